Background: an optimization exercise with open tools, aiming at small area. Do not read the settings as production practice.
At most, simulation tests tie the RTL to the original design; equivalence was not proved.
Runs are listed by start time; runs that overlapped did not see each other's results, and the first one shown may already differ from the original design.
The series may have gaps, and a smaller design here may also do less where the tests do not look.
Function not checked in runs 2 to 6: the RTL went through the layout flow alone.

**flow/run.sh**
```bash
#!/bin/bash
# synth_recipe.tcl (not shown) runs the flow's synth.tcl, then flattens the netlist and writes it again
# the make line also repeats each setting of config.mk as NAME=value (left out here)
make -C /OpenROAD-flow-scripts/flow DESIGN_CONFIG=/design/flow/config.mk WORK_HOME=/design/flow/orfs CLKGATE_MAP_FILE= SYNTH_SCRIPT=/design/flow/synth_recipe.tcl finish
```
**flow/config.mk**
```make
export PLATFORM = sky130hd
export DESIGN_NAME = ldsdk_pll
export DESIGN_NICKNAME = ldsdk_pll
export VERILOG_FILES = /design/flow/design.v
export SDC_FILE = /design/flow/constraint.sdc
export NUM_CORES = 4
export LEC_CHECK = 0
export CAP_MARGIN = 20
export CORE_MARGIN = 2
export CORE_UTILIZATION = 40
export SLEW_MARGIN = 20
```
**flow/design.v**
```verilog
module ldsdk_pll #(
    parameter integer P_TICKS   = 240000,
    parameter integer REF_POINT = 1000,
    parameter integer TC        = 10,
    parameter integer K_CLIP    = 2,
    parameter integer G_LEAD    = 3,
    parameter integer G_CLIP    = 1,
    parameter integer G_INT     = 24,
    parameter integer SCALE     = 5,
    parameter integer TRIM_BITS = 10
) (
    input  wire                 clk,
    input  wire                 rst,
    input  wire                 in_valid,
    output wire                 in_ready,
    input  wire [15:0]          in_fn,
    input  wire [31:0]          in_t,
    input  wire                 in_wait_sync,
    input  wire                 in_sf_valid,
    input  wire [15:0]          in_sf_frame,
    output reg                  done,
    output reg                  start,
    output reg  [TRIM_BITS-1:0] trim_out,
    output reg                  sat,
    output reg  [31:0]          phase,
    output reg  [31:0]          err,
    output reg  [15:0]          last_fn,
    output reg  [31:0]          last_fts,
    output reg                  fault
);
    localparam signed [63:0] ACC_MAX  =  64'sd2147483647;
    localparam signed [63:0] ACC_MIN  = -64'sd2147483648;
    localparam signed [63:0] TRIM_MAX =  (64'sd1 <<< (TRIM_BITS - 1)) - 1;
    localparam signed [63:0] TRIM_MIN = -(64'sd1 <<< (TRIM_BITS - 1));
    reg signed [31:0] pll_lp;
    reg signed [31:0] pll_int;
    reg        busy;
    reg [15:0] e_fn;
    reg [31:0] e_t;
    reg        e_wait_sync;
    reg        e_sf_valid;
    reg [15:0] e_sf_frame;
    assign in_ready = !busy;
    wire [31:0] t_mod = e_t % P_TICKS;
    wire [31:0] raw   = (t_mod >= REF_POINT) ? (t_mod - REF_POINT)
                                             : (t_mod + P_TICKS - REF_POINT);
    wire signed [31:0] ph = ({raw, 1'b0} >= {1'b0, P_TICKS[31:0]})
                          ? $signed(raw - P_TICKS) : $signed(raw);
    wire signed [63:0] lp_sum  = $signed(pll_lp) + $signed(ph);
    wire               lp_ovf  = (lp_sum > ACC_MAX) || (lp_sum < ACC_MIN);
    wire signed [31:0] lp1     = lp_sum[31:0];
    wire signed [31:0] lead    = lp1 / $signed(TC);
    wire signed [63:0] lp_sub  = $signed(lp1) - $signed(lead);
    wire               lp2_ovf = (lp_sub > ACC_MAX) || (lp_sub < ACC_MIN);
    wire signed [31:0] lp2     = lp_sub[31:0];
    wire signed [31:0] clip    = (ph > 0) ? $signed(K_CLIP)
                               : (ph < 0) ? -$signed(K_CLIP) : 32'sd0;
    wire signed [63:0] it_sum  = $signed(pll_int) + $signed(ph);
    wire               it_ovf  = (it_sum > ACC_MAX) || (it_sum < ACC_MIN);
    wire signed [31:0] it      = it_sum[31:0];
    wire signed [31:0] t_lead  = lead / $signed(G_LEAD);
    wire signed [31:0] t_clip  = clip / $signed(G_CLIP);
    wire signed [31:0] t_int   = it / $signed(G_INT);
    wire signed [63:0] sum     = $signed(t_lead) + $signed(t_clip) + $signed(t_int);
    wire               sum_ovf = (sum > ACC_MAX) || (sum < ACC_MIN);
    wire signed [31:0] e_val   = $signed(sum[31:0]) / $signed(SCALE);
    wire signed [63:0] want     = -$signed({{32{e_val[31]}}, e_val});
    wire               want_ovf = (want > ACC_MAX) || (want < ACC_MIN);
    wire signed [63:0] trim     = (want > TRIM_MAX) ? TRIM_MAX
                                : (want < TRIM_MIN) ? TRIM_MIN : want;
    wire               trim_sat = (trim != want);
    wire gate = e_wait_sync && (!e_sf_valid || (e_sf_frame == e_fn));
    always @(posedge clk) begin
        if (rst) begin
            busy     <= 1'b0;
            done     <= 1'b0;
            start    <= 1'b0;
            pll_lp   <= 32'sd0;
            pll_int  <= 32'sd0;
            trim_out <= {TRIM_BITS{1'b0}};
            sat      <= 1'b0;
            phase    <= 32'd0;
            err      <= 32'd0;
            last_fn  <= 16'd0;
            last_fts <= 32'd0;
            fault    <= 1'b0;
        end else begin
            done  <= 1'b0;
            start <= 1'b0;
            if (!busy) begin
                if (in_valid) begin
                    busy        <= 1'b1;
                    e_fn        <= in_fn;
                    e_t         <= in_t;
                    e_wait_sync <= in_wait_sync;
                    e_sf_valid  <= in_sf_valid;
                    e_sf_frame  <= in_sf_frame;
                end
            end else begin
                busy <= 1'b0;
                done <= 1'b1;
                if (!fault) begin
                    phase <= ph;
                    if (lp_ovf || lp2_ovf) begin
                        fault <= 1'b1;
                    end else begin
                        pll_lp <= lp2;
                        if (it_ovf) begin
                            fault <= 1'b1;
                        end else begin
                            pll_int <= it;
                            if (sum_ovf) begin
                                fault <= 1'b1;
                            end else begin
                                err <= e_val;
                                if (want_ovf) begin
                                    fault <= 1'b1;
                                end else begin
                                    sat      <= trim_sat;
                                    trim_out <= trim[TRIM_BITS-1:0];
                                    last_fn  <= e_fn;
                                    last_fts <= e_t - ph;
                                    start    <= gate;
                                end
                            end
                        end
                    end
                end
            end
        end
    end
endmodule
```
**flow/constraint.sdc**
```tcl
create_clock -name core_clock -period 70.0 [get_ports {clk}]
set_input_delay 14.0000 -clock core_clock [delete_from_list [all_inputs] [get_ports {clk}]]
set_output_delay 14.0000 -clock core_clock [all_outputs]
set_load 0.01 [all_outputs]
```
==> reports/metrics.cfg, run 1 <==
[yosys]
synth-main-ff-cell=dfxtp_1
synth_comb_area_leader=compound AO/OA/AOI/OAI gates
synth_xor_area_frac=0.121
synth_top_area_share=0.0804
synth-simple-area-share=0.255
synth_seq_cells=254
netlist_instances=6587
async_flop_share=0
synth-adder-area-share=0.0657
seq_area_frac_synth=0.123
synth_top_area_cell=dfxtp_1
synth_compound_area_frac=0.328
synth_area_leaders=dfxtp_1 8.0%, xnor2_1 7.6%, nor2_1 6.1%
synth.yosys.warnings=1
syn_avg_cell_area_sq_um=7.10
synth_edf_count=66
synth.lib_cells_used.distinct=156
synth_mux_area_frac=0.0572
syn_area_sq_um=46800

[outcome]
status=timing/DRC/antenna clean

[clocking]
cts_sinks=254
clock-root-buffer=clkbuf_16
cts_max_path_buffers=3
clk_pin_slew_ns=0.06
cts_tree=done
clkLatencyLatePin_ns=0.62
htreeDepth=1
cts-buffers-inserted=31

[global_routing]
grt_pass1_vias=46600
grt_max_degree=82
antenna_found_initial=2
grt_pass1_wl_mm=257
gr-total-overflow=0
grtUsageTotal=0.255

[placement]
place_congestion=0.976
dp_hpwl_mm=128
portBuffers=192

[die]
floorplan.rows=125
die_x_microns=346
io_pins=196
core_area_sq_um=116000
fp.dieH_microns=346
die-area_sq_um=120000
initial_core_util=0.403

[worst_setup_path]
max_stage_delay_ns=0.64
cp_num_buf_inv=20
r2r_cells=263
endpoint_kind=flop
crit_type=flop to flop
r2r-start=e_t[23]$_DFFE_PP_
crit_family=compound AO/OA/AOI/OAI gates
start_kind=flop
critical_path.max_fanout=23
r2r_end=trim_out[5]$_SDFFE_PP0P_
critPathRequiredTime_ns=70.45
startpoint=e_t[23]$_DFFE_PP_
cp_slowest_cell=or4_1
cp.arrival_ns=66.17
ff2ff_setup_slack_ns=4.27

[drt]
wirelength_mm=164
drc_errors=0
detail_route.first_pass.iterations=6
num_vias=51600
drt_iter0_markers=4508
wl_per_cell_microns=19.7
ant_nets=0
vias_per_cell=6.20

[sta]
hold_viol=0
setup_violations=0
period_minus_slack_ns=65.73
fin_worst_skew_ns=0.0273
slew_violations=0
fmax_mhz=15.2
worst_pin_slew_ns=1.20
maxSlewHeadroom=0.190
finalCritPeriodShare=0.939
hold-worst-slack_ns=0.454

[finish]
layout_common_cells=743 x nor2_1, 592 x nand2_1, 486 x a21oi_1
mostFrequentLayoutCell=nor2_1
n_antenna_cell=0
final_util=0.463
fillers=11800
nets=7063
drive_gt1_frac=0.112
syn2layout_area_growth_pct=14.7

[hold_path]
min-delay-start=phase[13]$_SDFFE_PP0P_
holdPathStages=2
worstHoldPathType=flop to flop
hold_end=phase[13]$_SDFFE_PP0P_

[run]
drv_cap=0

## per-stage QoR
step | setup TNS (ns) | std cells | setup WS, ns | instance area, sq um
floorplan | 0 | 6589 | 7.19 | 46800
global placement | 0 | 8232 | 0.360 | 51300
detailed placement | -8.98 | 8232 | -0.337 | 51300
CTS | 0 | 8290 | 0.227 | 52300
global route | -8.80 | 8331 | -0.372 | 53700
finish | 0 | 8331 | 4.27 | 53700
## sequential cells by signal (all words and copies together), names as in the netlist, 10 cells and up
| name | cells |
|---|---|
| trim_out | 10 |
| pll_lp | 32 |
| phase | 32 |
| last_fts | 29 |
| pll_int | 32 |
| e_sf_frame | 16 |
| e_fn | 16 |
| last_fn | 16 |
| e_t | 32 |
| err | 32 |
## cell type report
| class | count | area, sq um | share of cell area |
|---|---|---|---|
| Clock buffer | 42 | 857 | 0.0160 |
| Clock inverter | 16 | 119 | 0.00221 |
| Inverter | 260 | 976 | 0.0182 |
| Multi-Input combinational cell | 5755 | 39900 | 0.744 |
| Sequential cell | 254 | 5750 | 0.107 |
| Tap cell | 1524 | 1910 | 0.0355 |
| Timing Repair Buffer | 480 | 4140 | 0.0770 |
## logic make-up after synthesis
group	count (synthesis)
other	1
muxes	257
AOI/OAI and AO/OA	2173
adders and majority gates	228
buffers and inverters	581
xor gates and xnor gates	637
and+or+nand+nor	2456
DFF	254
## tightest hold or removal path: stages (launching register included)
cell and delay, ns:
dfxtp_1 0.31, nand2_1 0.05, a21oi_1 0.05
## per-layer routing
metal | wire length, microns | vias up | track usage
met2 | 78200 | 1779 | 0.436
met3 | 8340 | 274 | 0.0158
met1 | 72400 | 24500 | 0.343
li1 | - | 25000 | -
met5 | 13 | - | 0
met4 | 5400 | 2 | 0.0768
## cell usage after synthesis (24+ instances only)
master / instances
a221oi_1: 37
or2_2: 45
a41oi_1: 25
xor2_1: 220
a211o_1: 37
mux2_2: 33
xnor2_1: 406
o21ai_1: 61
a21o_1: 107
mux2i_1: 216
and2_1: 95
o21a_1: 59
ha_1: 177
a22oi_1: 29
o2111ai_1: 34
a2111oi_0: 24
nand2_1: 599
a211oi_1: 94
a31oi_1: 109
a21oi_1: 494
o221ai_1: 32
nand2b_1: 77
buf_2: 45
nor3_1: 216
o21bai_1: 67
dfxtp_1: 188
o21ai_0: 357
clkbuf_1: 236
and3_1: 47
fa_1: 35
nand3_1: 179
o31ai_1: 75
o32ai_1: 25
edfxtp_1: 66
inv_1: 250
nand4_1: 77
nor4_1: 76
nor2_1: 755
or3_1: 71
o22ai_1: 36
nor2b_1: 50
o211ai_1: 70
o31a_1: 29
## worst max path at each step
stage | to | slack [ns] | cells after the start
after global routing | trim_out[3]$_SDFFE_PP0P_ | -0.37 | 266
after CTS | trim_out[0]$_SDFFE_PP0P_ | 0.23 | 261
after detailed placement | trim_out[0]$_SDFFE_PP0P_ | -0.34 | 259
after global placement | trim_out[5]$_SDFFE_PP0P_ | 0.36 | 263
after floorplan | trim_out[0]$_SDFFE_PP0P_ | 7.19 | 275
final | trim_out[5]$_SDFFE_PP0P_ | 4.27 | 263
## repair_timing
item,CTS,global route
gates resized for setup,7,205
hold buffers,0,0
gates cloned,0,1
pin swaps,0,34
setup endpoints to repair,57,90
setup buffers,0,40
Power of run 1 is not shown: default switching activity piles up to over one toggle a cycle in this logic, so the estimate is an artifact.
==> run 2: changes to the inputs <==
==> flow/design.v (replaced) <==
module ldsdk_pll #(
    parameter integer P_TICKS   = 240000,
    parameter integer REF_POINT = 1000,
    parameter integer TC        = 10,
    parameter integer K_CLIP    = 2,
    parameter integer G_LEAD    = 3,
    parameter integer G_CLIP    = 1,
    parameter integer G_INT     = 24,
    parameter integer SCALE     = 5,
    parameter integer TRIM_BITS = 10
) (
    input  wire                 clk,
    input  wire                 rst,
    input  wire                 in_valid,
    output wire                 in_ready,
    input  wire [15:0]          in_fn,
    input  wire [31:0]          in_t,
    input  wire                 in_wait_sync,
    input  wire                 in_sf_valid,
    input  wire [15:0]          in_sf_frame,
    output reg                  done,
    output reg                  start,
    output wire [TRIM_BITS-1:0] trim_out,
    output wire                 sat,
    output wire [31:0]          phase,
    output wire [31:0]          err,
    output reg  [15:0]          last_fn,
    output wire [31:0]          last_fts,
    output reg                  fault
);
    function [5:0] inc6(input [5:0] x);
        integer i;
        reg c;
        begin
            c = 1'b1;
            for (i = 0; i < 6; i = i + 1) begin
                inc6[i] = x[i] ^ c;
                c = c & x[i];
            end
        end
    endfunction
    function ge_c(input [31:0] x, input [31:0] c, input integer n);
        integer i;
        reg r;
        begin
            r = 1'b1;
            for (i = 0; i < 32; i = i + 1)
                if (i < n) r = (x[i] & ~c[i]) | (~(x[i] ^ c[i]) & r);
            ge_c = r;
        end
    endfunction
    function [31:0] add_n(input [31:0] a, input [31:0] b, input cin, input integer n);
        integer i;
        reg c;
        begin
            c = cin;
            add_n = 32'd0;
            for (i = 0; i < 32; i = i + 1)
                if (i < n) begin
                    add_n[i] = a[i] ^ b[i] ^ c;
                    c = (a[i] & b[i]) | (c & (a[i] ^ b[i]));
                end
            if (n < 32) add_n[n] = c;
        end
    endfunction
    function [1:0] add3(input [1:0] a, input [1:0] w);
        reg [3:0] x;
        begin
            x = {a, w};
            add3[0] = (x == 4'd1) |
                (x == 4'd4) |
                (x == 4'd10);
            add3[1] = (x == 4'd2) |
                (x == 4'd5) |
                (x == 4'd8);
        end
    endfunction
    function [2:0] add5(input [2:0] a, input [2:0] w);
        reg [5:0] x;
        begin
            x = {a, w};
            add5[0] = (x == 6'd1) |
                (x == 6'd3) |
                (x == 6'd8) |
                (x == 6'd10) |
                (x == 6'd17) |
                (x == 6'd20) |
                (x == 6'd24) |
                (x == 6'd27) |
                (x == 6'd34) |
                (x == 6'd36);
            add5[1] = (x == 6'd2) |
                (x == 6'd3) |
                (x == 6'd9) |
                (x == 6'd10) |
                (x == 6'd16) |
                (x == 6'd17) |
                (x == 6'd24) |
                (x == 6'd28) |
                (x == 6'd35) |
                (x == 6'd36);
            add5[2] = (x == 6'd4) |
                (x == 6'd11) |
                (x == 6'd18) |
                (x == 6'd25) |
                (x == 6'd32);
        end
    endfunction
    function [3:0] f_c5(input [2:0] h5, input lp0, input s);
        reg [4:0] x;
        begin
            x = {h5, lp0, s};
            f_c5[0] = (x == 5'd3) |
                (x == 5'd4) |
                (x == 5'd6) |
                (x == 5'd9) |
                (x == 5'd11) |
                (x == 5'd12) |
                (x == 5'd14) |
                (x == 5'd17) |
                (x == 5'd19);
            f_c5[1] = (x == 5'd4) |
                (x == 5'd6) |
                (x == 5'd8) |
                (x == 5'd9) |
                (x == 5'd10) |
                (x == 5'd11) |
                (x == 5'd13) |
                (x == 5'd15);
            f_c5[2] = (x == 5'd3) |
                (x == 5'd4) |
                (x == 5'd5) |
                (x == 5'd6) |
                (x == 5'd7) |
                (x == 5'd8) |
                (x == 5'd10) |
                (x == 5'd12) |
                (x == 5'd14) |
                (x == 5'd16) |
                (x == 5'd18);
            f_c5[3] = (x == 5'd4) |
                (x == 5'd6) |
                (x == 5'd8) |
                (x == 5'd10) |
                (x == 5'd12) |
                (x == 5'd14) |
                (x == 5'd16) |
                (x == 5'd18);
        end
    endfunction
    function [2:0] f_n3(input [1:0] h3, input [2:0] h5, input lp0, input s);
        reg [6:0] x;
        begin
            x = {h3, h5, lp0, s};
            f_n3[0] = (x == 7'd4) |
                (x == 7'd5) |
                (x == 7'd6) |
                (x == 7'd7) |
                (x == 7'd16) |
                (x == 7'd17) |
                (x == 7'd18) |
                (x == 7'd19) |
                (x == 7'd33) |
                (x == 7'd40) |
                (x == 7'd41) |
                (x == 7'd42) |
                (x == 7'd43) |
                (x == 7'd64) |
                (x == 7'd66) |
                (x == 7'd67) |
                (x == 7'd76) |
                (x == 7'd77) |
                (x == 7'd78) |
                (x == 7'd79);
            f_n3[1] = (x == 7'd3) |
                (x == 7'd4) |
                (x == 7'd6) |
                (x == 7'd8) |
                (x == 7'd10) |
                (x == 7'd13) |
                (x == 7'd15) |
                (x == 7'd16) |
                (x == 7'd18) |
                (x == 7'd32) |
                (x == 7'd34) |
                (x == 7'd37) |
                (x == 7'd39) |
                (x == 7'd40) |
                (x == 7'd42) |
                (x == 7'd44) |
                (x == 7'd46) |
                (x == 7'd49) |
                (x == 7'd51) |
                (x == 7'd64) |
                (x == 7'd65) |
                (x == 7'd66) |
                (x == 7'd68) |
                (x == 7'd70) |
                (x == 7'd73) |
                (x == 7'd75) |
                (x == 7'd76) |
                (x == 7'd78) |
                (x == 7'd80) |
                (x == 7'd82);
            f_n3[2] = (x == 7'd4) |
                (x == 7'd6) |
                (x == 7'd8) |
                (x == 7'd10) |
                (x == 7'd16) |
                (x == 7'd18) |
                (x == 7'd32) |
                (x == 7'd34) |
                (x == 7'd40) |
                (x == 7'd42) |
                (x == 7'd44) |
                (x == 7'd46) |
                (x == 7'd64) |
                (x == 7'd66) |
                (x == 7'd68) |
                (x == 7'd70) |
                (x == 7'd76) |
                (x == 7'd78) |
                (x == 7'd80) |
                (x == 7'd82);
        end
    endfunction
    function [4:0] f_c3(input [1:0] m3, input nz, input s, input [1:0] cl);
        reg [5:0] x;
        begin
            x = {m3, nz, s, cl};
            f_c3[0] = (x == 6'd12) |
                (x == 6'd13) |
                (x == 6'd14) |
                (x == 6'd16) |
                (x == 6'd17) |
                (x == 6'd18) |
                (x == 6'd24) |
                (x == 6'd25) |
                (x == 6'd26) |
                (x == 6'd36) |
                (x == 6'd37) |
                (x == 6'd38) |
                (x == 6'd44) |
                (x == 6'd45) |
                (x == 6'd46);
            f_c3[1] = (x == 6'd1) |
                (x == 6'd2) |
                (x == 6'd5) |
                (x == 6'd6) |
                (x == 6'd9) |
                (x == 6'd10) |
                (x == 6'd12) |
                (x == 6'd16) |
                (x == 6'd20) |
                (x == 6'd24) |
                (x == 6'd28) |
                (x == 6'd32) |
                (x == 6'd37) |
                (x == 6'd38) |
                (x == 6'd40) |
                (x == 6'd45) |
                (x == 6'd46);
            f_c3[2] = (x == 6'd1) |
                (x == 6'd5) |
                (x == 6'd9) |
                (x == 6'd14) |
                (x == 6'd16) |
                (x == 6'd17) |
                (x == 6'd22) |
                (x == 6'd24) |
                (x == 6'd25) |
                (x == 6'd30) |
                (x == 6'd32) |
                (x == 6'd33) |
                (x == 6'd37) |
                (x == 6'd40) |
                (x == 6'd41) |
                (x == 6'd45);
            f_c3[3] = (x == 6'd2) |
                (x == 6'd6) |
                (x == 6'd10) |
                (x == 6'd13) |
                (x == 6'd14) |
                (x == 6'd16) |
                (x == 6'd18) |
                (x == 6'd21) |
                (x == 6'd22) |
                (x == 6'd24) |
                (x == 6'd26) |
                (x == 6'd29) |
                (x == 6'd30) |
                (x == 6'd32) |
                (x == 6'd34) |
                (x == 6'd38) |
                (x == 6'd40) |
                (x == 6'd42) |
                (x == 6'd46);
            f_c3[4] = (x == 6'd2) |
                (x == 6'd6) |
                (x == 6'd10) |
                (x == 6'd14) |
                (x == 6'd16) |
                (x == 6'd18) |
                (x == 6'd22) |
                (x == 6'd24) |
                (x == 6'd26) |
                (x == 6'd30) |
                (x == 6'd32) |
                (x == 6'd34) |
                (x == 6'd38) |
                (x == 6'd40) |
                (x == 6'd42) |
                (x == 6'd46);
        end
    endfunction
    function [3:0] f_n5(input [2:0] m5, input s);
        reg [3:0] x;
        begin
            x = {m5, s};
            f_n5[0] = (x == 4'd2) |
                (x == 4'd5) |
                (x == 4'd6) |
                (x == 4'd9);
            f_n5[1] = (x == 4'd2) |
                (x == 4'd4) |
                (x == 4'd5) |
                (x == 4'd7);
            f_n5[2] = (x == 4'd2) |
                (x == 4'd3) |
                (x == 4'd4) |
                (x == 4'd6) |
                (x == 4'd8);
            f_n5[3] = (x == 4'd2) |
                (x == 4'd4) |
                (x == 4'd6) |
                (x == 4'd8);
        end
    endfunction
    localparam [2:0] S_IDLE = 3'd0, S_D0 = 3'd1, S_DSTEP = 3'd2,
                     S_PA = 3'd3, S_PB = 3'd4, S_RDY = 3'd5;
    reg [2:0] st;
    reg [5:0] k;
    wire [4:0] k5 = k[4:0];
    reg [17:0] phase_r;
    reg [25:0] err_r;
    reg [24:0] fts_r;
    reg        fts_f;
    assign phase    = {{14{phase_r[17]}}, phase_r};
    assign err      = {{6{err_r[25]}}, err_r};
    assign last_fts = {fts_r, fts_f, fts_f, 1'b0, fts_f, 3'b000};
    wire e_lo  = err_r[25] & ~((&err_r[24:9]) & (|err_r[8:0]));           
    wire e_hi  = ~err_r[25] & ((|err_r[24:10]) | (err_r[9] & (|err_r[8:0])));  
    wire [31:0] neg_e = add_n({22'd0, ~err_r[9:0]}, 32'd0, 1'b1, 10);
    assign trim_out = e_lo ? 10'h1ff : e_hi ? 10'h200 : neg_e[9:0];
    assign sat      = e_lo | e_hi;
    reg  [10:0] ph_hi;       
    reg  [6:0]  ph_lo;       
    wire [17:0] ph = {ph_hi, ph_lo};
    reg  [22:0] lpr;         
    reg  [31:0] intr;        
    reg  [27:0] er;          
    reg         zf;          
    reg         ovf;
    wire rdy = (st == S_RDY) && (k == 6'd0);
    assign in_ready = ~in_valid | fault | rdy;
    wire accept = in_valid & in_ready & ~rst;
    reg  [14:0] trev;
    integer ti;
    always @* for (ti = 0; ti < 15; ti = ti + 1) trev[ti] = in_t[21 - ti];
    wire        d0_bit = trev[k[3:0]];
    wire [11:0] d0_y   = {ph_hi, d0_bit};
    wire        d0_ge  = ge_c({20'd0, d0_y}, 32'd1875, 12);
    wire [31:0] d0_z   = add_n({20'd0, d0_y}, ~32'd1875, 1'b1, 11);
    wire [10:0] d0_nx  = d0_ge ? d0_z[10:0] : d0_y[10:0];
    wire [6:0]  t0     = in_t[6:0];
    wire        cwrap  = ge_c({14'd0, ph_hi, t0}, 32'd121000, 18);
    wire        tlow   = ~ge_c({25'd0, t0}, 32'd104, 7);
    wire [10:0] dsub   = cwrap ? (tlow ? 11'd1883 : 11'd1882) : (tlow ? 11'd8 : 11'd7);
    wire [31:0] d_hi   = add_n({21'd0, ph_hi}, {21'd0, ~dsub}, 1'b1, 11);
    wire [31:0] d_lo   = add_n({25'd0, t0}, 32'd24, 1'b0, 7);
    wire k_ge18 = ge_c({27'd0, k5}, 32'd18, 5);
    wire k_ge23 = ge_c({27'd0, k5}, 32'd23, 5);
    wire ph_k   = k_ge18 ? ph[17] : ph[k5];
    reg  sgn_lp;
    wire lp_src = k_ge23 ? sgn_lp : lpr[0];
    wire LP_k   = ~zf & lp_src;
    wire INT_k  = ~zf & intr[0];
    wire k0     = (k5 == 5'd0);
    wire k_ge3  = ge_c({27'd0, k5}, 32'd3, 5);
    reg  cl, ci;                                 
    wire cl_in  = ~k0 & cl;
    wire ci_in  = ~k0 & ci;
    wire lp_k   = LP_k ^ ph_k ^ cl_in;
    wire lp_c   = (LP_k & ph_k) | (cl_in & (LP_k ^ ph_k));
    wire it_k   = INT_k ^ ph_k ^ ci_in;
    wire it_c   = (INT_k & ph_k) | (ci_in & (INT_k ^ ph_k));
    reg  [1:0] h3, m3t;
    reg  [2:0] h5;
    reg        lp0, sl, si, inz;
    wire k31 = (k5 == 5'd31);
    wire [1:0] w3h = (k31 | ~k5[0]) ? 2'd2 : 2'd1;
    wire [2:0] w5h = k31 ? 3'd1 :
                     (k5[1:0] == 2'd1) ? 3'd1 : (k5[1:0] == 2'd2) ? 3'd2 :
                     (k5[1:0] == 2'd3) ? 3'd4 : 3'd3;
    wire [1:0] w3t = (k31 | ~k5[0]) ? 2'd2 : 2'd1;
    wire       phz   = (ph == 18'd0);
    wire       phn   = ph[17];
    wire [1:0] clp   = phz ? 2'd0 : phn ? 2'd2 : 2'd1;
    wire [3:0] c5    = f_c5(h5, lp0, sl);
    wire [2:0] n3    = f_n3(h3, h5, lp0, sl);
    wire [4:0] c3    = f_c3(m3t, inz, si, clp);
    reg  [2:0] m5s;
    reg        ss;
    wire [3:0] n5    = f_n5(m5s, ss);
    wire       in_c   = (st == S_PB) && ge_c({26'd0, k}, 32'd31, 6);
    wire       k_lo32 = ~k[5];
    wire       k_ge1  = ~k0;
    wire k1     = (k5 == 5'd1);
    wire k3     = (k5 == 5'd3);
    reg  cy;                                          
    wire c5_k  = (k5 == 5'd1) ? c5[0] : (k5 == 5'd2) ? c5[1] :
                 (k5 == 5'd3) ? c5[2] : c5[3];
    wire cy_in = ~k1 & cy;
    wire y_k   = lp_k ^ c5_k ^ cy_in;
    wire y_c   = (lp_k & c5_k) | (cy_in & (lp_k ^ c5_k));
    reg  cw;                                          
    wire jc0   = (k == 6'd31);
    wire n5_k  = (k == 6'd31) ? n5[0] : (k == 6'd32) ? n5[1] :
                 (k == 6'd33) ? n5[2] : n5[3];
    wire cw_in = ~jc0 & cw;
    wire w_k   = er[0] ^ n5_k ^ cw_in;
    wire w_c   = (er[0] & n5_k) | (cw_in & (er[0] ^ n5_k));
    reg  q1, q2, b5;
    wire d5_start = in_c ? jc0 : k1;
    wire d5_x  = in_c ? w_k : y_k;
    wire q2_in = ~d5_start & q2;
    wire q1_in = ~d5_start & q1;
    wire b5_in = ~d5_start & b5;
    wire d5_q  = d5_x ^ q2_in ^ b5_in;
    wire d5_b  = (~d5_x & (q2_in | b5_in)) | (q2_in & b5_in);
    wire lead  = d5_q;                                
    reg  lpd, bl;
    wire bl_in = ~k1 & bl;
    wire lpn   = lpd ^ lead ^ bl_in;
    wire lpn_b = (~lpd & (lead | bl_in)) | (lead & bl_in);
    reg  cu, a1, b3a;
    wire n3_k  = (k5 == 5'd1) ? n3[0] : (k5 == 5'd2) ? n3[1] : n3[2];
    wire cu_in = ~k1 & cu;
    wire u_k   = lead ^ n3_k ^ cu_in;
    wire u_c   = (lead & n3_k) | (cu_in & (lead ^ n3_k));
    wire a1_in = ~k1 & a1;
    wire b3a_in= ~k1 & b3a;
    wire a_k   = u_k ^ a1_in ^ b3a_in;
    wire a_b   = (~u_k & (a1_in | b3a_in)) | (a1_in & b3a_in);
    reg  cv, c1, b3c;
    wire c3_k  = (k5 == 5'd3) ? c3[0] : (k5 == 5'd4) ? c3[1] :
                 (k5 == 5'd5) ? c3[2] : (k5 == 5'd6) ? c3[3] : c3[4];
    wire cv_in = ~k3 & cv;
    wire v_k   = it_k ^ c3_k ^ cv_in;
    wire v_c   = (it_k & c3_k) | (cv_in & (it_k ^ c3_k));
    wire c1_in = ~k3 & c1;
    wire b3c_in= ~k3 & b3c;
    wire c_k   = v_k ^ c1_in ^ b3c_in;
    wire c_b   = (~v_k & (c1_in | b3c_in)) | (c1_in & b3c_in);
    reg  ad1, ad2, cs;
    wire cs_in = ~k3 & cs;
    wire s_k   = ad2 ^ c_k ^ cs_in;
    wire s_c   = (ad2 & c_k) | (cs_in & (ad2 ^ c_k));
    wire [2:0] w5s = (k5 == 5'd30) ? 3'd2 :
                     (k5[1:0] == 2'd3) ? 3'd1 : (k5[1:0] == 2'd0) ? 3'd2 :
                     (k5[1:0] == 2'd1) ? 3'd4 : 3'd3;
    wire gate = in_wait_sync & (~in_sf_valid | (in_sf_frame == in_fn));
    wire        fts_bor = ge_c({25'd0, ph_lo}, 32'd24, 7);
    wire [31:0] fts_new = add_n({7'd0, in_t[31:7]}, {7'd0, ~{{14{ph_hi[10]}}, ph_hi}},
                                ~fts_bor, 25);
    wire e_wr_s = (st == S_PB) && ~in_c && k_ge3;
    always @(posedge clk) begin
        er <= {e_wr_s ? s_k : in_c ? d5_q : er[0], er[27:1]};
        if (rst) begin
            st      <= S_IDLE;
            k       <= 6'd0;
            zf      <= 1'b1;
            done    <= 1'b0;
            start   <= 1'b0;
            fault   <= 1'b0;
            phase_r <= 18'd0;
            err_r   <= 26'd0;
            fts_r   <= 25'd0;
            fts_f   <= 1'b0;
            last_fn <= 16'd0;
        end else begin
            done  <= accept;
            start <= accept & ~fault & ~ovf & gate;
            if (accept && !fault) begin
                phase_r <= ph;
                if (ovf) begin
                    fault <= 1'b1;
                end else begin
                    err_r   <= er[25:0];
                    last_fn <= in_fn;
                    fts_r   <= fts_new[24:0];
                    fts_f   <= 1'b1;
                end
            end
            case (st)
            S_IDLE: begin
                if (in_valid && !fault) begin
                    ph_hi <= {1'b0, in_t[31:22]};
                    k     <= 6'd0;
                    st    <= S_D0;
                end
            end
            S_D0: begin
                if (!in_valid) begin
                    st <= S_IDLE;
                end else begin
                    ph_hi <= d0_nx;
                    k     <= inc6(k);
                    if (k == 6'd14) st <= S_DSTEP;
                end
            end
            S_DSTEP: begin
                if (!in_valid) begin
                    st <= S_IDLE;
                end else begin
                    ph_hi <= d_hi[10:0];
                    ph_lo <= d_lo[6:0];
                    k     <= 6'd0;
                    st    <= S_PA;
                end
            end
            S_PA: begin
                k  <= inc6(k);
                cl <= lp_c;
                ci <= it_c;
                if (k0) begin
                    h3  <= 2'd0;
                    h5  <= 3'd0;
                    lp0 <= lp_k;
                end else begin
                    if (lp_k) h3 <= add3(h3, w3h);
                    if (lp_k) h5 <= add5(h5, w5h);
                end
                if (k0) inz <= it_k;
                else if (~k_ge3) inz <= inz | it_k;
                if (k3) m3t <= it_k ? w3t : 2'd0;
                else if (k_ge3 && it_k) m3t <= add3(m3t, w3t);
                if (k5 == 5'd22) sgn_lp <= LP_k;
                if (k31) begin
                    sl  <= lp_k;
                    si  <= it_k;
                    ovf <= ci_in ^ it_c;
                    k   <= 6'd0;
                    st  <= S_PB;
                end
            end
            S_PB: begin
                k <= inc6(k);
                if (!in_c) begin
                    cl  <= lp_c;
                    ci  <= it_c;
                    cy  <= y_c;
                    lpd <= lp_k;
                    if (k5 == 5'd22) sgn_lp <= LP_k;
                end
                q2 <= q1_in;
                q1 <= d5_q;
                b5 <= d5_b;
                if (!in_c && k_ge1) begin
                    bl  <= lpn_b;
                    cu  <= u_c;
                    a1  <= a_k;
                    b3a <= a_b;
                end
                ad1 <= a_k;
                ad2 <= ad1;
                if (!in_c && k_ge3) begin
                    cv  <= v_c;
                    c1  <= c_k;
                    b3c <= c_b;
                    cs  <= s_c;
                    if (k3) m5s <= s_k ? w5s : 3'd0;
                    else if (s_k) m5s <= add5(m5s, w5s);
                    if (k5 == 5'd30) ss <= s_k;
                end
                if (in_c) cw <= w_c;
                if (k == 6'd31) zf <= 1'b0;
                if (k == 6'd58) begin
                    st <= S_RDY;
                    k  <= 6'd0;
                end
            end
            S_RDY: begin
                k <= (k == 6'd27) ? 6'd0 : inc6(k);
            end
            default: st <= S_IDLE;
            endcase
            if (accept) st <= S_IDLE;
        end
    end
    wire ring_run = (st == S_PA) || (st == S_PB && k_lo32);
    wire lp_run   = ring_run && ~k_ge23;
    wire pb       = (st == S_PB);
    always @(posedge clk) begin
        if (ring_run)
            intr <= {pb ? it_k : intr[0], intr[31:1]};
        if (lp_run)
            lpr <= {(pb && k5 == 5'd22) ? lpn : lpr[0],
                    (pb && k_ge1) ? lpn : lpr[22],
                    lpr[21:1]};
    end
endmodule
--- a/flow/config.mk
+++ b/flow/config.mk
@@ -5,6 +5,7 @@
 export SDC_FILE = /design/flow/constraint.sdc
 export NUM_CORES = 4
 export LEC_CHECK = 0
+export ABC_AREA = 1
 export CAP_MARGIN = 20
 export CORE_MARGIN = 2
 export CORE_UTILIZATION = 40
==> run 2 against run 1 <==
Still clean. Critical path depth decreased by 258. Register-to-register slack gained 55 ns. First-iteration DRC count is 82% lower. Non-clock buffer count shrank 280. Synthesized cell count fell by 79%. Sequential share of layout area rose by 28 points. Critical path type is now primary input to output pin. Critical endpoint is now in_ready.
==> reports/metrics.cfg, run 2 <==
[clocking]
cts_max_path_buffers=3
cts-resized-gates=0
clock-root-buffer=clkbuf_16
htreeDepth=1
clkLatencyLatePin_ns=0.53
cts_sinks=235
cts_tree=done
clk_pin_slew_ns=0.06
cts-buffers-inserted=27
holdBufCountCts=0
cts_setup_buffers=0

[yosys]
synth_most_common_cell=nand2_1
synth-main-ff-cell=dfxtp_1
synth_seq_cells=235
syn_avg_cell_area_sq_um=8.74
synth_top_area_share=0.273
synth_common_cells=240 x nand2_1, 223 x nor2_1, 162 x inv_1
synth.yosys.warnings=1
seq_area_frac_synth=0.487
syn_area_sq_um=11900
synth_edf_count=108
synth_top_area_cell=edfxtp_1
netlist_instances=1359
async_flop_share=0
synth.lib_cells_used.distinct=48
synth_area_leaders=edfxtp_1 27%, dfxtp_1 21%, nand2_1 7.6%

[finish]
fillers=2769
largest_registers=intr: 32 flops, er: 28 flops, err_r: 26 flops
fin_area_sq_um=14800
drive_gt1_frac=0.0422
syn2layout_area_growth_pct=25.0
final_util=0.505
layout_common_cells=240 x nand2_1, 223 x nor2_1, 191 x clkdlybuf4s50_1
nets=1673
largest_reg_flops=32
mostFrequentLayoutCell=nand2_1
n_antenna_cell=0
regMostFlops=intr

[global_routing]
met3_usage=0.0379
grt-busiest-layer=met2
grt_use_met1=0.281
grtUsageMet2=0.328
grt_pass1_wl_mm=49.6
grt_pass1_vias=9061
grtUsageTotal=0.202
antenna_found_initial=1
grt_max_degree=94
gr-total-overflow=0

[placement]
portBuffers=191
place_congestion=0.881
placed_area_sq_um=14000
dp_hpwl_mm=23.4

[die]
initial_core_util=0.404
core_area_sq_um=29400
floorplan.rows=63
die-area_sq_um=31100
die_x_microns=176
io_pins=196
fp.dieH_microns=176

[drt]
drt_iter0_markers=801
wirelength_mm=31.9
detail_route.first_pass.iterations=5
num_vias=9642
drc_errors=0
wl_per_cell_microns=16.5
vias_per_cell=4.99
ant_nets=0

[run]
drv_cap=0

[worst_setup_path]
cp_common_cell=clkdlybuf4s50_1
max_stage_delay_ns=0.57
start_kind=primary input
critical_path.max_fanout=5
cp.arrival_ns=15.43
crit_chain=clkdlybuf4s50_1 -> inv_1 -> nor2_1 -> o31ai_1 -> clkdlybuf4s50_1
crit_type=primary input to output pin
critPathRequiredTime_ns=56.00
cp_slowest_cell=clkdlybuf4s50_1
endpoint_kind=output pin

[sta]
slew_violations=0
hold_viol=0
finalCritPeriodShare=0.420
setup_tns_ns=0
maxSlewHeadroom=0.322
worst_pin_slew_ns=1.02
fin_worst_skew_ns=0.0127
fmax_mhz=34.0
period_minus_slack_ns=29.43
setup_violations=0
rsz0062_at_grt=no
hold-worst-slack_ns=0.331

[outcome]
status=timing/DRC/antenna clean

[hold_path]
worstHoldPathType=flop to flop

-- run 2: changes by cell type after synthesis, sizes merged, moves of 106 or more --
cell,previous run,this run
a21o,107,0
a21oi,506,50
a31oi,110,4
clkbuf,236,25
ha,177,40
mux2i,218,1
nand2,608,240
nand3,181,69
nor2,762,227
nor3,217,13
o21ai,421,106
xnor2,414,17
xor2,221,3
-- run 2: layout make-up --
class	instances	area [sq um]	share of cell area
clock buffers	43	850	0.0572
clock inverters	6	38.8	0.00261
inverters	170	638	0.0430
multi-input cells	888	5060	0.341
flip-flops and latches	235	5790	0.390
well taps	390	488	0.0329
repair buffers	200	1980	0.133
-- run 2: cells by family after synthesis --
| kind of cell | share of synthesized area |
|---|---|
| compound gates | 0.0957 |
| xor+xnor | 0.0147 |
| fa+ha+maj | 0.113 |
| buf+inv | 0.0879 |
| flops | 0.487 |
| mux | 0.000843 |
| other cells | 0.000316 |
| simple gates | 0.200 |
-- run 2: worst paths after layout --
| path | slack, ns | from | end | depth (start not counted) |
|---|---|---|---|---|
| setup / recovery | 40.57 | in_valid | in_ready | 5 |
| hold / removal | 0.33 | er[27]$_DFF_P_ | er[26]$_DFF_P_ | 0 |
| setup reg to reg | 59.12 | ph_lo[5]$_DFFE_PP_ | fts_r[24]$_SDFFE_PP0P_ | 30 |
| hold reg to reg | 0.33 | er[27]$_DFF_P_ | er[26]$_DFF_P_ | 0 |
-- run 2: layer usage --
metal  vias to the layer above  part of all wire
met5                         -           0.00041
met4                         2             0.018
met3                        45             0.078
met2                       330              0.44
met1                      4511              0.46
li1                       4754                 -
-- run 2: critical path: cells and delay by family --
| family | cells | cell delay (ns) |
|---|---|---|
| AND/OR/NAND/NOR | 1 | 0.14 |
| buffers and inverters | 3 | 1.18 |
| AO/OA/AOI/OAI | 1 | 0.11 |
-- run 2: stage by stage --
stage,cells,setup slack [ns]
CTS,1932,40.56
global placement,1883,40.61
detailed placement,1883,40.57
floorplan,1362,41.73
finish,1932,40.57
global route,1932,40.48
Power of run 2 is not shown: the default activity estimate is doubtful for this run.
==> run 3: changes to the inputs <==
--- a/flow/design.v
+++ b/flow/design.v
@@ -63,79 +63,62 @@
             if (n < 32) add_n[n] = c;
         end
     endfunction
-    function [1:0] add3(input [1:0] a, input [1:0] w);
-        reg [3:0] x;
+    function [1:0] acc3(input [1:0] r, input b);
+        reg [2:0] x;
         begin
-            x = {a, w};
-            add3[0] = (x == 4'd1) |
-                (x == 4'd4) |
-                (x == 4'd10);
-            add3[1] = (x == 4'd2) |
-                (x == 4'd5) |
-                (x == 4'd8);
+            x = {r, b};
+            acc3[0] = (x == 3'd3) |
+                (x == 3'd4);
+            acc3[1] = (x == 3'd1) |
+                (x == 3'd2);
         end
     endfunction
-    function [2:0] add5(input [2:0] a, input [2:0] w);
-        reg [5:0] x;
+    function [2:0] acc5(input [2:0] r, input b);
+        reg [3:0] x;
         begin
-            x = {a, w};
-            add5[0] = (x == 6'd1) |
-                (x == 6'd3) |
-                (x == 6'd8) |
-                (x == 6'd10) |
-                (x == 6'd17) |
-                (x == 6'd20) |
-                (x == 6'd24) |
-                (x == 6'd27) |
-                (x == 6'd34) |
-                (x == 6'd36);
-            add5[1] = (x == 6'd2) |
-                (x == 6'd3) |
-                (x == 6'd9) |
-                (x == 6'd10) |
-                (x == 6'd16) |
-                (x == 6'd17) |
-                (x == 6'd24) |
-                (x == 6'd28) |
-                (x == 6'd35) |
-                (x == 6'd36);
-            add5[2] = (x == 6'd4) |
-                (x == 6'd11) |
-                (x == 6'd18) |
-                (x == 6'd25) |
-                (x == 6'd32);
+            x = {r, b};
+            acc5[0] = (x == 4'd1) |
+                (x == 4'd2) |
+                (x == 4'd3) |
+                (x == 4'd4);
+            acc5[1] = (x == 4'd1) |
+                (x == 4'd2) |
+                (x == 4'd7) |
+                (x == 4'd8);
+            acc5[2] = (x == 4'd5) |
+                (x == 4'd6);
         end
     endfunction
     function [3:0] f_c5(input [2:0] h5, input lp0, input s);
         reg [4:0] x;
         begin
             x = {h5, lp0, s};
-            f_c5[0] = (x == 5'd3) |
+            f_c5[0] = (x == 5'd1) |
+                (x == 5'd3) |
                 (x == 5'd4) |
                 (x == 5'd6) |
-                (x == 5'd9) |
-                (x == 5'd11) |
-                (x == 5'd12) |
-                (x == 5'd14) |
+                (x == 5'd7) |
+                (x == 5'd8) |
+                (x == 5'd10) |
                 (x == 5'd17) |
                 (x == 5'd19);
-            f_c5[1] = (x == 5'd4) |
-                (x == 5'd6) |
+            f_c5[1] = (x == 5'd1) |
+                (x == 5'd3) |
                 (x == 5'd8) |
                 (x == 5'd9) |
                 (x == 5'd10) |
                 (x == 5'd11) |
-                (x == 5'd13) |
-                (x == 5'd15);
-            f_c5[2] = (x == 5'd3) |
-                (x == 5'd4) |
-                (x == 5'd5) |
+                (x == 5'd16) |
+                (x == 5'd18);
+            f_c5[2] = (x == 5'd4) |
                 (x == 5'd6) |
                 (x == 5'd7) |
                 (x == 5'd8) |
                 (x == 5'd10) |
                 (x == 5'd12) |
+                (x == 5'd13) |
                 (x == 5'd14) |
+                (x == 5'd15) |
                 (x == 5'd16) |
                 (x == 5'd18);
             f_c5[3] = (x == 5'd4) |
@@ -152,64 +135,66 @@
         reg [6:0] x;
         begin
             x = {h3, h5, lp0, s};
-            f_n3[0] = (x == 7'd4) |
+            f_n3[0] = (x == 7'd1) |
+                (x == 7'd3) |
                 (x == 7'd5) |
-                (x == 7'd6) |
-                (x == 7'd7) |
-                (x == 7'd16) |
-                (x == 7'd17) |
-                (x == 7'd18) |
-                (x == 7'd19) |
-                (x == 7'd33) |
-                (x == 7'd40) |
-                (x == 7'd41) |
-                (x == 7'd42) |
-                (x == 7'd43) |
-                (x == 7'd64) |
-                (x == 7'd66) |
-                (x == 7'd67) |
-                (x == 7'd76) |
-                (x == 7'd77) |
-                (x == 7'd78) |
-                (x == 7'd79);
-            f_n3[1] = (x == 7'd3) |
-                (x == 7'd4) |
-                (x == 7'd6) |
                 (x == 7'd8) |
                 (x == 7'd10) |
+                (x == 7'd12) |
+                (x == 7'd14) |
+                (x == 7'd32) |
+                (x == 7'd34) |
+                (x == 7'd36) |
+                (x == 7'd38) |
+                (x == 7'd45) |
+                (x == 7'd47) |
+                (x == 7'd49) |
+                (x == 7'd51) |
+                (x == 7'd71) |
+                (x == 7'd73) |
+                (x == 7'd75) |
+                (x == 7'd80) |
+                (x == 7'd82);
+            f_n3[1] = (x == 7'd8) |
+                (x == 7'd10) |
+                (x == 7'd12) |
                 (x == 7'd13) |
+                (x == 7'd14) |
                 (x == 7'd15) |
                 (x == 7'd16) |
+                (x == 7'd17) |
                 (x == 7'd18) |
+                (x == 7'd19) |
                 (x == 7'd32) |
                 (x == 7'd34) |
-                (x == 7'd37) |
+                (x == 7'd36) |
+                (x == 7'd38) |
                 (x == 7'd39) |
                 (x == 7'd40) |
+                (x == 7'd41) |
                 (x == 7'd42) |
+                (x == 7'd43) |
                 (x == 7'd44) |
                 (x == 7'd46) |
-                (x == 7'd49) |
-                (x == 7'd51) |
                 (x == 7'd64) |
                 (x == 7'd65) |
                 (x == 7'd66) |
+                (x == 7'd67) |
                 (x == 7'd68) |
+                (x == 7'd69) |
                 (x == 7'd70) |
-                (x == 7'd73) |
-                (x == 7'd75) |
-                (x == 7'd76) |
-                (x == 7'd78) |
                 (x == 7'd80) |
                 (x == 7'd82);
-            f_n3[2] = (x == 7'd4) |
-                (x == 7'd6) |
-                (x == 7'd8) |
+            f_n3[2] = (x == 7'd8) |
                 (x == 7'd10) |
+                (x == 7'd12) |
+                (x == 7'd14) |
                 (x == 7'd16) |
                 (x == 7'd18) |
                 (x == 7'd32) |
                 (x == 7'd34) |
+                (x == 7'd36) |
+                (x == 7'd38) |
                 (x == 7'd40) |
                 (x == 7'd42) |
                 (x == 7'd44) |
@@ -218,8 +203,6 @@
                 (x == 7'd66) |
                 (x == 7'd68) |
                 (x == 7'd70) |
-                (x == 7'd76) |
-                (x == 7'd78) |
                 (x == 7'd80) |
                 (x == 7'd82);
         end
@@ -228,30 +211,30 @@
         reg [5:0] x;
         begin
             x = {m3, nz, s, cl};
-            f_c3[0] = (x == 6'd12) |
-                (x == 6'd13) |
-                (x == 6'd14) |
-                (x == 6'd16) |
-                (x == 6'd17) |
-                (x == 6'd18) |
-                (x == 6'd24) |
-                (x == 6'd25) |
-                (x == 6'd26) |
+            f_c3[0] = (x == 6'd28) |
+                (x == 6'd29) |
+                (x == 6'd30) |
+                (x == 6'd32) |
+                (x == 6'd33) |
+                (x == 6'd34) |
                 (x == 6'd36) |
                 (x == 6'd37) |
                 (x == 6'd38) |
+                (x == 6'd40) |
+                (x == 6'd41) |
+                (x == 6'd42) |
                 (x == 6'd44) |
                 (x == 6'd45) |
                 (x == 6'd46);
             f_c3[1] = (x == 6'd1) |
                 (x == 6'd2) |
-                (x == 6'd5) |
-                (x == 6'd6) |
+                (x == 6'd4) |
                 (x == 6'd9) |
                 (x == 6'd10) |
                 (x == 6'd12) |
                 (x == 6'd16) |
-                (x == 6'd20) |
+                (x == 6'd21) |
+                (x == 6'd22) |
                 (x == 6'd24) |
                 (x == 6'd28) |
                 (x == 6'd32) |
@@ -261,12 +244,12 @@
                 (x == 6'd45) |
                 (x == 6'd46);
             f_c3[2] = (x == 6'd1) |
-                (x == 6'd5) |
+                (x == 6'd6) |
                 (x == 6'd9) |
                 (x == 6'd14) |
                 (x == 6'd16) |
                 (x == 6'd17) |
-                (x == 6'd22) |
+                (x == 6'd21) |
                 (x == 6'd24) |
                 (x == 6'd25) |
                 (x == 6'd30) |
@@ -277,13 +260,13 @@
                 (x == 6'd41) |
                 (x == 6'd45);
             f_c3[3] = (x == 6'd2) |
+                (x == 6'd5) |
                 (x == 6'd6) |
                 (x == 6'd10) |
                 (x == 6'd13) |
                 (x == 6'd14) |
                 (x == 6'd16) |
                 (x == 6'd18) |
-                (x == 6'd21) |
                 (x == 6'd22) |
                 (x == 6'd24) |
                 (x == 6'd26) |
@@ -317,17 +300,17 @@
         reg [3:0] x;
         begin
             x = {m5, s};
-            f_n5[0] = (x == 4'd2) |
-                (x == 4'd5) |
+            f_n5[0] = (x == 4'd1) |
+                (x == 4'd2) |
                 (x == 4'd6) |
-                (x == 4'd9);
+                (x == 4'd7);
             f_n5[1] = (x == 4'd2) |
                 (x == 4'd4) |
-                (x == 4'd5) |
-                (x == 4'd7);
+                (x == 4'd7) |
+                (x == 4'd9);
             f_n5[2] = (x == 4'd2) |
-                (x == 4'd3) |
                 (x == 4'd4) |
+                (x == 4'd5) |
                 (x == 4'd6) |
                 (x == 4'd8);
             f_n5[3] = (x == 4'd2) |
@@ -336,7 +319,7 @@
                 (x == 4'd8);
         end
     endfunction
-    localparam [2:0] S_IDLE = 3'd0, S_D0 = 3'd1, S_DSTEP = 3'd2,
+    localparam [2:0] S_IDLE = 3'd0, S_D0 = 3'd1,
                      S_PA = 3'd3, S_PB = 3'd4, S_RDY = 3'd5;
     reg [2:0] st;
     reg [5:0] k;
@@ -364,19 +347,21 @@
     wire rdy = (st == S_RDY) && (k == 6'd0);
     assign in_ready = ~in_valid | fault | rdy;
     wire accept = in_valid & in_ready & ~rst;
-    reg  [14:0] trev;
+    reg  [24:0] trev;
     integer ti;
-    always @* for (ti = 0; ti < 15; ti = ti + 1) trev[ti] = in_t[21 - ti];
-    wire        d0_bit = trev[k[3:0]];
-    wire [11:0] d0_y   = {ph_hi, d0_bit};
-    wire        d0_ge  = ge_c({20'd0, d0_y}, 32'd1875, 12);
-    wire [31:0] d0_z   = add_n({20'd0, d0_y}, ~32'd1875, 1'b1, 11);
-    wire [10:0] d0_nx  = d0_ge ? d0_z[10:0] : d0_y[10:0];
+    always @* for (ti = 0; ti < 25; ti = ti + 1) trev[ti] = in_t[31 - ti];
     wire [6:0]  t0     = in_t[6:0];
-    wire        cwrap  = ge_c({14'd0, ph_hi, t0}, 32'd121000, 18);
-    wire        tlow   = ~ge_c({25'd0, t0}, 32'd104, 7);
-    wire [10:0] dsub   = cwrap ? (tlow ? 11'd1883 : 11'd1882) : (tlow ? 11'd8 : 11'd7);
-    wire [31:0] d_hi   = add_n({21'd0, ph_hi}, {21'd0, ~dsub}, 1'b1, 11);
+    wire        t_ge40 = ge_c({25'd0, t0}, 32'd40, 7);
+    wire        t_lt104 = ~ge_c({25'd0, t0}, 32'd104, 7);
+    wire [10:0] d0_r0  = t_ge40 ? 11'd1365 : 11'd1672;
+    wire        d0_bit = trev[k[4:0]];
+    wire [11:0] d0_y   = {ph_hi, d0_bit};
+    wire        d0_q   = ge_c({20'd0, d0_y}, 32'd1875, 12);
+    wire        d0_last = (k == 6'd24);
+    wire        d0_d   = t_ge40 & t_lt104;
+    wire [11:0] d0_c   = d0_q ? (d0_last ? (d0_d ? 12'd2813 : 12'd2812) : 12'd1875)
+                              : (d0_last ? (d0_d ? 12'd938 : 12'd937) : 12'd0);
+    wire [31:0] d0_z   = add_n({20'd0, d0_y}, {20'd0, ~d0_c}, 1'b1, 12);
     wire [31:0] d_lo   = add_n({25'd0, t0}, 32'd24, 1'b0, 7);
     wire k_ge18 = ge_c({27'd0, k5}, 32'd18, 5);
     wire k_ge23 = ge_c({27'd0, k5}, 32'd23, 5);
@@ -398,11 +383,6 @@
     reg  [2:0] h5;
     reg        lp0, sl, si, inz;
     wire k31 = (k5 == 5'd31);
-    wire [1:0] w3h = (k31 | ~k5[0]) ? 2'd2 : 2'd1;
-    wire [2:0] w5h = k31 ? 3'd1 :
-                     (k5[1:0] == 2'd1) ? 3'd1 : (k5[1:0] == 2'd2) ? 3'd2 :
-                     (k5[1:0] == 2'd3) ? 3'd4 : 3'd3;
-    wire [1:0] w3t = (k31 | ~k5[0]) ? 2'd2 : 2'd1;
     wire       phz   = (ph == 18'd0);
     wire       phn   = ph[17];
     wire [1:0] clp   = phz ? 2'd0 : phn ? 2'd2 : 2'd1;
@@ -466,9 +446,6 @@
     wire cs_in = ~k3 & cs;
     wire s_k   = ad2 ^ c_k ^ cs_in;
     wire s_c   = (ad2 & c_k) | (cs_in & (ad2 ^ c_k));
-    wire [2:0] w5s = (k5 == 5'd30) ? 3'd2 :
-                     (k5[1:0] == 2'd3) ? 3'd1 : (k5[1:0] == 2'd0) ? 3'd2 :
-                     (k5[1:0] == 2'd1) ? 3'd4 : 3'd3;
     wire gate = in_wait_sync & (~in_sf_valid | (in_sf_frame == in_fn));
     wire        fts_bor = ge_c({25'd0, ph_lo}, 32'd24, 7);
     wire [31:0] fts_new = add_n({7'd0, in_t[31:7]}, {7'd0, ~{{14{ph_hi[10]}}, ph_hi}},
@@ -505,7 +482,7 @@
             case (st)
             S_IDLE: begin
                 if (in_valid && !fault) begin
-                    ph_hi <= {1'b0, in_t[31:22]};
+                    ph_hi <= d0_r0;
                     k     <= 6'd0;
                     st    <= S_D0;
                 end
@@ -514,19 +491,13 @@
                 if (!in_valid) begin
                     st <= S_IDLE;
                 end else begin
-                    ph_hi <= d0_nx;
+                    ph_hi <= d0_z[10:0];
                     k     <= inc6(k);
-                    if (k == 6'd14) st <= S_DSTEP;
-                end
-            end
-            S_DSTEP: begin
-                if (!in_valid) begin
-                    st <= S_IDLE;
-                end else begin
-                    ph_hi <= d_hi[10:0];
-                    ph_lo <= d_lo[6:0];
-                    k     <= 6'd0;
-                    st    <= S_PA;
+                    if (d0_last) begin
+                        ph_lo <= d_lo[6:0];
+                        k     <= 6'd0;
+                        st    <= S_PA;
+                    end
                 end
             end
             S_PA: begin
@@ -537,14 +508,14 @@
                     h3  <= 2'd0;
                     h5  <= 3'd0;
                     lp0 <= lp_k;
+                    m3t <= 2'd0;
                 end else begin
-                    if (lp_k) h3 <= add3(h3, w3h);
-                    if (lp_k) h5 <= add5(h5, w5h);
+                    h3 <= acc3(h3, lp_k);
+                    h5 <= acc5(h5, lp_k);
                 end
                 if (k0) inz <= it_k;
                 else if (~k_ge3) inz <= inz | it_k;
-                if (k3) m3t <= it_k ? w3t : 2'd0;
-                else if (k_ge3 && it_k) m3t <= add3(m3t, w3t);
+                if (k_ge3) m3t <= acc3(m3t, it_k);
                 if (k5 == 5'd22) sgn_lp <= LP_k;
                 if (k31) begin
                     sl  <= lp_k;
@@ -579,8 +550,7 @@
                     c1  <= c_k;
                     b3c <= c_b;
                     cs  <= s_c;
-                    if (k3) m5s <= s_k ? w5s : 3'd0;
-                    else if (s_k) m5s <= add5(m5s, w5s);
+                    m5s <= acc5(k3 ? 3'd0 : m5s, s_k);
                     if (k5 == 5'd30) ss <= s_k;
                 end
                 if (in_c) cw <= w_c;
==> flow/flow/run.sh (new file) <==
#!/bin/bash
# Standard layout, with the port buffers made from the smallest buffer cell.
set -euo pipefail
BUFFER_PORTS_ARGS="-buffer_cell sky130_fd_sc_hd__buf_1" bash standard.sh finish > make_finish.log 2>&1
==> flow/standard.sh (new file) <==
#!/bin/bash
# synth_recipe.tcl (not shown) runs the flow's synth.tcl, then flattens the netlist and writes it again
# the make line also repeats each setting of config.mk as NAME=value (left out here)
make -C /OpenROAD-flow-scripts/flow DESIGN_CONFIG=/design/flow/config.mk WORK_HOME=/design/flow/orfs CLKGATE_MAP_FILE= SYNTH_SCRIPT=/design/flow/synth_recipe.tcl "${@:-finish}"
--- a/flow/config.mk
+++ b/flow/config.mk
@@ -9,4 +9,7 @@
 export CAP_MARGIN = 20
 export CORE_MARGIN = 2
 export CORE_UTILIZATION = 40
+export CTS_BUF_LIST = sky130_fd_sc_hd__clkbuf_8
+export CTS_CLUSTER_DIAMETER = 60
+export CTS_CLUSTER_SIZE = 20
 export SLEW_MARGIN = 20
removed: flow/run.sh
==> run 3 against run 2 <==
Register-to-register slack better by 0.20 ns. First-iteration DRC count down 8.2%. Clock-buffer cell count down 20. Die area down 3.5%.
==> reports/metrics.cfg, run 3 <==
[drt]
drt_iter0_markers=735
drc_errors=0
detail_route.first_pass.iterations=6
vias_per_cell=4.97
wirelength_mm=27.8
wl_per_cell_microns=15.3
num_vias=9073
ant_nets=0

[yosys]
synth_top_area_share=0.283
syn_area_sq_um=11500
synth_edf_count=108
netlist_instances=1270
synth.lib_cells_used.distinct=46
synth_most_common_cell=inv_1
synth_common_cells=175 x inv_1, 171 x nand2_1, 169 x nor2_1
seq_area_frac_synth=0.505
synth-main-ff-cell=dfxtp_1
syn_avg_cell_area_sq_um=9.02
synth_area_leaders=edfxtp_1 28%, dfxtp_1 22%, fa_1 7.7%
synth_top_area_cell=edfxtp_1
synth.yosys.warnings=1
async_flop_share=0
synth_seq_cells=235

[worst_setup_path]
cp_common_cell=buf_1
critPathRequiredTime_ns=56.00
crit_type=primary input to output pin
endpoint_kind=output pin
crit_chain=buf_1 -> inv_1 -> nor2_1 -> nand2_1 -> buf_1
start_kind=primary input
critical_path.max_fanout=4
cp.arrival_ns=14.71
r2r_cells=27
cp_slowest_cell=nor2_1
max_stage_delay_ns=0.19

[sta]
worst_pin_slew_ns=0.960
maxSlewHeadroom=0.360
hold_viol=0
slew_violations=0
rsz0062_at_grt=no
fin_worst_skew_ns=0.0450
period_minus_slack_ns=28.71
fmax_mhz=34.8
finalCritPeriodShare=0.410
setup_violations=0
setup_tns_ns=0

[finish]
layout_common_cells=191 x buf_1, 177 x inv_1, 171 x nand2_1
mostFrequentLayoutCell=buf_1
multi_input_area_sq_um=4620
largest_reg_flops=32
regArea_sq_um=5790
regMostFlops=intr
drive_gt1_frac=0.0422
nets=1567
n_antenna_cell=0
fillers=2770
syn2layout_area_growth_pct=12.5
largest_registers=intr: 32 flops, er: 28 flops, err_r: 26 flops

[die]
fp.dieH_microns=173
io_pins=196
core_area_sq_um=28000
die_x_microns=173
floorplan.rows=61
initial_core_util=0.409
die-area_sq_um=30000

[clocking]
cts_setup_buffers=0
clkLatencyLatePin_ns=0.58
clk_pin_slew_ns=0.11
cts-buffers-inserted=23
holdBufCountCts=0
cts_tree=done
cts_max_path_buffers=3
clock-root-buffer=clkbuf_8
cts_sinks=235
htreeDepth=1
cts-resized-gates=0

[outcome]
status=timing/DRC/antenna clean

[global_routing]
grt_max_degree=83
antenna_found_initial=0
grt_pass1_wl_mm=44.8
gr-total-overflow=0
grt_pass1_vias=8611
grtUsageTotal=0.182

[hold_path]
worstHoldPathType=flop to flop
holdPathStages=0

[placement]
portBuffers=191
place_congestion=0.915
dp_hpwl_mm=20.3

[run]
drv_cap=0

## run 3: cell count changes in the layout (fill, tap and decap cells not counted), moves of 18 or more
cell             delta
nand2_1            -69
clkbuf_8           +18
buf_1             +191
o21ai_0            +22
a21oi_1            +38
clkdlybuf4s50_1   -191
clkbuf_16          -30
nor2_1             -54
## run 3: logic make-up after synthesis
kind of cell    synth area share
fa+ha+maj                  0.104
compound gates             0.109
other cells             0.000327
buf+inv                   0.0944
simple gates               0.174
xor+xnor                  0.0130
flops                      0.505
## run 3: metrics by stage
stage           util  hold slack (ns)  instances  setup slack (ns)  cell area, sq um
2_1_floorplan      -            0.310       1273             41.65             11500
3_3_place_gp   0.440            0.312       1782             41.31             12300
3_5_place_dp   0.440            0.318       1782             41.31             12300
4_1_cts        0.460            0.341       1824             41.30             12900
5_1_grt        0.460            0.347       1824             41.23             12900
6_report       0.460            0.339       1824             41.29             12900
## run 3: final timing paths
check	endpoint	from	slack, ns
hold reg to reg	er[25]$_DFF_P_	er[26]$_DFF_P_	0.34
setup / recovery	in_ready	in_valid	41.29
setup reg to reg	fts_r[24]$_SDFFE_PP0P_	ph_lo[3]$_DFFE_PP_	59.32
hold / removal	er[25]$_DFF_P_	er[26]$_DFF_P_	0.34
## run 3: routing by layer
layer | GRT usage | vias up | wire length [microns]
li1 | - | 4471 | -
met1 | 0.257 | 4244 | 13000
met2 | 0.291 | 308 | 12500
met3 | 0.0289 | 50 | 1740
met4 | 0.0512 | 0 | 656
met5 | 0 | - | 0
## run 3: cell type report
type | count | share of cell area
flip-flops and latches | 235 | 0.449
multi-input cells | 789 | 0.358
repair buffers | 197 | 0.0591
inverters | 183 | 0.0533
well taps | 378 | 0.0367
clock buffers | 23 | 0.0246
clock inverters | 19 | 0.0190
## run 3: worst max-delay path: cells and delay by family
family        cells  cell delay, ns
simple gates      2            0.33
buf+inv           3            0.37
Power of run 3 is not shown: the default activity estimate is doubtful for this run.
==> run 4: changes to the inputs <==
==> flow/run.sh (new file) <==
#!/bin/bash
# synth_recipe.tcl (not shown) runs the flow's synth.tcl, then flattens the netlist and writes it again
# the make line also repeats each setting of config.mk as NAME=value (left out here)
make -C /OpenROAD-flow-scripts/flow DESIGN_CONFIG=/design/flow/config.mk WORK_HOME=/design/flow/orfs CLKGATE_MAP_FILE= SYNTH_SCRIPT=/design/flow/synth_recipe.tcl finish
removed: flow/flow/run.sh
removed: flow/standard.sh
==> run 4 against run 3 <==
Highest routed layer unchanged. Core utilization rose by 3.8 points. Final area up 8.3%. Routed wire length up 1.8%. Still clean on timing, DRC and antenna.
==> reports/metrics.cfg, run 4 <==
[yosys]
synth.yosys.warnings=1
seq_area_frac_synth=0.505
netlist_instances=1270
synth_top_area_cell=edfxtp_1
synth_top_area_share=0.283
synth-main-ff-cell=dfxtp_1
syn_area_sq_um=11500
synth_edf_count=108
synth_most_common_cell=inv_1
synth.lib_cells_used.distinct=46
syn_avg_cell_area_sq_um=9.02
async_flop_share=0
synth_common_cells=175 x inv_1, 171 x nand2_1, 169 x nor2_1
synth_seq_cells=235
synth_area_leaders=edfxtp_1 28%, dfxtp_1 22%, fa_1 7.7%

[sta]
setup_tns_ns=0
fin_worst_skew_ns=0.0478
hold_viol=0
worst_pin_slew_ns=1.04
period_minus_slack_ns=29.42
slew_violations=0
setup_violations=0
fmax_mhz=34.0
maxSlewHeadroom=0.306
rsz0062_at_grt=no
finalCritPeriodShare=0.420

[worst_setup_path]
r2r-start=ph_lo[3]$_DFFE_PP_
start_kind=primary input
endpoint_kind=output pin
ff2ff_setup_slack_ns=59.32
critical_path.max_fanout=4
critPathRequiredTime_ns=56.00
startpoint=in_valid
cp.arrival_ns=15.42
crit_type=primary input to output pin

[global_routing]
antenna_found_initial=0
grtUsageTotal=0.186
gr-total-overflow=0
grt_pass1_vias=8531
grt_max_degree=83
grt_pass1_wl_mm=45.6

[drt]
wl_per_cell_microns=15.6
num_vias=9018
drt_iter0_markers=734
ant_nets=0
wirelength_mm=28.3
detail_route.first_pass.iterations=5
vias_per_cell=4.96
drc_errors=0

[die]
die_x_microns=173
floorplan.rows=61
initial_core_util=0.409
io_pins=196
core_area_sq_um=28000
die-area_sq_um=30000
fp.dieH_microns=173

[finish]
fillers=2654
n_antenna_cell=0
multi_input_area_sq_um=4610
syn2layout_area_growth_pct=21.8
drive_gt1_frac=0.0375
final_cells=1819
mostFrequentLayoutCell=clkdlybuf4s50_1
regArea_sq_um=5790
nets=1565
largest_reg_flops=32
regMostFlops=intr
layout_common_cells=191 x clkdlybuf4s50_1, 177 x inv_1, 171 x nand2_1
largest_registers=intr: 32 flops, er: 28 flops, err_r: 26 flops

[placement]
dp_cells=1783
dp_hpwl_mm=20.9
place_congestion=0.846
portBuffers=191

[clocking]
cts-resized-gates=0
cts_tree=done
cts-buffers-inserted=20
clkLatencyLatePin_ns=0.57
clock-root-buffer=clkbuf_8
cts_setup_buffers=0
cts_sinks=235
clk_pin_slew_ns=0.11
holdBufCountCts=0
htreeDepth=1
cts_max_path_buffers=3

[hold_path]
worstHoldPathType=flop to flop
min-delay-start=er[27]$_DFF_P_

[run]
drv_cap=0

[outcome]
status=timing/DRC/antenna clean

==> run 4: path summary, 6_finish.rpt <==
kind,endpoint,cells after the start
min reg2reg,er[26]$_DFF_P_,0
max reg2reg,fts_r[24]$_SDFFE_PP0P_,27
max,in_ready,5
min,er[26]$_DFF_P_,0
==> run 4: cells by family (layout without fill, tap and decap cells) <==
group | after synthesis | count (layout) | synth area share
compound gates | 233 | 233 | 0.109
buf+inv | 249 | 417 | 0.0944
simple gates | 466 | 466 | 0.174
fa+ha+maj | 69 | 69 | 0.104
xor+xnor | 17 | 17 | 0.0130
other cells | 1 | 4 | 0.000327
flops | 235 | 235 | 0.505
==> run 4: through the flow <==
stage	utilization	setup slack [ns]	area [sq um]	hold WS (ns)
floorplan	-	41.65	11500	0.310
finish	0.498	40.58	14000	0.339
CTS	0.498	40.57	13900	0.342
global placement	0.482	40.60	13500	0.313
global route	0.498	40.50	14000	0.352
detailed placement	0.482	40.58	13500	0.313
==> run 4: layer usage <==
metal | share of wire | wire (microns) | vias up | global-route usage
met5 | 0 | 0 | - | 0
met4 | 0.018 | 512 | 0 | 0.0381
met3 | 0.056 | 1580 | 31 | 0.0311
met2 | 0.44 | 12600 | 254 | 0.294
met1 | 0.48 | 13700 | 4273 | 0.270
li1 | - | - | 4460 | -
==> run 4: layout make-up <==
| class | instances | area share |
|---|---|---|
| Clock inverter | 16 | 0.0114 |
| Tap cell | 378 | 0.0339 |
| Sequential cell | 235 | 0.415 |
| Timing Repair Buffer | 198 | 0.141 |
| Clock buffer | 20 | 0.0197 |
| Inverter | 183 | 0.0492 |
| Multi-Input combinational cell | 789 | 0.330 |
==> run 4: worst max-delay path, stage by stage <==
cell and delay [ns]:
clkdlybuf4s50_1 0.50, inv_1 0.08, nor2_1 0.20, nand2_1 0.13, clkdlybuf4s50_1 0.50
Power of run 4 is not shown: the default activity estimate is doubtful for this run.
==> run 5: changes to the inputs <==
--- a/flow/design.v
+++ b/flow/design.v
@@ -366,8 +366,7 @@
     wire k_ge18 = ge_c({27'd0, k5}, 32'd18, 5);
     wire k_ge23 = ge_c({27'd0, k5}, 32'd23, 5);
     wire ph_k   = k_ge18 ? ph[17] : ph[k5];
-    reg  sgn_lp;
-    wire lp_src = k_ge23 ? sgn_lp : lpr[0];
+    wire lp_src = k_ge23 ? lpr[22] : lpr[0];
     wire LP_k   = ~zf & lp_src;
     wire INT_k  = ~zf & intr[0];
     wire k0     = (k5 == 5'd0);
@@ -375,7 +374,8 @@
     reg  cl, ci;                                 
     wire cl_in  = ~k0 & cl;
     wire ci_in  = ~k0 & ci;
-    wire lp_k   = LP_k ^ ph_k ^ cl_in;
+    wire k_ge22 = ge_c({27'd0, k5}, 32'd22, 5);
+    wire lp_k   = (st == S_PB && k_ge22) ? sl : LP_k ^ ph_k ^ cl_in;
     wire lp_c   = (LP_k & ph_k) | (cl_in & (LP_k ^ ph_k));
     wire it_k   = INT_k ^ ph_k ^ ci_in;
     wire it_c   = (INT_k & ph_k) | (ci_in & (INT_k ^ ph_k));
@@ -423,29 +423,24 @@
     wire bl_in = ~k1 & bl;
     wire lpn   = lpd ^ lead ^ bl_in;
     wire lpn_b = (~lpd & (lead | bl_in)) | (lead & bl_in);
-    reg  cu, a1, b3a;
-    wire n3_k  = (k5 == 5'd1) ? n3[0] : (k5 == 5'd2) ? n3[1] : n3[2];
-    wire cu_in = ~k1 & cu;
-    wire u_k   = lead ^ n3_k ^ cu_in;
-    wire u_c   = (lead & n3_k) | (cu_in & (lead ^ n3_k));
-    wire a1_in = ~k1 & a1;
-    wire b3a_in= ~k1 & b3a;
-    wire a_k   = u_k ^ a1_in ^ b3a_in;
-    wire a_b   = (~u_k & (a1_in | b3a_in)) | (a1_in & b3a_in);
-    reg  cv, c1, b3c;
+    reg  cv;
     wire c3_k  = (k5 == 5'd3) ? c3[0] : (k5 == 5'd4) ? c3[1] :
                  (k5 == 5'd5) ? c3[2] : (k5 == 5'd6) ? c3[3] : c3[4];
     wire cv_in = ~k3 & cv;
     wire v_k   = it_k ^ c3_k ^ cv_in;
     wire v_c   = (it_k & c3_k) | (cv_in & (it_k ^ c3_k));
-    wire c1_in = ~k3 & c1;
-    wire b3c_in= ~k3 & b3c;
-    wire c_k   = v_k ^ c1_in ^ b3c_in;
-    wire c_b   = (~v_k & (c1_in | b3c_in)) | (c1_in & b3c_in);
-    reg  ad1, ad2, cs;
-    wire cs_in = ~k3 & cs;
-    wire s_k   = ad2 ^ c_k ^ cs_in;
-    wire s_c   = (ad2 & c_k) | (cs_in & (ad2 ^ c_k));
+    reg  ld1, ld2, cz1, cz2, s1, b3;
+    wire n3_k   = (k5 == 5'd3) ? n3[0] : (k5 == 5'd4) ? n3[1] : n3[2];
+    wire cz1_in = ~k3 & cz1;
+    wire cz2_in = ~k3 & cz2;
+    wire t_k    = ld2 ^ v_k ^ cz1_in;
+    wire t_c    = (ld2 & v_k) | (cz1_in & (ld2 ^ v_k));
+    wire z_k    = t_k ^ n3_k ^ cz2_in;
+    wire z_c    = (t_k & n3_k) | (cz2_in & (t_k ^ n3_k));
+    wire s1_in  = ~k3 & s1;
+    wire b3_in  = ~k3 & b3;
+    wire s_k    = z_k ^ s1_in ^ b3_in;
+    wire s_b    = (~z_k & (s1_in | b3_in)) | (s1_in & b3_in);
     wire gate = in_wait_sync & (~in_sf_valid | (in_sf_frame == in_fn));
     wire        fts_bor = ge_c({25'd0, ph_lo}, 32'd24, 7);
     wire [31:0] fts_new = add_n({7'd0, in_t[31:7]}, {7'd0, ~{{14{ph_hi[10]}}, ph_hi}},
@@ -516,7 +511,6 @@
                 if (k0) inz <= it_k;
                 else if (~k_ge3) inz <= inz | it_k;
                 if (k_ge3) m3t <= acc3(m3t, it_k);
-                if (k5 == 5'd22) sgn_lp <= LP_k;
                 if (k31) begin
                     sl  <= lp_k;
                     si  <= it_k;
@@ -532,24 +526,19 @@
                     ci  <= it_c;
                     cy  <= y_c;
                     lpd <= lp_k;
-                    if (k5 == 5'd22) sgn_lp <= LP_k;
-                end
+                    end
                 q2 <= q1_in;
                 q1 <= d5_q;
                 b5 <= d5_b;
-                if (!in_c && k_ge1) begin
-                    bl  <= lpn_b;
-                    cu  <= u_c;
-                    a1  <= a_k;
-                    b3a <= a_b;
-                end
-                ad1 <= a_k;
-                ad2 <= ad1;
+                if (!in_c && k_ge1) bl <= lpn_b;
+                ld1 <= lead;
+                ld2 <= ld1;
                 if (!in_c && k_ge3) begin
                     cv  <= v_c;
-                    c1  <= c_k;
-                    b3c <= c_b;
-                    cs  <= s_c;
+                    cz1 <= t_c;
+                    cz2 <= z_c;
+                    s1  <= s_k;
+                    b3  <= s_b;
                     m5s <= acc5(k3 ? 3'd0 : m5s, s_k);
                     if (k5 == 5'd30) ss <= s_k;
                 end
==> flow/flow/run.sh (new file) <==
#!/bin/bash
# Standard layout, with the port buffers made from the smallest buffer cell and
# a clock tree of smaller buffers.
set -euo pipefail
export BUFFER_PORTS_ARGS="-buffer_cell sky130_fd_sc_hd__buf_1"
export CTS_ARGS="-sink_clustering_enable -repair_clock_nets -buf_list sky130_fd_sc_hd__clkbuf_4 -sink_clustering_size 10 -sink_clustering_max_diameter 40 -dont_use_dummy_load"
bash standard.sh finish > make_finish.log 2>&1
==> flow/standard.sh (new file) <==
#!/bin/bash
# synth_recipe.tcl (not shown) runs the flow's synth.tcl, then flattens the netlist and writes it again
# the make line also repeats each setting of config.mk as NAME=value (left out here)
make -C /OpenROAD-flow-scripts/flow DESIGN_CONFIG=/design/flow/config.mk WORK_HOME=/design/flow/orfs CLKGATE_MAP_FILE= SYNTH_SCRIPT=/design/flow/synth_recipe.tcl "${@:-finish}"
--- a/flow/config.mk
+++ b/flow/config.mk
@@ -9,7 +9,4 @@
 export CAP_MARGIN = 20
 export CORE_MARGIN = 2
 export CORE_UTILIZATION = 40
-export CTS_BUF_LIST = sky130_fd_sc_hd__clkbuf_8
-export CTS_CLUSTER_DIAMETER = 60
-export CTS_CLUSTER_SIZE = 20
 export SLEW_MARGIN = 20
removed: flow/run.sh
==> run 5 against run 4 <==
Die area down 2.0%. Core utilization down 5.3 points. Clock-buffer cell count up 18. Hold slack worse by 0.0080 ns. Maximum frequency up 2.1%. Setup slack better by 0.60 ns. Critical path depth unchanged. Critical path type unchanged. Highest routed layer unchanged.
==> reports/metrics.cfg, run 5 <==
[worst_setup_path]
start_kind=primary input
crit_family=buffers and inverters
cp_num_buf_inv=3
cp.arrival_ns=14.82
max_stage_delay_ns=0.27
critical_path.max_fanout=4
endpoint_kind=output pin
crit_chain=buf_1 -> inv_1 -> nor2_1 -> nand2_4 -> buf_1
crit_type=primary input to output pin
cp_common_cell=buf_1
critPathRequiredTime_ns=56.00
cp_slowest_cell=nor2_1

[sta]
setup_slack_ns=41.18
fmax_mhz=34.7
hold_viol=0
setup_tns_ns=0
slew_violations=0
hold-worst-slack_ns=0.331
setup_violations=0
fin_worst_skew_ns=0.0789
period_minus_slack_ns=28.82
rsz0062_at_grt=no
finalCritPeriodShare=0.412
maxSlewHeadroom=0.461
worst_pin_slew_ns=0.807

[placement]
pre_cts_ws_ns=41.19
place_congestion=0.864
dp_hpwl_mm=18.7
portBuffers=191

[yosys]
async_flop_share=0
netlist_instances=1232
synth.yosys.warnings=1
synth-main-ff-cell=dfxtp_1
synth_area_leaders=edfxtp_1 28%, dfxtp_1 23%, fa_1 7.7%
synth.lib_cells_used.distinct=48
synth_seq_cells=231
syn_area_sq_um=11200
synth_top_area_cell=edfxtp_1
syn_avg_cell_area_sq_um=9.11
synth_most_common_cell=nor2_1
seq_area_frac_synth=0.505
synth_top_area_share=0.278
synth_edf_count=104
synth_common_cells=195 x nor2_1, 179 x nand2_1, 140 x inv_1

[finish]
regMostFlops=intr
largest_registers=intr: 32 flops, er: 28 flops, err_r: 26 flops
largest_reg_flops=32
multi_input_area_sq_um=4590
mostFrequentLayoutCell=nor2_1
fillers=2792
layout_common_cells=195 x nor2_1, 191 x buf_1, 179 x nand2_1
regArea_sq_um=5670
syn2layout_area_growth_pct=9.98
drive_gt1_frac=0.0492
nets=1541

[global_routing]
grt_pass1_vias=8363
grt_max_degree=49
grt_pass1_wl_mm=42.3
grtUsageTotal=0.179
gr-total-overflow=0
antenna_found_initial=1

[clocking]
cts_tree=done
clk_pin_slew_ns=0.08
cts_sinks=231
htreeDepth=2
cts_setup_buffers=0
cts-resized-gates=0
clkLatencyLatePin_ns=0.62
clock-root-buffer=clkbuf_4
cts_max_path_buffers=3
cts-buffers-inserted=38
holdBufCountCts=0

[drt]
wl_per_cell_microns=14.6
vias_per_cell=4.99
num_vias=8895
wl_met1_mm=12.4
detail_route.first_pass.iterations=7
drt_iter0_markers=584
wirelength_mm=26.1
met2_length_mm=11.3
highest_layer=met4
ant_nets=0
drc_errors=0
route.met3.wl_mm=1.76

[die]
io_pins=196
initial_core_util=0.405
die_x_microns=171
fp.dieH_microns=171
floorplan.rows=61
die-area_sq_um=29400
core_area_sq_um=27700

[outcome]
status=timing/DRC/antenna clean

[run]
drv_cap=0

[hold_path]
worstHoldPathType=flop to flop

-- run 5: cell count changes after synthesis, moves of 4 or more --
cell / previous run / this run
inv_1: 175 / 140
o21ai_0: 106 / 73
o21ai_1: 10 / 42
a21oi_1: 88 / 60
nor2_1: 169 / 195
nand2_1: 171 / 179
nand3_1: 69 / 62
nor3_1: 19 / 13
xor2_1: 5 / 11
xnor2_1: 12 / 7
edfxtp_1: 108 / 104
-- run 5: worst reg2reg max path, delay by kind of cell, from the launching register on --
kind	cells	cell delay, ns
fa+ha+maj	24	9.54
simple gates	2	0.40
flops	1	0.38
xor+xnor	1	0.19
compound gates	1	0.07
-- run 5: cells by family (layout without fill, tap and decap cells) --
| group | Yosys count | after routing | share of synthesized area |
|---|---|---|---|
| and+or+nand+nor | 484 | 484 | 0.183 |
| buffers and inverters | 215 | 382 | 0.0878 |
| AOI/OAI and AO/OA | 215 | 215 | 0.105 |
| other | 1 | 5 | 0.000334 |
| DFF | 231 | 231 | 0.505 |
| xor gates and xnor gates | 18 | 18 | 0.0141 |
| adders and majority gates | 68 | 68 | 0.105 |
-- run 5: final timing paths --
path	from	slack, ns	to	depth (start not counted)
min reg2reg	er[26]$_DFF_P_	0.33	er[25]$_DFF_P_	0
min	er[26]$_DFF_P_	0.33	er[25]$_DFF_P_	0
max reg2reg	ph_lo[5]$_DFFE_PP_	59.29	fts_r[24]$_SDFFE_PP0P_	28
max	in_valid	41.18	in_ready	5
-- run 5: routing by layer --
layer,vias to the layer above,GRT usage
li1,4364,-
met3,45,0.0338
met5,-,0
met4,0,0.0549
met2,285,0.282
met1,4201,0.250
-- run 5: per-stage QoR --
| step | utilization | instances | area, sq um |
|---|---|---|---|
| 2_1_floorplan | - | 1235 | 11200 |
| 3_3_place_gp | 0.435 | 1742 | 12000 |
| 3_5_place_dp | 0.435 | 1742 | 12000 |
| 4_1_cts | 0.445 | 1780 | 12300 |
| 5_1_grt | 0.445 | 1781 | 12300 |
| 6_report | 0.445 | 1781 | 12300 |
-- run 5: area by class of cell --
cell class | count | area share
inverter | 146 | 0.0446
clock buffer | 38 | 0.0231
tap | 378 | 0.0383
antenna | 1 | 0.000203
multi-input combinational | 789 | 0.372
timing repair buffer | 198 | 0.0624
sequential | 231 | 0.459
Power of run 5 is not shown: the default activity estimate is doubtful for this run.
==> run 6: changes to the inputs <==
==> flow/flow/run.sh (replaced) <==
#!/bin/bash
# Standard layout, with the port buffers made from the smallest buffer cell and
# a clock tree of smaller buffers.
set -euo pipefail
export BUFFER_PORTS_ARGS="-buffer_cell sky130_fd_sc_hd__buf_1"
export CTS_ARGS="-sink_clustering_enable -repair_clock_nets -buf_list sky130_fd_sc_hd__clkbuf_8 -sink_clustering_size 16 -sink_clustering_max_diameter 50 -dont_use_dummy_load"
bash standard.sh finish > make_finish.log 2>&1
==> run 6 against run 5 <==
Still clean on timing, DRC and antenna. Final area grew 1.1%. Maximum frequency is essentially flat. Non-clock buffer count is the same. Via count shrank 0.56%. Hold slack lost 0.020 ns. Synthesized area is the same. Core utilization grew 0.50 points. Global-route usage shrank 0.16 points. Cell count shrank 0.45%.
==> reports/metrics.cfg, run 6 <==
[outcome]
status=timing/DRC/antenna clean

[worst_setup_path]
r2r-start=ph_lo[5]$_DFFE_PP_
startpoint=in_valid
cp.arrival_ns=14.82
ff2ff_setup_slack_ns=59.28
r2r_end=fts_r[24]$_SDFFE_PP0P_
critical_path.max_fanout=4
r2r_cells=28
start_kind=primary input
crit_type=primary input to output pin
critPathRequiredTime_ns=56.00
endpoint_kind=output pin

[die]
core_area_sq_um=27700
io_pins=196
floorplan.rows=61
die_x_microns=171
initial_core_util=0.405
die-area_sq_um=29400
fp.dieH_microns=171

[clocking]
cts_setup_buffers=0
clk_pin_slew_ns=0.09
holdBufCountCts=0
cts_tree=done
htreeDepth=1
clkLatencyLatePin_ns=0.59
clock-root-buffer=clkbuf_8
cts-buffers-inserted=31
cts-resized-gates=0
cts_max_path_buffers=3
cts_sinks=231

[sta]
setup_violations=0
hold_viol=0
setup_tns_ns=0
maxSlewHeadroom=0.463
finalCritPeriodShare=0.412
slew_violations=0
period_minus_slack_ns=28.82
fin_worst_skew_ns=0.0773
fmax_mhz=34.7
rsz0062_at_grt=no
worst_pin_slew_ns=0.805

[finish]
layout_common_cells=195 x nor2_1, 191 x buf_1, 179 x nand2_1
largest_registers=intr: 32 flops, er: 28 flops, err_r: 26 flops
multi_input_area_sq_um=4590
drive_gt1_frac=0.0444
mostFrequentLayoutCell=nor2_1
nets=1534
n_antenna_cell=0
largest_reg_flops=32
fillers=2774
syn2layout_area_growth_pct=11.2
regMostFlops=intr
regArea_sq_um=5670

[yosys]
synth-main-ff-cell=dfxtp_1
syn_area_sq_um=11200
synth_most_common_cell=nor2_1
synth.yosys.warnings=1
syn_avg_cell_area_sq_um=9.11
synth_common_cells=195 x nor2_1, 179 x nand2_1, 140 x inv_1
async_flop_share=0
synth_seq_cells=231
seq_area_frac_synth=0.505
synth.lib_cells_used.distinct=48
synth_edf_count=104
synth_top_area_share=0.278
netlist_instances=1232
synth_area_leaders=edfxtp_1 28%, dfxtp_1 23%, fa_1 7.7%
synth_top_area_cell=edfxtp_1

[global_routing]
grt_pass1_wl_mm=42.1
grt_pass1_vias=8309
antenna_found_initial=0
grt_max_degree=49
grtUsageTotal=0.177
gr-total-overflow=0

[hold_path]
holdPathStages=0
min-delay-start=er[24]$_DFF_P_
hold_end=er[23]$_DFF_P_
worstHoldPathType=flop to flop

[run]
drv_cap=0

[drt]
vias_per_cell=4.99
wl_per_cell_microns=14.7
ant_nets=0
detail_route.first_pass.iterations=5
drc_errors=0
drt_iter0_markers=661
num_vias=8845
wirelength_mm=26.0

[placement]
dp_hpwl_mm=18.7
place_congestion=0.864
portBuffers=191

[run 6: worst max path at each step]
stage	depth (start not counted)	endpoint	slack [ns]
after floorplan	3	in_ready	41.65
after global placement	5	in_ready	41.24
after detailed placement	5	in_ready	41.19
after CTS	5	in_ready	41.18
after global routing	5	in_ready	41.07
final	5	in_ready	41.18
[run 6: worst max-delay path: stages]
cell	delay, ns
buf_1	0.20
inv_1	0.10
nor2_1	0.27
nand2_4	0.10
buf_1	0.15
[run 6: layer usage]
metal	up-vias	part of all wire	GRT usage	routed length, microns
met3	44	0.068	0.0338	1780
li1	4327	-	-	-
met5	-	0	0	0
met2	279	0.43	0.279	11300
met1	4195	0.48	0.251	12400
met4	0	0.023	0.0468	597
[run 6: area by class of cell]
type | count | share of cell area
Clock buffer | 31 | 0.0342
Multi-Input combinational cell | 789 | 0.368
Sequential cell | 231 | 0.454
Inverter | 146 | 0.0441
Timing Repair Buffer | 198 | 0.0617
Tap cell | 378 | 0.0379
[run 6: through the flow]
| stage | worst slack (ns) | cell area (sq um) | hold WS [ns] | cells | util |
|---|---|---|---|---|---|
| finish | 41.18 | 12500 | 0.311 | 1773 | 0.450 |
| CTS | 41.18 | 12500 | 0.313 | 1773 | 0.450 |
| detailed placement | 41.19 | 12000 | 0.315 | 1742 | 0.435 |
| floorplan | 41.65 | 11200 | 0.310 | 1235 | - |
| global placement | 41.24 | 12000 | 0.316 | 1742 | 0.435 |
| global route | 41.07 | 12500 | 0.325 | 1773 | 0.450 |
[run 6: logic make-up (layout without fill, tap and decap cells)]
kind of cell,Yosys count,after routing,synth area share
simple gates,484,484,0.183
flops,231,231,0.505
compound gates,215,215,0.105
buf+inv,215,375,0.0878
fa+ha+maj,68,68,0.105
xor+xnor,18,18,0.0141
other cells,1,4,0.000334
Power of run 6 is not shown: the default activity estimate is doubtful for this run.
==> run 7: changes to the inputs <==
--- a/flow/design.v
+++ b/flow/design.v
@@ -339,9 +339,9 @@
     reg  [10:0] ph_hi;       
     reg  [6:0]  ph_lo;       
     wire [17:0] ph = {ph_hi, ph_lo};
-    reg  [22:0] lpr;         
+    reg  [21:0] lpr;         
     reg  [31:0] intr;        
-    reg  [27:0] er;          
+    reg  [25:0] er;
     reg         zf;          
     reg         ovf;
     wire rdy = (st == S_RDY) && (k == 6'd0);
@@ -364,9 +364,9 @@
     wire [31:0] d0_z   = add_n({20'd0, d0_y}, {20'd0, ~d0_c}, 1'b1, 12);
     wire [31:0] d_lo   = add_n({25'd0, t0}, 32'd24, 1'b0, 7);
     wire k_ge18 = ge_c({27'd0, k5}, 32'd18, 5);
-    wire k_ge23 = ge_c({27'd0, k5}, 32'd23, 5);
+    wire k_ge22 = ge_c({27'd0, k5}, 32'd22, 5);
     wire ph_k   = k_ge18 ? ph[17] : ph[k5];
-    wire lp_src = k_ge23 ? lpr[22] : lpr[0];
+    wire lp_src = k_ge22 ? lpr[21] : lpr[0];
     wire LP_k   = ~zf & lp_src;
     wire INT_k  = ~zf & intr[0];
     wire k0     = (k5 == 5'd0);
@@ -374,7 +374,6 @@
     reg  cl, ci;                                 
     wire cl_in  = ~k0 & cl;
     wire ci_in  = ~k0 & ci;
-    wire k_ge22 = ge_c({27'd0, k5}, 32'd22, 5);
     wire lp_k   = (st == S_PB && k_ge22) ? sl : LP_k ^ ph_k ^ cl_in;
     wire lp_c   = (LP_k & ph_k) | (cl_in & (LP_k ^ ph_k));
     wire it_k   = INT_k ^ ph_k ^ ci_in;
@@ -408,8 +407,8 @@
     wire n5_k  = (k == 6'd31) ? n5[0] : (k == 6'd32) ? n5[1] :
                  (k == 6'd33) ? n5[2] : n5[3];
     wire cw_in = ~jc0 & cw;
-    wire w_k   = er[0] ^ n5_k ^ cw_in;
-    wire w_c   = (er[0] & n5_k) | (cw_in & (er[0] ^ n5_k));
+    wire w_k   = er[24] ^ n5_k ^ cw_in;
+    wire w_c   = (er[24] & n5_k) | (cw_in & (er[24] ^ n5_k));
     reg  q1, q2, b5;
     wire d5_start = in_c ? jc0 : k1;
     wire d5_x  = in_c ? w_k : y_k;
@@ -445,9 +444,9 @@
     wire        fts_bor = ge_c({25'd0, ph_lo}, 32'd24, 7);
     wire [31:0] fts_new = add_n({7'd0, in_t[31:7]}, {7'd0, ~{{14{ph_hi[10]}}, ph_hi}},
                                 ~fts_bor, 25);
-    wire e_wr_s = (st == S_PB) && ~in_c && k_ge3;
+    wire e_wr_s = (st == S_PB) && ~in_c && k_ge3 && ~ge_c({26'd0, k}, 32'd29, 6);
     always @(posedge clk) begin
-        er <= {e_wr_s ? s_k : in_c ? d5_q : er[0], er[27:1]};
+        er <= {e_wr_s ? s_k : er[0], er[25], in_c ? d5_q : er[24], er[23:1]};
         if (rst) begin
             st      <= S_IDLE;
             k       <= 6'd0;
@@ -468,7 +467,7 @@
                 if (ovf) begin
                     fault <= 1'b1;
                 end else begin
-                    err_r   <= er[25:0];
+                    err_r   <= {er[23:0], er[25:24]};
                     last_fn <= in_fn;
                     fts_r   <= fts_new[24:0];
                     fts_f   <= 1'b1;
@@ -497,8 +496,6 @@
             end
             S_PA: begin
                 k  <= inc6(k);
-                cl <= lp_c;
-                ci <= it_c;
                 if (k0) begin
                     h3  <= 2'd0;
                     h5  <= 3'd0;
@@ -521,51 +518,51 @@
             end
             S_PB: begin
                 k <= inc6(k);
-                if (!in_c) begin
-                    cl  <= lp_c;
-                    ci  <= it_c;
-                    cy  <= y_c;
-                    lpd <= lp_k;
-                    end
-                q2 <= q1_in;
-                q1 <= d5_q;
-                b5 <= d5_b;
-                if (!in_c && k_ge1) bl <= lpn_b;
-                ld1 <= lead;
-                ld2 <= ld1;
                 if (!in_c && k_ge3) begin
-                    cv  <= v_c;
-                    cz1 <= t_c;
-                    cz2 <= z_c;
-                    s1  <= s_k;
-                    b3  <= s_b;
                     m5s <= acc5(k3 ? 3'd0 : m5s, s_k);
                     if (k5 == 5'd30) ss <= s_k;
                 end
-                if (in_c) cw <= w_c;
                 if (k == 6'd31) zf <= 1'b0;
-                if (k == 6'd58) begin
+                if (k == 6'd56) begin
                     st <= S_RDY;
                     k  <= 6'd0;
                 end
             end
             S_RDY: begin
-                k <= (k == 6'd27) ? 6'd0 : inc6(k);
+                k <= (k == 6'd25) ? 6'd0 : inc6(k);
             end
             default: st <= S_IDLE;
             endcase
             if (accept) st <= S_IDLE;
         end
     end
+    always @(posedge clk) begin
+        cl  <= lp_c;
+        ci  <= it_c;
+        cy  <= y_c;
+        lpd <= lp_k;
+        q2  <= q1_in;
+        q1  <= d5_q;
+        b5  <= d5_b;
+        bl  <= lpn_b;
+        ld1 <= lead;
+        ld2 <= ld1;
+        cv  <= v_c;
+        cz1 <= t_c;
+        cz2 <= z_c;
+        s1  <= s_k;
+        b3  <= s_b;
+        cw  <= w_c;
+    end
     wire ring_run = (st == S_PA) || (st == S_PB && k_lo32);
-    wire lp_run   = ring_run && ~k_ge23;
+    wire lp_run   = ring_run && ~k_ge22;
     wire pb       = (st == S_PB);
     always @(posedge clk) begin
         if (ring_run)
             intr <= {pb ? it_k : intr[0], intr[31:1]};
         if (lp_run)
-            lpr <= {(pb && k5 == 5'd22) ? lpn : lpr[0],
-                    (pb && k_ge1) ? lpn : lpr[22],
-                    lpr[21:1]};
+            lpr <= {lpr[0], (pb && k_ge1) ? lpn : lpr[21], lpr[20:1]};
+        else if (pb && k == 6'd22)
+            lpr[21] <= lpn;
     end
 endmodule
==> flow/flow/run.sh (replaced) <==
#!/bin/bash
# Layout flow: the standard ORFS flow (standard.sh) with three changes:
#  - synthesis maps the logic with an area-oriented ABC script
#    (flow/abc_area.script in a copy of the ORFS scripts; registers untouched)
#  - the port buffers are the smallest buffer cell
#  - the clock tree is built from small clock buffers, without dummy loads
# The tool output goes to make_finish.log and to ORFS's own logs under orfs/logs.
set -euo pipefail
rm -rf scripts_abc
cp -r "$FLOW_HOME/scripts" scripts_abc
cp flow/abc_area.script scripts_abc/abc_area.script
export SCRIPTS_DIR="$PWD/scripts_abc"
export BUFFER_PORTS_ARGS="-buffer_cell sky130_fd_sc_hd__buf_1"
export CTS_ARGS="-sink_clustering_enable -repair_clock_nets -buf_list {sky130_fd_sc_hd__clkbuf_2 sky130_fd_sc_hd__clkbuf_4} -sink_clustering_size 8 -sink_clustering_max_diameter 35 -dont_use_dummy_load"
bash standard.sh finish > make_finish.log 2>&1
==> flow/flow/abc_area.script (new file) <==
&get -n
&deepsyn -T 60
&dch -f
&nf -a
&put
topo
dnsize
==> run 7 against run 6 <==
Sequential share of layout area is 2.8 points higher. First-iteration DRC count shrank 37%. Via count shrank 17%. Synthesized cell count shrank 29%. Die area down 11%. Maximum frequency up 1.7%. Critical path type unchanged.
==> reports/metrics.cfg, run 7 <==
[finish]
syn2layout_area_growth_pct=13.4
regMostFlops=intr
n_antenna_cell=0
final_cells=1421
drive_gt1_frac=0.0510
mostFrequentLayoutCell=buf_1
layout_common_cells=191 x buf_1, 140 x dfxtp_1, 88 x clkinv_1, 88 x edfxtp_1, 75 x nand2_1
largest_registers=intr: 32 flops, er: 26 flops, err_r: 26 flops
largest_reg_flops=32
nets=1236
final_util=0.463

[die]
floorplan.rows=57
die-area_sq_um=26200
die_x_microns=162
initial_core_util=0.408
fp.dieH_microns=162
core_area_sq_um=24400
io_pins=196

[yosys]
synth_seq_cells=228
synth-main-ff-cell=dfxtp_1
syn_area_sq_um=9960
synth_top_area_cell=dfxtp_1
async_flop_share=0
netlist_instances=880
synth_edf_count=88
synth.lib_cells_used.distinct=55
syn_avg_cell_area_sq_um=11.3
synth_most_common_cell=dfxtp_1
synth_area_leaders=dfxtp_1 28%, edfxtp_1 27%, fa_1 8.6%
synth_top_area_share=0.282
synth.yosys.warnings=1
synth_common_cells=140 x dfxtp_1, 88 x clkinv_1, 88 x edfxtp_1
seq_area_frac_synth=0.547

[clocking]
htreeDepth=2
clk_pin_slew_ns=0.08
holdBufCountCts=0
cts_sinks=228
cts_tree=done
cts_max_path_buffers=3
cts-resized-gates=0
clkLatencyLatePin_ns=0.66
cts_setup_buffers=0
cts-buffers-inserted=42
clock-root-buffer=clkbuf_4

[drt]
vias_per_cell=5.19
ant_nets=0
wl_per_cell_microns=16.9
detail_route.first_pass.iterations=6
num_vias=7375
wirelength_mm=24.0
drc_errors=0
drt_iter0_markers=416

[worst_setup_path]
endpoint_kind=output pin
crit_chain=buf_1 -> nand2_1 -> buf_1
cp.arrival_ns=14.35
cp_num_buf_inv=2
crit_type=primary input to output pin
max_stage_delay_ns=0.14
start_kind=primary input
cp_slowest_cell=buf_1
cp_common_cell=buf_1
critPathRequiredTime_ns=56.00
crit_family=buffers and inverters
critical_path.max_fanout=3

[sta]
fmax_mhz=35.3
worst_pin_slew_ns=1.03
slew_violations=0
finalCritPeriodShare=0.405
maxSlewHeadroom=0.310
hold_viol=0
rsz0062_at_grt=no
fin_worst_skew_ns=0.0825
setup_tns_ns=0
period_minus_slack_ns=28.35
hold-worst-slack_ns=0.327
setup_violations=0

[global_routing]
antenna_found_initial=0
gr-total-overflow=0
met3_usage=0.0426
grt_max_degree=68
grt-busiest-layer=met2
grt_pass1_wl_mm=37.9
grt_pass1_vias=7194
grt_use_met1=0.244
grtUsageMet2=0.281
grtUsageTotal=0.181

[hold_path]
worstHoldPathType=flop to flop

[run]
drv_cap=0

[outcome]
status=timing/DRC/antenna clean

[placement]
portBuffers=191
place_congestion=0.879
dp_cells=1379
dp_hpwl_mm=17.4

-- run 7: per-stage QoR --
step | setup slack [ns] | area [sq um]
floorplan | 41.92 | 9970
global placement | 41.69 | 11000
detailed placement | 41.66 | 11000
CTS | 41.66 | 11300
global route | 41.60 | 11300
finish | 41.65 | 11300
-- run 7: layout make-up --
type	count	area (sq um)
Clock buffer	42	315
Inverter	88	330
Fill cell	2374	13100
Multi-Input combinational cell	540	4020
Sequential cell	228	5450
Timing Repair Buffer	199	777
Tap cell	324	405
-- run 7: cells by family after synthesis --
group | share of synthesized area
other | 0.000377
AO/OA/AOI/OAI | 0.142
adder cells (fa/ha/maj) | 0.118
AND/OR/NAND/NOR | 0.114
flip-flops | 0.547
XOR/XNOR | 0.0150
multiplexers | 0.0107
buffers and inverters | 0.0535
-- run 7: routing by layer --
metal | wire length, microns | part of all wire
met1 | 11000 | 0.46
met2 | 10600 | 0.44
met3 | 1660 | 0.069
met4 | 786 | 0.033
met5 | 0 | 0
-- run 7: final timing paths --
path                                         start                endpoint  slack [ns]  depth (start not counted)
worst min register to register      er[25]$_DFF_P_          er[24]$_DFF_P_        0.33                          0
worst max register to register  ph_lo[5]$_DFFE_PP_  fts_r[24]$_SDFFE_PP0P_       59.16                         28
worst min-delay path                er[25]$_DFF_P_          er[24]$_DFF_P_        0.33                          0
worst max-delay path                      in_valid                in_ready       41.65                          3
-- run 7: worst register-to-register path: cells and delay by family (launching register included) --
family / cells / cell delay, ns
AOI/OAI and AO/OA: 1 / 0.08
adders and majority gates: 24 / 9.56
DFF: 1 / 0.47
and+or+nand+nor: 2 / 0.42
xor gates and xnor gates: 1 / 0.15
Power of run 7 is not shown: the default activity estimate is doubtful for this run.
==> run 8: changes to the inputs <==
--- a/flow/flow/run.sh
+++ b/flow/flow/run.sh
@@ -11,5 +11,5 @@
 cp flow/abc_area.script scripts_abc/abc_area.script
 export SCRIPTS_DIR="$PWD/scripts_abc"
 export BUFFER_PORTS_ARGS="-buffer_cell sky130_fd_sc_hd__buf_1"
-export CTS_ARGS="-sink_clustering_enable -repair_clock_nets -buf_list {sky130_fd_sc_hd__clkbuf_2 sky130_fd_sc_hd__clkbuf_4} -sink_clustering_size 8 -sink_clustering_max_diameter 35 -dont_use_dummy_load"
+export CTS_ARGS="-sink_clustering_enable -repair_clock_nets -buf_list sky130_fd_sc_hd__clkbuf_4 -sink_clustering_size 12 -sink_clustering_max_diameter 40 -dont_use_dummy_load"
 bash standard.sh finish > make_finish.log 2>&1
==> run 8 against run 7 <==
Still clean. First-iteration DRC count is 4.3% higher. Critical path depth is the same. Synthesized area shrank 0.43%. Flip-flop and latch count unchanged. Setup slack worse by 0.045 ns. Via count shrank 1.2%. Highest routed layer unchanged.
==> reports/metrics.cfg, run 8 <==
[worst_setup_path]
r2r_cells=27
crit_type=primary input to output pin
start_kind=primary input
critPathRequiredTime_ns=56.00
cp.arrival_ns=14.39
r2r-start=ph_lo[4]$_DFFE_PP_
critical_path.max_fanout=4
endpoint_kind=output pin
r2r_end=fts_r[24]$_SDFFE_PP0P_
ff2ff_setup_slack_ns=59.23

[die]
floorplan.rows=57
die-area_sq_um=26100
fp.dieH_microns=161
die_x_microns=161
core_area_sq_um=24300
io_pins=196
initial_core_util=0.408

[hold_path]
min-delay-start=er[22]$_DFF_P_
hold_end=er[21]$_DFF_P_
holdPathStages=0
worstHoldPathType=flop to flop

[yosys]
synth_top_area_share=0.283
synth.yosys.warnings=1
synth_most_common_cell=dfxtp_1
syn_avg_cell_area_sq_um=11.4
synth_common_cells=140 x dfxtp_1, 89 x clkinv_1, 88 x edfxtp_1
synth-main-ff-cell=dfxtp_1
async_flop_share=0
syn_area_sq_um=9910
synth_top_area_cell=dfxtp_1
synth_area_leaders=dfxtp_1 28%, edfxtp_1 27%, fa_1 8.7%
synth.lib_cells_used.distinct=56
synth_edf_count=88
synth_seq_cells=228
netlist_instances=867
seq_area_frac_synth=0.549

[global_routing]
grt_max_degree=39
gr-total-overflow=0
grt_pass1_vias=6803
antenna_found_initial=1
grt_pass1_wl_mm=36.3
grtUsageTotal=0.172

[sta]
hold_viol=0
setup_violations=0
period_minus_slack_ns=28.39
maxSlewHeadroom=0.306
finalCritPeriodShare=0.406
slew_violations=0
setup_tns_ns=0
worst_pin_slew_ns=1.04
fmax_mhz=35.2
rsz0062_at_grt=no
fin_worst_skew_ns=0.102
setup_slack_ns=41.61

[drt]
wl_per_cell_microns=16.3
ant_nets=0
wirelength_mm=22.8
num_vias=7287
detail_route.first_pass.iterations=5
vias_per_cell=5.21
drt_iter0_markers=434
drc_errors=0

[clocking]
cts_tree=done
cts_max_path_buffers=3
cts_sinks=228
cts_setup_buffers=0
clock-root-buffer=clkbuf_4
htreeDepth=1
holdBufCountCts=0
clkLatencyLatePin_ns=0.72
cts-buffers-inserted=31
cts-resized-gates=0
clk_pin_slew_ns=0.12

[finish]
drive_gt1_frac=0.0456
regMostFlops=intr
largest_reg_flops=32
fillers=2286
syn2layout_area_growth_pct=12.9
mostFrequentLayoutCell=buf_1
largest_registers=intr: 32 flops, er: 26 flops, err_r: 26 flops
nets=1214
layout_common_cells=191 x buf_1, 140 x dfxtp_1, 89 x clkinv_1

[outcome]
status=timing/DRC/antenna clean

[placement]
dp_hpwl_mm=16.5
pre_cts_ws_ns=41.61
place_congestion=0.820
portBuffers=191

[run]
drv_cap=0

-- run 8: cell types whose count changed after synthesis, sizes merged, moves of 3 or more --
cell    change
a311oi      -3
nand4       -4
o221ai      +5
a221oi      +3
a31oi       -3
nor2       -18
xnor2       -4
o21a       +12
a21boi      +3
a21o        -3
-- run 8: per-layer routing --
metal | track usage | vias up | share of wire
li1 | - | 3508 | -
met1 | 0.246 | 3487 | 0.46
met2 | 0.273 | 251 | 0.45
met3 | 0.0280 | 41 | 0.066
met4 | 0.0455 | 0 | 0.021
met5 | 0 | - | 0
-- run 8: logic make-up (layout without fill, tap and decap cells) --
family | count (synthesis) | after routing | synth area share
flops | 228 | 228 | 0.549
simple gates | 216 | 216 | 0.102
buf+inv | 116 | 321 | 0.0541
compound gates | 218 | 218 | 0.157
mux | 6 | 6 | 0.00644
other cells | 1 | 5 | 0.000378
xor+xnor | 14 | 14 | 0.0124
fa+ha+maj | 68 | 68 | 0.118
-- run 8: worst max-delay path, cell delays in order --
cell and delay (ns):
buf_1 0.16, nand2_1 0.08, buf_1 0.15
-- run 8: stage by stage --
step	hold slack (ns)	instances	util	instance area, sq um
after floorplan	0.324	870	-	9920
after global placement	0.336	1368	0.450	11000
after detailed placement	0.333	1368	0.450	11000
after CTS	0.316	1399	0.460	11200
after global routing	0.316	1400	0.460	11200
final	0.316	1400	0.460	11200
-- run 8: area by class of cell --
cell class | instances | area (sq um) | area share
Multi-Input combinational cell | 526 | 3990 | 0.356
Inverter | 89 | 334 | 0.0298
Clock buffer | 31 | 233 | 0.0208
Timing Repair Buffer | 201 | 792 | 0.0707
Tap cell | 324 | 405 | 0.0362
Antenna cell | 1 | 2.50 | 0.000223
Sequential cell | 228 | 5450 | 0.486
-- run 8: worst max-delay path by stage --
stage	depth (start not counted)	slack, ns	start	to
3_3_place_gp	3	41.64	in_valid	in_ready
6_report	3	41.61	in_valid	in_ready
2_1_floorplan	1	41.92	in_valid	in_ready
4_1_cts	3	41.61	in_valid	in_ready
3_5_place_dp	3	41.61	in_valid	in_ready
5_1_grt	3	41.55	in_valid	in_ready
Power of run 8 is not shown: the default activity estimate is doubtful for this run.
==> run 9: changes to the inputs <==
--- a/flow/config.mk
+++ b/flow/config.mk
@@ -8,5 +8,5 @@
 export ABC_AREA = 1
 export CAP_MARGIN = 20
 export CORE_MARGIN = 2
-export CORE_UTILIZATION = 40
+export CORE_UTILIZATION = 70
 export SLEW_MARGIN = 20
==> run 9 against run 8 <==
Still clean. Final area shrank 1.7%. Clock skew decreased by 0.023 ns. Core utilization increased by 33 points. Maximum frequency rose by 0.17%. Routed wire length decreased by 4.6%.
==> reports/metrics.cfg, run 9 <==
[worst_setup_path]
r2r_cells=27
critPathRequiredTime_ns=56.00
start_kind=primary input
cp.arrival_ns=14.34
crit_type=primary input to output pin
endpoint_kind=output pin
critical_path.max_fanout=3

[global_routing]
grt_pass1_vias=6710
grt_pass1_wl_mm=33.0
antenna_found_initial=0
gr-total-overflow=0
grt_max_degree=55
grtUsageTotal=0.281

[sta]
rsz0062_at_grt=no
setup_violations=0
fin_worst_skew_ns=0.0791
setup_tns_ns=0
finalCritPeriodShare=0.405
period_minus_slack_ns=28.34
setup_slack_ns=41.66
maxSlewHeadroom=0.318
slew_violations=0
fmax_mhz=35.3
worst_pin_slew_ns=1.02
hold-worst-slack_ns=0.322
hold_viol=0

[drt]
detail_route.first_pass.iterations=7
vias_per_cell=5.93
num_vias=7470
ant_nets=0
drc_errors=0
wl_per_cell_microns=17.3
wirelength_mm=21.8
drt_iter0_markers=584

[clocking]
htreeDepth=1
cts_sinks=228
cts_tree=done
cts_max_path_buffers=3
clock-root-buffer=clkbuf_4
cts_setup_buffers=0
clkLatencyLatePin_ns=0.66
cts-buffers-inserted=27
clk_pin_slew_ns=0.12
holdBufCountCts=0
cts-resized-gates=0

[hold_path]
holdPathStages=0
worstHoldPathType=flop to flop

[placement]
pre_cts_ws_ns=41.66
place_congestion=0.900
dp_hpwl_mm=15.7
portBuffers=191

[yosys]
async_flop_share=0
synth_seq_cells=228
synth_top_area_share=0.282
synth_common_cells=140 x dfxtp_1, 90 x clkinv_1, 88 x edfxtp_1
syn_avg_cell_area_sq_um=11.4
synth_edf_count=88
syn_area_sq_um=9950
seq_area_frac_synth=0.547
synth.lib_cells_used.distinct=57
synth.yosys.warnings=1
synth_area_leaders=dfxtp_1 28%, edfxtp_1 27%, fa_1 8.6%
synth_top_area_cell=dfxtp_1
synth_most_common_cell=dfxtp_1
netlist_instances=876
synth-main-ff-cell=dfxtp_1

[die]
io_pins=196
initial_core_util=0.717
floorplan.rows=43
die_x_microns=123
fp.dieH_microns=123
core_area_sq_um=13900
die-area_sq_um=15200

[finish]
drive_gt1_frac=0.0389
fillers=933
largest_reg_flops=32
regMostFlops=intr
nets=1218
largest_registers=intr: 32 flops, er: 26 flops, err_r: 26 flops
syn2layout_area_growth_pct=10.5
layout_common_cells=191 x buf_1, 140 x dfxtp_1, 90 x clkinv_1
n_antenna_cell=0
mostFrequentLayoutCell=buf_1

[run]
drv_cap=0

[outcome]
status=timing/DRC/antenna clean

## run 9: metal layers
layer,vias to the layer above,track usage,wire [microns],part of all wire
met5,-,0,0,0
met4,0,0.0682,367,0.017
met3,38,0.0401,2040,0.094
met2,374,0.475,10200,0.47
met1,3535,0.387,9160,0.42
li1,3523,-,-,-
## run 9: area by class of cell
type	instances	area [sq um]	area share
flip-flops and latches	228	5450	0.495
multi-input cells	534	4010	0.364
repair buffers	200	782	0.0711
inverters	90	338	0.0307
well taps	180	225	0.0205
clock buffers	27	203	0.0184
## run 9: cell families after synthesis
family	count (synthesis)	share of synthesized area
AOI/OAI and AO/OA	212	0.150
xor gates and xnor gates	10	0.00880
adders and majority gates	68	0.118
buffers and inverters	117	0.0543
DFF	228	0.547
muxes	13	0.0138
other	1	0.000377
and+or+nand+nor	227	0.107
## run 9: critical path: stages
cell and delay (ns):
buf_1 0.13, nand2_1 0.07, buf_1 0.14
## run 9: per-stage QoR
stage          area, sq um  utilization  cells
2_1_floorplan         9960            -    879
3_3_place_gp         10800        0.777   1231
3_5_place_dp         10800        0.777   1231
4_1_cts              11000        0.792   1258
5_1_grt              11000        0.793   1259
6_report             11000        0.793   1259
## run 9: worst paths after layout
path                 startpoint                     end  slack, ns
max                    in_valid                in_ready      41.66
min               er[5]$_DFF_P_           er[4]$_DFF_P_       0.32
max reg2reg  ph_lo[5]$_DFFE_PP_  fts_r[24]$_SDFFE_PP0P_      59.21
min reg2reg       er[5]$_DFF_P_           er[4]$_DFF_P_       0.32
Power of run 9 is not shown: the default activity estimate is doubtful for this run.
==> run 10: changes to the inputs <==
--- a/flow/design.v
+++ b/flow/design.v
@@ -337,8 +337,8 @@
     assign trim_out = e_lo ? 10'h1ff : e_hi ? 10'h200 : neg_e[9:0];
     assign sat      = e_lo | e_hi;
     reg  [10:0] ph_hi;       
-    reg  [6:0]  ph_lo;       
-    wire [17:0] ph = {ph_hi, ph_lo};
+    reg         pz;          
+    wire [17:0] ph;
     reg  [21:0] lpr;         
     reg  [31:0] intr;        
     reg  [25:0] er;
@@ -363,18 +363,18 @@
                               : (d0_last ? (d0_d ? 12'd938 : 12'd937) : 12'd0);
     wire [31:0] d0_z   = add_n({20'd0, d0_y}, {20'd0, ~d0_c}, 1'b1, 12);
     wire [31:0] d_lo   = add_n({25'd0, t0}, 32'd24, 1'b0, 7);
+    assign ph = {ph_hi, d_lo[6:0]};
     wire k_ge18 = ge_c({27'd0, k5}, 32'd18, 5);
     wire k_ge22 = ge_c({27'd0, k5}, 32'd22, 5);
-    wire ph_k   = k_ge18 ? ph[17] : ph[k5];
-    wire lp_src = k_ge22 ? lpr[21] : lpr[0];
-    wire LP_k   = ~zf & lp_src;
+    wire ph_k   = (st == S_PA) & (k_ge18 ? ph[17] : ph[k5]);
+    wire LP_k   = ~zf & lpr[0];
     wire INT_k  = ~zf & intr[0];
     wire k0     = (k5 == 5'd0);
     wire k_ge3  = ge_c({27'd0, k5}, 32'd3, 5);
     reg  cl, ci;                                 
     wire cl_in  = ~k0 & cl;
     wire ci_in  = ~k0 & ci;
-    wire lp_k   = (st == S_PB && k_ge22) ? sl : LP_k ^ ph_k ^ cl_in;
+    wire lp_k   = k_ge22 ? lpr[21] : LP_k ^ ph_k ^ cl_in;
     wire lp_c   = (LP_k & ph_k) | (cl_in & (LP_k ^ ph_k));
     wire it_k   = INT_k ^ ph_k ^ ci_in;
     wire it_c   = (INT_k & ph_k) | (ci_in & (INT_k ^ ph_k));
@@ -382,8 +382,8 @@
     reg  [2:0] h5;
     reg        lp0, sl, si, inz;
     wire k31 = (k5 == 5'd31);
-    wire       phz   = (ph == 18'd0);
-    wire       phn   = ph[17];
+    wire       phz   = (ph_hi == 11'd0) & pz;
+    wire       phn   = ph_hi[10];
     wire [1:0] clp   = phz ? 2'd0 : phn ? 2'd2 : 2'd1;
     wire [3:0] c5    = f_c5(h5, lp0, sl);
     wire [2:0] n3    = f_n3(h3, h5, lp0, sl);
@@ -440,8 +440,11 @@
     wire b3_in  = ~k3 & b3;
     wire s_k    = z_k ^ s1_in ^ b3_in;
     wire s_b    = (~z_k & (s1_in | b3_in)) | (s1_in & b3_in);
+    wire k_ge7   = ge_c({27'd0, k5}, 32'd7, 5);
+    wire pa_hold = (st == S_PA) & ~in_valid & ~k_ge7;
+    wire pa_run  = (st == S_PA) & ~pa_hold;
     wire gate = in_wait_sync & (~in_sf_valid | (in_sf_frame == in_fn));
-    wire        fts_bor = ge_c({25'd0, ph_lo}, 32'd24, 7);
+    wire        fts_bor = ge_c({25'd0, d_lo[6:0]}, 32'd24, 7);
     wire [31:0] fts_new = add_n({7'd0, in_t[31:7]}, {7'd0, ~{{14{ph_hi[10]}}, ph_hi}},
                                 ~fts_bor, 25);
     wire e_wr_s = (st == S_PB) && ~in_c && k_ge3 && ~ge_c({26'd0, k}, 32'd29, 6);
@@ -488,13 +491,13 @@
                     ph_hi <= d0_z[10:0];
                     k     <= inc6(k);
                     if (d0_last) begin
-                        ph_lo <= d_lo[6:0];
+                        pz    <= (d_lo[6:0] == 7'd0);
                         k     <= 6'd0;
                         st    <= S_PA;
                     end
                 end
             end
-            S_PA: begin
+            S_PA: if (pa_run) begin
                 k  <= inc6(k);
                 if (k0) begin
                     h3  <= 2'd0;
@@ -512,6 +515,7 @@
                     sl  <= lp_k;
                     si  <= it_k;
                     ovf <= ci_in ^ it_c;
+                    zf  <= 1'b0;
                     k   <= 6'd0;
                     st  <= S_PB;
                 end
@@ -522,7 +526,6 @@
                     m5s <= acc5(k3 ? 3'd0 : m5s, s_k);
                     if (k5 == 5'd30) ss <= s_k;
                 end
-                if (k == 6'd31) zf <= 1'b0;
                 if (k == 6'd56) begin
                     st <= S_RDY;
                     k  <= 6'd0;
@@ -537,8 +540,10 @@
         end
     end
     always @(posedge clk) begin
-        cl  <= lp_c;
-        ci  <= it_c;
+        if (~pa_hold) begin
+            cl <= lp_c;
+            ci <= it_c;
+        end
         cy  <= y_c;
         lpd <= lp_k;
         q2  <= q1_in;
@@ -554,14 +559,14 @@
         b3  <= s_b;
         cw  <= w_c;
     end
-    wire ring_run = (st == S_PA) || (st == S_PB && k_lo32);
+    wire ring_run = pa_run || (st == S_PB && k_lo32);
     wire lp_run   = ring_run && ~k_ge22;
     wire pb       = (st == S_PB);
     always @(posedge clk) begin
         if (ring_run)
-            intr <= {pb ? it_k : intr[0], intr[31:1]};
+            intr <= {it_k, intr[31:1]};
         if (lp_run)
-            lpr <= {lpr[0], (pb && k_ge1) ? lpn : lpr[21], lpr[20:1]};
+            lpr <= {pb ? lpr[0] : lp_k, (pb && k_ge1) ? lpn : lpr[21], lpr[20:1]};
         else if (pb && k == 6'd22)
             lpr[21] <= lpn;
     end
--- a/flow/flow/run.sh
+++ b/flow/flow/run.sh
@@ -11,5 +11,5 @@
 cp flow/abc_area.script scripts_abc/abc_area.script
 export SCRIPTS_DIR="$PWD/scripts_abc"
 export BUFFER_PORTS_ARGS="-buffer_cell sky130_fd_sc_hd__buf_1"
-export CTS_ARGS="-sink_clustering_enable -repair_clock_nets -buf_list sky130_fd_sc_hd__clkbuf_4 -sink_clustering_size 12 -sink_clustering_max_diameter 40 -dont_use_dummy_load"
+export CTS_ARGS="-sink_clustering_enable -repair_clock_nets -buf_list sky130_fd_sc_hd__clkbuf_4 -sink_clustering_size 10 -sink_clustering_max_diameter 40 -dont_use_dummy_load"
 bash standard.sh finish > make_finish.log 2>&1
==> run 10 against run 9 <==
Still clean. Sequential share of layout area is 1.1 points lower. Via count is 1.4% higher. Clock skew is 0.029 ns lower. Largest cell class unchanged. Highest routed layer unchanged.
==> reports/metrics.cfg, run 10 <==
[drt]
drt_iter0_markers=781
vias_per_cell=5.96
drc_errors=0
detail_route.first_pass.iterations=5
num_vias=7576
wl_per_cell_microns=17.4
ant_nets=0
wirelength_mm=22.1

[sta]
rsz0062_at_grt=no
maxSlewHeadroom=0.312
hold_viol=0
setup_slack_ns=41.67
fin_worst_skew_ns=0.0503
period_minus_slack_ns=28.33
fmax_mhz=35.3
setup_violations=0
slew_violations=0
setup_tns_ns=0
finalCritPeriodShare=0.405
worst_pin_slew_ns=1.02

[global_routing]
grt_pass1_wl_mm=34.8
antenna_found_initial=0
gr-total-overflow=0
grt_max_degree=68
grtUsageTotal=0.295
grt_pass1_vias=7030

[yosys]
syn_avg_cell_area_sq_um=11.1
seq_area_frac_synth=0.536
netlist_instances=889
async_flop_share=0
synth_common_cells=138 x dfxtp_1, 88 x clkinv_1, 84 x edfxtp_1
syn_area_sq_um=9860
synth_top_area_share=0.280
synth_edf_count=84
synth.lib_cells_used.distinct=61
synth_area_leaders=dfxtp_1 28%, edfxtp_1 26%, fa_1 8.7%
synth.yosys.warnings=1
synth_top_area_cell=dfxtp_1
synth_seq_cells=222
synth_most_common_cell=dfxtp_1
synth-main-ff-cell=dfxtp_1

[placement]
pre_cts_ws_ns=41.67
place_congestion=0.921
dp_hpwl_mm=16.4
portBuffers=191

[worst_setup_path]
cp.arrival_ns=14.33
critPathRequiredTime_ns=56.00
critical_path.max_fanout=4
endpoint_kind=output pin
start_kind=primary input
crit_type=primary input to output pin

[run]
drv_cap=0

[clocking]
cts_max_path_buffers=3
clock-root-buffer=clkbuf_4
cts_tree=done
htreeDepth=1
clk_pin_slew_ns=0.10
holdBufCountCts=0
cts-resized-gates=0
clkLatencyLatePin_ns=0.64
cts_setup_buffers=0
cts_sinks=222
cts-buffers-inserted=28

[finish]
fillers=950
nets=1233
n_antenna_cell=0
multi_input_area_sq_um=4080
drive_gt1_frac=0.0385
final_util=0.789
mostFrequentLayoutCell=buf_1
regArea_sq_um=5290
layout_common_cells=191 x buf_1, 138 x dfxtp_1, 88 x clkinv_1
largest_registers=intr: 32 flops, er: 26 flops, err_r: 26 flops
largest_reg_flops=32
syn2layout_area_growth_pct=10.7
regMostFlops=intr

[outcome]
status=timing/DRC/antenna clean

[hold_path]
worstHoldPathType=flop to flop

[die]
die-area_sq_um=15100
initial_core_util=0.713
floorplan.rows=43
die_x_microns=123
fp.dieH_microns=123
core_area_sq_um=13800
io_pins=196

==> run 10: cell types whose count changed in the layout (fill, tap and decap cells not counted), moves of 6 or more <==
cell     previous run  this run
nor3b_1             0         7
a22oi_1             7         0
nand2_1            69        76
nor2_1             66        78
nand3_1             8        14
a21oi_1            20        14
a22o_1             61        55
==> run 10: layout make-up <==
cell class,count,share of cell area
Sequential cell,222,0.484
Clock buffer,28,0.0193
Tap cell,180,0.0206
Inverter,88,0.0303
Multi-Input combinational cell,555,0.374
Timing Repair Buffer,199,0.0712
==> run 10: worst max-delay path, stage by stage <==
cell and delay [ns]:
buf_1 0.14, nand2_1 0.06, buf_1 0.13
==> run 10: path summary, 6_finish.rpt <==
| check | startpoint | to | slack, ns | cells past startpoint |
|---|---|---|---|---|
| worst max-delay path | in_valid | in_ready | 41.67 | 3 |
| worst min-delay path | er[13]$_DFF_P_ | er[12]$_DFF_P_ | 0.35 | 0 |
| worst max register to register | ph_hi[0]$_DFFE_PP_ | fts_r[24]$_SDFFE_PP0P_ | 59.56 | 26 |
| worst min register to register | er[13]$_DFF_P_ | er[12]$_DFF_P_ | 0.35 | 0 |
==> run 10: per-stage QoR <==
step           area [sq um]  hold WS [ns]  instances
6_report              10900         0.345       1272
5_1_grt               10900         0.345       1272
4_1_cts               10900         0.344       1272
3_5_place_dp          10700         0.338       1244
3_3_place_gp          10700         0.333       1244
2_1_floorplan          9870         0.324        892
==> run 10: logic make-up after synthesis <==
family | count (synthesis) | share of synthesized area
multiplexers | 7 | 0.00888
other | 1 | 0.000380
buffers and inverters | 115 | 0.0541
AND/OR/NAND/NOR | 263 | 0.127
adder cells (fa/ha/maj) | 70 | 0.122
XOR/XNOR | 15 | 0.0133
flip-flops | 222 | 0.536
AO/OA/AOI/OAI | 196 | 0.139
==> run 10: routing by layer <==
metal	GRT usage	share of wire	vias to the layer above
met4	0.0898	0.022	0
met3	0.0525	0.089	50
met5	0	0	-
met2	0.471	0.46	374
met1	0.417	0.43	3614
li1	-	-	3538
Power of run 10 is not shown: the default activity estimate is doubtful for this run.
==> run 11: changes to the inputs <==
--- a/flow/flow/run.sh
+++ b/flow/flow/run.sh
@@ -11,5 +11,5 @@
 cp flow/abc_area.script scripts_abc/abc_area.script
 export SCRIPTS_DIR="$PWD/scripts_abc"
 export BUFFER_PORTS_ARGS="-buffer_cell sky130_fd_sc_hd__buf_1"
-export CTS_ARGS="-sink_clustering_enable -repair_clock_nets -buf_list sky130_fd_sc_hd__clkbuf_4 -sink_clustering_size 10 -sink_clustering_max_diameter 40 -dont_use_dummy_load"
+export CTS_ARGS="-sink_clustering_enable -repair_clock_nets -buf_list sky130_fd_sc_hd__clkbuf_8 -sink_clustering_size 16 -sink_clustering_max_diameter 45 -dont_use_dummy_load"
 bash standard.sh finish > make_finish.log 2>&1
==> run 11 against run 10 <==
Still clean on timing, DRC and antenna. Cell count down 0.39%. Setup slack worse by 0.00060 ns. Clock skew about the same. Hold slack barely moved. Non-clock buffer count is the same. Core utilization is 0.77 points higher. Routed wire length increased by 0.45%. Synthesized cell count unchanged. Largest cell class unchanged.
==> reports/metrics.cfg, run 11 <==
[yosys]
syn_avg_cell_area_sq_um=11.1
synth_top_area_share=0.280
synth_area_leaders=dfxtp_1 28%, edfxtp_1 26%, fa_1 8.7%
synth-main-ff-cell=dfxtp_1
synth.lib_cells_used.distinct=61
synth_edf_count=84
seq_area_frac_synth=0.536
synth_common_cells=138 x dfxtp_1, 88 x clkinv_1, 84 x edfxtp_1
synth.yosys.warnings=1
syn_area_sq_um=9860
async_flop_share=0
netlist_instances=889
synth_top_area_cell=dfxtp_1
synth_most_common_cell=dfxtp_1
synth_seq_cells=222

[clocking]
clock-root-buffer=clkbuf_8
holdBufCountCts=0
htreeDepth=1
cts-resized-gates=0
clkLatencyLatePin_ns=0.53
cts_tree=done
cts_setup_buffers=0
cts_sinks=222
cts-buffers-inserted=23
clk_pin_slew_ns=0.09
cts_max_path_buffers=3

[worst_setup_path]
startpoint=in_valid
r2r_end=fts_r[24]$_SDFFE_PP0P_
r2r_cells=26
start_kind=primary input
cp_common_cell=buf_1
crit_chain=buf_1 -> nand2_1 -> buf_1
endpoint_kind=output pin
ff2ff_setup_slack_ns=59.56
crit_end=in_ready
crit_type=primary input to output pin
r2r-start=ph_hi[0]$_DFFE_PP_
critPathRequiredTime_ns=56.00
max_stage_delay_ns=0.14
critical_path.max_fanout=4
cp.arrival_ns=14.33
cp_slowest_cell=buf_1

[die]
floorplan.rows=43
fp.dieH_microns=123
initial_core_util=0.713
die-area_sq_um=15100
die_x_microns=123
core_area_sq_um=13800
io_pins=196

[global_routing]
grt_pass1_vias=6978
grt_max_degree=68
gr-total-overflow=0
antenna_found_initial=0
grtUsageTotal=0.297
grt_pass1_wl_mm=35.0

[sta]
slew_violations=0
fmax_mhz=35.3
period_minus_slack_ns=28.33
setup_violations=0
hold_viol=0
finalCritPeriodShare=0.405
maxSlewHeadroom=0.319
rsz0062_at_grt=no
worst_pin_slew_ns=1.02
setup_tns_ns=0
fin_worst_skew_ns=0.0507

[finish]
largest_registers=intr: 32 flops, er: 26 flops, err_r: 26 flops
fin_area_sq_um=11000
nets=1228
final_cells=1267
syn2layout_area_growth_pct=11.8
largest_reg_flops=32
regMostFlops=intr
final_util=0.797
drive_gt1_frac=0.0340
layout_common_cells=191 x buf_1, 138 x dfxtp_1, 88 x clkinv_1
n_antenna_cell=0
mostFrequentLayoutCell=buf_1

[placement]
place_congestion=0.921
placed_area_sq_um=10700
portBuffers=191
dp_hpwl_mm=16.4
dp_cells=1244

[hold_path]
worstHoldPathType=flop to flop

[run]
drv_cap=0

[drt]
detail_route.first_pass.iterations=5
met2_length_mm=10.4
drc_errors=0
wirelength_mm=22.2
wl_met1_mm=9.36
drt_iter0_markers=817
route.met3.wl_mm=1.93
highest_layer=met4
vias_per_cell=5.94
num_vias=7520
wl_per_cell_microns=17.5
ant_nets=0

[outcome]
status=timing/DRC/antenna clean

## run 11: worst min-delay path by stage
| stage | startpoint | to | depth (start not counted) |
|---|---|---|---|
| after floorplan | q1$_DFF_P_ | ld2$_DFF_P_ | 0 |
| after global placement | er[9]$_DFF_P_ | er[8]$_DFF_P_ | 0 |
| after detailed placement | er[1]$_DFF_P_ | er[0]$_DFF_P_ | 0 |
| after CTS | er[16]$_DFF_P_ | er[15]$_DFF_P_ | 0 |
| after global routing | er[16]$_DFF_P_ | er[15]$_DFF_P_ | 0 |
| final | er[16]$_DFF_P_ | er[15]$_DFF_P_ | 0 |
## run 11: kinds of logic (layout without fill, tap and decap cells)
kind of cell,Yosys count,after routing,synth area share
and+or+nand+nor,263,263,0.127
DFF,222,222,0.536
buffers and inverters,115,310,0.0541
other,1,4,0.000380
AOI/OAI and AO/OA,196,196,0.139
xor gates and xnor gates,15,15,0.0133
muxes,7,7,0.00888
adders and majority gates,70,70,0.122
## run 11: area by class of cell
cell class | instances | area [sq um]
sequential | 222 | 5290
multi-input combinational | 555 | 4080
fill | 943 | 2810
timing repair buffer | 199 | 777
inverter | 88 | 330
clock buffer | 23 | 317
tap | 180 | 225
## run 11: critical path: cells and delay by family
family                 cells  cell delay [ns]
AND/OR/NAND/NOR            1             0.06
buffers and inverters      2             0.27
## run 11: layer usage
metal | up-vias | track usage
li1 | 3517 | -
met1 | 3576 | 0.425
met2 | 374 | 0.481
met3 | 53 | 0.0418
met4 | 0 | 0.0812
met5 | - | 0
## run 11: through the flow
stage | setup slack, ns | hold WS, ns
2_1_floorplan | 41.92 | 0.324
3_3_place_gp | 41.68 | 0.333
3_5_place_dp | 41.67 | 0.338
4_1_cts | 41.67 | 0.344
5_1_grt | 41.59 | 0.350
6_report | 41.67 | 0.345
Power of run 11 is not shown: the default activity estimate is doubtful for this run.
==> run 12: changes to the inputs <==
--- a/flow/flow/run.sh
+++ b/flow/flow/run.sh
@@ -11,5 +11,5 @@
 cp flow/abc_area.script scripts_abc/abc_area.script
 export SCRIPTS_DIR="$PWD/scripts_abc"
 export BUFFER_PORTS_ARGS="-buffer_cell sky130_fd_sc_hd__buf_1"
-export CTS_ARGS="-sink_clustering_enable -repair_clock_nets -buf_list sky130_fd_sc_hd__clkbuf_8 -sink_clustering_size 16 -sink_clustering_max_diameter 45 -dont_use_dummy_load"
+export CTS_ARGS="-sink_clustering_enable -repair_clock_nets -buf_list sky130_fd_sc_hd__clkbuf_4 -sink_clustering_size 12 -sink_clustering_max_diameter 35 -dont_use_dummy_load"
 bash standard.sh finish > make_finish.log 2>&1
==> flow/flow/abc_area.script (replaced) <==
&get -n
&deepsyn -T 120
&dch -f
&nf -a
&put
topo
dnsize
==> run 12 against run 11 <==
Non-clock buffer count is the same. Hold slack lost 0.019 ns. Clock skew shrank 0.0041 ns. Synthesized area is the same. Cell count grew 0.55%. Die area is the same. Final area shrank 0.83%. Clock-buffer cell count grew 7. Synthesized cell count is the same. Via count grew 1.2%. Sequential share of layout area grew 0.40 points. Global-route usage shrank 0.091 points. Largest cell class unchanged.
==> reports/metrics.cfg, run 12 <==
[clocking]
cts_setup_buffers=0
holdBufCountCts=0
htreeDepth=1
cts_sinks=222
clkLatencyLatePin_ns=0.66
clk_pin_slew_ns=0.10
cts_tree=done
cts_max_path_buffers=3
cts-buffers-inserted=30
clock-root-buffer=clkbuf_4
cts-resized-gates=0

[yosys]
synth-simple-area-share=0.127
synth_comb_area_leader=compound AO/OA/AOI/OAI gates
synth_xor_area_frac=0.0133
synth_compound_area_frac=0.139
netlist_instances=889
synth_most_common_cell=dfxtp_1
syn_area_sq_um=9860
synth_area_leaders=dfxtp_1 28%, edfxtp_1 26%, fa_1 8.7%
synth-main-ff-cell=dfxtp_1
async_flop_share=0
synth_top_area_cell=dfxtp_1
synth_top_area_share=0.280
synth_seq_cells=222
synth_common_cells=138 x dfxtp_1, 88 x clkinv_1, 84 x edfxtp_1
seq_area_frac_synth=0.536
syn_avg_cell_area_sq_um=11.1
synth_edf_count=84
synth.yosys.warnings=1
synth-adder-area-share=0.122
synth_mux_area_frac=0.00888
synth.lib_cells_used.distinct=61

[die]
die-area_sq_um=15100
floorplan.rows=43
io_pins=196
initial_core_util=0.713
fp.dieH_microns=123
die_x_microns=123
core_area_sq_um=13800

[run]
drv_cap=0

[sta]
finalCritPeriodShare=0.405
fin_worst_skew_ns=0.0467
fmax_mhz=35.3
hold_viol=0
slew_violations=0
setup_tns_ns=0
period_minus_slack_ns=28.33
hold-worst-slack_ns=0.326
worst_pin_slew_ns=1.03
rsz0062_at_grt=no
maxSlewHeadroom=0.313
setup_violations=0

[drt]
drt_iter0_markers=828
wl_per_cell_microns=17.5
vias_per_cell=5.97
drc_errors=0
num_vias=7608
wirelength_mm=22.2
ant_nets=0
detail_route.first_pass.iterations=6

[global_routing]
grt_pass1_vias=7032
antenna_found_initial=0
grt_max_degree=68
grtUsageTotal=0.296
grt_pass1_wl_mm=34.9
gr-total-overflow=0

[worst_setup_path]
critPathRequiredTime_ns=56.00
endpoint_kind=output pin
critical_path.max_fanout=4
crit_type=primary input to output pin
start_kind=primary input
cp.arrival_ns=14.33

[finish]
fillers=950
syn2layout_area_growth_pct=10.8
drive_gt1_frac=0.0402
mostFrequentLayoutCell=buf_1
largest_registers=intr: 32 flops, er: 26 flops, err_r: 26 flops
regMostFlops=intr
n_antenna_cell=0
layout_common_cells=191 x buf_1, 138 x dfxtp_1, 88 x clkinv_1
nets=1235
largest_reg_flops=32

[placement]
portBuffers=191
dp_hpwl_mm=16.4
place_congestion=0.921

[hold_path]
worstHoldPathType=flop to flop

[outcome]
status=timing/DRC/antenna clean

run 12: through the flow:
stage	area [sq um]	worst slack [ns]	utilization	std cells
floorplan	9870	41.92	-	892
global placement	10700	41.68	0.774	1244
detailed placement	10700	41.67	0.774	1244
CTS	10900	41.67	0.790	1274
global route	10900	41.59	0.790	1274
finish	10900	41.67	0.790	1274
run 12: logic make-up after synthesis:
family	count (synthesis)
AND/OR/NAND/NOR	263
adder cells (fa/ha/maj)	70
XOR/XNOR	15
buffers and inverters	115
AO/OA/AOI/OAI	196
multiplexers	7
flip-flops	222
other	1
run 12: layout make-up:
| type | count | area [sq um] | share of cell area |
|---|---|---|---|
| clock buffer | 30 | 225 | 0.0206 |
| sequential | 222 | 5290 | 0.484 |
| tap | 180 | 225 | 0.0206 |
| inverter | 88 | 330 | 0.0302 |
| timing repair buffer | 199 | 777 | 0.0711 |
| multi-input combinational | 555 | 4080 | 0.374 |
run 12: worst paths after layout:
check / start / endpoint / slack, ns / cells past startpoint
max: in_valid / in_ready / 41.67 / 3
min: er[15]$_DFF_P_ / er[14]$_DFF_P_ / 0.33 / 0
max reg2reg: ph_hi[0]$_DFFE_PP_ / fts_r[24]$_SDFFE_PP0P_ / 59.55 / 26
min reg2reg: er[15]$_DFF_P_ / er[14]$_DFF_P_ / 0.33 / 0
run 12: worst max-delay path, cell delays in order:
cell	delay [ns]
buf_1	0.14
nand2_1	0.06
buf_1	0.13
run 12: metal layers:
layer,GRT usage,up-vias,wire (microns)
met3,0.0530,37,1920
met2,0.476,379,10400
met5,0,-,0
li1,-,3547,-
met1,0.419,3645,9490
met4,0.0826,0,450
Power of run 12 is not shown: the default activity estimate is doubtful for this run.
==> run 13: changes to the inputs <==
--- a/flow/flow/run.sh
+++ b/flow/flow/run.sh
@@ -11,5 +11,5 @@
 cp flow/abc_area.script scripts_abc/abc_area.script
 export SCRIPTS_DIR="$PWD/scripts_abc"
 export BUFFER_PORTS_ARGS="-buffer_cell sky130_fd_sc_hd__buf_1"
-export CTS_ARGS="-sink_clustering_enable -repair_clock_nets -buf_list sky130_fd_sc_hd__clkbuf_4 -sink_clustering_size 12 -sink_clustering_max_diameter 35 -dont_use_dummy_load"
+export CTS_ARGS="-sink_clustering_enable -repair_clock_nets -buf_list sky130_fd_sc_hd__clkbuf_4 -sink_clustering_size 10 -sink_clustering_max_diameter 40 -dont_use_dummy_load"
 bash standard.sh finish > make_finish.log 2>&1
--- a/flow/config.mk
+++ b/flow/config.mk
@@ -9,4 +9,5 @@
 export CAP_MARGIN = 20
 export CORE_MARGIN = 2
 export CORE_UTILIZATION = 70
+export PLACE_DENSITY = 0.85
 export SLEW_MARGIN = 20
==> run 13 against run 12 <==
Synthesized area did not move. Die area did not move. Hold slack improved by 0.028 ns. Register-to-register slack gained 0.02 ns. Sequential share of layout area barely moved. Clock skew grew 0.037 ns. Critical path depth is the same. First-iteration DRC count is 30% lower. Clock-buffer cell count is the same. Via count grew 0.41%. Routed wire length is 2.0% higher. Maximum frequency shrank 0.38%. Largest cell class unchanged.
==> reports/metrics.cfg, run 13 <==
[outcome]
status=timing/DRC/antenna clean

[placement]
dp_hpwl_mm=16.4
portBuffers=191
place_congestion=0.964

[sta]
worst_pin_slew_ns=1.02
fin_worst_skew_ns=0.0837
maxSlewHeadroom=0.318
setup_violations=0
finalCritPeriodShare=0.406
setup_tns_ns=0
slew_violations=0
period_minus_slack_ns=28.44
fmax_mhz=35.2
hold_viol=0
rsz0062_at_grt=no

[global_routing]
grt_pass1_wl_mm=35.6
grt_max_degree=68
grtUsageTotal=0.303
gr-total-overflow=0
antenna_found_initial=0
grt_pass1_vias=7125

[worst_setup_path]
start_kind=primary input
crit_type=primary input to output pin
cp.arrival_ns=14.44
critical_path.max_fanout=4
critPathRequiredTime_ns=56.00
ff2ff_setup_slack_ns=59.57
endpoint_kind=output pin
r2r_cells=26

[finish]
regMostFlops=intr
n_antenna_cell=0
drive_gt1_frac=0.0403
nets=1234
mostFrequentLayoutCell=buf_1
largest_reg_flops=32
largest_registers=intr: 32 flops, er: 26 flops, err_r: 26 flops
syn2layout_area_growth_pct=10.8
layout_common_cells=191 x buf_1, 138 x dfxtp_1, 88 x clkinv_1

[clocking]
cts_max_path_buffers=3
holdBufCountCts=0
htreeDepth=1
cts_setup_buffers=0
clock-root-buffer=clkbuf_4
cts_sinks=222
clkLatencyLatePin_ns=0.68
cts_tree=done
cts-resized-gates=0
cts-buffers-inserted=30
clk_pin_slew_ns=0.10

[yosys]
synth_edf_count=84
synth_top_area_cell=dfxtp_1
synth.lib_cells_used.distinct=61
seq_area_frac_synth=0.536
synth_most_common_cell=dfxtp_1
async_flop_share=0
synth_top_area_share=0.280
netlist_instances=889
syn_avg_cell_area_sq_um=11.1
synth_common_cells=138 x dfxtp_1, 88 x clkinv_1, 84 x edfxtp_1
synth-main-ff-cell=dfxtp_1
synth_area_leaders=dfxtp_1 28%, edfxtp_1 26%, fa_1 8.7%
synth_seq_cells=222
synth.yosys.warnings=1
syn_area_sq_um=9860

[hold_path]
holdPathStages=0
worstHoldPathType=flop to flop

[drt]
wl_per_cell_microns=17.8
num_vias=7639
wirelength_mm=22.7
drt_iter0_markers=578
detail_route.first_pass.iterations=5
drc_errors=0
vias_per_cell=6.00
ant_nets=0

[die]
fp.dieH_microns=123
core_area_sq_um=13800
initial_core_util=0.713
floorplan.rows=43
die-area_sq_um=15100
io_pins=196
die_x_microns=123

[run]
drv_cap=0

[run 13: worst max-delay path, stage by stage]
cell     delay [ns]
buf_1          0.21
nand2_1        0.09
buf_1          0.14
[run 13: cells by family after synthesis]
logic type               synth area share
buffers and inverters              0.0541
multiplexers                      0.00888
AO/OA/AOI/OAI                       0.139
flip-flops                          0.536
other                            0.000380
XOR/XNOR                           0.0133
adder cells (fa/ha/maj)             0.122
AND/OR/NAND/NOR                     0.127
[run 13: final cells by class]
type / instances / area [sq um]
fill: 915 / 2900
tap: 180 / 225
timing repair buffer: 198 / 769
inverter: 88 / 330
sequential: 222 / 5290
clock buffer: 30 / 225
multi-input combinational: 555 / 4090
[run 13: metrics by stage]
stage	setup slack, ns	instance area [sq um]	std cells	hold WS, ns	utilization
6_report	41.56	10900	1273	0.354	0.790
5_1_grt	41.56	10900	1273	0.362	0.790
4_1_cts	41.58	10900	1273	0.357	0.790
3_5_place_dp	41.58	10700	1243	0.338	0.774
3_3_place_gp	41.63	10700	1243	0.336	0.774
2_1_floorplan	41.92	9870	892	0.324	-
[run 13: final timing paths]
| kind | from | endpoint |
|---|---|---|
| max | in_valid | in_ready |
| min | er[16]$_DFF_P_ | er[15]$_DFF_P_ |
| max reg2reg | ph_hi[0]$_DFFE_PP_ | fts_r[24]$_SDFFE_PP0P_ |
| min reg2reg | er[16]$_DFF_P_ | er[15]$_DFF_P_ |
[run 13: routing by layer]
layer,up-vias,global-route usage,share of wire
met5,-,0,0
met4,0,0.141,0.037
met3,79,0.0488,0.073
met2,355,0.512,0.50
met1,3675,0.384,0.39
li1,3530,-,-
Power of run 13 is not shown: the default activity estimate is doubtful for this run.
==> run 14: changes to the inputs <==
--- a/flow/config.mk
+++ b/flow/config.mk
@@ -8,6 +8,5 @@
 export ABC_AREA = 1
 export CAP_MARGIN = 20
 export CORE_MARGIN = 2
-export CORE_UTILIZATION = 70
-export PLACE_DENSITY = 0.85
+export CORE_UTILIZATION = 60
 export SLEW_MARGIN = 20
==> run 14 against run 13 <==
Sequential share of layout area fell by 0.32 points. Global-route usage fell by 4.8 points. Final area rose by 0.66%. Flip-flop and latch count did not move. Register-to-register slack got worse by 0.13 ns. Cell count rose by 3.1%. Core utilization fell by 10 points. Routed wire length fell by 3.5%. Critical path depth did not move. Critical path type unchanged. Largest cell class unchanged.
==> reports/metrics.cfg, run 14 <==
[outcome]
status=timing/DRC/antenna clean

[clocking]
cts_tree=done
cts_sinks=222
cts_max_path_buffers=3
clock-root-buffer=clkbuf_4
cts-buffers-inserted=34
holdBufCountCts=0
clk_pin_slew_ns=0.09
cts_setup_buffers=0
clkLatencyLatePin_ns=0.64
cts-resized-gates=0
htreeDepth=2

[worst_setup_path]
start_kind=primary input
crit_end=in_ready
endpoint_kind=output pin
ff2ff_setup_slack_ns=59.44
cp.arrival_ns=14.36
startpoint=in_valid
r2r-start=ph_hi[0]$_DFFE_PP_
crit_type=primary input to output pin
critPathRequiredTime_ns=56.00
critical_path.max_fanout=4
r2r_end=fts_r[24]$_SDFFE_PP0P_
r2r_cells=26

[drt]
drt_iter0_markers=552
ant_nets=0
vias_per_cell=5.62
detail_route.first_pass.iterations=6
num_vias=7372
wl_per_cell_microns=16.7
drc_errors=0
wirelength_mm=21.9

[finish]
drive_gt1_frac=0.0438
nets=1237
regMostFlops=intr
fillers=1297
syn2layout_area_growth_pct=11.5
mostFrequentLayoutCell=buf_1
largest_registers=intr: 32 flops, er: 26 flops, err_r: 26 flops
largest_reg_flops=32
final_util=0.687
n_antenna_cell=0
layout_common_cells=191 x buf_1, 138 x dfxtp_1, 88 x clkinv_1

[yosys]
synth.lib_cells_used.distinct=61
synth.yosys.warnings=1
synth-main-ff-cell=dfxtp_1
synth_top_area_share=0.280
netlist_instances=889
synth_most_common_cell=dfxtp_1
async_flop_share=0
seq_area_frac_synth=0.536
synth_seq_cells=222
synth_common_cells=138 x dfxtp_1, 88 x clkinv_1, 84 x edfxtp_1
syn_area_sq_um=9860
synth_edf_count=84
syn_avg_cell_area_sq_um=11.1
synth_top_area_cell=dfxtp_1
synth_area_leaders=dfxtp_1 28%, edfxtp_1 26%, fa_1 8.7%

[global_routing]
grtUsageMet2=0.405
grt_use_met1=0.359
gr-total-overflow=0
antenna_found_initial=0
grt_max_degree=68
met3_usage=0.0492
grt_pass1_vias=7105
grtUsageTotal=0.255
grt_pass1_wl_mm=36.0
grt-busiest-layer=met2

[die]
floorplan.rows=46
io_pins=196
initial_core_util=0.616
die_x_microns=132
core_area_sq_um=16000
fp.dieH_microns=132
die-area_sq_um=17500

[hold_path]
worstHoldPathType=flop to flop
min-delay-start=er[12]$_DFF_P_
holdPathStages=0

[sta]
hold-worst-slack_ns=0.314
setup_tns_ns=0
fmax_mhz=35.3
maxSlewHeadroom=0.270
setup_violations=0
rsz0062_at_grt=no
fin_worst_skew_ns=0.0633
period_minus_slack_ns=28.36
hold_viol=0
worst_pin_slew_ns=1.08
slew_violations=0
setup_slack_ns=41.64
finalCritPeriodShare=0.405

[placement]
pre_cts_ws_ns=41.65
dp_hpwl_mm=15.7
place_congestion=0.855
portBuffers=191

[run]
drv_cap=0

## run 14: cell counts after synthesis
Identical to the previous run, type by type.
## run 14: metrics by stage
| step | std cells | instance area, sq um |
|---|---|---|
| floorplan | 892 | 9870 |
| global placement | 1278 | 10700 |
| detailed placement | 1278 | 10700 |
| CTS | 1312 | 11000 |
| global route | 1312 | 11000 |
| finish | 1312 | 11000 |
## run 14: cells by family (layout without fill, tap and decap cells)
family                     after synthesis  count (layout)  synth area share
buffers and inverters                  115             319            0.0541
muxes                                    7               7           0.00888
DFF                                    222             222             0.536
adders and majority gates               70              70             0.122
other                                    1               4          0.000380
and+or+nand+nor                        263             263             0.127
xor gates and xnor gates                15              15            0.0133
AOI/OAI and AO/OA                      196             196             0.139
## run 14: how the worst min path moves through the flow
stage | endpoint
global placement | er[17]$_DFF_P_
floorplan | ld2$_DFF_P_
CTS | er[11]$_DFF_P_
global route | er[11]$_DFF_P_
finish | er[11]$_DFF_P_
detailed placement | er[16]$_DFF_P_
## run 14: final cells by class
| type | count | area, sq um | share of cell area |
|---|---|---|---|
| inverters | 88 | 330 | 0.0300 |
| clock buffers | 34 | 255 | 0.0232 |
| well taps | 216 | 270 | 0.0246 |
| multi-input cells | 555 | 4100 | 0.372 |
| flip-flops and latches | 222 | 5290 | 0.481 |
| repair buffers | 197 | 762 | 0.0693 |
## run 14: routing by layer
| metal | routed length, microns | share of wire | up-vias |
|---|---|---|---|
| met5 | 0 | 0 | - |
| met4 | 425 | 0.019 | 0 |
| met3 | 1410 | 0.064 | 43 |
| met2 | 10100 | 0.46 | 280 |
| met1 | 9940 | 0.45 | 3497 |
| li1 | - | - | 3552 |
## run 14: critical path, stage by stage
cell,delay (ns)
buf_1,0.16
nand2_1,0.07
buf_1,0.13
Power of run 14 is not shown: the default activity estimate is doubtful for this run.
==> run 15: changes to the inputs <==
--- a/flow/config.mk
+++ b/flow/config.mk
@@ -8,5 +8,5 @@
 export ABC_AREA = 1
 export CAP_MARGIN = 20
 export CORE_MARGIN = 2
-export CORE_UTILIZATION = 60
+export CORE_UTILIZATION = 76
 export SLEW_MARGIN = 20
==> run 15 against run 14 <==
Critical path type unchanged. Cell count down 3.7%. Global-route usage up 6.8 points. Synthesized area unchanged.
==> reports/metrics.cfg, run 15 <==
[clocking]
clk_pin_slew_ns=0.10
cts_sinks=222
htreeDepth=1
cts-resized-gates=0
clkLatencyLatePin_ns=0.64
cts-buffers-inserted=29
cts_setup_buffers=0
cts_max_path_buffers=3
holdBufCountCts=0
cts_tree=done
clock-root-buffer=clkbuf_4

[finish]
nets=1232
largest_reg_flops=32
regMostFlops=intr
n_antenna_cell=0
layout_common_cells=191 x buf_1, 138 x dfxtp_1, 88 x clkinv_1
largest_registers=intr: 32 flops, er: 26 flops, err_r: 26 flops
syn2layout_area_growth_pct=10.5
drive_gt1_frac=0.0394
mostFrequentLayoutCell=buf_1

[yosys]
synth_top_area_share=0.280
synth.lib_cells_used.distinct=61
syn_avg_cell_area_sq_um=11.1
async_flop_share=0
netlist_instances=889
synth-main-ff-cell=dfxtp_1
syn_area_sq_um=9860
synth_edf_count=84
synth_area_leaders=dfxtp_1 28%, edfxtp_1 26%, fa_1 8.7%
synth_most_common_cell=dfxtp_1
synth_seq_cells=222
synth.yosys.warnings=1
seq_area_frac_synth=0.536
synth_common_cells=138 x dfxtp_1, 88 x clkinv_1, 84 x edfxtp_1
synth_top_area_cell=dfxtp_1

[sta]
setup_tns_ns=0
worst_pin_slew_ns=1.03
slew_violations=0
setup_slack_ns=41.67
fmax_mhz=35.3
rsz0062_at_grt=no
hold_viol=0
finalCritPeriodShare=0.405
period_minus_slack_ns=28.33
setup_violations=0
fin_worst_skew_ns=0.0896
maxSlewHeadroom=0.310

[worst_setup_path]
crit_type=primary input to output pin
start_kind=primary input
cp.arrival_ns=14.33
critPathRequiredTime_ns=56.00
critical_path.max_fanout=4
cp_common_cell=buf_1
cp_slowest_cell=buf_1
crit_chain=buf_1 -> nand2_1 -> buf_1
endpoint_kind=output pin
max_stage_delay_ns=0.13

[placement]
pre_cts_ws_ns=41.67
place_congestion=0.938
portBuffers=191
dp_hpwl_mm=16.5

[die]
initial_core_util=0.781
die_x_microns=118
die-area_sq_um=13900
core_area_sq_um=12600
fp.dieH_microns=118
floorplan.rows=41
io_pins=196

[drt]
num_vias=7662
drc_errors=0
wirelength_mm=22.6
wl_per_cell_microns=17.9
drt_iter0_markers=806
ant_nets=0
vias_per_cell=6.07
detail_route.first_pass.iterations=5

[outcome]
status=timing/DRC/antenna clean

[global_routing]
antenna_found_initial=0
grt_pass1_wl_mm=36.7
grt_max_degree=68
gr-total-overflow=0
grtUsageTotal=0.323
grt_pass1_vias=7510

[hold_path]
worstHoldPathType=flop to flop

[run]
drv_cap=0

-- run 15: cell counts after synthesis --
No cell type changed its count.
-- run 15: worst paths after layout --
path / start / to / slack [ns] / depth (start not counted)
min reg2reg: q1$_DFF_P_ / ld2$_DFF_P_ / 0.33 / 0
min: q1$_DFF_P_ / ld2$_DFF_P_ / 0.33 / 0
max: in_valid / in_ready / 41.67 / 3
max reg2reg: ph_hi[0]$_DFFE_PP_ / fts_r[24]$_SDFFE_PP0P_ / 59.42 / 26
-- run 15: layout make-up --
class | instances | area [sq um]
timing repair buffer | 197 | 762
inverter | 88 | 330
clock buffer | 29 | 218
sequential | 222 | 5290
multi-input combinational | 555 | 4090
tap | 172 | 215
fill | 702 | 1720
-- run 15: logic make-up after synthesis --
family,after synthesis,synth area share
and+or+nand+nor,263,0.127
AOI/OAI and AO/OA,196,0.139
DFF,222,0.536
adders and majority gates,70,0.122
xor gates and xnor gates,15,0.0133
buffers and inverters,115,0.0541
muxes,7,0.00888
other,1,0.000380
-- run 15: per-layer routing --
metal / global-route usage / up-vias / wire [microns]
li1: - / 3537 / -
met1: 0.441 / 3619 / 9080
met2: 0.532 / 433 / 10900
met3: 0.0504 / 73 / 2010
met4: 0.111 / 0 / 573
met5: 0 / - / 0
-- run 15: critical path, delay by kind of cell --
family / cells / cell delay [ns]
AND/OR/NAND/NOR: 1 / 0.07
buffers and inverters: 2 / 0.26
-- run 15: per-stage QoR --
| step | hold WS (ns) | util | instances | instance area, sq um |
|---|---|---|---|---|
| floorplan | 0.324 | - | 892 | 9870 |
| global placement | 0.334 | 0.845 | 1234 | 10700 |
| detailed placement | 0.338 | 0.845 | 1234 | 10700 |
| CTS | 0.323 | 0.862 | 1263 | 10900 |
| global route | 0.336 | 0.863 | 1263 | 10900 |
| finish | 0.328 | 0.863 | 1263 | 10900 |
Power of run 15 is not shown: the default activity estimate is doubtful for this run.

re-timing with driven ports:
The flow's constraints put no driver on any port. The routed layouts listed below were extracted and timed again, unchanged, in two steps.
Step 1, drivers: a clkbuf_16 drives clk and a buf_2 each remaining input, both assumed.
Step 2 moves the port delays by t, midway between the first and last clock arrival at a register: inputs arrive t later, outputs are due t later. That takes back most of the time a late clock gives input paths.
Slacks: ideal / step 1 / step 2; pairs: ideal / step 1.
run	t (ns)	slack for setup (ns)	hold slack, ns	worst setup path at the end
run 1	0.672	4.274 / 4.274 / 4.274	0.454 / 0.454 / 0.454	register to register
run 2	0.567	40.570 / 40.548 / 40.548	0.331 / 0.331 / 0.331	input to output
run 3	0.601	41.295 / 41.266 / 41.266	0.339 / 0.339 / 0.339	input to output
run 4	0.591	40.582 / 40.557 / 40.557	0.339 / 0.339 / 0.339	input to output
run 5	0.637	41.183 / 41.148 / 41.148	0.331 / 0.331 / 0.331	input to output
run 6	0.592	41.179 / 41.144 / 41.144	0.311 / 0.311 / 0.311	input to output
run 7	0.655	41.654 / 41.632 / 41.632	0.327 / 0.327 / 0.327	input to output
run 8	0.711	41.609 / 41.585 / 41.585	0.316 / 0.316 / 0.316	input to output
run 9	0.658	41.658 / 41.628 / 41.628	0.322 / 0.322 / 0.322	input to output
run 10	0.655	41.670 / 41.647 / 41.647	0.345 / 0.345 / 0.345	input to output
run 11	0.546	41.670 / 41.646 / 41.646	0.345 / 0.345 / 0.345	input to output
run 12	0.673	41.671 / 41.647 / 41.647	0.326 / 0.326 / 0.326	input to output
run 13	0.670	41.562 / 41.539 / 41.539	0.354 / 0.354 / 0.354	input to output
run 14	0.639	41.637 / 41.616 / 41.616	0.314 / 0.314 / 0.314	input to output
run 15	0.634	41.669 / 41.644 / 41.644	0.328 / 0.328 / 0.328	input to output
After both steps every run listed still meets setup and hold.
